Background: an optimization exercise with open tools, aiming at small area, a short achievable clock period and few clock cycles. Do not read the settings as production practice. RTL that was checked went through simulation tests only; none was proved equivalent to the original. The runs stand in the order in which they began. Some may have run side by side, so a run need not build on the results above it, and the first need not be the original design. The series may have gaps, and a smaller design here may also do less where the tests do not look. The RTL of runs 3, 6 to 8, 13, 14, 17 and 21 to 23 was laid out without a check of its function.

--- flow/design.v ---
module tmc_decoder (
    input  wire         clk,
    input  wire         rst,
    input  wire         in_valid,
    output wire         in_ready,
    input  wire [1:0]   in_op,        
    input  wire         in_clk,
    input  wire         in_dat,
    input  wire         in_stb,
    input  wire         cfg_clk_present,
    input  wire         cfg_dat_present,
    input  wire         cfg_stb_present,
    input  wire [31:0]  cfg_samplerate,
    input  wire [1:0]   cfg_radix,
    output wire         out_valid,
    input  wire         out_ready,
    output reg  [3:0]   out_kind,
    output reg  [15:0]  out_ss,
    output reg  [15:0]  out_es,
    output reg  [7:0]   out_val,
    output reg  [3:0]   out_nbits,
    output reg  [263:0] out_blist,    
    output reg  [47:0]  out_rate,
    output wire [1:0]   status_err,
    output wire [1:0]   out_radix
);
    localparam [1:0] FIND_START = 2'd0, FIND_DATA = 2'd1,
                     FIND_ACK   = 2'd2, FIND_STOP = 2'd3;
    localparam [3:0] K_START = 4'd1, K_STOP = 4'd2, K_BIT = 4'd3,
                     K_COMMAND = 4'd4, K_DATA = 4'd5, K_ACK = 4'd6,
                     K_NACK = 4'd7, K_BITRATE = 4'd8;
    localparam [2:0] OP_START = 3'd0, OP_BIT2W = 3'd1, OP_BIT3W = 3'd2,
                     OP_STOP  = 3'd3, OP_ACK   = 3'd4, OP_NACK  = 3'd5;
    localparam [3:0] PH_IDLE  = 4'd0, PH_START = 4'd1, PH_BIT  = 4'd2,
                     PH_FBITS = 4'd3, PH_BYTE  = 4'd4, PH_MUL  = 4'd5,
                     PH_DIV   = 4'd6, PH_RATE  = 4'd7, PH_STOP = 4'd8,
                     PH_ACK   = 4'd9;
    reg  [1:0]  state;
    reg         variant;         
    reg  [3:0]  bit_count;
    reg  [7:0]  value;
    reg         bit_v  [0:7];
    reg  [15:0] bit_ss [0:7];
    reg  [15:0] bit_es [0:7];
    reg         byte_seen;       
    reg  [15:0] byte_ss;
    reg  [15:0] ack_ss;
    reg  [15:0] pdu_ss;
    reg  [15:0] pdu_bit_count;
    reg  [15:0] sn;
    reg  [2:0]  prev;            
    reg         started;
    reg  [1:0]  err;
    reg         c_stb;
    reg  [31:0] c_rate;
    reg  [1:0]  c_radix;
    reg  [3:0]  phase;
    reg  [2:0]  op;
    reg  [2:0]  em_idx;          
    reg  [3:0]  em_n;            
    reg         cur_d;           
    reg  [47:0] dividend;        
    reg  [15:0] remainder;
    reg  [15:0] divisor;
    reg  [5:0]  div_cnt;
    assign in_ready   = (phase == PH_IDLE);
    assign out_valid  = (phase != PH_IDLE) && (phase != PH_MUL) && (phase != PH_DIV);
    assign status_err = err;
    assign out_radix  = c_radix;
    wire cur_stb  = c_stb & in_stb;
    wire stb_fall = c_stb &  prev[2] & ~cur_stb;
    wire stb_rise = c_stb & ~prev[2] &  cur_stb;
    wire dat_fall =  prev[1] & ~in_dat;
    wire dat_rise = ~prev[1] &  in_dat;
    wire clk_rise = ~prev[0] &  in_clk;
    wire clk_fall =  prev[0] & ~in_clk;
    wire is_start_3w = (state == FIND_START) && stb_fall;
    wire is_start_2w = (state == FIND_START) && !stb_fall && in_clk && dat_fall;
    wire is_stop     = ((state == FIND_DATA) || (state == FIND_STOP)) &&
                       (stb_rise || (in_clk && dat_rise));
    wire is_bit      = (state == FIND_DATA) && !is_stop && clk_rise;
    wire is_ack      = (state == FIND_ACK) && clk_fall;
    wire take        = in_valid && in_ready;
    wire take_reset  = take && (in_op == 2'd1);
    wire take_sample = take && (in_op == 2'd0);
    wire running     = started && (err == 2'd0);
    wire rec_taken   = out_valid && out_ready;
    wire [2:0] last_idx = bit_count[2:0] - 3'd1;
    wire [15:0] k = sn - pdu_ss - 16'd1;
    wire [16:0] rem_shift = {remainder[15:0], dividend[47]};
    wire        rem_ge    = (rem_shift >= {1'b0, divisor});
    wire [16:0] rem_next  = rem_ge ? (rem_shift - {1'b0, divisor}) : rem_shift;
    integer i;
    always @(*) begin
        out_kind  = 4'd0;
        out_ss    = 16'd0;
        out_es    = 16'd0;
        out_val   = 8'd0;
        out_nbits = 4'd0;
        out_blist = 264'd0;
        out_rate  = 48'd0;
        case (phase)
            PH_START: begin
                out_kind = K_START;
                out_ss   = sn;
                out_es   = sn;
            end
            PH_BIT, PH_FBITS: begin
                out_kind = K_BIT;
                out_ss   = bit_ss[em_idx];
                out_es   = bit_es[em_idx];
                out_val  = {7'd0, bit_v[em_idx]};
            end
            PH_BYTE: begin
                out_kind  = byte_seen ? K_DATA : K_COMMAND;
                out_ss    = byte_ss;
                out_es    = sn;
                out_val   = value;
                out_nbits = em_n;
                for (i = 0; i < 8; i = i + 1)
                    if (i < em_n)
                        out_blist[33*i +: 33] = {bit_es[i], bit_ss[i], bit_v[i]};
            end
            PH_RATE: begin
                out_kind = K_BITRATE;
                out_ss   = byte_ss;
                out_es   = sn;
                out_rate = dividend;
            end
            PH_STOP: begin
                out_kind = K_STOP;
                out_ss   = sn;
                out_es   = sn;
            end
            PH_ACK: begin
                out_kind = (op == OP_NACK) ? K_NACK : K_ACK;
                out_ss   = ack_ss;
                out_es   = sn;
            end
            default: ;
        endcase
    end
    always @(posedge clk) begin
        if (rst || take_reset) begin
            state         <= FIND_START;
            variant       <= 1'b0;
            bit_count     <= 4'd0;
            value         <= 8'd0;
            byte_seen     <= 1'b0;
            byte_ss       <= 16'd0;
            ack_ss        <= 16'd0;
            pdu_ss        <= 16'd0;
            pdu_bit_count <= 16'd0;
            sn            <= 16'd0;
            prev          <= 3'd0;
            started       <= 1'b0;
            err           <= 2'd0;
            c_stb         <= 1'b0;
            c_rate        <= 32'd0;
            c_radix       <= 2'd0;
            phase         <= PH_IDLE;
            op            <= OP_START;
            em_idx        <= 3'd0;
            em_n          <= 4'd0;
            cur_d         <= 1'b0;
        end else if (phase == PH_IDLE) begin
            if (take_sample && !started) begin
                started <= 1'b1;
                c_stb   <= cfg_stb_present;
                c_rate  <= cfg_samplerate;
                c_radix <= cfg_radix;
                if (!cfg_clk_present || !cfg_dat_present)
                    err <= 2'd1;
                else if (cfg_samplerate == 32'd0)
                    err <= 2'd2;
                else begin
                    sn   <= 16'd0;
                    prev <= {cfg_stb_present & in_stb, in_dat, in_clk};
                end
            end else if (take_sample && running) begin
                sn   <= sn + 16'd1;
                prev <= {cur_stb, in_dat, in_clk};
                if (is_start_3w || is_start_2w) begin
                    variant       <= is_start_3w;
                    pdu_ss        <= sn + 16'd1;
                    pdu_bit_count <= 16'd0;
                    byte_seen     <= 1'b0;
                    bit_count     <= 4'd0;
                    value         <= 8'd0;
                    state         <= FIND_DATA;
                    op            <= OP_START;
                    phase         <= PH_START;
                end else if (is_stop) begin
                    op <= OP_STOP;
                    if (variant && bit_count != 4'd0) begin
                        bit_es[last_idx] <= sn + 16'd1;
                        em_idx <= 3'd0;
                        em_n   <= bit_count;
                        phase  <= PH_FBITS;
                    end else begin
                        phase  <= PH_MUL;
                    end
                end else if (is_bit && !variant) begin
                    pdu_bit_count <= pdu_bit_count + 16'd1;
                    op <= OP_BIT2W;
                    em_n <= (bit_count == 4'd8) ? 4'd8 : 4'd0;
                    if (bit_count != 4'd0) begin
                        bit_es[last_idx] <= sn + 16'd1;
                        em_idx <= bit_count[2:0] - 3'd1;
                        phase  <= PH_BIT;
                    end
                    if (bit_count == 4'd0)
                        byte_ss <= sn + 16'd1;
                    if (bit_count != 4'd8) begin
                        bit_v [bit_count[2:0]] <= in_dat;
                        bit_ss[bit_count[2:0]] <= sn + 16'd1;
                        bit_es[bit_count[2:0]] <= sn + 16'd1;
                        bit_count <= bit_count + 4'd1;
                        value     <= {in_dat, value[7:1]};
                    end
                end else if (is_bit && variant) begin
                    pdu_bit_count <= pdu_bit_count + 16'd1;
                    if (bit_count == 4'd8) begin
                        bit_es[7] <= sn + 16'd1;
                        cur_d  <= in_dat;
                        em_idx <= 3'd0;
                        em_n   <= 4'd8;
                        op     <= OP_BIT3W;
                        phase  <= PH_FBITS;
                    end else begin
                        if (bit_count != 4'd0)
                            bit_es[last_idx] <= sn + 16'd1;
                        else
                            byte_ss <= sn + 16'd1;
                        bit_v [bit_count[2:0]] <= in_dat;
                        bit_ss[bit_count[2:0]] <= sn + 16'd1;
                        bit_es[bit_count[2:0]] <= sn + 16'd1;
                        bit_count <= bit_count + 4'd1;
                        value     <= {in_dat, value[7:1]};
                    end
                end else if (is_ack) begin
                    op    <= in_dat ? OP_NACK : OP_ACK;
                    state <= FIND_DATA;
                    phase <= PH_ACK;
                end
            end
        end else begin
            case (phase)
                PH_START, PH_STOP, PH_ACK: begin
                    if (rec_taken) begin
                        phase <= PH_IDLE;
                        if (phase == PH_STOP) begin
                            bit_count <= 4'd0;
                            value     <= 8'd0;
                            state     <= FIND_START;
                        end
                    end
                end
                PH_BIT: begin
                    if (rec_taken) begin
                        if (em_n == 4'd8)
                            phase <= PH_BYTE;
                        else
                            phase <= PH_IDLE;
                    end
                end
                PH_FBITS: begin
                    if (rec_taken) begin
                        if ({1'b0, em_idx} == em_n - 4'd1)
                            phase <= PH_BYTE;
                        else
                            em_idx <= em_idx + 3'd1;
                    end
                end
                PH_BYTE: begin
                    if (rec_taken) begin
                        byte_seen <= 1'b1;
                        bit_count <= 4'd0;
                        value     <= 8'd0;
                        case (op)
                            OP_BIT2W: begin
                                ack_ss <= sn;
                                state  <= FIND_ACK;
                                phase  <= PH_IDLE;
                            end
                            OP_BIT3W: begin
                                byte_ss   <= sn;
                                bit_v[0]  <= cur_d;
                                bit_ss[0] <= sn;
                                bit_es[0] <= sn;
                                bit_count <= 4'd1;
                                value     <= {cur_d, 7'd0};
                                phase     <= PH_IDLE;
                            end
                            default: phase <= PH_MUL;    
                        endcase
                    end
                end
                PH_MUL: begin
                    if (k == 16'd0) begin
                        phase <= PH_STOP;
                    end else begin
                        dividend  <= pdu_bit_count * c_rate;
                        remainder <= 16'd0;
                        divisor   <= k;
                        div_cnt   <= 6'd0;
                        phase     <= PH_DIV;
                    end
                end
                PH_DIV: begin
                    remainder <= rem_next[15:0];
                    dividend  <= {dividend[46:0], rem_ge};
                    div_cnt   <= div_cnt + 6'd1;
                    if (div_cnt == 6'd47)
                        phase <= PH_RATE;
                end
                PH_RATE: begin
                    if (rec_taken)
                        phase <= PH_STOP;
                end
                default: phase <= PH_IDLE;
            endcase
        end
    end
endmodule
--- flow/run.sh ---
#!/bin/bash
# synth_recipe.tcl (not shown) runs the flow's synth.tcl, then flattens the netlist and writes it again
# the make line also repeats each setting of config.mk as NAME=value (left out here)
make -C /OpenROAD-flow-scripts/flow DESIGN_CONFIG=/design/flow/config.mk WORK_HOME=/design/flow/orfs CLKGATE_MAP_FILE= SYNTH_SCRIPT=/design/flow/synth_recipe.tcl finish
--- flow/config.mk ---
export PLATFORM = sky130hd
export DESIGN_NAME = tmc_decoder
export DESIGN_NICKNAME = tmc_decoder
export VERILOG_FILES = /design/flow/design.v
export SDC_FILE = /design/flow/constraint.sdc
export NUM_CORES = 4
export LEC_CHECK = 0
export CAP_MARGIN = 20
export CORE_MARGIN = 2
export CORE_UTILIZATION = 40
export SLEW_MARGIN = 20
--- flow/constraint.sdc ---
create_clock -name core_clock -period 8.0 [get_ports {clk}]
set_input_delay 1.6000 -clock core_clock [delete_from_list [all_inputs] [get_ports {clk}]]
set_output_delay 1.6000 -clock core_clock [all_outputs]
set_load 0.01 [all_outputs]
==> notes.md, run 1 <==
initial antenna violation count 14; Syn Area/Cell 9.76 µm²; Required @ worst endpoint 8390 ps; most frequent cell after synthesis nand2_1; RSZ-0062 raised after global routing no; CTS Buffer Depth 3; CTS Hold Bufs 0; Synth warnings 1; final total negative setup slack 0 ps; Routed WL per cell 23.7 µm; Final Cycle Share 0.893; pin count of the biggest net entering global routing 89; cell taking the most area after synthesis edfxtp_1; Yosys reg bits 505; Die Ht 329 µm; status complete, no violations; CTS tree built; Achievable Freq 0.140 GHz; Via-to-Cell Ratio 5.43; delay-heaviest family, CP adder cells; post-cts resize count 0; die width 329 µm; slew margin rel. 0.247; Core Region 0.105 mm²; sequential area share after synthesis 0.321; First-pass DRT Iterations 6; row count 119; fraction of layout cells with a size suffix above 1 0.0721; arrival time at the worst endpoint 7540 ps; Fin Clk Skew 49.1 ps; final slew viol count 0; worst slew pin tran 1120 ps; Top FF cell, synth edfxtp_1; Nets 5,248; synth cell count leaders nand2_1 (588), and2_1 (496), inv_1 (494); Port Buffers 411; Syn Std Cell Area 0.0424 mm²; most area-consuming cells after synthesis edfxtp_1 (25%), fa_1 (20%), and2_1 (7.3%); clk latency of the worst-skew pair 690 ps; drc violations 0; 1st-iter DRT viols 3,140; first-pass GRT wire length 217 mm; Root Driver clkbuf_16; crit path max-delay cell type dfxtp_1; final setup vio count 0; top-area cell type share of the netlist area 0.248; Area growth, synth to finish 18.2%; Worst Path Buf+Inv 3; Worst-path clk slew 60 ps; H-tree Lvls 2; ys async rst share 0; cts bufs inserted 58; Routability Congestion 0.929; Via Count 32,916; Ports 412; worst hold path type flop to flop; ANT nets after route 0; Die ar. 0.109 mm²; Crit Path Class flop to flop; Initial Utilization 0.403; Hold Vio Cnt, Final 0; Mapped Nets 4,967; setup bufs post-CTS 0; dpl hpwl 107 mm; grt ovf 0; final WL 144 mm; Total GRT Usage 0.265; CP startpoint kind flop; CP most frequent cell fa_1; number of global-route vias before repair 33,527; crit-path max FO 21; Synth Instances 4,340; Final min period 7150 ps; crit path cell chain nand2_1 > fa_1 > inv_1 > fa_1 > fa_1 > fa_1 > fa_1 > inv_1 > fa_1 > inv_1 > ha_1 > nand2_1 > nor3_1 > nand2_1 > a2111oi_0 > nor2_1 > o21ai_1 > a211oi_1 > mux2_2 > nor2_1; crit-path max cell delay 870 ps; Sink Count 505; MaxCap Viol Count 0; Post-synth EDFFs 350; Distinct cells, synth 90; Crit. End Element flop
[layout make-up]
| type | count | area, µm² |
|---|---|---|
| tap | 1391 | 1740 |
| fill | 10045 | 55000 |
| inverter | 495 | 1860 |
| clock inverter | 36 | 399 |
| timing repair buffer | 518 | 4930 |
| multi-input combinational | 3043 | 26000 |
| antenna | 5 | 12.5 |
| sequential | 505 | 13600 |
| clock buffer | 74 | 1590 |
[cells by family after synthesis]
group	Yosys count	synth area share
AOI/OAI and AO/OA	533	0.0779
xor gates and xnor gates	257	0.0531
adders and majority gates	581	0.246
buffers and inverters	792	0.0714
DFF	505	0.321
muxes	116	0.0469
and+or+nand+nor	1556	0.183
[final timing paths]
| path | end | cells after the start | start | slack, ps |
|---|---|---|---|---|
| worst min-delay path | c_rate[30] | 2 | c_rate[30] | 450 |
| worst max-delay path | dividend[44] | 20 | pdu_bit_count[7] | 850 |
| worst min register to register | c_rate[30] | 2 | c_rate[30] | 450 |
| worst max register to register | dividend[44] | 20 | pdu_bit_count[7] | 850 |
[cell usage in the layout (no fill, tap or decap), types with 152 or more instances in the layout]
cell type	instances
dfxtp_1	152
inv_1	494
ha_1	161
a21oi_1	186
nor2_1	176
clkdlybuf4s50_1	411
fa_1	420
and2_1	496
edfxtp_1	350
nand2_1	588
[routing by layer]
metal  global-route usage  share of wire  wire length, µm  vias to the layer above
met5                    0        0.00060               86                        -
met4               0.0658          0.024             3510                       14
met3               0.0763           0.10            14700                      190
met2                0.421           0.46            66300                     1348
met1                0.356           0.41            59400                    16626
li1                     -              -                -                    14738
[per-stage QoR]
stage                     setup slack (ps)   util  instances  hold slack, ps  cell area [µm²]
after global placement                 930  0.457       5952             441            48100
after CTS                              830  0.477       6062             455            50100
after global routing                   337  0.477       6064             469            50100
after detailed placement               842  0.458       5952             446            48100
after floorplan                       1100      -       4340             432            42400
final                                  852  0.477       6067             455            50100
[worst reg2reg max path, stage by stage (launching register included)]
cell	delay, ps
dfxtp_1	870
nand2_1	200
fa_1	570
inv_1	50
fa_1	500
fa_1	600
fa_1	440
fa_1	490
inv_1	50
fa_1	470
inv_1	40
ha_1	420
nand2_1	110
nor3_1	400
nand2_1	90
a2111oi_0	660
nor2_1	160
o21ai_1	320
a211oi_1	170
mux2_2	250
nor2_1	40
[flip-flops by register name (all words and copies together) (netlist names), 6 cells and up, named ones only]
signal         flops
bit_es           128
bit_ss           128
dividend          48
c_rate            32
ack_ss            16
byte_ss           16
divisor           16
pdu_bit_count     16
pdu_ss            16
remainder         16
sn                16
bit_v              8
value              8
div_cnt            6
Testbench counts, summed over its fixed seeds: cycles 77,090.
Power of run 1 is not shown: the default activity estimate is doubtful for this run.
==> run 2, diff against run 1 <==
==> flow/design.v (replaced) <==
module tmc_decoder (
    input  wire         clk,
    input  wire         rst,
    input  wire         in_valid,
    output wire         in_ready,
    input  wire [1:0]   in_op,        
    input  wire         in_clk,
    input  wire         in_dat,
    input  wire         in_stb,
    input  wire         cfg_clk_present,
    input  wire         cfg_dat_present,
    input  wire         cfg_stb_present,
    input  wire [31:0]  cfg_samplerate,
    input  wire [1:0]   cfg_radix,
    output wire         out_valid,
    input  wire         out_ready,
    output reg  [3:0]   out_kind,
    output reg  [15:0]  out_ss,
    output reg  [15:0]  out_es,
    output reg  [7:0]   out_val,
    output reg  [3:0]   out_nbits,
    output reg  [263:0] out_blist,    
    output reg  [47:0]  out_rate,
    output wire [1:0]   status_err,
    output wire [1:0]   out_radix
);
    localparam integer DIV_STEPS = 2;                
    localparam integer DIV_CYC   = 48 / DIV_STEPS;
    localparam [1:0] FIND_START = 2'd0, FIND_DATA = 2'd1, FIND_ACK = 2'd2;
    localparam [3:0] K_START = 4'd1, K_STOP = 4'd2, K_BIT = 4'd3,
                     K_COMMAND = 4'd4, K_DATA = 4'd5, K_ACK = 4'd6,
                     K_NACK = 4'd7, K_BITRATE = 4'd8;
    localparam [3:0] PH_IDLE = 4'd0, PH_START = 4'd1, PH_LBIT = 4'd2,
                     PH_PRE  = 4'd3, PH_FBITS = 4'd4, PH_POST = 4'd5,
                     PH_BYTE = 4'd6, PH_WAIT  = 4'd7, PH_RATE = 4'd8,
                     PH_STOP = 4'd9, PH_ACK   = 4'd10;
    reg  [1:0]  state;
    reg         variant;         
    reg  [3:0]  n;               
    reg  [7:0]  value;
    reg  [15:0] ss [0:8];
    reg         sv [0:8];
    reg         byte_seen;
    reg  [15:0] byte_ss;
    reg  [15:0] pdu_ss;          
    reg  [15:0] sn;
    reg  [2:0]  prev;            
    reg         started;
    reg  [1:0]  err;
    reg         c_stb;
    reg  [31:0] c_rate;
    reg  [1:0]  c_radix;
    reg  [3:0]  phase;
    reg  [3:0]  j;               
    reg         ninth;           
    reg         op_stop;         
    reg         has_rate;        
    reg         cur_d;           
    reg  [47:0] num;             
    reg  [15:0] rem;
    reg  [5:0]  dcnt;
    reg         busy;
    assign in_ready   = (phase == PH_IDLE);
    assign out_valid  = (phase != PH_IDLE) && (phase != PH_PRE) &&
                        (phase != PH_POST) && (phase != PH_WAIT);
    assign status_err = err;
    assign out_radix  = c_radix;
    wire cur_stb  = c_stb & in_stb;
    wire stb_fall = c_stb &  prev[2] & ~cur_stb;
    wire stb_rise = c_stb & ~prev[2] &  cur_stb;
    wire dat_fall =  prev[1] & ~in_dat;
    wire dat_rise = ~prev[1] &  in_dat;
    wire clk_rise = ~prev[0] &  in_clk;
    wire clk_fall =  prev[0] & ~in_clk;
    wire is_start_3w = (state == FIND_START) && stb_fall;
    wire is_start_2w = (state == FIND_START) && !stb_fall && in_clk && dat_fall;
    wire is_stop     = (state == FIND_DATA) && (stb_rise || (in_clk && dat_rise));
    wire is_bit      = (state == FIND_DATA) && !is_stop && clk_rise;
    wire is_ack      = (state == FIND_ACK) && clk_fall;
    wire take        = in_valid && in_ready;
    wire take_reset  = take && (in_op == 2'd1);
    wire take_sample = take && (in_op == 2'd0);
    wire running     = started && (err == 2'd0);
    wire rec_taken   = out_valid && out_ready;
    wire [15:0] sn1  = sn + 16'd1;
    wire        n_full = n[3];
    reg         do_shift2;       
    reg         do_rot;          
    reg         wr7;             
    reg  [15:0] new_ss;
    reg         new_v;
    integer i;
    always @(*) begin
        out_kind  = 4'd0;
        out_ss    = 16'd0;
        out_es    = 16'd0;
        out_val   = 8'd0;
        out_nbits = 4'd0;
        out_blist = 264'd0;
        out_rate  = 48'd0;
        case (phase)
            PH_START: begin
                out_kind = K_START;
                out_ss   = sn;
                out_es   = sn;
            end
            PH_LBIT: begin
                out_kind = K_BIT;
                out_ss   = ss[7];
                out_es   = sn;
                out_val  = {7'd0, sv[7]};
            end
            PH_FBITS: begin
                out_kind = K_BIT;
                out_ss   = ss[8];
                out_es   = ss[0];
                out_val  = {7'd0, sv[8]};
            end
            PH_BYTE: begin
                out_kind  = byte_seen ? K_DATA : K_COMMAND;
                out_ss    = byte_ss;
                out_es    = sn;
                out_val   = value;
                out_nbits = n;
                for (i = 0; i < 8; i = i + 1)
                    if (i < n)
                        out_blist[33*i +: 33] = {ss[i+1], ss[i], sv[i]};
            end
            PH_RATE: begin
                out_kind = K_BITRATE;
                out_ss   = byte_ss;
                out_es   = sn;
                out_rate = num;
            end
            PH_STOP: begin
                out_kind = K_STOP;
                out_ss   = sn;
                out_es   = sn;
            end
            PH_ACK: begin
                out_kind = cur_d ? K_NACK : K_ACK;
                out_ss   = ss[8];
                out_es   = sn;
            end
            default: ;
        endcase
    end
    reg  [47:0] dn;
    reg  [15:0] dr;
    reg  [16:0] rs;
    reg  [16:0] rd;
    integer s;
    always @(*) begin
        dn = num;
        dr = rem;
        for (s = 0; s < DIV_STEPS; s = s + 1) begin
            rs = {dr, dn[47]};
            rd = rs - {1'b0, pdu_ss};
            dn = {dn[46:0], ~rd[16]};
            dr = rd[16] ? rs[15:0] : rd[15:0];
        end
    end
    integer q;
    always @(posedge clk) begin
        if (do_shift2) begin
            for (q = 0; q < 8; q = q + 1) begin
                ss[q] <= ss[q+1];
                sv[q] <= sv[q+1];
            end
            ss[8] <= new_ss;
            sv[8] <= new_v;
        end else if (do_rot) begin
            for (q = 0; q < 7; q = q + 1) begin
                ss[q] <= ss[q+1];
                sv[q] <= sv[q+1];
            end
            ss[7] <= wr7 ? new_ss : ss[8];
            sv[7] <= wr7 ? new_v  : sv[8];
            ss[8] <= ss[0];
            sv[8] <= sv[0];
        end
    end
    always @(*) begin
        do_shift2 = 1'b0;
        do_rot    = 1'b0;
        wr7       = 1'b0;
        new_ss    = sn1;
        new_v     = in_dat;
        if (rst || take_reset) begin
        end else if (phase == PH_IDLE) begin
            if (take_sample && started && running && !(is_start_3w || is_start_2w)) begin
                if (is_stop) begin
                    if (variant && n != 4'd0) begin
                        do_rot = 1'b1;
                        wr7    = 1'b1;
                    end
                end else if (is_bit) begin
                    if (variant) begin
                        do_rot = 1'b1;
                        wr7    = 1'b1;
                    end else begin
                        do_shift2 = 1'b1;
                    end
                end
            end
        end else begin
            case (phase)
                PH_PRE, PH_POST: do_rot = 1'b1;
                PH_FBITS: do_rot = rec_taken;
                PH_BYTE: begin
                    if (rec_taken && !op_stop && variant) begin
                        do_rot = 1'b1;
                        wr7    = 1'b1;
                        new_ss = sn;
                        new_v  = cur_d;
                    end
                end
                default: ;
            endcase
        end
    end
    always @(posedge clk) begin
        if (rst || take_reset) begin
            state     <= FIND_START;
            variant   <= 1'b0;
            n         <= 4'd0;
            value     <= 8'd0;
            byte_seen <= 1'b0;
            byte_ss   <= 16'd0;
            pdu_ss    <= 16'd0;
            sn        <= 16'd0;
            prev      <= 3'd0;
            started   <= 1'b0;
            err       <= 2'd0;
            c_stb     <= 1'b0;
            c_rate    <= 32'd0;
            c_radix   <= 2'd0;
            phase     <= PH_IDLE;
            busy      <= 1'b0;
            num       <= 48'd0;
        end else begin
            if (busy) begin
                num  <= dn;
                rem  <= dr;
                dcnt <= dcnt + 6'd1;
                if (dcnt == DIV_CYC - 1) begin
                    busy <= 1'b0;
                    if (phase == PH_WAIT)
                        phase <= PH_RATE;
                end
            end
            if (phase == PH_IDLE) begin
                if (take_sample && !started) begin
                    started <= 1'b1;
                    c_stb   <= cfg_stb_present;
                    c_rate  <= cfg_samplerate;
                    c_radix <= cfg_radix;
                    if (!cfg_clk_present || !cfg_dat_present)
                        err <= 2'd1;
                    else if (cfg_samplerate == 32'd0)
                        err <= 2'd2;
                    else begin
                        sn   <= 16'd0;
                        prev <= {cfg_stb_present & in_stb, in_dat, in_clk};
                    end
                end else if (take_sample && running) begin
                    sn   <= sn1;
                    prev <= {cur_stb, in_dat, in_clk};
                    if (is_start_3w || is_start_2w) begin
                        variant   <= is_start_3w;
                        pdu_ss    <= sn1;
                        num       <= 48'd0;
                        byte_seen <= 1'b0;
                        n         <= 4'd0;
                        value     <= 8'd0;
                        state     <= FIND_DATA;
                        phase     <= PH_START;
                    end else if (is_stop) begin
                        op_stop  <= 1'b1;
                        has_rate <= (sn != pdu_ss);
                        pdu_ss   <= sn - pdu_ss;      
                        rem      <= 16'd0;
                        dcnt     <= 6'd0;
                        busy     <= (sn != pdu_ss);
                        if (variant && n != 4'd0) begin
                            j     <= n;
                            phase <= n_full ? PH_FBITS : PH_PRE;
                            if (n_full)
                                j <= 4'd0;
                        end else if (sn == pdu_ss) begin
                            phase <= PH_STOP;
                        end else begin
                            phase <= PH_WAIT;
                        end
                    end else if (is_bit) begin
                        num <= num + {16'd0, c_rate};
                        if (n_full) begin
                            cur_d   <= in_dat;
                            ninth   <= 1'b1;
                            op_stop <= 1'b0;
                            j       <= 4'd0;
                            phase   <= variant ? PH_FBITS : PH_LBIT;
                        end else begin
                            if (n == 4'd0)
                                byte_ss <= sn1;
                            n     <= n + 4'd1;
                            value <= {in_dat, value[7:1]};
                            ninth <= 1'b0;
                            if (!variant && n != 4'd0)
                                phase <= PH_LBIT;
                        end
                    end else if (is_ack) begin
                        cur_d <= in_dat;
                        state <= FIND_DATA;
                        phase <= PH_ACK;
                    end
                end
            end else begin
                case (phase)
                    PH_START, PH_ACK: begin
                        if (rec_taken)
                            phase <= PH_IDLE;
                    end
                    PH_STOP: begin
                        if (rec_taken) begin
                            phase <= PH_IDLE;
                            n     <= 4'd0;
                            value <= 8'd0;
                            state <= FIND_START;
                        end
                    end
                    PH_LBIT: begin
                        if (rec_taken)
                            phase <= ninth ? PH_BYTE : PH_IDLE;
                    end
                    PH_PRE: begin
                        j <= j + 4'd1;
                        if (j == 4'd7) begin
                            j     <= 4'd0;
                            phase <= PH_FBITS;
                        end
                    end
                    PH_FBITS: begin
                        if (rec_taken) begin
                            j <= j + 4'd1;
                            if (j == n - 4'd1) begin
                                j     <= n;
                                phase <= n_full ? PH_BYTE : PH_POST;
                            end
                        end
                    end
                    PH_POST: begin
                        j <= j + 4'd1;
                        if (j == 4'd7)
                            phase <= PH_BYTE;
                    end
                    PH_BYTE: begin
                        if (rec_taken) begin
                            byte_seen <= 1'b1;
                            n         <= 4'd0;
                            value     <= 8'd0;
                            if (op_stop) begin
                                if (!has_rate)
                                    phase <= PH_STOP;
                                else if (busy && dcnt != DIV_CYC - 1)
                                    phase <= PH_WAIT;
                                else
                                    phase <= PH_RATE;
                            end else if (variant) begin
                                byte_ss <= sn;
                                n       <= 4'd1;
                                value   <= {cur_d, 7'd0};
                                phase   <= PH_IDLE;
                            end else begin
                                state <= FIND_ACK;
                                phase <= PH_IDLE;
                            end
                        end
                    end
                    PH_RATE: begin
                        if (rec_taken)
                            phase <= PH_STOP;
                    end
                    default: ;    
                endcase
            end
        end
    end
endmodule
==> notes.md, run 2 <==
Routed WL per cell 22.4 µm; Top FF cell, synth edfxtp_1; register area 0.00866 mm²; Area growth, synth to finish 27.8%; Synth warnings 3; crit path cell chain nor2b_1 > nand2_1 > nand2b_1 > a222oi_1 > nand2_1 > clkdlybuf4s50_1; Root Driver clkbuf_16; mux share of post-synthesis cell area 0.0348; first-pass GRT wire length 120 mm; arrival time at the worst endpoint 4490 ps; Total GRT Usage 0.277; final slew viol count 0; Worst Path Buf+Inv 1; First-pass DRT Iterations 5; 1st-iter DRT viols 2,043; DP Area 0.0262 mm²; Sink Count 341; Nets 2,973; largest family of logic cells by synthesized area simple AND/OR/NAND/NOR gates; drc violations 0; dpl hpwl 59.3 mm; final total negative setup slack 0 ps; Syn Area/Cell 8.55 µm²; top-area cell type share of the netlist area 0.256; final setup vio count 0; RSZ-0062 raised after global routing no; Post-synth EDFFs 183; ys async rst share 0; ANT nets after route 0; die width 236 µm; crit path max-delay cell type dfxtp_1; cell taking the most area after synthesis edfxtp_1; Core Region 0.0529 mm²; row count 84; final WL 79.6 mm; clk latency of the worst-skew pair 570 ps; Mapped Nets 2,647; initial antenna violation count 8; status complete, no violations; Hold Vio Cnt, Final 0; Fin Clk Skew 21.0 ps; worst hold path type flop to flop; crit-path max FO 26; pin count of the biggest net entering global routing 88; Via Count 20,469; post-cts resize count 0; crit-path max cell delay 850 ps; post-synthesis compound-gate area fraction 0.171; Achievable Freq 0.164 GHz; max reg flops 144; Ports 412; Synth Instances 2,511; Distinct cells, synth 89; CTS Buffer Depth 3; Die ar. 0.0556 mm²; Final Cycle Share 0.761; fraction of layout cells with a size suffix above 1 0.0509; Port Buffers 411; Die Ht 236 µm; register name with the most flops ss; Crit. End Element primary output; Crit Path Class flop to primary output; CTS Hold Bufs 0; xor/xnor share of the synthesized area 0.0510; Initial Utilization 0.406; CP most frequent cell nand2_1; slew margin rel. 0.313; post-synthesis simple-gate area fraction 0.247; Yosys reg bits 341; post-synthesis adder-cell area fraction 0.0538; Routability Congestion 0.887; multi-input logic area 0.0121 mm²; CTS tree built; commonest non-fill, non-tap cell in the layout clkdlybuf4s50_1; most frequent cell after synthesis nand2_1; CP startpoint kind flop; fill count 4,969; MaxCap Viol Count 0; H-tree Lvls 2; most area-consuming cells after synthesis edfxtp_1 (26%), dfxtp_1 (15%), and2_1 (5.8%); top flop regs ss x144, num x48, c_rate x32; synth cell count leaders nand2_1 (310), nor2_1 (280), a21oi_1 (224); worst slew pin tran 1030 ps; setup bufs post-CTS 0; sequential area share after synthesis 0.403; commonest cells after routing, fill and taps aside clkdlybuf4s50_1 (411), nand2_1 (310), nor2_1 (274), a21oi_1 (224), and2_1 (198); design area 0.0274 mm²; number of global-route vias before repair 19,692; delay-heaviest family, CP simple AND/OR/NAND/NOR gates; grt ovf 0; Worst-path clk slew 60 ps; cts bufs inserted 39; Final min period 6090 ps; Syn Std Cell Area 0.0215 mm²; Via-to-Cell Ratio 5.75; Required @ worst endpoint 6400 ps
run 2: path summary, 6_finish.rpt:
check | from | to | slack (ps) | depth (start not counted)
min reg2reg | sv[5] | sv[4] | 450 | 0
max reg2reg | num[47] | rem[6] | 2220 | 21
max | phase[2] | out_ss[15] | 1910 | 6
min | sv[5] | sv[4] | 450 | 0
run 2: per-stage QoR:
step	utilization	cells	setup WS, ps	hold slack (ps)
after floorplan	-	2511	605	406
after global placement	0.495	3484	2450	425
after detailed placement	0.495	3484	2270	430
after CTS	0.519	3555	1790	444
after global routing	0.519	3555	1680	454
final	0.519	3558	1910	447
run 2: logic make-up (layout without fill, tap and decap cells):
logic type	Yosys count	after routing
AOI/OAI and AO/OA	583	583
other	0	3
and+or+nand+nor	1084	1084
xor gates and xnor gates	122	122
DFF	341	341
buffers and inverters	218	574
muxes	73	73
adders and majority gates	90	90
run 2: metal layers:
metal / GRT usage / routed length, µm / share of wire / vias to the layer above
met2: 0.453 / 37400 / 0.47 / 720
met4: 0.0768 / 1900 / 0.024 / 0
met1: 0.378 / 35000 / 0.44 / 10051
met5: 0 / 0 / 0 / -
met3: 0.0460 / 5280 / 0.066 / 112
li1: - / - / - / 9586
run 2: final cells by class:
cell class | instances | share of cell area
multi-input combinational | 1952 | 0.440
antenna | 3 | 0.000274
sequential | 341 | 0.316
inverter | 58 | 0.00793
clock buffer | 61 | 0.0419
tap | 688 | 0.0314
timing repair buffer | 445 | 0.159
clock inverter | 10 | 0.00419
Testbench counts for the RTL of run 2, summed over its fixed seeds: cycles 67,974.
Power of run 2 is not shown: the default activity estimate is doubtful for this run.
==> run 3, diff against run 2 <==
--- a/flow/design.v
+++ b/flow/design.v
@@ -222,22 +222,12 @@
     always @(posedge clk) begin
         if (rst || take_reset) begin
             state     <= FIND_START;
-            variant   <= 1'b0;
-            n         <= 4'd0;
-            value     <= 8'd0;
-            byte_seen <= 1'b0;
             byte_ss   <= 16'd0;
-            pdu_ss    <= 16'd0;
-            sn        <= 16'd0;
-            prev      <= 3'd0;
             started   <= 1'b0;
             err       <= 2'd0;
-            c_stb     <= 1'b0;
-            c_rate    <= 32'd0;
             c_radix   <= 2'd0;
             phase     <= PH_IDLE;
             busy      <= 1'b0;
-            num       <= 48'd0;
         end else begin
             if (busy) begin
                 num  <= dn;
--- a/flow/config.mk
+++ b/flow/config.mk
@@ -5,7 +5,9 @@
 export SDC_FILE = /design/flow/constraint.sdc
 export NUM_CORES = 4
 export LEC_CHECK = 0
+export ABC_CLOCK_PERIOD_IN_PS = 3500
 export CAP_MARGIN = 20
 export CORE_MARGIN = 2
 export CORE_UTILIZATION = 40
+export SETUP_SLACK_MARGIN = 4.5
 export SLEW_MARGIN = 20
==> notes.md, run 3 <==
status complete, no violations; Sink Count 341; worst reg2reg setup slack 2760 ps; final setup vio count 0; sequential area share after synthesis 0.464; Final Cycle Share 0.655; most frequent cell after synthesis edfxtp_1; max reg flops 144; Hold Vio Cnt, Final 0; first-pass GRT wire length 137 mm; worst r2r src num[47]; Required @ worst endpoint 8310 ps; design area 0.0358 mm²; clk latency of the worst-skew pair 570 ps; top flop regs ss x144, num x48, c_rate x32; H-tree Lvls 2; pin count of the biggest net entering global routing 79; Initial Utilization 0.406; Mapped Nets 2,370; Core Region 0.0529 mm²; Achievable Freq 0.191 GHz; 1st-iter DRT viols 3,049; cts bufs inserted 41; crit-path max FO 6; MaxCap Viol Count 0; Synth warnings 3; Ports 412; top-area cell type share of the netlist area 0.438; most area-consuming cells after synthesis edfxtp_1 (44%), ha_1 (5.0%), and2_1 (4.7%); RSZ-0062 raised after global routing yes; Area growth, synth to finish 66.7%; Port Buffers 411; Crit Path Class flop to flop; First-pass DRT Iterations 8; largest family of logic cells by synthesized area simple AND/OR/NAND/NOR gates; Root Driver clkbuf_16; Fin Clk Skew 21.9 ps; slew margin rel. 0.347; synth cell count leaders edfxtp_1 (313), nor2_1 (252), nand2_1 (243); xor/xnor share of the synthesized area 0.0535; post-synthesis compound-gate area fraction 0.149; initial antenna violation count 5; ys async rst share 0; worst r2r dst rem[7]; dpl hpwl 55.6 mm; final WL 99.5 mm; CTS tree built; worst slew pin tran 977 ps; Via-to-Cell Ratio 6.13; Crit. End Element flop; Syn Area/Cell 9.61 µm²; Hold Path Stages 0; number of global-route vias before repair 20,877; post-synthesis adder-cell area fraction 0.0538; Distinct cells, synth 76; Die ar. 0.0556 mm²; register name with the most flops ss; final slew viol count 0; Total GRT Usage 0.322; Top FF cell, synth edfxtp_1; Worst-path clk slew 70 ps; Yosys reg bits 341; Synth Instances 2,234; WHS Endpoint sv[0]; Nets 3,148; DP Area 0.0264 mm²; final total negative setup slack 0 ps; ANT nets after route 0; fraction of layout cells with a size suffix above 1 0.463; Final min period 5240 ps; commonest cells after routing, fill and taps aside buf_6 (436), edfxtp_1 (313), nand2_1 (184), nor2_1 (164), and2_4 (151); CP startpoint kind flop; CTS Buffer Depth 3; post-synthesis simple-gate area fraction 0.207; cell taking the most area after synthesis edfxtp_1; row count 84; commonest non-fill, non-tap cell in the layout buf_6; mux share of post-synthesis cell area 0.0380; hold_sp sv[1]; path depth of the worst reg2reg path 25; grt ovf 0; Routability Congestion 0.889; arrival time at the worst endpoint 5550 ps; Post-synth EDFFs 313; Via Count 22,891; Syn Std Cell Area 0.0215 mm²; die width 236 µm; Routed WL per cell 26.6 µm; worst hold path type flop to flop; Die Ht 236 µm; drc violations 0
-- run 3: worst max-delay path: stages, from the launching register on --
cell and delay (ps):
edfxtp_1 420, inv_2 100, ha_4 130, inv_2 30
fa_2 350, a211oi_2 220, nor2_2 70, o22ai_2 190
nor3_4 80, a311oi_4 270, buf_6 180, xnor2_4 200
buf_6 160, mux2i_4 220, ha_1 260, o21a_1 140
nor2_2 180, a21oi_4 60, a211o_1 290, a21o_1 190
a31o_4 240, a31oi_4 200, xor2_4 150, clkbuf_16 190
or3_1 310, o2111a_1 140
-- run 3: logic make-up after synthesis --
group,Yosys count
AND/OR/NAND/NOR,913
AO/OA/AOI/OAI,489
flip-flops,341
buffers and inverters,195
XOR/XNOR,127
adder cells (fa/ha/maj),90
multiplexers,79
-- run 3: per-stage QoR --
step | setup slack, ps | hold slack [ps] | cells | util
floorplan | 717 | 417 | 2234 | -
global placement | 2200 | 430 | 3221 | 0.499
detailed placement | 2100 | 435 | 3221 | 0.500
CTS | 2770 | 452 | 3615 | 0.611
global route | 2510 | 455 | 3730 | 0.677
finish | 2760 | 463 | 3732 | 0.677
-- run 3: area by class of cell --
cell class | count | area [µm²]
clock inverters | 26 | 313
diodes | 2 | 5.00
repair buffers | 867 | 9890
fillers | 3743 | 17100
flip-flops and latches | 341 | 9980
multi-input cells | 1706 | 13400
inverters | 55 | 229
well taps | 688 | 861
clock buffers | 47 | 1090
-- run 3: timing repair --
item / in CTS / in global routing
gates resized for setup: 2147 / 593
endpoints found under the setup margin: 763 / 624
pin swaps: 154 / 122
hold buffers: 0 / 0
setup buffers: 272 / 106
cloned: 49 / 9
-- run 3: how the worst max path moves through the flow --
stage / start / endpoint / slack (ps) / cells past startpoint
after CTS: num[47] / rem[7] / 2770 / 24
after floorplan: in_valid / ss[0][0] / 720 / 6
after global placement: num[47] / rem[2] / 2200 / 23
after detailed placement: num[47] / rem[5] / 2100 / 23
final: num[47] / rem[7] / 2760 / 25
after global routing: num[47] / rem[12] / 2510 / 25
-- run 3: routing by layer --
metal	GRT usage	wire, µm	part of all wire
met1	0.454	39400	0.40
met2	0.502	45000	0.45
met3	0.0694	10800	0.11
met4	0.0811	4240	0.043
met5	0	26	0.00026
Power of run 3 is not shown: the default activity estimate is doubtful for this run.
==> run 4, diff against run 3 <==
==> flow/design.v (replaced) <==
module tmc_decoder (
    input  wire         clk,
    input  wire         rst,
    input  wire         in_valid,
    output wire         in_ready,
    input  wire [1:0]   in_op,        
    input  wire         in_clk,
    input  wire         in_dat,
    input  wire         in_stb,
    input  wire         cfg_clk_present,
    input  wire         cfg_dat_present,
    input  wire         cfg_stb_present,
    input  wire [31:0]  cfg_samplerate,
    input  wire [1:0]   cfg_radix,
    output wire         out_valid,
    input  wire         out_ready,
    output reg  [3:0]   out_kind,
    output reg  [15:0]  out_ss,
    output reg  [15:0]  out_es,
    output reg  [7:0]   out_val,
    output reg  [3:0]   out_nbits,
    output reg  [263:0] out_blist,    
    output reg  [47:0]  out_rate,
    output wire [1:0]   status_err,
    output wire [1:0]   out_radix
);
    localparam integer DIV_CYC   = 48;               
    localparam [1:0] FIND_START = 2'd0, FIND_DATA = 2'd1, FIND_ACK = 2'd2;
    localparam integer P_IDLE = 0, P_START = 1, P_LBIT = 2, P_PRE  = 3,
                       P_FBITS = 4, P_POST = 5, P_BYTE = 6, P_WAIT = 7,
                       P_RATE  = 8, P_STOP = 9, P_ACK  = 10;
    reg  [1:0]  state;
    reg         variant;         
    reg  [3:0]  n;               
    reg  [7:0]  value;
    reg  [15:0] ssn [0:8];       
    reg         svn [0:8];       
    reg         byte_seen;
    reg  [15:0] byte_ss;
    reg  [15:0] kc;              
    reg  [15:0] sn;
    reg  [2:0]  prev;            
    reg         started;
    reg  [1:0]  err;
    reg         c_stb;
    reg  [31:0] c_rate;
    reg  [1:0]  c_radix;
    reg  [10:0] ph;
    reg  [7:0]  bm;              
    reg  [3:0]  j;               
    reg         ninth;           
    reg         op_stop;         
    reg         has_rate;        
    reg         cur_d;           
    reg  [47:0] num;             
    reg  [15:0] rem;
    reg  [5:0]  dcnt;
    reg         busy;
    wire idle = ph[P_IDLE];
    assign in_ready   = idle;
    assign out_valid  = ph[P_START] | ph[P_LBIT] | ph[P_FBITS] | ph[P_BYTE] |
                        ph[P_RATE]  | ph[P_STOP] | ph[P_ACK];
    assign status_err = err;
    assign out_radix  = c_radix;
    wire cur_stb  = c_stb & in_stb;
    wire stb_fall = c_stb &  prev[2] & ~cur_stb;
    wire stb_rise = c_stb & ~prev[2] &  cur_stb;
    wire dat_fall =  prev[1] & ~in_dat;
    wire dat_rise = ~prev[1] &  in_dat;
    wire clk_rise = ~prev[0] &  in_clk;
    wire clk_fall =  prev[0] & ~in_clk;
    wire is_start_3w = (state == FIND_START) && stb_fall;
    wire is_start_2w = (state == FIND_START) && !stb_fall && in_clk && dat_fall;
    wire is_start    = is_start_3w || is_start_2w;
    wire is_stop     = (state == FIND_DATA) && (stb_rise || (in_clk && dat_rise));
    wire is_bit      = (state == FIND_DATA) && !is_stop && clk_rise;
    wire is_ack      = (state == FIND_ACK) && clk_fall;
    wire take        = in_valid && idle;
    wire take_reset  = take && (in_op == 2'd1);
    wire take_sample = take && (in_op == 2'd0);
    wire running     = started && (err == 2'd0);
    wire take_run    = take_sample && running;
    wire rec_taken   = out_valid && out_ready;
    wire [15:0] sn1  = sn + 16'd1;
    wire        n_full = n[3];
    wire        kz   = (kc == 16'd0);
    wire [15:0] ss0 = ~ssn[0];
    wire [15:0] ss7 = ~ssn[7];
    wire [15:0] ss8 = ~ssn[8];
    wire        bit_rec = ph[P_LBIT] | ph[P_FBITS];
    integer i;
    always @(*) begin
        out_kind[0] = ph[P_START] | bit_rec | (ph[P_BYTE] & byte_seen) |
                      (ph[P_ACK] & cur_d);
        out_kind[1] = ph[P_STOP] | bit_rec | ph[P_ACK];
        out_kind[2] = ph[P_BYTE] | ph[P_ACK];
        out_kind[3] = ph[P_RATE];
        out_ss = ({16{ph[P_START] | ph[P_STOP]}} & sn) |
                 ({16{ph[P_LBIT]}} & ss7) |
                 ({16{ph[P_FBITS] | ph[P_ACK]}} & ss8) |
                 ({16{ph[P_BYTE] | ph[P_RATE]}} & byte_ss);
        out_es = ({16{ph[P_FBITS]}} & ss0) |
                 ({16{ph[P_START] | ph[P_LBIT] | ph[P_BYTE] | ph[P_RATE] |
                      ph[P_STOP] | ph[P_ACK]}} & sn);
        out_val = ({8{ph[P_BYTE]}} & value) |
                  {7'd0, (ph[P_LBIT] & ~svn[7]) | (ph[P_FBITS] & ~svn[8])};
        out_nbits = {4{ph[P_BYTE]}} & n;
        out_rate  = {48{ph[P_RATE]}} & num;
        for (i = 0; i < 8; i = i + 1)
            out_blist[33*i +: 33] = {33{bm[i]}} &
                                    ~{ssn[i+1], ssn[i], svn[i]};
    end
    wire        dpha = (dcnt[5:4] == 2'd0);
    wire [16:0] drs  = {rem, dpha ? num[15] : num[47]};
    wire [16:0] drd  = drs - {1'b0, kc};
    wire [15:0] dr   = drd[16] ? drs[15:0] : drd[15:0];
    wire        dq   = ~drd[16];
    wire [47:0] nacc = {num[15:0], num[47:16]} + {16'd0, c_rate};
    reg         do_shift2;       
    reg         do_rot;          
    reg         wr7;             
    reg  [15:0] new_ss;
    reg         new_v;
    always @(*) begin
        do_shift2 = 1'b0;
        do_rot    = 1'b0;
        wr7       = 1'b0;
        new_ss    = sn1;
        new_v     = in_dat;
        if (idle) begin
            if (take_run && !is_start) begin
                if (is_stop) begin
                    if (variant && n != 4'd0) begin
                        do_rot = 1'b1;
                        wr7    = 1'b1;
                    end
                end else if (is_bit) begin
                    do_rot    = variant;
                    wr7       = variant;
                    do_shift2 = !variant;
                end
            end
        end else begin
            if (ph[P_PRE] | ph[P_POST])
                do_rot = 1'b1;
            if (ph[P_FBITS])
                do_rot = rec_taken;
            if (ph[P_BYTE] && rec_taken && !op_stop && variant) begin
                do_rot = 1'b1;
                wr7    = 1'b1;
                new_ss = sn;
                new_v  = cur_d;
            end
        end
    end
    integer q;
    always @(posedge clk) begin
        if (do_shift2) begin
            for (q = 0; q < 8; q = q + 1) begin
                ssn[q] <= ssn[q+1];
                svn[q] <= svn[q+1];
            end
            ssn[8] <= ~new_ss;
            svn[8] <= ~new_v;
        end else if (do_rot) begin
            for (q = 0; q < 7; q = q + 1) begin
                ssn[q] <= ssn[q+1];
                svn[q] <= svn[q+1];
            end
            ssn[7] <= wr7 ? ~new_ss : ssn[8];
            svn[7] <= wr7 ? ~new_v  : svn[8];
            ssn[8] <= ssn[0];
            svn[8] <= svn[0];
        end
    end
    always @(posedge clk) begin
        if (rst || take_reset) begin
            state     <= FIND_START;
            byte_ss   <= 16'd0;
            started   <= 1'b0;
            err       <= 2'd0;
            c_radix   <= 2'd0;
            ph        <= 11'd1 << P_IDLE;
            busy      <= 1'b0;
            bm        <= 8'd0;
        end else begin
            if (busy) begin
                num[15:0] <= {num[14:0], dq};
                if (!dpha)
                    num[47:16] <= num[46:15];
                rem  <= dr;
                dcnt <= dcnt + 6'd1;
                if (dcnt == DIV_CYC - 1) begin
                    busy <= 1'b0;
                    if (ph[P_WAIT])
                        ph <= 11'd1 << P_RATE;
                end
            end
            if (idle) begin
                if (take_sample && !started) begin
                    started <= 1'b1;
                    c_stb   <= cfg_stb_present;
                    c_rate  <= cfg_samplerate;
                    c_radix <= cfg_radix;
                    if (!cfg_clk_present || !cfg_dat_present)
                        err <= 2'd1;
                    else if (cfg_samplerate == 32'd0)
                        err <= 2'd2;
                    else begin
                        sn   <= 16'd0;
                        prev <= {cfg_stb_present & in_stb, in_dat, in_clk};
                    end
                end else if (take_run) begin
                    sn   <= sn1;
                    prev <= {cur_stb, in_dat, in_clk};
                    if (!is_stop)
                        kc <= is_start ? 16'd0 : kc + 16'd1;
                    if (is_start) begin
                        variant   <= is_start_3w;
                        num       <= 48'd0;
                        byte_seen <= 1'b0;
                        n         <= 4'd0;
                        value     <= 8'd0;
                        state     <= FIND_DATA;
                        ph        <= 11'd1 << P_START;
                    end else if (is_stop) begin
                        op_stop  <= 1'b1;
                        has_rate <= !kz;
                        rem      <= 16'd0;
                        dcnt     <= (num[15:0] == 16'd0) ? 6'd16 : 6'd0;
                        busy     <= !kz;
                        if (variant && n != 4'd0) begin
                            j  <= n_full ? 4'd0 : n;
                            ph <= n_full ? (11'd1 << P_FBITS) : (11'd1 << P_PRE);
                        end else if (kz) begin
                            ph <= 11'd1 << P_STOP;
                        end else begin
                            ph <= 11'd1 << P_WAIT;
                        end
                    end else if (is_bit) begin
                        num <= {nacc[31:0], nacc[47:32]};
                        if (n_full) begin
                            cur_d   <= in_dat;
                            ninth   <= 1'b1;
                            op_stop <= 1'b0;
                            j       <= 4'd0;
                            ph      <= variant ? (11'd1 << P_FBITS) : (11'd1 << P_LBIT);
                        end else begin
                            if (n == 4'd0)
                                byte_ss <= sn1;
                            n     <= n + 4'd1;
                            value <= {in_dat, value[7:1]};
                            ninth <= 1'b0;
                            if (!variant && n != 4'd0)
                                ph <= 11'd1 << P_LBIT;
                        end
                    end else if (is_ack) begin
                        cur_d <= in_dat;
                        state <= FIND_DATA;
                        ph    <= 11'd1 << P_ACK;
                    end
                end
            end
            if ((ph[P_START] | ph[P_ACK]) && rec_taken)
                ph <= 11'd1 << P_IDLE;
            if (ph[P_STOP] && rec_taken) begin
                ph    <= 11'd1 << P_IDLE;
                n     <= 4'd0;
                value <= 8'd0;
                state <= FIND_START;
            end
            if (ph[P_LBIT] && rec_taken)
                ph <= ninth ? (11'd1 << P_BYTE) : (11'd1 << P_IDLE);
            if (ph[P_PRE]) begin
                j <= j + 4'd1;
                if (j == 4'd7) begin
                    j  <= 4'd0;
                    ph <= 11'd1 << P_FBITS;
                end
            end
            if (ph[P_FBITS] && rec_taken) begin
                j <= j + 4'd1;
                if (j == n - 4'd1) begin
                    j  <= n;
                    ph <= n_full ? (11'd1 << P_BYTE) : (11'd1 << P_POST);
                end
            end
            if (ph[P_POST]) begin
                j <= j + 4'd1;
                if (j == 4'd7)
                    ph <= 11'd1 << P_BYTE;
            end
            if (ph[P_BYTE] && rec_taken) begin
                byte_seen <= 1'b1;
                n         <= 4'd0;
                value     <= 8'd0;
                if (op_stop) begin
                    if (!has_rate)
                        ph <= 11'd1 << P_STOP;
                    else if (busy && dcnt != DIV_CYC - 1)
                        ph <= 11'd1 << P_WAIT;
                    else
                        ph <= 11'd1 << P_RATE;
                end else if (variant) begin
                    byte_ss <= sn;
                    n       <= 4'd1;
                    value   <= {cur_d, 7'd0};
                    ph      <= 11'd1 << P_IDLE;
                end else begin
                    state <= FIND_ACK;
                    ph    <= 11'd1 << P_IDLE;
                end
            end
            if (ph[P_RATE] && rec_taken)
                ph <= 11'd1 << P_STOP;
            for (i = 0; i < 8; i = i + 1)
                bm[i] <= ((ph[P_LBIT] & rec_taken & ninth) |
                          (ph[P_FBITS] & rec_taken & (j == n - 4'd1) & n_full) |
                          (ph[P_POST] & (j == 4'd7)) |
                          (ph[P_BYTE] & ~rec_taken)) && (n > i);
        end
    end
endmodule
--- a/flow/config.mk
+++ b/flow/config.mk
@@ -5,9 +5,8 @@
 export SDC_FILE = /design/flow/constraint.sdc
 export NUM_CORES = 4
 export LEC_CHECK = 0
-export ABC_CLOCK_PERIOD_IN_PS = 3500
 export CAP_MARGIN = 20
 export CORE_MARGIN = 2
 export CORE_UTILIZATION = 40
-export SETUP_SLACK_MARGIN = 4.5
+export SETUP_SLACK_MARGIN = 4.3
 export SLEW_MARGIN = 20
==> notes.md, run 4 <==
cts bufs inserted 41; Yosys reg bits 356; CP startpoint kind flop; row count 83; Routability Congestion 0.900; Distinct cells, synth 89; DP Area 0.0255 mm²; sequential area share after synthesis 0.492; most frequent cell after synthesis edfxtp_1; Synth Instances 2,049; worst slew pin tran 962 ps; worst hold path type flop to flop; CTS Buffer Depth 3; Total GRT Usage 0.259; mux share of post-synthesis cell area 0.0448; Hold Vio Cnt, Final 0; Fin Clk Skew 22.7 ps; fraction of layout cells with a size suffix above 1 0.120; drc violations 0; Mapped Nets 2,154; Initial Utilization 0.406; crit-path max cell delay 560 ps; initial antenna violation count 4; xor/xnor share of the synthesized area 0.0417; crit path max-delay cell type or4_4; Die Ht 232 µm; design area 0.0278 mm²; Root Driver clkbuf_16; Via-to-Cell Ratio 5.69; ANT nets after route 0; Ports 412; H-tree Lvls 2; pin count of the biggest net entering global routing 66; Final Cycle Share 0.486; number of global-route vias before repair 16,915; Syn Area/Cell 10.2 µm²; status complete, no violations; Syn Std Cell Area 0.0208 mm²; Top FF cell, synth edfxtp_1; top-area cell type share of the netlist area 0.451; commonest cells after routing, fill and taps aside clkdlybuf4s50_1 (372), edfxtp_1 (313), nor2b_1 (277), nor2_1 (145), nand2_1 (132); crit path cell chain or2_4 > or4_4 > buf_6 > buf_6 > nand2_4 > o21ai_4 > buf_6; CTS tree built; dpl hpwl 52.2 mm; Post-synth EDFFs 313; Area growth, synth to finish 33.2%; Synth warnings 3; Worst-path clk slew 60 ps; RSZ-0062 raised after global routing yes; final WL 72.8 mm; MaxCap Viol Count 0; first-pass GRT wire length 107 mm; Die ar. 0.0540 mm²; commonest non-fill, non-tap cell in the layout clkdlybuf4s50_1; First-pass DRT Iterations 6; final total negative setup slack 0 ps; most area-consuming cells after synthesis edfxtp_1 (45%), nor2b_1 (8.4%), dfxtp_1 (4.1%); Via Count 18,033; Final min period 3890 ps; final setup vio count 0; fill count 4,561; post-synthesis compound-gate area fraction 0.135; crit-path max FO 5; clk latency of the worst-skew pair 580 ps; largest family of logic cells by synthesized area simple AND/OR/NAND/NOR gates; Required @ worst endpoint 6400 ps; cell taking the most area after synthesis edfxtp_1; Core Region 0.0514 mm²; grt ovf 0; Port Buffers 411; arrival time at the worst endpoint 2290 ps; synth cell count leaders edfxtp_1 (313), nor2b_1 (280), nor2_1 (153); top flop regs ssn x144, num x48, c_rate x32; ys async rst share 0; Crit Path Class flop to primary output; register name with the most flops ssn; Routed WL per cell 22.9 µm; Achievable Freq 0.257 GHz; final slew viol count 0; post-synthesis simple-gate area fraction 0.217; Sink Count 356; Crit. End Element primary output; delay-heaviest family, CP simple AND/OR/NAND/NOR gates; post-synthesis adder-cell area fraction 0.0361; Worst Path Buf+Inv 3; die width 232 µm; CP most frequent cell buf_6; 1st-iter DRT viols 1,726; Nets 2,566; max reg flops 144; slew margin rel. 0.359
[run 4: cell count changes in the layout (fill, tap and decap cells not counted), moves of 43 or more]
cell             delta
and2_1             +60
and2_4            -151
and3_4             -58
buf_12             -51
buf_2             -100
buf_4              -82
buf_6             -416
clkdlybuf4s50_1   +330
nand2_1            -52
nor2_2             -43
nor2b_1           +269
[run 4: area by class of cell]
| type | instances | area, µm² | share of cell area |
|---|---|---|---|
| clock inverters | 22 | 268 | 0.00965 |
| repair buffers | 491 | 4790 | 0.173 |
| inverters | 45 | 183 | 0.00658 |
| multi-input cells | 1526 | 10300 | 0.370 |
| clock buffers | 51 | 1080 | 0.0390 |
| well taps | 680 | 851 | 0.0306 |
| diodes | 1 | 2.50 | 0.0000901 |
| flip-flops and latches | 356 | 10300 | 0.371 |
[run 4: cells by family after synthesis]
family | after synthesis
mux | 89
flops | 356
fa+ha+maj | 59
buf+inv | 173
xor+xnor | 97
compound gates | 437
simple gates | 838
[run 4: worst register-to-register path, stage by stage (launching register included)]
cell	delay, ps
edfxtp_1	430
ha_1	250
fa_1	430
a211oi_1	440
o211ai_1	180
a32o_2	350
a2111oi_4	420
o311ai_4	240
and3_1	290
xnor2_1	150
o21ai_1	70
[run 4: worst paths after layout]
kind | startpoint | end | cells past startpoint | slack, ps
hold reg to reg | svn[1] | svn[0] | 0 | 440
setup reg to reg | num[16] | num[6] | 10 | 4490
hold / removal | svn[1] | svn[0] | 0 | 440
setup / recovery | ph[1] | out_es[2] | 7 | 4110
[run 4: repair_timing]
action,in CTS,in global routing
setup buffers,32,27
setup endpoints to repair,585,271
hold endpoints to repair,0,0
gates cloned,6,1
hold buffers,0,0
pin swaps,12,9
gates resized for setup,194,67
[run 4: metal layers]
layer  wire length, µm  global-route usage  share of wire  vias to the layer above
met5                21                   0        0.00029                        -
met4              2290              0.0885          0.031                        4
met3              4920              0.0370          0.068                      122
met2             34000               0.414           0.47                      767
met1             31600               0.358           0.43                     8893
li1                  -                   -              -                     8247
[run 4: metrics by stage]
stage               instances  hold WS (ps)  utilization  setup slack (ps)
finish                   3172           435        0.540              4110
global route             3171           455        0.540              4070
CTS                      3143           443        0.532              4080
detailed placement       3032           436        0.496              2490
global placement         3032           433        0.496              2600
floorplan                2049           427            -              3720
Testbench counts for the RTL of run 4, summed over its fixed seeds: cycles 70,566.
Power of run 4 is not shown: the default activity estimate is doubtful for this run.
==> run 5, diff against run 4 <==
==> flow/flow/run.sh (new file) <==
#!/bin/bash
export BUFFER_PORTS_ARGS="-buffer_cell sky130_fd_sc_hd__buf_1"
bash standard.sh > standard.log 2>&1
==> flow/standard.sh (new file) <==
#!/bin/bash
# synth_recipe.tcl (not shown) runs the flow's synth.tcl, then flattens the netlist and writes it again
# the make line also repeats each setting of config.mk as NAME=value (left out here)
make -C /OpenROAD-flow-scripts/flow DESIGN_CONFIG=/design/flow/config.mk WORK_HOME=/design/flow/orfs CLKGATE_MAP_FILE= SYNTH_SCRIPT=/design/flow/synth_recipe.tcl "${@:-finish}"
removed: flow/run.sh
==> notes.md, run 5 <==
status complete, no violations; fraction of layout cells with a size suffix above 1 0.102; Worst-path clk slew 60 ps; Final Cycle Share 0.486; Final min period 3890 ps; Mapped Nets 2,154; Yosys reg bits 356; Sink Count 356; final WL 66.9 mm; Ports 412; worst r2r src dcnt[4]; MaxCap Viol Count 0; Crit. End Element primary output; most area-consuming cells after synthesis edfxtp_1 (45%), nor2b_1 (8.4%), dfxtp_1 (4.1%); drc violations 0; Total GRT Usage 0.238; Top FF cell, synth edfxtp_1; Synth warnings 3; die width 232 µm; Nets 2,523; cell taking the most area after synthesis edfxtp_1; dpl hpwl 48.2 mm; ys async rst share 0; fill count 4,828; Die ar. 0.0540 mm²; register area 0.0103 mm²; max reg flops 144; final total negative setup slack 0 ps; final setup vio count 0; crit-path max cell delay 610 ps; crit path cell chain or2_4 > or4_4 > buf_12 > nand2_2 > o21ai_2 > buf_2; Routability Congestion 0.927; register name with the most flops ssn; synth cell count leaders edfxtp_1 (313), nor2b_1 (280), nor2_1 (153); sequential area share after synthesis 0.492; clk latency of the worst-skew pair 580 ps; Required @ worst endpoint 6400 ps; Crit Path Class flop to primary output; CTS Buffer Depth 3; top flop regs ssn x144, num x48, c_rate x32; arrival time at the worst endpoint 2290 ps; Syn Area/Cell 10.2 µm²; Routed WL per cell 21.3 µm; Initial Utilization 0.406; cts bufs inserted 41; Port Buffers 411; worst reg2reg setup slack 4460 ps; CTS tree built; Fin Clk Skew 24.1 ps; Synth Instances 2,049; first-pass GRT wire length 99.3 mm; worst hold path type flop to flop; Hold Vio Cnt, Final 0; WHS Endpoint svn[2]; grt ovf 0; worst r2r dst num[0]; crit path max-delay cell type or4_4; Syn Std Cell Area 0.0208 mm²; path depth of the worst reg2reg path 14; H-tree Lvls 2; hold_sp svn[3]; RSZ-0062 raised after global routing yes; crit-path max FO 5; multi-input logic area 0.0102 mm²; Die Ht 232 µm; CTS Hold Bufs 0; Via-to-Cell Ratio 5.64; 1st-iter DRT viols 1,623; pin count of the biggest net entering global routing 70; number of global-route vias before repair 16,446; slew margin rel. 0.374; CP startpoint kind flop; worst slew pin tran 937 ps; Post-synth EDFFs 313; row count 83; top-area cell type share of the netlist area 0.451; Root Driver clkbuf_16; Area growth, synth to finish 19.9%; most frequent cell after synthesis edfxtp_1; Hold Path Stages 0; Achievable Freq 0.257 GHz; initial antenna violation count 2; Via Count 17,657; Core Region 0.0514 mm²; Distinct cells, synth 89; First-pass DRT Iterations 5; commonest cells after routing, fill and taps aside buf_1 (392), edfxtp_1 (313), nor2b_1 (280), nor2_1 (147), nand2_1 (131); ANT nets after route 0; final slew viol count 0; commonest non-fill, non-tap cell in the layout buf_1
[run 5: cell counts after synthesis]
Identical to the previous run, type by type.
[run 5: worst max path at each step]
stage               from          to  slack, ps  cells after the start
4_1_cts            ph[1]   out_es[9]       4120                      6
3_5_place_dp   out_ready   ssn[6][9]       2580                      8
6_report           ph[6]  out_es[14]       4110                      6
5_1_grt            ph[6]  out_es[14]       4090                      6
3_3_place_gp   out_ready  ssn[6][14]       2800                      8
2_1_floorplan     in_clk   ssn[0][0]       3720                      8
[run 5: critical path, delay by kind of cell, from the launching register on]
kind / cells / cell delay (ps)
simple gates: 3 / 950
flops: 1 / 350
buf+inv: 2 / 350
compound gates: 1 / 70
[run 5: layout make-up]
class,count,share of cell area
Antenna cell,1,0.000100
Clock buffer,57,0.0474
Clock inverter,19,0.0127
Inverter,45,0.00726
Multi-Input combinational cell,1523,0.409
Sequential cell,356,0.411
Tap cell,680,0.0340
Timing Repair Buffer,451,0.0789
[run 5: stage by stage]
step,setup slack (ps),instance area (µm²),utilization,hold WS [ps],cells
finish,4110,25000,0.486,467,3132
global route,4090,25000,0.486,490,3131
CTS,4120,24800,0.483,467,3129
detailed placement,2580,22900,0.446,444,3029
global placement,2800,22900,0.446,438,3029
floorplan,3720,20900,-,427,2049
[run 5: what timing repair did]
item,CTS,global route
gates cloned,3,0
pin swaps,10,8
endpoints found under the setup margin,267,168
gates resized for setup,74,51
setup buffers,21,2
[run 5: kinds of logic (layout without fill, tap and decap cells)]
family,count (synthesis),count (layout),share of synthesized area
DFF,356,356,0.492
AOI/OAI and AO/OA,437,437,0.135
buffers and inverters,173,572,0.0336
muxes,89,89,0.0448
adders and majority gates,59,59,0.0361
xor gates and xnor gates,97,97,0.0417
other,0,1,0
and+or+nand+nor,838,841,0.217
[run 5: routing by layer]
metal	up-vias	global-route usage	share of wire
li1	8155	-	-
met1	8672	0.333	0.44
met2	711	0.370	0.46
met3	119	0.0405	0.075
met4	0	0.0871	0.030
met5	-	0	0
Power of run 5 is not shown: the default activity estimate is doubtful for this run.
==> run 6, diff against run 5 <==
--- a/flow/design.v
+++ b/flow/design.v
@@ -47,6 +47,7 @@
     reg  [1:0]  c_radix;
     reg  [10:0] ph;
     reg  [7:0]  bm;              
+    reg         o_ov, o_sssn, o_ss8, o_ssb, o_essn, o_k0, o_k1, o_k2;
     reg  [3:0]  j;               
     reg         ninth;           
     reg         op_stop;         
@@ -58,8 +59,7 @@
     reg         busy;
     wire idle = ph[P_IDLE];
     assign in_ready   = idle;
-    assign out_valid  = ph[P_START] | ph[P_LBIT] | ph[P_FBITS] | ph[P_BYTE] |
-                        ph[P_RATE]  | ph[P_STOP] | ph[P_ACK];
+    assign out_valid  = o_ov;
     assign status_err = err;
     assign out_radix  = c_radix;
     wire cur_stb  = c_stb & in_stb;
@@ -87,21 +87,18 @@
     wire [15:0] ss0 = ~ssn[0];
     wire [15:0] ss7 = ~ssn[7];
     wire [15:0] ss8 = ~ssn[8];
-    wire        bit_rec = ph[P_LBIT] | ph[P_FBITS];
     integer i;
     always @(*) begin
-        out_kind[0] = ph[P_START] | bit_rec | (ph[P_BYTE] & byte_seen) |
-                      (ph[P_ACK] & cur_d);
-        out_kind[1] = ph[P_STOP] | bit_rec | ph[P_ACK];
-        out_kind[2] = ph[P_BYTE] | ph[P_ACK];
+        out_kind[0] = o_k0 | (ph[P_BYTE] & byte_seen) | (ph[P_ACK] & cur_d);
+        out_kind[1] = o_k1;
+        out_kind[2] = o_k2;
         out_kind[3] = ph[P_RATE];
-        out_ss = ({16{ph[P_START] | ph[P_STOP]}} & sn) |
+        out_ss = ({16{o_sssn}} & sn) |
                  ({16{ph[P_LBIT]}} & ss7) |
-                 ({16{ph[P_FBITS] | ph[P_ACK]}} & ss8) |
-                 ({16{ph[P_BYTE] | ph[P_RATE]}} & byte_ss);
+                 ({16{o_ss8}} & ss8) |
+                 ({16{o_ssb}} & byte_ss);
         out_es = ({16{ph[P_FBITS]}} & ss0) |
-                 ({16{ph[P_START] | ph[P_LBIT] | ph[P_BYTE] | ph[P_RATE] |
-                      ph[P_STOP] | ph[P_ACK]}} & sn);
+                 ({16{o_essn}} & sn);
         out_val = ({8{ph[P_BYTE]}} & value) |
                   {7'd0, (ph[P_LBIT] & ~svn[7]) | (ph[P_FBITS] & ~svn[8])};
         out_nbits = {4{ph[P_BYTE]}} & n;
@@ -173,6 +170,63 @@
             svn[8] <= svn[0];
         end
     end
+    localparam [10:0] H_IDLE  = 11'd1 << P_IDLE,  H_START = 11'd1 << P_START,
+                      H_LBIT  = 11'd1 << P_LBIT,  H_PRE   = 11'd1 << P_PRE,
+                      H_FBITS = 11'd1 << P_FBITS, H_POST  = 11'd1 << P_POST,
+                      H_BYTE  = 11'd1 << P_BYTE,  H_WAIT  = 11'd1 << P_WAIT,
+                      H_RATE  = 11'd1 << P_RATE,  H_STOP  = 11'd1 << P_STOP,
+                      H_ACK   = 11'd1 << P_ACK;
+    wire div_last = busy && (dcnt == DIV_CYC - 1);
+    reg  [10:0] phn;
+    always @(*) begin
+        phn = ph;
+        if (div_last && ph[P_WAIT])
+            phn = H_RATE;
+        if (idle && take_run) begin
+            if (is_start)
+                phn = H_START;
+            else if (is_stop)
+                phn = (variant && n != 4'd0) ? (n_full ? H_FBITS : H_PRE) :
+                      (kz ? H_STOP : H_WAIT);
+            else if (is_bit) begin
+                if (n_full)
+                    phn = variant ? H_FBITS : H_LBIT;
+                else if (!variant && n != 4'd0)
+                    phn = H_LBIT;
+            end else if (is_ack)
+                phn = H_ACK;
+        end
+        if ((ph[P_START] | ph[P_ACK] | ph[P_STOP]) && rec_taken)
+            phn = H_IDLE;
+        if (ph[P_LBIT] && rec_taken)
+            phn = ninth ? H_BYTE : H_IDLE;
+        if (ph[P_PRE] && j == 4'd7)
+            phn = H_FBITS;
+        if (ph[P_FBITS] && rec_taken && j == n - 4'd1)
+            phn = n_full ? H_BYTE : H_POST;
+        if (ph[P_POST] && j == 4'd7)
+            phn = H_BYTE;
+        if (ph[P_BYTE] && rec_taken)
+            phn = !op_stop ? H_IDLE : !has_rate ? H_STOP :
+                  (busy && !div_last) ? H_WAIT : H_RATE;
+        if (ph[P_RATE] && rec_taken)
+            phn = H_STOP;
+        if (rst || take_reset)
+            phn = H_IDLE;
+    end
+    always @(posedge clk) begin
+        ph     <= phn;
+        o_ov   <= |(phn & (H_START | H_LBIT | H_FBITS | H_BYTE | H_RATE | H_STOP | H_ACK));
+        o_sssn <= |(phn & (H_START | H_STOP));
+        o_ss8  <= |(phn & (H_FBITS | H_ACK));
+        o_ssb  <= |(phn & (H_BYTE | H_RATE));
+        o_essn <= |(phn & (H_START | H_LBIT | H_BYTE | H_RATE | H_STOP | H_ACK));
+        o_k0   <= |(phn & (H_START | H_LBIT | H_FBITS));
+        o_k1   <= |(phn & (H_STOP | H_LBIT | H_FBITS | H_ACK));
+        o_k2   <= |(phn & (H_BYTE | H_ACK));
+        for (i = 0; i < 8; i = i + 1)
+            bm[i] <= phn[P_BYTE] && (n > i);
+    end
     always @(posedge clk) begin
         if (rst || take_reset) begin
             state     <= FIND_START;
@@ -180,9 +234,7 @@
             started   <= 1'b0;
             err       <= 2'd0;
             c_radix   <= 2'd0;
-            ph        <= 11'd1 << P_IDLE;
             busy      <= 1'b0;
-            bm        <= 8'd0;
         end else begin
             if (busy) begin
                 num[15:0] <= {num[14:0], dq};
@@ -190,11 +242,8 @@
                     num[47:16] <= num[46:15];
                 rem  <= dr;
                 dcnt <= dcnt + 6'd1;
-                if (dcnt == DIV_CYC - 1) begin
+                if (div_last)
                     busy <= 1'b0;
-                    if (ph[P_WAIT])
-                        ph <= 11'd1 << P_RATE;
-                end
             end
             if (idle) begin
                 if (take_sample && !started) begin
@@ -222,21 +271,13 @@
                         n         <= 4'd0;
                         value     <= 8'd0;
                         state     <= FIND_DATA;
-                        ph        <= 11'd1 << P_START;
                     end else if (is_stop) begin
                         op_stop  <= 1'b1;
                         has_rate <= !kz;
                         rem      <= 16'd0;
                         dcnt     <= (num[15:0] == 16'd0) ? 6'd16 : 6'd0;
                         busy     <= !kz;
-                        if (variant && n != 4'd0) begin
-                            j  <= n_full ? 4'd0 : n;
-                            ph <= n_full ? (11'd1 << P_FBITS) : (11'd1 << P_PRE);
-                        end else if (kz) begin
-                            ph <= 11'd1 << P_STOP;
-                        end else begin
-                            ph <= 11'd1 << P_WAIT;
-                        end
+                        j        <= n_full ? 4'd0 : n;
                     end else if (is_bit) begin
                         num <= {nacc[31:0], nacc[47:32]};
                         if (n_full) begin
@@ -244,80 +285,48 @@
                             ninth   <= 1'b1;
                             op_stop <= 1'b0;
                             j       <= 4'd0;
-                            ph      <= variant ? (11'd1 << P_FBITS) : (11'd1 << P_LBIT);
                         end else begin
                             if (n == 4'd0)
                                 byte_ss <= sn1;
                             n     <= n + 4'd1;
                             value <= {in_dat, value[7:1]};
                             ninth <= 1'b0;
-                            if (!variant && n != 4'd0)
-                                ph <= 11'd1 << P_LBIT;
                         end
                     end else if (is_ack) begin
                         cur_d <= in_dat;
                         state <= FIND_DATA;
-                        ph    <= 11'd1 << P_ACK;
                     end
                 end
             end
-            if ((ph[P_START] | ph[P_ACK]) && rec_taken)
-                ph <= 11'd1 << P_IDLE;
             if (ph[P_STOP] && rec_taken) begin
-                ph    <= 11'd1 << P_IDLE;
                 n     <= 4'd0;
                 value <= 8'd0;
                 state <= FIND_START;
             end
-            if (ph[P_LBIT] && rec_taken)
-                ph <= ninth ? (11'd1 << P_BYTE) : (11'd1 << P_IDLE);
             if (ph[P_PRE]) begin
                 j <= j + 4'd1;
-                if (j == 4'd7) begin
-                    j  <= 4'd0;
-                    ph <= 11'd1 << P_FBITS;
-                end
+                if (j == 4'd7)
+                    j <= 4'd0;
             end
             if (ph[P_FBITS] && rec_taken) begin
                 j <= j + 4'd1;
-                if (j == n - 4'd1) begin
-                    j  <= n;
-                    ph <= n_full ? (11'd1 << P_BYTE) : (11'd1 << P_POST);
-                end
+                if (j == n - 4'd1)
+                    j <= n;
             end
-            if (ph[P_POST]) begin
+            if (ph[P_POST])
                 j <= j + 4'd1;
-                if (j == 4'd7)
-                    ph <= 11'd1 << P_BYTE;
-            end
             if (ph[P_BYTE] && rec_taken) begin
                 byte_seen <= 1'b1;
                 n         <= 4'd0;
                 value     <= 8'd0;
-                if (op_stop) begin
-                    if (!has_rate)
-                        ph <= 11'd1 << P_STOP;
-                    else if (busy && dcnt != DIV_CYC - 1)
-                        ph <= 11'd1 << P_WAIT;
-                    else
-                        ph <= 11'd1 << P_RATE;
-                end else if (variant) begin
+                if (!op_stop && variant) begin
                     byte_ss <= sn;
                     n       <= 4'd1;
                     value   <= {cur_d, 7'd0};
-                    ph      <= 11'd1 << P_IDLE;
-                end else begin
+                end else if (!op_stop) begin
                     state <= FIND_ACK;
-                    ph    <= 11'd1 << P_IDLE;
                 end
             end
-            if (ph[P_RATE] && rec_taken)
-                ph <= 11'd1 << P_STOP;
-            for (i = 0; i < 8; i = i + 1)
-                bm[i] <= ((ph[P_LBIT] & rec_taken & ninth) |
-                          (ph[P_FBITS] & rec_taken & (j == n - 4'd1) & n_full) |
-                          (ph[P_POST] & (j == 4'd7)) |
-                          (ph[P_BYTE] & ~rec_taken)) && (n > i);
         end
     end
 endmodule
--- a/flow/config.mk
+++ b/flow/config.mk
@@ -8,5 +8,5 @@
 export CAP_MARGIN = 20
 export CORE_MARGIN = 2
 export CORE_UTILIZATION = 40
-export SETUP_SLACK_MARGIN = 4.3
+export SETUP_SLACK_MARGIN = 4.5
 export SLEW_MARGIN = 20
==> notes.md, run 6 <==
most area-consuming cells after synthesis edfxtp_1 (45%), nor2b_1 (8.2%), dfxtp_1 (4.9%); Required @ worst endpoint 8280 ps; Top FF cell, synth edfxtp_1; worst hold path type flop to flop; final setup vio count 0; drc violations 0; Synth warnings 3; CP startpoint kind flop; most frequent cell after synthesis edfxtp_1; Syn Std Cell Area 0.0209 mm²; fraction of layout cells with a size suffix above 1 0.102; Total GRT Usage 0.242; Synth Instances 2,062; top-area cell type share of the netlist area 0.450; top flop regs ssn x144, num x48, c_rate x32; max reg flops 144; worst r2r src dcnt[4]; final total negative setup slack 0 ps; arrival time at the worst endpoint 3880 ps; worst reg2reg setup slack 4400 ps; Root Driver clkbuf_16; Routability Congestion 0.944; status complete, no violations; dpl hpwl 49.2 mm; Sink Count 364; Nets 2,551; CTS Buffer Depth 3; synth cell count leaders edfxtp_1 (313), nor2b_1 (274), nand2_1 (174); Port Buffers 411; crit-path max FO 5; Area growth, synth to finish 21.1%; ANT nets after route 0; final WL 68.8 mm; path depth of the worst reg2reg path 16; register name with the most flops ssn; Crit Path Class flop to flop; MaxCap Viol Count 0; Die Ht 232 µm; worst slew pin tran 965 ps; H-tree Lvls 2; Syn Area/Cell 10.1 µm²; Initial Utilization 0.406; RSZ-0062 raised after global routing yes; row count 83; pin count of the biggest net entering global routing 76; Routed WL per cell 21.8 µm; number of global-route vias before repair 16,471; Final min period 3600 ps; sequential area share after synthesis 0.499; Final Cycle Share 0.450; initial antenna violation count 3; Achievable Freq 0.278 GHz; grt ovf 0; slew margin rel. 0.355; Hold Vio Cnt, Final 0; 1st-iter DRT viols 1,444; CTS tree built; commonest non-fill, non-tap cell in the layout buf_1; ys async rst share 0; # placed instances 3,042; Via Count 17,630; cts bufs inserted 43; Worst-path clk slew 60 ps; CP Capture Point rem[4]; first-pass GRT wire length 101 mm; cell taking the most area after synthesis edfxtp_1; Fin Clk Skew 40.3 ps; launch point of the worst path dcnt[4]; Crit. End Element flop; non-filler instance count after layout 3,162; Yosys reg bits 364; Die ar. 0.0540 mm²; Mapped Nets 2,167; Via-to-Cell Ratio 5.58; First-pass DRT Iterations 6; final slew viol count 0; worst r2r dst rem[4]; Ports 412; Distinct cells, synth 87; Core Region 0.0514 mm²; clk latency of the worst-skew pair 590 ps; die width 232 µm; commonest cells after routing, fill and taps aside buf_1 (402), edfxtp_1 (313), nor2b_1 (272), nand2_1 (166), nor2_1 (118); Post-synth EDFFs 313
-- run 6: changes by cell type in the layout (fill, tap and decap cells not counted), moves of 8 or more --
cell	delta
o211ai_1	-22
buf_1	+10
o21ai_0	+21
o21ai_1	+10
mux2_2	-15
nand2_1	+35
inv_1	+16
a221o_1	+15
nor2b_1	-8
nor2_1	-29
a31oi_1	+8
inv_2	+8
-- run 6: kinds of logic (layout without fill, tap and decap cells) --
kind of cell,Yosys count,count (layout),share of synthesized area
compound gates,449,449,0.138
xor+xnor,98,98,0.0415
fa+ha+maj,59,59,0.0361
buf+inv,194,610,0.0380
flops,364,364,0.499
mux,75,75,0.0371
other cells,0,1,0
simple gates,823,826,0.210
-- run 6: per-stage QoR --
stage	worst slack [ps]	hold WS [ps]	instance area, µm²	util
floorplan	3930	427	21100	-
global placement	2600	439	23000	0.448
detailed placement	2510	441	23000	0.448
CTS	4340	455	25000	0.486
global route	4200	457	25300	0.491
finish	4400	456	25300	0.491
-- run 6: final cells by class --
class | instances | area [µm²]
Timing Repair Buffer | 462 | 2170
Inverter | 68 | 267
Fill cell | 4739 | 26100
Clock buffer | 67 | 1290
Multi-Input combinational cell | 1507 | 10000
Tap cell | 680 | 851
Antenna cell | 1 | 2.50
Sequential cell | 364 | 10500
Clock inverter | 13 | 200
-- run 6: worst min-delay path by stage --
stage	from	endpoint	slack, ps	depth (start not counted)
after floorplan	svn[1]	svn[0]	430	0
after global placement	svn[3]	svn[2]	440	0
after detailed placement	svn[2]	svn[1]	440	0
after CTS	svn[2]	svn[1]	460	0
after global routing	svn[2]	svn[1]	460	0
final	svn[2]	svn[1]	460	0
-- run 6: repair_timing --
action | 4_1_cts | 5_1_grt
gates resized for setup | 60 | 45
hold buffers | 0 | 0
endpoints found under the setup margin | 520 | 212
gates cloned | 6 | 3
pin swaps | 26 | 11
setup buffers | 18 | 12
-- run 6: metal layers --
layer  track usage  up-vias  share of wire
li1              -     8171              -
met1         0.311     8627           0.41
met2         0.420      726           0.50
met3        0.0348      104          0.065
met4        0.0745        2          0.027
met5             0        -        0.00015
-- run 6: critical path, cell delays in order (launching register included) --
cell,delay (ps)
edfxtp_1,400
nor2_2,160
mux2i_2,290
ha_2,240
inv_2,40
fa_2,340
a211o_1,260
o211ai_1,140
a211o_1,250
o31ai_4,90
a221oi_4,350
xnor2_4,210
buf_6,150
buf_12,110
nor2b_1,40
a31oi_1,140
a21oi_1,90
Power of run 6 is not shown: the default activity estimate is doubtful for this run.
==> run 7, diff against run 6 <==
--- a/flow/design.v
+++ b/flow/design.v
@@ -46,8 +46,8 @@
     reg  [31:0] c_rate;
     reg  [1:0]  c_radix;
     reg  [10:0] ph;
-    reg  [7:0]  bm;              
-    reg         o_ov, o_sssn, o_ss8, o_ssb, o_essn, o_k0, o_k1, o_k2;
+    reg  [7:0]  bmn;             
+    reg         o_ov, o_sssn, o_ss8, o_essn, o_k0, o_k1, o_k2;
     reg  [3:0]  j;               
     reg         ninth;           
     reg         op_stop;         
@@ -96,7 +96,8 @@
         out_ss = ({16{o_sssn}} & sn) |
                  ({16{ph[P_LBIT]}} & ss7) |
                  ({16{o_ss8}} & ss8) |
-                 ({16{o_ssb}} & byte_ss);
+                 ({16{ph[P_BYTE]}} & ss0) |
+                 ({16{ph[P_RATE]}} & byte_ss);
         out_es = ({16{ph[P_FBITS]}} & ss0) |
                  ({16{o_essn}} & sn);
         out_val = ({8{ph[P_BYTE]}} & value) |
@@ -104,8 +105,7 @@
         out_nbits = {4{ph[P_BYTE]}} & n;
         out_rate  = {48{ph[P_RATE]}} & num;
         for (i = 0; i < 8; i = i + 1)
-            out_blist[33*i +: 33] = {33{bm[i]}} &
-                                    ~{ssn[i+1], ssn[i], svn[i]};
+            out_blist[33*i +: 33] = ~({33{bmn[i]}} | {ssn[i+1], ssn[i], svn[i]});
     end
     wire        dpha = (dcnt[5:4] == 2'd0);
     wire [16:0] drs  = {rem, dpha ? num[15] : num[47]};
@@ -116,13 +116,13 @@
     reg         do_shift2;       
     reg         do_rot;          
     reg         wr7;             
-    reg  [15:0] new_ss;
+    reg         wr7v;            
     reg         new_v;
     always @(*) begin
         do_shift2 = 1'b0;
         do_rot    = 1'b0;
         wr7       = 1'b0;
-        new_ss    = sn1;
+        wr7v      = 1'b0;
         new_v     = in_dat;
         if (idle) begin
             if (take_run && !is_start) begin
@@ -130,10 +130,12 @@
                     if (variant && n != 4'd0) begin
                         do_rot = 1'b1;
                         wr7    = 1'b1;
+                        wr7v   = 1'b1;
                     end
                 end else if (is_bit) begin
                     do_rot    = variant;
                     wr7       = variant;
+                    wr7v      = variant;
                     do_shift2 = !variant;
                 end
             end
@@ -144,8 +146,7 @@
                 do_rot = rec_taken;
             if (ph[P_BYTE] && rec_taken && !op_stop && variant) begin
                 do_rot = 1'b1;
-                wr7    = 1'b1;
-                new_ss = sn;
+                wr7v   = 1'b1;
                 new_v  = cur_d;
             end
         end
@@ -157,15 +158,15 @@
                 ssn[q] <= ssn[q+1];
                 svn[q] <= svn[q+1];
             end
-            ssn[8] <= ~new_ss;
+            ssn[8] <= ~sn1;
             svn[8] <= ~new_v;
         end else if (do_rot) begin
             for (q = 0; q < 7; q = q + 1) begin
                 ssn[q] <= ssn[q+1];
                 svn[q] <= svn[q+1];
             end
-            ssn[7] <= wr7 ? ~new_ss : ssn[8];
-            svn[7] <= wr7 ? ~new_v  : svn[8];
+            ssn[7] <= wr7  ? ~sn1   : ssn[8];
+            svn[7] <= wr7v ? ~new_v : svn[8];
             ssn[8] <= ssn[0];
             svn[8] <= svn[0];
         end
@@ -219,13 +220,12 @@
         o_ov   <= |(phn & (H_START | H_LBIT | H_FBITS | H_BYTE | H_RATE | H_STOP | H_ACK));
         o_sssn <= |(phn & (H_START | H_STOP));
         o_ss8  <= |(phn & (H_FBITS | H_ACK));
-        o_ssb  <= |(phn & (H_BYTE | H_RATE));
         o_essn <= |(phn & (H_START | H_LBIT | H_BYTE | H_RATE | H_STOP | H_ACK));
         o_k0   <= |(phn & (H_START | H_LBIT | H_FBITS));
         o_k1   <= |(phn & (H_STOP | H_LBIT | H_FBITS | H_ACK));
         o_k2   <= |(phn & (H_BYTE | H_ACK));
         for (i = 0; i < 8; i = i + 1)
-            bm[i] <= phn[P_BYTE] && (n > i);
+            bmn[i] <= !(phn[P_BYTE] && (n > i));
     end
     always @(posedge clk) begin
         if (rst || take_reset) begin
@@ -281,6 +281,8 @@
                     end else if (is_bit) begin
                         num <= {nacc[31:0], nacc[47:32]};
                         if (n_full) begin
+                            if (variant)
+                                byte_ss <= sn1;      
                             cur_d   <= in_dat;
                             ninth   <= 1'b1;
                             op_stop <= 1'b0;
@@ -320,7 +322,6 @@
                 n         <= 4'd0;
                 value     <= 8'd0;
                 if (!op_stop && variant) begin
-                    byte_ss <= sn;
                     n       <= 4'd1;
                     value   <= {cur_d, 7'd0};
                 end else if (!op_stop) begin
==> flow/flow/run.sh (replaced) <==
#!/bin/bash
export BUFFER_PORTS_ARGS="-buffer_cell sky130_fd_sc_hd__buf_1"
export CTS_ARGS="-sink_clustering_enable -repair_clock_nets -dont_use_dummy_load -buf_list {sky130_fd_sc_hd__clkbuf_4 sky130_fd_sc_hd__clkbuf_8}"
bash standard.sh > standard.log 2>&1
==> notes.md, run 7 <==
pre-CTS setup slack 2410 ps; MaxCap Viol Count 0; setup ws final 4340 ps; Routed WL per cell 23.0 µm; Routability Congestion 0.997; Hold Vio Cnt, Final 0; crit path cell chain nor2_2 > mux2i_2 > ha_2 > inv_2 > fa_2 > a211o_4 > a2111oi_4 > or4_4 > a211oi_2 > a211oi_2 > buf_6 > mux2_4 > mux2i_1 > nor2_1; fill count 4,641; synth cell count leaders nor2_1 (389), edfxtp_1 (313), nand2_1 (177); Top FF cell, synth edfxtp_1; Nets 2,618; Required @ worst endpoint 8350 ps; Port Buffers 411; Initial Utilization 0.402; Achievable Freq 0.273 GHz; Crit. End Element flop; Post-Route Utilization 0.504; CP startpoint kind flop; final setup vio count 0; status complete, no violations; First-pass DRT Iterations 8; pin count of the biggest net entering global routing 60; met1 Use GR 0.336; Via Count 18,147; register name with the most flops ssn; arrival time at the worst endpoint 4010 ps; commonest non-fill, non-tap cell in the layout nor2_1; 1st-iter DRT viols 1,523; drc violations 0; worst hold path type flop to flop; Distinct cells, synth 87; GRT Max-Usage Layer met2; most area-consuming cells after synthesis edfxtp_1 (47%), nor2_1 (7.3%), dfxtp_1 (5.0%); final WL 73.3 mm; sequential area share after synthesis 0.518; first-pass GRT wire length 108 mm; Yosys reg bits 363; final total negative setup slack 0 ps; Sink Count 363; Mapped Nets 2,141; Area growth, synth to finish 25.3%; Worst-path clk slew 60 ps; ys async rst share 0; cts bufs inserted 68; Final min period 3660 ps; CTS Buffer Depth 3; Synth warnings 3; Final Cycle Share 0.457; met3 GRT Util 0.0466; dpl hpwl 49.9 mm; number of global-route vias before repair 17,437; Syn Area/Cell 9.85 µm²; Post-synth EDFFs 313; row count 82; crit-path max FO 3; crit-path max cell delay 410 ps; Crit Path Class flop to flop; worst slew pin tran 1090 ps; Syn Std Cell Area 0.0201 mm²; final hold slack 442 ps; GR Util met2 0.459; delay-heaviest family, CP compound AO/OA/AOI/OAI gates; final slew viol count 0; worst reg2reg setup slack 4340 ps; most frequent cell after synthesis nor2_1; CP most frequent cell a211oi_2; Synth Instances 2,036; H-tree Lvls 3; Die Ht 228 µm; Die ar. 0.0520 mm²; top-area cell type share of the netlist area 0.469; fraction of layout cells with a size suffix above 1 0.150; n_diodes 0; Worst Path Buf+Inv 2; crit path max-delay cell type edfxtp_1; cell taking the most area after synthesis edfxtp_1; clk latency of the worst-skew pair 650 ps; grt ovf 0; Total GRT Usage 0.269; slew margin rel. 0.270; die width 228 µm; Fin Clk Skew 71.5 ps; commonest cells after routing, fill and taps aside nor2_1 (379), buf_1 (358), edfxtp_1 (313), nand2_1 (174), o21ai_0 (90); max reg flops 144; CTS tree built; Core Region 0.0499 mm²; Ports 412; ANT nets after route 0; Root Driver clkbuf_8; initial antenna violation count 1; Via-to-Cell Ratio 5.70; top flop regs ssn x144, num x48, c_rate x32; RSZ-0062 raised after global routing yes
-- run 7: area by class of cell --
class / count / area [µm²] / area share
Tap cell: 672 / 841 / 0.0335
Timing Repair Buffer: 520 / 2980 / 0.119
Inverter: 66 / 264 / 0.0105
Clock buffer: 68 / 936 / 0.0372
Sequential cell: 363 / 10400 / 0.415
Multi-Input combinational cell: 1494 / 9690 / 0.386
-- run 7: final timing paths --
| path | cells after the start | end | from |
|---|---|---|---|
| max reg2reg | 14 | rem[2] | dcnt[5] |
| max | 14 | rem[2] | dcnt[5] |
| min | 0 | svn[4] | svn[5] |
| min reg2reg | 0 | svn[4] | svn[5] |
-- run 7: cells by family (layout without fill, tap and decap cells) --
family	Yosys count	after routing	share of synthesized area
xor+xnor	76	76	0.0332
mux	56	56	0.0281
fa+ha+maj	59	59	0.0376
compound gates	440	440	0.148
flops	363	363	0.518
buf+inv	195	654	0.0390
simple gates	847	863	0.195
-- run 7: worst register-to-register path, stage by stage (launching register included) --
cell,delay [ps]
edfxtp_1,410
nor2_2,150
mux2i_2,250
ha_2,230
inv_2,40
fa_2,360
a211o_4,360
a2111oi_4,350
or4_4,220
a211oi_2,70
a211oi_2,280
buf_6,200
mux2_4,310
mux2i_1,140
nor2_1,50
-- run 7: timing repair --
action	CTS	global route
setup buffers	52	19
endpoints found under the setup margin	398	261
hold buffers	0	0
gates cloned	16	13
resized for setup	107	157
pin swaps	42	24
-- run 7: metrics by stage --
step | cells | instance area (µm²)
5_1_grt | 3183 | 25100
6_report | 3183 | 25100
2_1_floorplan | 2036 | 20200
3_5_place_dp | 3015 | 22300
3_3_place_gp | 3014 | 22200
4_1_cts | 3151 | 24300
-- run 7: per-layer routing --
layer	routed length, µm	vias up
li1	-	8347
met5	16	-
met3	4820	149
met1	29400	8823
met4	3140	2
met2	35800	826
Power of run 7 is not shown: the default activity estimate is doubtful for this run.
==> run 8, diff against run 7 <==
==> flow/flow/run.sh (replaced) <==
#!/bin/bash
export BUFFER_PORTS_ARGS="-buffer_cell sky130_fd_sc_hd__buf_1"
bash standard.sh > standard.log 2>&1
==> notes.md, run 8 <==
cts bufs inserted 43; Worst-path clk slew 60 ps; fraction of layout cells with a size suffix above 1 0.118; final setup vio count 0; mux share of post-synthesis cell area 0.0281; pin count of the biggest net entering global routing 60; grt ovf 0; register name with the most flops ssn; path depth of the worst reg2reg path 14; Yosys reg bits 363; Initial Utilization 0.402; largest family of logic cells by synthesized area simple AND/OR/NAND/NOR gates; Syn Area/Cell 9.85 µm²; number of global-route vias before repair 17,383; Post-synth EDFFs 313; Nets 2,600; Total GRT Usage 0.268; sequential area share after synthesis 0.518; final WL 72.6 mm; post-synthesis adder-cell area fraction 0.0376; max reg flops 144; worst r2r src dcnt[4]; MaxCap Viol Count 0; WHS Endpoint svn[4]; initial antenna violation count 1; synth cell count leaders nor2_1 (389), edfxtp_1 (313), nand2_1 (177); worst slew pin tran 1070 ps; Die ar. 0.0520 mm²; most frequent cell after synthesis nor2_1; Ports 412; H-tree Lvls 2; Final min period 3670 ps; 1st-iter DRT viols 1,475; Root Driver clkbuf_16; Via Count 18,043; dpl hpwl 49.9 mm; CTS tree built; final slew viol count 0; Area growth, synth to finish 26.2%; cell taking the most area after synthesis edfxtp_1; first-pass GRT wire length 108 mm; crit-path max FO 3; commonest cells after routing, fill and taps aside buf_1 (404), nor2_1 (379), edfxtp_1 (313), nand2_1 (170), o21ai_0 (90); Die Ht 228 µm; Crit. End Element flop; crit path max-delay cell type edfxtp_1; final total negative setup slack 0 ps; Routability Congestion 0.997; non-filler instance count after layout 3,200; crit path cell chain nor2_2 > mux2i_1 > ha_2 > inv_2 > fa_2 > a211o_4 > a2111oi_4 > or4_4 > a211oi_2 > a211oi_2 > buf_6 > mux2_4 > mux2i_1 > nor2_1; Hold Path Stages 0; First-pass DRT Iterations 6; CTS Buffer Depth 3; CTS Hold Bufs 0; ANT nets after route 0; top-area cell type share of the netlist area 0.469; die width 228 µm; Core Region 0.0499 mm²; Via-to-Cell Ratio 5.64; CP startpoint kind flop; Required @ worst endpoint 8300 ps; Mapped Nets 2,141; most area-consuming cells after synthesis edfxtp_1 (47%), nor2_1 (7.3%), dfxtp_1 (5.0%); Achievable Freq 0.272 GHz; Synth Instances 2,036; post-synthesis simple-gate area fraction 0.195; Syn Std Cell Area 0.0201 mm²; RSZ-0062 raised after global routing yes; commonest non-fill, non-tap cell in the layout buf_1; slew margin rel. 0.279; drc violations 0; xor/xnor share of the synthesized area 0.0332; Hold Vio Cnt, Final 0; ys async rst share 0; Fin Clk Skew 32.8 ps; Routed WL per cell 22.7 µm; post-synthesis compound-gate area fraction 0.148; Port Buffers 411; worst reg2reg setup slack 4330 ps; top flop regs ssn x144, num x48, c_rate x32; row count 82; status complete, no violations; arrival time at the worst endpoint 3970 ps; Distinct cells, synth 87; worst r2r dst rem[2]; crit-path max cell delay 430 ps; Crit Path Class flop to flop; worst hold path type flop to flop; Synth warnings 3; Final Cycle Share 0.459; # placed instances 3,015; Sink Count 363; Top FF cell, synth edfxtp_1; clk latency of the worst-skew pair 590 ps; hold_sp svn[5]
==> run 8: cell count changes in the layout (fill, tap and decap cells not counted), moves of 9 or more <==
cell / before / now
and2_1: 50 / 73
clkinv_2: 0 / 9
clkbuf_16: 5 / 45
and2_4: 23 / 0
buf_6: 31 / 16
buf_1: 358 / 404
clkbuf_2: 25 / 1
clkbuf_1: 0 / 11
clkbuf_8: 68 / 1
==> run 8: logic make-up (layout without fill, tap and decap cells) <==
group / after synthesis / in the layout
xor+xnor: 76 / 76
compound gates: 440 / 440
buf+inv: 195 / 669
fa+ha+maj: 59 / 59
flops: 363 / 363
simple gates: 847 / 864
other cells: 0 / 1
mux: 56 / 56
==> run 8: final cells by class <==
class / instances / area (µm²)
diodes: 1 / 2.50
well taps: 672 / 841
fillers: 4630 / 24500
multi-input cells: 1495 / 9630
repair buffers: 526 / 2850
clock inverters: 22 / 189
clock buffers: 55 / 1130
flip-flops and latches: 363 / 10400
inverters: 66 / 264
==> run 8: through the flow <==
step | util | hold slack [ps] | area, µm² | worst slack [ps]
after floorplan | - | 421 | 20200 | 3790
after global placement | 0.446 | 437 | 22200 | 2560
after detailed placement | 0.446 | 435 | 22300 | 2410
after CTS | 0.499 | 447 | 24900 | 4300
after global routing | 0.508 | 466 | 25300 | 4140
final | 0.508 | 449 | 25300 | 4330
==> run 8: worst max-delay path by stage <==
stage	cells past startpoint	from	end
after CTS	7	in_dat	ssn[7][1]
after global placement	10	in_op[0]	ssn[2][0]
final	14	dcnt[4]	rem[2]
after global routing	14	dcnt[4]	rem[15]
after floorplan	8	in_op[0]	ssn[0][0]
after detailed placement	10	in_op[0]	ssn[2][0]
==> run 8: metal layers <==
metal,up-vias,share of wire,global-route usage
met4,0,0.039,0.108
li1,8354,-,-
met2,758,0.49,0.459
met5,-,0,0
met1,8824,0.41,0.340
met3,107,0.063,0.0419
==> run 8: repair_timing <==
item                       CTS  global route
resized for setup          118            31
pin swaps                   44            20
setup buffers               55            27
setup endpoints to repair  421           263
gates cloned                22             3
==> run 8: worst max-delay path, delay by kind of cell, from the launching register on <==
family / cells / cell delay [ps]
mux: 3 / 690
fa+ha+maj: 2 / 590
compound gates: 4 / 1060
buf+inv: 2 / 220
simple gates: 3 / 420
flops: 1 / 430
Power of run 8 is not shown: the default activity estimate is doubtful for this run.
==> run 9, diff against run 8 <==
--- a/flow/design.v
+++ b/flow/design.v
@@ -56,6 +56,8 @@
     reg  [47:0] num;             
     reg  [15:0] rem;
     reg  [5:0]  dcnt;
+    reg         dpha;            
+    reg         dbit;            
     reg         busy;
     wire idle = ph[P_IDLE];
     assign in_ready   = idle;
@@ -107,8 +109,7 @@
         for (i = 0; i < 8; i = i + 1)
             out_blist[33*i +: 33] = ~({33{bmn[i]}} | {ssn[i+1], ssn[i], svn[i]});
     end
-    wire        dpha = (dcnt[5:4] == 2'd0);
-    wire [16:0] drs  = {rem, dpha ? num[15] : num[47]};
+    wire [16:0] drs  = {rem, dbit};
     wire [16:0] drd  = drs - {1'b0, kc};
     wire [15:0] dr   = drd[16] ? drs[15:0] : drd[15:0];
     wire        dq   = ~drd[16];
@@ -179,40 +180,42 @@
                       H_ACK   = 11'd1 << P_ACK;
     wire div_last = busy && (dcnt == DIV_CYC - 1);
     reg  [10:0] phn;
+    wire        rt     = rec_taken;
+    wire        tk     = take_run;               
+    wire        e_stop = tk && !is_start && is_stop;
+    wire        e_bit  = tk && !is_start && !is_stop && is_bit;
+    wire        e_ack  = tk && is_ack;
+    wire        flush  = variant && n != 4'd0;
+    wire        j7     = (j == 4'd7);
+    wire        jl     = (j == n - 4'd1);
+    wire        clr    = rst || take_reset;
     always @(*) begin
-        phn = ph;
-        if (div_last && ph[P_WAIT])
-            phn = H_RATE;
-        if (idle && take_run) begin
-            if (is_start)
-                phn = H_START;
-            else if (is_stop)
-                phn = (variant && n != 4'd0) ? (n_full ? H_FBITS : H_PRE) :
-                      (kz ? H_STOP : H_WAIT);
-            else if (is_bit) begin
-                if (n_full)
-                    phn = variant ? H_FBITS : H_LBIT;
-                else if (!variant && n != 4'd0)
-                    phn = H_LBIT;
-            end else if (is_ack)
-                phn = H_ACK;
-        end
-        if ((ph[P_START] | ph[P_ACK] | ph[P_STOP]) && rec_taken)
-            phn = H_IDLE;
-        if (ph[P_LBIT] && rec_taken)
-            phn = ninth ? H_BYTE : H_IDLE;
-        if (ph[P_PRE] && j == 4'd7)
-            phn = H_FBITS;
-        if (ph[P_FBITS] && rec_taken && j == n - 4'd1)
-            phn = n_full ? H_BYTE : H_POST;
-        if (ph[P_POST] && j == 4'd7)
-            phn = H_BYTE;
-        if (ph[P_BYTE] && rec_taken)
-            phn = !op_stop ? H_IDLE : !has_rate ? H_STOP :
-                  (busy && !div_last) ? H_WAIT : H_RATE;
-        if (ph[P_RATE] && rec_taken)
-            phn = H_STOP;
-        if (rst || take_reset)
+        phn[P_IDLE]  = (idle && !((tk && is_start) || e_stop || e_ack ||
+                                  (e_bit && (n_full || (!variant && n != 4'd0))))) ||
+                       ((ph[P_START] || ph[P_ACK] || ph[P_STOP]) && rt) ||
+                       (ph[P_LBIT] && rt && !ninth) ||
+                       (ph[P_BYTE] && rt && !op_stop);
+        phn[P_START] = (tk && is_start) || (ph[P_START] && !rt);
+        phn[P_LBIT]  = (e_bit && !variant && (n_full || n != 4'd0)) ||
+                       (ph[P_LBIT] && !rt);
+        phn[P_PRE]   = (e_stop && flush && !n_full) || (ph[P_PRE] && !j7);
+        phn[P_FBITS] = (e_stop && flush && n_full) || (e_bit && n_full && variant) ||
+                       (ph[P_PRE] && j7) || (ph[P_FBITS] && !(rt && jl));
+        phn[P_POST]  = (ph[P_FBITS] && rt && jl && !n_full) || (ph[P_POST] && !j7);
+        phn[P_BYTE]  = (ph[P_LBIT] && rt && ninth) ||
+                       (ph[P_FBITS] && rt && jl && n_full) ||
+                       (ph[P_POST] && j7) || (ph[P_BYTE] && !rt);
+        phn[P_WAIT]  = (e_stop && !flush && !kz) ||
+                       (ph[P_BYTE] && rt && op_stop && has_rate && busy && !div_last) ||
+                       (ph[P_WAIT] && !div_last);
+        phn[P_RATE]  = (ph[P_WAIT] && div_last) ||
+                       (ph[P_BYTE] && rt && op_stop && has_rate && !(busy && !div_last)) ||
+                       (ph[P_RATE] && !rt);
+        phn[P_STOP]  = (e_stop && !flush && kz) ||
+                       (ph[P_BYTE] && rt && op_stop && !has_rate) ||
+                       (ph[P_RATE] && rt) || (ph[P_STOP] && !rt);
+        phn[P_ACK]   = e_ack || (ph[P_ACK] && !rt);
+        if (clr)
             phn = H_IDLE;
     end
     always @(posedge clk) begin
@@ -240,6 +243,9 @@
                 num[15:0] <= {num[14:0], dq};
                 if (!dpha)
                     num[47:16] <= num[46:15];
+                dbit <= !dpha ? num[46] : (dcnt[3:0] == 4'd15) ? num[47] : num[14];
+                if (dcnt[3:0] == 4'd15)
+                    dpha <= 1'b0;
                 rem  <= dr;
                 dcnt <= dcnt + 6'd1;
                 if (div_last)
@@ -276,6 +282,8 @@
                         has_rate <= !kz;
                         rem      <= 16'd0;
                         dcnt     <= (num[15:0] == 16'd0) ? 6'd16 : 6'd0;
+                        dpha     <= (num[15:0] != 16'd0);
+                        dbit     <= (num[15:0] == 16'd0) ? num[47] : num[15];
                         busy     <= !kz;
                         j        <= n_full ? 4'd0 : n;
                     end else if (is_bit) begin
==> flow/flow/run.sh (replaced) <==
#!/bin/bash
export BUFFER_PORTS_ARGS="-buffer_cell sky130_fd_sc_hd__buf_1"
export CTS_ARGS="-sink_clustering_enable -repair_clock_nets -dont_use_dummy_load -buf_list {sky130_fd_sc_hd__clkbuf_4 sky130_fd_sc_hd__clkbuf_8}"
bash standard.sh > standard.log 2>&1
--- a/flow/config.mk
+++ b/flow/config.mk
@@ -8,5 +8,5 @@
 export CAP_MARGIN = 20
 export CORE_MARGIN = 2
 export CORE_UTILIZATION = 40
-export SETUP_SLACK_MARGIN = 4.5
+export SETUP_SLACK_MARGIN = 4.7
 export SLEW_MARGIN = 20
==> notes.md, run 9 <==
slew margin rel. 0.300; row count 81; commonest non-fill, non-tap cell in the layout nor2_1; design area 0.0246 mm²; Initial Utilization 0.405; ys async rst share 0; Final min period 3480 ps; Crit Path Class flop to primary output; cell taking the most area after synthesis edfxtp_1; Fin Clk Skew 57.6 ps; grt ovf 0; clk latency of the worst-skew pair 630 ps; Syn Std Cell Area 0.0198 mm²; top-area cell type share of the netlist area 0.477; synth cell count leaders nor2_1 (400), edfxtp_1 (315), nand2_1 (131); worst slew pin tran 1050 ps; Crit. End Element primary output; final slew viol count 0; max reg flops 144; Mapped Nets 2,071; First-pass DRT Iterations 14; drc violations 0; ANT nets after route 0; Final Cycle Share 0.435; Via Count 17,514; RSZ-0062 raised after global routing yes; Die ar. 0.0514 mm²; sequential area share after synthesis 0.527; fraction of layout cells with a size suffix above 1 0.153; Achievable Freq 0.288 GHz; Core Region 0.0490 mm²; final WL 67.5 mm; Total GRT Usage 0.247; arrival time at the worst endpoint 1880 ps; H-tree Lvls 3; register name with the most flops ssn; Sink Count 365; Routability Congestion 0.923; cts bufs inserted 66; CP startpoint kind flop; dpl hpwl 45.8 mm; 1st-iter DRT viols 1,668; crit-path max FO 7; top flop regs ssn x144, num x48, c_rate x32; final total negative setup slack 0 ps; Hold Vio Cnt, Final 0; most area-consuming cells after synthesis edfxtp_1 (48%), nor2_1 (7.6%), dfxtp_1 (5.0%); initial antenna violation count 2; Synth warnings 3; status complete, no violations; worst hold path type flop to flop; final setup vio count 0; commonest cells after routing, fill and taps aside nor2_1 (391), buf_1 (369), edfxtp_1 (315), nand2_1 (128), a21oi_1 (86); Post-synth EDFFs 315; MaxCap Viol Count 0; Ports 412; Syn Area/Cell 10.1 µm²; most frequent cell after synthesis nor2_1; pin count of the biggest net entering global routing 67; first-pass GRT wire length 96.1 mm; DP Area 0.0220 mm²; Routed WL per cell 21.9 µm; Root Driver clkbuf_8; Via-to-Cell Ratio 5.67; Die Ht 227 µm; die width 227 µm; Required @ worst endpoint 6400 ps; Port Buffers 411; number of global-route vias before repair 16,059; Worst-path clk slew 50 ps; Yosys reg bits 365; CTS Buffer Depth 3; Nets 2,530; CTS tree built; Synth Instances 1,966; Distinct cells, synth 83; Area growth, synth to finish 23.9%; Top FF cell, synth edfxtp_1
==> run 9: cell types whose count changed in the layout (fill, tap and decap cells not counted), moves of 15 or more <==
cell       before  now
o21ai_0        90   61
nand3_1        29   45
clkbuf_8        1   66
a222oi_1       16    0
mux2_2          2   33
nand2_8        15    0
inv_1          61   37
buf_1         404  369
buf_4          76   59
nand2_1       170  128
buf_2           3   24
clkbuf_16      45    8
==> run 9: kinds of logic after synthesis <==
| group | share of synthesized area |
|---|---|
| and+or+nand+nor | 0.185 |
| AOI/OAI and AO/OA | 0.135 |
| DFF | 0.527 |
| buffers and inverters | 0.0327 |
| muxes | 0.0450 |
| xor gates and xnor gates | 0.0367 |
| adders and majority gates | 0.0380 |
==> run 9: per-stage QoR <==
stage	utilization	hold WS (ps)	setup slack [ps]	instances
after floorplan	-	427	2210	1966
after global placement	0.450	434	3110	2942
after detailed placement	0.450	433	2930	2942
after CTS	0.488	445	4560	3056
after global routing	0.502	455	4460	3088
final	0.502	445	4520	3088
==> run 9: layout make-up <==
class | count | area, µm²
multi-input combinational | 1436 | 9260
antenna | 1 | 2.50
tap | 664 | 831
sequential | 365 | 10500
fill | 4458 | 24400
clock buffer | 66 | 908
inverter | 44 | 185
timing repair buffer | 512 | 2890
==> run 9: worst paths after layout <==
kind            from    endpoint  slack [ps]  depth (start not counted)
max            ph[6]  out_ss[14]        4520                          6
min           svn[2]      svn[1]         450                          0
max reg2reg  num[16]      num[8]        4770                         10
min reg2reg   svn[2]      svn[1]         450                          0
==> run 9: worst max-delay path, cell delays in order (launching register included) <==
cell and delay [ps]:
dfxtp_4 360, clkinvlp_4 190, buf_8 210, o21ai_1 170, a21oi_2 60, o221ai_2 100
buf_2 190
==> run 9: metal layers <==
layer  share of wire  vias up  global-route usage
met2            0.46      836               0.380
met1            0.43     8533               0.341
met5         0.00019        -                   0
met4           0.024        2              0.0787
li1                -     8026                   -
met3           0.092      117              0.0617
==> run 9: timing repair <==
item	CTS	global route
endpoints found under the hold margin	0	0
resized for setup	155	96
cloned	4	8
pin swaps	10	17
setup buffers	44	23
hold buffers	0	0
endpoints found under the setup margin	629	443
Testbench counts for the RTL of run 9, summed over its fixed seeds: cycles 70,566.
Power of run 9 is not shown: the default activity estimate is doubtful for this run.
==> run 10, diff against run 9 <==
--- a/flow/config.mk
+++ b/flow/config.mk
@@ -8,5 +8,5 @@
 export CAP_MARGIN = 20
 export CORE_MARGIN = 2
 export CORE_UTILIZATION = 40
-export SETUP_SLACK_MARGIN = 4.7
+export SETUP_SLACK_MARGIN = 4.5
 export SLEW_MARGIN = 20
==> notes.md, run 10 <==
status complete, no violations; Synth Instances 1,966; path depth of the worst reg2reg path 12; dpl hpwl 46.6 mm; Area growth, synth to finish 18.6%; Worst-path clk slew 50 ps; Via-to-Cell Ratio 5.71; Nets 2,484; Syn Area/Cell 10.1 µm²; worst r2r dst rem[15]; Hold Vio Cnt, Final 0; multi-input logic area 0.00894 mm²; Synth warnings 3; CP startpoint kind primary input; CTS Hold Bufs 0; WHS Endpoint svn[1]; fraction of layout cells with a size suffix above 1 0.0947; worst r2r src dbit; final slew viol count 0; first-pass GRT wire length 94.9 mm; MaxCap Viol Count 0; register area 0.0105 mm²; final WL 65.5 mm; max reg flops 144; initial antenna violation count 2; cts bufs inserted 66; die width 227 µm; CTS tree built; Final min period 3480 ps; Total GRT Usage 0.244; number of global-route vias before repair 15,939; 1st-iter DRT viols 1,584; top flop regs ssn x144, num x48, c_rate x32; Core Region 0.0490 mm²; Fin Clk Skew 54.1 ps; arrival time at the worst endpoint 3780 ps; ANT nets after route 0; xor/xnor share of the synthesized area 0.0367; cell taking the most area after synthesis edfxtp_1; worst hold path type flop to flop; fill count 4,623; worst reg2reg setup slack 4670 ps; Yosys reg bits 365; Mapped Nets 2,071; synth cell count leaders nor2_1 (400), edfxtp_1 (315), nand2_1 (131); commonest non-fill, non-tap cell in the layout buf_1; Sink Count 365; Achievable Freq 0.287 GHz; Top FF cell, synth edfxtp_1; largest family of logic cells by synthesized area simple AND/OR/NAND/NOR gates; Die Ht 227 µm; commonest cells after routing, fill and taps aside buf_1 (408), nor2_1 (395), edfxtp_1 (315), nand2_1 (129), a21oi_1 (101); clk latency of the worst-skew pair 630 ps; Syn Std Cell Area 0.0198 mm²; Crit. End Element flop; Routability Congestion 0.934; Ports 412; Crit Path Class primary input to flop; Die ar. 0.0514 mm²; CTS Buffer Depth 3; post-synthesis simple-gate area fraction 0.185; mux share of post-synthesis cell area 0.0450; Final Cycle Share 0.435; slew margin rel. 0.307; final total negative setup slack 0 ps; row count 81; Initial Utilization 0.405; register name with the most flops ssn; Port Buffers 411; final setup vio count 0; pin count of the biggest net entering global routing 76; Post-synth EDFFs 315; RSZ-0062 raised after global routing yes; Root Driver clkbuf_8; sequential area share after synthesis 0.527; Required @ worst endpoint 8300 ps; grt ovf 0; most frequent cell after synthesis nor2_1; Routed WL per cell 21.5 µm; post-synthesis adder-cell area fraction 0.0380; hold_sp svn[2]; Hold Path Stages 0; ys async rst share 0; post-synthesis compound-gate area fraction 0.135; crit-path max FO 19; Via Count 17,382; H-tree Lvls 3; Distinct cells, synth 83; top-area cell type share of the netlist area 0.477; First-pass DRT Iterations 5; worst slew pin tran 1040 ps; drc violations 0; most area-consuming cells after synthesis edfxtp_1 (48%), nor2_1 (7.6%), dfxtp_1 (5.0%)
run 10: cell counts after synthesis:
No cell type changed its count.
run 10: final cells by class:
cell class	instances	area share
Sequential cell	365	0.446
Multi-Input combinational cell	1436	0.380
Timing Repair Buffer	465	0.0922
Clock buffer	66	0.0386
Tap cell	664	0.0353
Inverter	44	0.00798
Timing Repair inverter	1	0.000213
Antenna cell	1	0.000106
run 10: per-layer routing:
layer	GRT usage	up-vias	part of all wire
met5	0	-	0.00011
li1	-	7923	-
met1	0.336	8537	0.43
met2	0.375	788	0.45
met4	0.0834	2	0.029
met3	0.0573	132	0.089
run 10: worst max-delay path by stage:
stage | startpoint | to | slack (ps) | cells after the start
5_1_grt | ssn[0][13] | out_ss[13] | 4490 | 4
4_1_cts | ph[6] | out_ss[2] | 4510 | 6
2_1_floorplan | in_op[0] | ssn[0][0] | 2210 | 8
3_3_place_gp | in_clk | ssn[0][9] | 3100 | 9
6_report | in_op[0] | ssn[7][2] | 4520 | 11
3_5_place_dp | in_clk | ssn[0][8] | 3010 | 9
run 10: what timing repair did:
action,in CTS,in global routing
setup buffers,15,17
resized for setup,38,24
setup endpoints to repair,536,275
pin swaps,3,4
gates cloned,2,3
run 10: kinds of logic (layout without fill, tap and decap cells):
logic type               after synthesis  count (layout)
adder cells (fa/ha/maj)               59              59
AO/OA/AOI/OAI                        413             413
flip-flops                           365             365
XOR/XNOR                              81              81
buffers and inverters                165             576
multiplexers                          85              85
other                                  0               1
AND/OR/NAND/NOR                      798             798
run 10: worst max-delay path, cell delays in order:
cell and delay [ps]:
buf_1 90, nand4bb_4 240, or4b_4 630, nor2_2 140, and3b_1 220, buf_12 150
nor2b_4 50, o21ai_4 160, buf_12 160, buf_12 130, clkbuf_16 200
run 10: through the flow:
stage,cell area (µm²),instances,hold WS [ps],util,worst slack [ps]
after floorplan,20000,1966,427,-,2210
after global placement,22000,2938,435,0.449,3100
after detailed placement,22000,2938,435,0.449,3010
after CTS,23300,3021,448,0.475,4510
after global routing,23500,3041,456,0.481,4490
final,23500,3042,448,0.481,4520
Power of run 10 is not shown: the default activity estimate is doubtful for this run.
==> run 11, diff against run 10 <==
--- a/flow/config.mk
+++ b/flow/config.mk
@@ -7,6 +7,6 @@
 export LEC_CHECK = 0
 export CAP_MARGIN = 20
 export CORE_MARGIN = 2
-export CORE_UTILIZATION = 40
+export CORE_UTILIZATION = 55
 export SETUP_SLACK_MARGIN = 4.5
 export SLEW_MARGIN = 20
==> notes.md, run 11 <==
status complete, no violations; fraction of layout cells with a size suffix above 1 0.0943; H-tree Lvls 2; commonest non-fill, non-tap cell in the layout nor2_1; Nets 2,471; Yosys reg bits 365; First-pass DRT Iterations 6; row count 69; number of global-route vias before repair 16,410; Crit. End Element primary output; Final Cycle Share 0.437; delay-heaviest family, CP flip-flops; CTS tree built; Synth warnings 3; Via Count 17,174; Area growth, synth to finish 16.4%; post-synthesis compound-gate area fraction 0.135; Routability Congestion 0.951; Final min period 3490 ps; arrival time at the worst endpoint 1890 ps; Die Ht 194 µm; most frequent cell after synthesis nor2_1; sequential area share after synthesis 0.527; Core Region 0.0356 mm²; post-synthesis adder-cell area fraction 0.0380; Ports 412; Worst-path clk slew 60 ps; Total GRT Usage 0.324; worst slew pin tran 1000 ps; Mapped Nets 2,071; most area-consuming cells after synthesis edfxtp_1 (48%), nor2_1 (7.6%), dfxtp_1 (5.0%); top-area cell type share of the netlist area 0.477; Port Buffers 411; Required @ worst endpoint 6400 ps; ANT nets after route 0; Top FF cell, synth edfxtp_1; die width 194 µm; ys async rst share 0; final setup vio count 0; MaxCap Viol Count 0; crit path cell chain o21ai_0 > a21oi_1 > o221ai_2 > clkbuf_2; Synth Instances 1,966; mux share of post-synthesis cell area 0.0450; Crit Path Class flop to primary output; Initial Utilization 0.558; first-pass GRT wire length 94.6 mm; CTS Hold Bufs 0; Via-to-Cell Ratio 6.08; worst hold path type flop to flop; Syn Std Cell Area 0.0198 mm²; CTS Buffer Depth 3; Sink Count 365; crit-path max FO 4; crit-path max cell delay 560 ps; grt ovf 0; top flop regs ssn x144, num x48, c_rate x32; Post-synth EDFFs 315; commonest cells after routing, fill and taps aside nor2_1 (396), buf_1 (395), edfxtp_1 (315), nand2_1 (130), a21oi_1 (100); 1st-iter DRT viols 1,538; xor/xnor share of the synthesized area 0.0367; Routed WL per cell 22.0 µm; register name with the most flops ssn; RSZ-0062 raised after global routing yes; Worst Path Buf+Inv 1; final total negative setup slack 0 ps; clk latency of the worst-skew pair 670 ps; cell taking the most area after synthesis edfxtp_1; final WL 62.3 mm; post-synthesis simple-gate area fraction 0.185; slew margin rel. 0.331; cts bufs inserted 61; max reg flops 144; Achievable Freq 0.286 GHz; final slew viol count 0; largest family of logic cells by synthesized area simple AND/OR/NAND/NOR gates; dpl hpwl 44.8 mm; drc violations 0; Fin Clk Skew 71.4 ps; Hold Vio Cnt, Final 0; CP startpoint kind flop; Syn Area/Cell 10.1 µm²; Die ar. 0.0376 mm²; synth cell count leaders nor2_1 (400), edfxtp_1 (315), nand2_1 (131); initial antenna violation count 4; crit path max-delay cell type edfxtp_1; Root Driver clkbuf_8; Distinct cells, synth 83; pin count of the biggest net entering global routing 70
[run 11: final timing paths]
kind | start | endpoint | slack, ps | depth (start not counted)
min | svn[5] | svn[4] | 460 | 0
min reg2reg | svn[5] | svn[4] | 460 | 0
max reg2reg | num[30] | num[1] | 4640 | 9
max | ssn[0][5] | out_ss[5] | 4510 | 4
[run 11: kinds of logic after synthesis]
family | count (synthesis)
AND/OR/NAND/NOR | 798
flip-flops | 365
AO/OA/AOI/OAI | 413
buffers and inverters | 165
XOR/XNOR | 81
adder cells (fa/ha/maj) | 59
multiplexers | 85
[run 11: worst reg2reg max path, delay by kind of cell, from the launching register on]
| kind | cells | cell delay, ps |
|---|---|---|
| AO/OA/AOI/OAI | 7 | 1850 |
| flip-flops | 1 | 470 |
| adder cells (fa/ha/maj) | 1 | 470 |
| AND/OR/NAND/NOR | 1 | 370 |
[run 11: layer usage]
metal  track usage  share of wire  vias to the layer above
li1              -              -                     7898
met3        0.0656          0.092                      106
met1         0.452           0.42                     8355
met4         0.109          0.028                        4
met5             0        0.00037                        -
met2         0.507           0.45                      811
[run 11: what timing repair did]
item                                    CTS  global route
gates resized for setup                  39            42
pin swaps                                 2             3
cloned                                    2             2
endpoints found under the setup margin  454           218
setup buffers                            16             6
[run 11: layout make-up]
class	count	area, µm²
Antenna cell	1	2.50
Clock buffer	61	840
Fill cell	3047	12500
Inverter	44	185
Multi-Input combinational cell	1437	8950
Sequential cell	365	10500
Tap cell	461	577
Timing Repair Buffer	457	2070
[run 11: stage by stage]
stage,setup slack [ps],area [µm²],hold slack [ps],utilization,std cells
finish,4510,23100,456,0.650,2826
global route,4390,23100,466,0.650,2826
CTS,4460,22900,453,0.644,2817
detailed placement,2800,21800,440,0.612,2738
global placement,2870,21800,433,0.612,2738
floorplan,2210,20000,427,-,1966
Power of run 11 is not shown: the default activity estimate is doubtful for this run.
==> run 12, diff against run 11 <==
--- a/flow/config.mk
+++ b/flow/config.mk
@@ -7,6 +7,6 @@
 export LEC_CHECK = 0
 export CAP_MARGIN = 20
 export CORE_MARGIN = 2
-export CORE_UTILIZATION = 55
-export SETUP_SLACK_MARGIN = 4.5
+export CORE_UTILIZATION = 40
+export SETUP_SLACK_MARGIN = 4.4
 export SLEW_MARGIN = 20
==> notes.md, run 12 <==
Routed WL per cell 21.1 µm; Die ar. 0.0514 mm²; Worst-path clk slew 60 ps; Mapped Nets 2,071; Fin Clk Skew 73.7 ps; final WL 64.0 mm; Core Region 0.0490 mm²; most area-consuming cells after synthesis edfxtp_1 (48%), nor2_1 (7.6%), dfxtp_1 (5.0%); ys async rst share 0; dpl hpwl 45.9 mm; crit-path max cell delay 580 ps; CP startpoint kind flop; pin count of the biggest net entering global routing 76; commonest cells after routing, fill and taps aside buf_1 (408), nor2_1 (396), edfxtp_1 (315), nand2_1 (130), a21oi_1 (102); max reg flops 144; Via-to-Cell Ratio 5.66; Synth warnings 3; Top FF cell, synth edfxtp_1; register area 0.0105 mm²; final total negative setup slack 0 ps; 1st-iter DRT viols 1,490; Final Cycle Share 0.444; die width 227 µm; top-area cell type share of the netlist area 0.477; RSZ-0062 raised after global routing no; Die Ht 227 µm; status complete, no violations; MaxCap Viol Count 0; most frequent cell after synthesis nor2_1; Root Driver clkbuf_8; number of global-route vias before repair 15,786; Nets 2,467; top flop regs ssn x144, num x48, c_rate x32; crit path max-delay cell type edfxtp_1; slew margin rel. 0.295; Final min period 3550 ps; crit-path max FO 4; worst hold path type flop to flop; CTS Buffer Depth 3; commonest non-fill, non-tap cell in the layout buf_1; fill count 4,629; grt ovf 0; clk latency of the worst-skew pair 650 ps; final slew viol count 0; first-pass GRT wire length 93.4 mm; multi-input logic area 0.00887 mm²; CTS tree built; Yosys reg bits 365; Sink Count 365; Via Count 17,142; cell taking the most area after synthesis edfxtp_1; arrival time at the worst endpoint 1950 ps; cts bufs inserted 66; Distinct cells, synth 83; worst slew pin tran 1060 ps; Routability Congestion 0.904; Hold Vio Cnt, Final 0; ANT nets after route 0; Syn Std Cell Area 0.0198 mm²; Required @ worst endpoint 6400 ps; Crit. End Element primary output; drc violations 0; Ports 412; sequential area share after synthesis 0.527; Syn Area/Cell 10.1 µm²; H-tree Lvls 3; First-pass DRT Iterations 7; fraction of layout cells with a size suffix above 1 0.0809; Post-synth EDFFs 315; Achievable Freq 0.281 GHz; CTS Hold Bufs 0; Total GRT Usage 0.239; initial antenna violation count 4; crit path cell chain o21ai_0 > a21oi_1 > o221ai_1 > buf_1; Area growth, synth to finish 17.2%; row count 81; Crit Path Class flop to primary output; final setup vio count 0; Port Buffers 411; Initial Utilization 0.405; Synth Instances 1,966; synth cell count leaders nor2_1 (400), edfxtp_1 (315), nand2_1 (131); register name with the most flops ssn
-- run 12: cell counts after synthesis --
Identical to the previous run, type by type.
-- run 12: cell type report --
class                           count  area share
Inverter                           44     0.00780
Clock buffer                       66      0.0391
Multi-Input combinational cell   1436       0.382
Tap cell                          664      0.0357
Timing Repair Buffer              449      0.0850
Sequential cell                   365       0.451
Antenna cell                        2    0.000215
-- run 12: repair_timing --
| action | 4_1_cts | 5_1_grt |
|---|---|---|
| endpoints found under the hold margin | 0 | 0 |
| setup endpoints to repair | 341 | 181 |
| pin swaps | 2 | 1 |
| gates cloned | 2 | 1 |
| gates resized for setup | 19 | 13 |
| setup buffers | 8 | 4 |
-- run 12: logic make-up (layout without fill, tap and decap cells) --
kind of cell | Yosys count | in the layout | share of synthesized area
simple gates | 798 | 798 | 0.185
other cells | 0 | 2 | 0
buf+inv | 165 | 559 | 0.0327
xor+xnor | 81 | 81 | 0.0367
compound gates | 413 | 413 | 0.135
fa+ha+maj | 59 | 59 | 0.0380
flops | 365 | 365 | 0.527
mux | 85 | 85 | 0.0450
-- run 12: metrics by stage --
step	util	hold WS, ps	setup WS, ps	cells	area [µm²]
after detailed placement	0.450	435	3050	2943	22000
after global placement	0.450	435	3140	2943	22000
after floorplan	-	427	2210	1966	19900
after global routing	0.475	463	4390	3024	23200
final	0.475	453	4450	3026	23200
after CTS	0.473	454	4370	3019	23100
-- run 12: worst paths after layout --
kind | start | to | slack (ps) | cells past startpoint
worst max-delay path | ssn[0][0] | out_ss[0] | 4450 | 4
worst min-delay path | svn[5] | svn[4] | 450 | 0
worst max register to register | num[16] | num[8] | 4600 | 10
worst min register to register | svn[5] | svn[4] | 450 | 0
-- run 12: critical path, delay by kind of cell (launching register included) --
family | cells | cell delay [ps]
compound gates | 3 | 510
buf+inv | 1 | 200
flops | 1 | 580
-- run 12: layer usage --
metal / vias to the layer above / track usage / part of all wire / routed length, µm
met5: - / 0 / 0.00016 / 10
met4: 2 / 0.0855 / 0.031 / 2000
met3: 137 / 0.0584 / 0.087 / 5550
met2: 768 / 0.373 / 0.45 / 29000
met1: 8341 / 0.324 / 0.43 / 27400
li1: 7894 / - / - / -
Power of run 12 is not shown: the default activity estimate is doubtful for this run.
==> run 13, diff against run 12 <==
--- a/flow/design.v
+++ b/flow/design.v
@@ -48,6 +48,7 @@
     reg  [10:0] ph;
     reg  [7:0]  bmn;             
     reg         o_ov, o_sssn, o_ss8, o_essn, o_k0, o_k1, o_k2;
+    reg         o_es0, o_s7, o_s0, o_sr, o_rate, o_val;    
     reg  [3:0]  j;               
     reg         ninth;           
     reg         op_stop;         
@@ -96,16 +97,16 @@
         out_kind[2] = o_k2;
         out_kind[3] = ph[P_RATE];
         out_ss = ({16{o_sssn}} & sn) |
-                 ({16{ph[P_LBIT]}} & ss7) |
+                 ({16{o_s7}} & ss7) |
                  ({16{o_ss8}} & ss8) |
-                 ({16{ph[P_BYTE]}} & ss0) |
-                 ({16{ph[P_RATE]}} & byte_ss);
-        out_es = ({16{ph[P_FBITS]}} & ss0) |
+                 ({16{o_s0}} & ss0) |
+                 ({16{o_sr}} & byte_ss);
+        out_es = ({16{o_es0}} & ss0) |
                  ({16{o_essn}} & sn);
-        out_val = ({8{ph[P_BYTE]}} & value) |
+        out_val = ({8{o_val}} & value) |
                   {7'd0, (ph[P_LBIT] & ~svn[7]) | (ph[P_FBITS] & ~svn[8])};
-        out_nbits = {4{ph[P_BYTE]}} & n;
-        out_rate  = {48{ph[P_RATE]}} & num;
+        out_nbits = {4{o_val}} & n;
+        out_rate  = {48{o_rate}} & num;
         for (i = 0; i < 8; i = i + 1)
             out_blist[33*i +: 33] = ~({33{bmn[i]}} | {ssn[i+1], ssn[i], svn[i]});
     end
@@ -114,62 +115,24 @@
     wire [15:0] dr   = drd[16] ? drs[15:0] : drd[15:0];
     wire        dq   = ~drd[16];
     wire [47:0] nacc = {num[15:0], num[47:16]} + {16'd0, c_rate};
-    reg         do_shift2;       
-    reg         do_rot;          
-    reg         wr7;             
-    reg         wr7v;            
-    reg         new_v;
-    always @(*) begin
-        do_shift2 = 1'b0;
-        do_rot    = 1'b0;
-        wr7       = 1'b0;
-        wr7v      = 1'b0;
-        new_v     = in_dat;
-        if (idle) begin
-            if (take_run && !is_start) begin
-                if (is_stop) begin
-                    if (variant && n != 4'd0) begin
-                        do_rot = 1'b1;
-                        wr7    = 1'b1;
-                        wr7v   = 1'b1;
-                    end
-                end else if (is_bit) begin
-                    do_rot    = variant;
-                    wr7       = variant;
-                    wr7v      = variant;
-                    do_shift2 = !variant;
-                end
-            end
-        end else begin
-            if (ph[P_PRE] | ph[P_POST])
-                do_rot = 1'b1;
-            if (ph[P_FBITS])
-                do_rot = rec_taken;
-            if (ph[P_BYTE] && rec_taken && !op_stop && variant) begin
-                do_rot = 1'b1;
-                wr7v   = 1'b1;
-                new_v  = cur_d;
-            end
-        end
-    end
+    wire        mv_take = idle && take_run && (state == FIND_DATA) &&
+                          (is_stop ? (variant && n != 4'd0) : clk_rise);
+    wire        mv      = mv_take || ph[P_PRE] || ph[P_POST] ||
+                          (ph[P_FBITS] && rec_taken) ||
+                          (ph[P_BYTE] && rec_taken && !op_stop && variant);
+    wire        in3     = idle && variant;       
+    wire        in2     = idle && !variant;      
     integer q;
     always @(posedge clk) begin
-        if (do_shift2) begin
-            for (q = 0; q < 8; q = q + 1) begin
-                ssn[q] <= ssn[q+1];
-                svn[q] <= svn[q+1];
-            end
-            ssn[8] <= ~sn1;
-            svn[8] <= ~new_v;
-        end else if (do_rot) begin
+        if (mv) begin
             for (q = 0; q < 7; q = q + 1) begin
                 ssn[q] <= ssn[q+1];
                 svn[q] <= svn[q+1];
             end
-            ssn[7] <= wr7  ? ~sn1   : ssn[8];
-            svn[7] <= wr7v ? ~new_v : svn[8];
-            ssn[8] <= ssn[0];
-            svn[8] <= svn[0];
+            ssn[7] <= in3 ? ~sn1 : ssn[8];
+            svn[7] <= in3 ? ~in_dat : ph[P_BYTE] ? ~cur_d : svn[8];
+            ssn[8] <= in2 ? ~sn1 : ssn[0];
+            svn[8] <= in2 ? ~in_dat : svn[0];
         end
     end
     localparam [10:0] H_IDLE  = 11'd1 << P_IDLE,  H_START = 11'd1 << P_START,
@@ -227,6 +190,12 @@
         o_k0   <= |(phn & (H_START | H_LBIT | H_FBITS));
         o_k1   <= |(phn & (H_STOP | H_LBIT | H_FBITS | H_ACK));
         o_k2   <= |(phn & (H_BYTE | H_ACK));
+        o_es0  <= phn[P_FBITS];
+        o_s7   <= phn[P_LBIT];
+        o_s0   <= phn[P_BYTE];
+        o_sr   <= phn[P_RATE];
+        o_rate <= phn[P_RATE];
+        o_val  <= phn[P_BYTE];
         for (i = 0; i < 8; i = i + 1)
             bmn[i] <= !(phn[P_BYTE] && (n > i));
     end
@@ -239,6 +208,20 @@
             c_radix   <= 2'd0;
             busy      <= 1'b0;
         end else begin
+            if (idle) begin
+                rem      <= 16'd0;
+                dcnt     <= (num[15:0] == 16'd0) ? 6'd16 : 6'd0;
+                dpha     <= (num[15:0] != 16'd0);
+                dbit     <= (num[15:0] == 16'd0) ? num[47] : num[15];
+                has_rate <= !kz;
+                j        <= n_full ? 4'd0 : n;
+                ninth    <= n_full;
+                cur_d    <= in_dat;
+            end
+            if (!started) begin
+                c_stb  <= cfg_stb_present;
+                c_rate <= cfg_samplerate;
+            end
             if (busy) begin
                 num[15:0] <= {num[14:0], dq};
                 if (!dpha)
@@ -254,8 +237,6 @@
             if (idle) begin
                 if (take_sample && !started) begin
                     started <= 1'b1;
-                    c_stb   <= cfg_stb_present;
-                    c_rate  <= cfg_samplerate;
                     c_radix <= cfg_radix;
                     if (!cfg_clk_present || !cfg_dat_present)
                         err <= 2'd1;
@@ -279,31 +260,20 @@
                         state     <= FIND_DATA;
                     end else if (is_stop) begin
                         op_stop  <= 1'b1;
-                        has_rate <= !kz;
-                        rem      <= 16'd0;
-                        dcnt     <= (num[15:0] == 16'd0) ? 6'd16 : 6'd0;
-                        dpha     <= (num[15:0] != 16'd0);
-                        dbit     <= (num[15:0] == 16'd0) ? num[47] : num[15];
                         busy     <= !kz;
-                        j        <= n_full ? 4'd0 : n;
                     end else if (is_bit) begin
                         num <= {nacc[31:0], nacc[47:32]};
                         if (n_full) begin
                             if (variant)
                                 byte_ss <= sn1;      
-                            cur_d   <= in_dat;
-                            ninth   <= 1'b1;
                             op_stop <= 1'b0;
-                            j       <= 4'd0;
                         end else begin
                             if (n == 4'd0)
                                 byte_ss <= sn1;
                             n     <= n + 4'd1;
                             value <= {in_dat, value[7:1]};
-                            ninth <= 1'b0;
                         end
                     end else if (is_ack) begin
-                        cur_d <= in_dat;
                         state <= FIND_DATA;
                     end
                 end
--- a/flow/config.mk
+++ b/flow/config.mk
@@ -7,6 +7,6 @@
 export LEC_CHECK = 0
 export CAP_MARGIN = 20
 export CORE_MARGIN = 2
-export CORE_UTILIZATION = 40
-export SETUP_SLACK_MARGIN = 4.4
+export CORE_UTILIZATION = 55
+export SETUP_SLACK_MARGIN = 4.5
 export SLEW_MARGIN = 20
==> notes.md, run 13 <==
Core Region 0.0354 mm²; Port Buffers 411; Routed WL per cell 21.3 µm; CTS Buffer Depth 3; CTS tree built; Crit Path Class flop to primary output; post-synthesis simple-gate area fraction 0.191; Routability Congestion 0.956; most frequent cell after synthesis nor2_1; DP Area 0.0215 mm²; Nets 2,478; n_diodes 0; dpl hpwl 44.0 mm; Required @ worst endpoint 6400 ps; final slew viol count 0; MaxCap Viol Count 0; Synth Instances 1,979; Total GRT Usage 0.317; ANT nets after route 0; First-pass DRT Iterations 5; final WL 60.4 mm; commonest non-fill, non-tap cell in the layout buf_1; CP startpoint kind flop; worst slew pin tran 936 ps; Die Ht 193 µm; post-synthesis adder-cell area fraction 0.0383; worst hold path type flop to flop; grt ovf 0; commonest cells after routing, fill and taps aside buf_1 (397), nor2_1 (373), edfxtp_1 (315), nand2_1 (197), a21oi_1 (80); fraction of layout cells with a size suffix above 1 0.0759; arrival time at the worst endpoint 1880 ps; Syn Area/Cell 9.95 µm²; crit-path max FO 5; initial antenna violation count 0; most area-consuming cells after synthesis edfxtp_1 (48%), nor2_1 (7.3%), dfxtp_1 (5.1%); Die ar. 0.0373 mm²; Yosys reg bits 365; sequential area share after synthesis 0.531; setup ws final 4520 ps; Area growth, synth to finish 15.9%; max reg flops 144; Fin Clk Skew 31.4 ps; pre-CTS setup slack 3740 ps; xor/xnor share of the synthesized area 0.0396; Mapped Nets 2,084; die width 193 µm; cts bufs inserted 59; final setup vio count 0; non-filler instance count after layout 2,832; register name with the most flops ssn; top-area cell type share of the netlist area 0.480; crit path max-delay cell type dfxtp_4; synth cell count leaders nor2_1 (383), edfxtp_1 (315), nand2_1 (200); CTS Hold Bufs 0; design area 0.0228 mm²; Worst Path Buf+Inv 4; worst reg2reg setup slack 4640 ps; delay-heaviest family, CP buffers and inverters; Synth warnings 3; top flop regs ssn x144, num x48, c_rate x32; cell taking the most area after synthesis edfxtp_1; Ports 412; mux share of post-synthesis cell area 0.0312; RSZ-0062 raised after global routing yes; crit path cell chain clkinvlp_4 > buf_12 > buf_16 > o21ai_0 > a21oi_1 > o221ai_1 > buf_4; Worst-path clk slew 60 ps; Post-synth EDFFs 315; Distinct cells, synth 93; row count 69; Sink Count 365; largest family of logic cells by synthesized area simple AND/OR/NAND/NOR gates; status complete, no violations; number of global-route vias before repair 15,963; Crit. End Element primary output; Hold Vio Cnt, Final 0; pin count of the biggest net entering global routing 142; clk latency of the worst-skew pair 650 ps; Via Count 16,857; Initial Utilization 0.556; 1st-iter DRT viols 1,307; H-tree Lvls 2; # placed instances 2,745; Final Cycle Share 0.435; crit-path max cell delay 370 ps; Final min period 3480 ps; first-pass GRT wire length 92.8 mm; Via-to-Cell Ratio 5.95; Root Driver clkbuf_8; slew margin rel. 0.376; drc violations 0; Syn Std Cell Area 0.0197 mm²; Top FF cell, synth edfxtp_1; post-synthesis compound-gate area fraction 0.134; ys async rst share 0; Achievable Freq 0.288 GHz; final total negative setup slack 0 ps
run 13: cell count changes in the layout (fill, tap and decap cells not counted), sizes merged, moves of 7 or more:
cell and change:
mux2 -30, xnor2 +10, nor2 -17, nand2 +69
o21ai +19, a21o -9, a21oi -18, buf +7
a211oi -7
run 13: final timing paths:
kind | endpoint | cells after the start | from
worst max-delay path | out_ss[3] | 7 | ph[6]
worst min-delay path | svn[4] | 0 | svn[5]
worst max register to register | num[6] | 8 | num[39]
worst min register to register | svn[4] | 0 | svn[5]
run 13: layout make-up:
cell class                      count  area [µm²]
Timing Repair Buffer              457        2050
Clock buffer                       59         812
Sequential cell                   365       10500
Inverter                           44         181
Multi-Input combinational cell   1445        8710
Tap cell                          461         577
Fill cell                        2975       12600
Timing Repair inverter              1        7.51
run 13: metal layers:
layer  track usage  up-vias  wire length [µm]
met1         0.418     8040             25300
met5             0        -                 0
li1              -     7898                 -
met2         0.518      767             28100
met4         0.148        0              2940
met3        0.0486      152              4090
run 13: cells by family after synthesis:
kind of cell | after synthesis
AOI/OAI and AO/OA | 403
xor gates and xnor gates | 89
adders and majority gates | 59
buffers and inverters | 169
DFF | 365
muxes | 61
and+or+nand+nor | 833
run 13: what timing repair did:
action	CTS	global route
cloned	2	1
resized for setup	48	38
pin swaps	1	4
setup endpoints to repair	156	221
setup buffers	13	12
run 13: through the flow:
step | util | hold slack [ps]
finish | 0.645 | 458
global route | 0.645 | 479
CTS | 0.639 | 461
detailed placement | 0.608 | 439
global placement | 0.608 | 438
floorplan | - | 424
Power of run 13 is not shown: the default activity estimate is doubtful for this run.
==> run 14, diff against run 13 <==
--- a/flow/config.mk
+++ b/flow/config.mk
@@ -7,6 +7,6 @@
 export LEC_CHECK = 0
 export CAP_MARGIN = 20
 export CORE_MARGIN = 2
-export CORE_UTILIZATION = 55
+export CORE_UTILIZATION = 40
 export SETUP_SLACK_MARGIN = 4.5
 export SLEW_MARGIN = 20
==> notes.md, run 14 <==
status complete, no violations; Hold Vio Cnt, Final 0; Crit. End Element primary output; worst hold path type flop to flop; met1 Use GR 0.327; Worst-path clk slew 50 ps; top flop regs ssn x144, num x48, c_rate x32; Final min period 3520 ps; Top FF cell, synth edfxtp_1; Ports 412; most area-consuming cells after synthesis edfxtp_1 (48%), nor2_1 (7.3%), dfxtp_1 (5.1%); Via-to-Cell Ratio 5.63; Sink Count 365; first-pass GRT wire length 92.0 mm; final WL 63.1 mm; top-area cell type share of the netlist area 0.480; hold_sp svn[6]; fraction of layout cells with a size suffix above 1 0.0819; path depth of the worst reg2reg path 10; design area 0.0232 mm²; Post-synth EDFFs 315; dpl hpwl 45.6 mm; Achievable Freq 0.284 GHz; commonest non-fill, non-tap cell in the layout buf_1; setup ws final 4480 ps; Area growth, synth to finish 17.7%; crit-path max FO 7; drc violations 0; sequential area share after synthesis 0.531; Core Region 0.0487 mm²; GRT Max-Usage Layer met2; Crit Path Class flop to primary output; pin count of the biggest net entering global routing 154; Total GRT Usage 0.238; worst reg2reg setup slack 4650 ps; DP Area 0.0218 mm²; Initial Utilization 0.404; Synth Instances 1,979; MaxCap Viol Count 0; grt ovf 0; number of global-route vias before repair 15,650; GR Util met2 0.366; cts bufs inserted 66; non-filler instance count after layout 3,035; pre-CTS setup slack 3770 ps; worst r2r src num[16]; Distinct cells, synth 93; worst r2r dst num[6]; Synth warnings 3; RSZ-0062 raised after global routing yes; commonest cells after routing, fill and taps aside buf_1 (392), nor2_1 (376), edfxtp_1 (315), nand2_1 (196), o21ai_0 (78); ANT nets after route 0; arrival time at the worst endpoint 1920 ps; # placed instances 2,948; Via Count 17,100; synth cell count leaders nor2_1 (383), edfxtp_1 (315), nand2_1 (200); Mapped Nets 2,084; Routability Congestion 0.913; H-tree Lvls 3; First-pass DRT Iterations 8; Die Ht 226 µm; CTS tree built; CTS Buffer Depth 3; final setup vio count 0; most frequent cell after synthesis nor2_1; register name with the most flops ssn; max reg flops 144; die width 226 µm; Final Cycle Share 0.440; 1st-iter DRT viols 1,584; worst slew pin tran 995 ps; Yosys reg bits 365; Required @ worst endpoint 6400 ps; Root Driver clkbuf_8; initial antenna violation count 4; Die ar. 0.0510 mm²; met3 GRT Util 0.0558; Port Buffers 411; Routed WL per cell 20.8 µm; clk latency of the worst-skew pair 660 ps; CP startpoint kind flop; Fin Clk Skew 64.7 ps; ys async rst share 0; cell taking the most area after synthesis edfxtp_1; slew margin rel. 0.319; CTS Hold Bufs 0; row count 81; WHS Endpoint svn[5]; Syn Area/Cell 9.95 µm²; final slew viol count 0; Nets 2,477; Hold Path Stages 0; Syn Std Cell Area 0.0197 mm²
## run 14: worst max-delay path by stage
| stage | start | to | depth (start not counted) |
|---|---|---|---|
| final | ph[6] | out_ss[7] | 7 |
| after global routing | ph[6] | out_ss[12] | 7 |
| after CTS | ph[4] | out_es[1] | 3 |
| after detailed placement | in_dat | num[0] | 9 |
| after global placement | in_dat | num[0] | 9 |
| after floorplan | in_clk | ssn[0][0] | 4 |
## run 14: kinds of logic (layout without fill, tap and decap cells)
family | count (synthesis) | after routing | synth area share
adder cells (fa/ha/maj) | 59 | 59 | 0.0383
multiplexers | 61 | 61 | 0.0312
AND/OR/NAND/NOR | 833 | 833 | 0.191
XOR/XNOR | 89 | 89 | 0.0396
other | 0 | 1 | 0
AO/OA/AOI/OAI | 403 | 403 | 0.134
buffers and inverters | 169 | 560 | 0.0341
flip-flops | 365 | 365 | 0.531
## run 14: layout make-up
class | instances | area [µm²]
Timing Repair inverter | 1 | 7.51
Antenna cell | 1 | 2.50
Inverter | 44 | 185
Timing Repair Buffer | 449 | 1990
Tap cell | 664 | 831
Fill cell | 4627 | 25600
Multi-Input combinational cell | 1445 | 8770
Sequential cell | 365 | 10500
Clock buffer | 66 | 908
## run 14: critical path, stage by stage, from the launching register on
cell and delay [ps]:
dfxtp_4 370, buf_6 120, buf_12 100, clkinvlp_4 180, o21ai_1 220, a21oi_2 50
o221ai_1 90, buf_2 170
## run 14: stage by stage
stage / TNS, ps / hold WS [ps] / util
4_1_cts: 0 / 459 / 0.471
3_3_place_gp: 0 / 437 / 0.447
5_1_grt: 0 / 479 / 0.475
2_1_floorplan: -325850 / 424 / -
3_5_place_dp: 0 / 444 / 0.447
6_report: 0 / 460 / 0.475
## run 14: repair_timing
action                     4_1_cts  5_1_grt
setup buffers                   12        5
pin swaps                        7        2
hold endpoints to repair         0        0
setup endpoints to repair      177      207
resized for setup               50       53
gates cloned                     2        1
## run 14: metal layers
| metal | routed length (µm) | part of all wire | up-vias |
|---|---|---|---|
| li1 | - | - | 7881 |
| met1 | 27700 | 0.44 | 8318 |
| met2 | 28300 | 0.45 | 768 |
| met3 | 5070 | 0.080 | 129 |
| met4 | 2020 | 0.032 | 4 |
| met5 | 26 | 0.00041 | - |
Power of run 14 is not shown: the default activity estimate is doubtful for this run.
==> run 15, diff against run 14 <==
--- a/flow/design.v
+++ b/flow/design.v
@@ -200,6 +200,20 @@
             bmn[i] <= !(phn[P_BYTE] && (n > i));
     end
     always @(posedge clk) begin
+        if (busy) begin
+            dbit <= !dpha ? num[46] : (dcnt[3:0] == 4'd15) ? num[47] : num[14];
+            if (dcnt[3:0] == 4'd15)
+                dpha <= 1'b0;
+            rem  <= dr;
+            dcnt <= dcnt + 6'd1;
+        end else begin
+            rem  <= 16'd0;
+            dcnt <= (num[15:0] == 16'd0) ? 6'd16 : 6'd0;
+            dpha <= (num[15:0] != 16'd0);
+            dbit <= (num[15:0] == 16'd0) ? num[47] : num[15];
+        end
+    end
+    always @(posedge clk) begin
         if (rst || take_reset) begin
             state     <= FIND_START;
             byte_ss   <= 16'd0;
@@ -209,10 +223,6 @@
             busy      <= 1'b0;
         end else begin
             if (idle) begin
-                rem      <= 16'd0;
-                dcnt     <= (num[15:0] == 16'd0) ? 6'd16 : 6'd0;
-                dpha     <= (num[15:0] != 16'd0);
-                dbit     <= (num[15:0] == 16'd0) ? num[47] : num[15];
                 has_rate <= !kz;
                 j        <= n_full ? 4'd0 : n;
                 ninth    <= n_full;
@@ -226,11 +236,6 @@
                 num[15:0] <= {num[14:0], dq};
                 if (!dpha)
                     num[47:16] <= num[46:15];
-                dbit <= !dpha ? num[46] : (dcnt[3:0] == 4'd15) ? num[47] : num[14];
-                if (dcnt[3:0] == 4'd15)
-                    dpha <= 1'b0;
-                rem  <= dr;
-                dcnt <= dcnt + 6'd1;
                 if (div_last)
                     busy <= 1'b0;
             end
--- a/flow/config.mk
+++ b/flow/config.mk
@@ -7,6 +7,6 @@
 export LEC_CHECK = 0
 export CAP_MARGIN = 20
 export CORE_MARGIN = 2
-export CORE_UTILIZATION = 40
+export CORE_UTILIZATION = 55
 export SETUP_SLACK_MARGIN = 4.5
 export SLEW_MARGIN = 20
==> notes.md, run 15 <==
Crit Path Class flop to primary output; register name with the most flops ssn; most frequent cell after synthesis nor2_1; Synth Instances 1,930; Crit. End Element primary output; fraction of layout cells with a size suffix above 1 0.0899; grt ovf 0; synth cell count leaders nor2_1 (386), edfxtp_1 (292), nand2_1 (145); sequential area share after synthesis 0.528; RSZ-0062 raised after global routing yes; Hold Vio Cnt, Final 0; Hold Path Stages 1; Sink Count 365; path depth of the worst reg2reg path 11; number of global-route vias before repair 14,919; die width 192 µm; First-pass DRT Iterations 5; Core Region 0.0346 mm²; Top FF cell, synth edfxtp_1; H-tree Lvls 2; Die ar. 0.0367 mm²; Yosys reg bits 365; non-filler instance count after layout 2,768; Achievable Freq 0.284 GHz; Final min period 3520 ps; dpl hpwl 41.8 mm; worst hold path type flop to flop; design area 0.0224 mm²; worst slew pin tran 997 ps; slew margin rel. 0.335; status complete, no violations; arrival time at the worst endpoint 1920 ps; Syn Std Cell Area 0.0194 mm²; Routability Congestion 0.941; commonest non-fill, non-tap cell in the layout buf_1; final WL 58.5 mm; Mapped Nets 2,035; most area-consuming cells after synthesis edfxtp_1 (45%), dfxtp_1 (7.5%), nor2_1 (7.5%); Port Buffers 411; crit-path max FO 5; final hold slack 441 ps; Ports 412; top-area cell type share of the netlist area 0.453; Fin Clk Skew 64.0 ps; Die Ht 192 µm; # placed instances 2,688; Post-synth EDFFs 292; Synth warnings 3; Worst-path clk slew 60 ps; pin count of the biggest net entering global routing 154; WHS Endpoint dcnt[0]; Nets 2,420; Final Cycle Share 0.440; DP Area 0.0211 mm²; n_diodes 0; hold_sp dcnt[0]; Via Count 16,503; Via-to-Cell Ratio 5.96; worst r2r dst num[12]; 1st-iter DRT viols 1,494; first-pass GRT wire length 85.8 mm; row count 68; top flop regs ssn x144, num x48, c_rate x32; Routed WL per cell 21.1 µm; Initial Utilization 0.559; final slew viol count 0; max reg flops 144; cell taking the most area after synthesis edfxtp_1; CTS Buffer Depth 3; commonest cells after routing, fill and taps aside buf_1 (388), nor2_1 (384), edfxtp_1 (292), nand2_1 (143); CTS Hold Bufs 0; final setup vio count 0; CP startpoint kind flop; clk latency of the worst-skew pair 660 ps; Area growth, synth to finish 15.7%; ANT nets after route 0; Distinct cells, synth 90; Syn Area/Cell 10.0 µm²; pre-CTS setup slack 3370 ps; Required @ worst endpoint 6400 ps; setup ws final 4480 ps; cts bufs inserted 59; worst r2r src num[16]; initial antenna violation count 1; ys async rst share 0; CTS tree built; Root Driver clkbuf_8; Total GRT Usage 0.307; drc violations 0; fill count 2,922; MaxCap Viol Count 0; worst reg2reg setup slack 4620 ps
-- run 15: cell types whose count changed in the layout (fill, tap and decap cells not counted), moves of 9 or more --
cell	before	now
nand2_1	196	143
edfxtp_1	315	292
dfxtp_1	42	61
nor2b_1	4	23
o21ai_1	32	15
nand3_1	38	24
o211ai_1	13	4
o21a_1	8	17
-- run 15: cell families (layout without fill, tap and decap cells) --
logic type      count (synthesis)  in the layout  share of synthesized area
flops                         365            365                      0.528
fa+ha+maj                      59             59                     0.0389
mux                            63             63                     0.0328
buf+inv                       168            551                     0.0365
simple gates                  786            786                      0.188
xor+xnor                       98             98                     0.0443
compound gates                391            391                      0.132
-- run 15: final cells by class --
cell class	count	area (µm²)	area share
repair buffers	443	1900	0.0850
well taps	455	569	0.0254
clock buffers	59	812	0.0362
inverters	48	200	0.00894
repair inverters	1	7.51	0.000335
flip-flops and latches	365	10200	0.457
multi-input cells	1397	8660	0.387
-- run 15: through the flow --
stage	TNS, ps	utilization
2_1_floorplan	-332910	-
3_3_place_gp	0	0.611
3_5_place_dp	0	0.611
4_1_cts	0	0.640
5_1_grt	0	0.647
6_report	0	0.647
-- run 15: worst max path at each step --
stage,startpoint,endpoint,slack (ps),cells past startpoint
after global placement,in_dat,num[3],3530,10
after CTS,ph[6],out_ss[2],4370,6
after detailed placement,in_dat,num[12],3370,10
after global routing,ph[6],out_ss[9],4420,6
after floorplan,in_stb,ssn[0][0],-2180,6
final,ph[6],out_ss[2],4480,6
-- run 15: metal layers --
| metal | vias up | part of all wire | GRT usage |
|---|---|---|---|
| met5 | - | 0 | 0 |
| met4 | 0 | 0.021 | 0.0820 |
| met3 | 96 | 0.088 | 0.0559 |
| met2 | 760 | 0.45 | 0.470 |
| met1 | 8031 | 0.44 | 0.450 |
| li1 | 7616 | - | - |
-- run 15: repair_timing --
action	in CTS	in global routing
setup endpoints to repair	463	160
pin swaps	2	7
setup buffers	12	6
gates cloned	1	1
gates resized for setup	43	65
-- run 15: critical path: stages (launching register included) --
cell and delay [ps]:
dfxtp_4 360, clkinvlp_4 140, buf_8 170, o21ai_4 60, a21oi_2 180, o221ai_2 170
buf_2 180
Testbench counts for the RTL of run 15, summed over its fixed seeds: cycles 70,566.
Power of run 15 is not shown: the default activity estimate is doubtful for this run.
==> run 16, diff against run 15 <==
==> flow/flow/run.sh (replaced) <==
#!/bin/bash
export BUFFER_PORTS_ARGS="-buffer_cell sky130_fd_sc_hd__buf_1"
export CTS_ARGS="-sink_clustering_enable -repair_clock_nets -dont_use_dummy_load -buf_list {sky130_fd_sc_hd__clkbuf_4}"
bash standard.sh > standard.log 2>&1
==> notes.md, run 16 <==
fill count 2,920; Routed WL per cell 20.9 µm; Port Buffers 411; final slew viol count 0; dpl hpwl 41.8 mm; Initial Utilization 0.559; grt ovf 0; crit-path max cell delay 370 ps; ys async rst share 0; Crit. End Element primary output; met1 Use GR 0.444; CTS tree built; Crit Path Class flop to primary output; Synth warnings 3; number of global-route vias before repair 15,390; Via Count 16,810; cts bufs inserted 95; final setup vio count 0; CTS Buffer Depth 3; H-tree Lvls 3; synth cell count leaders nor2_1 (386), edfxtp_1 (292), nand2_1 (145); Sink Count 365; Post-Route Utilization 0.657; Mapped Nets 2,035; Total GRT Usage 0.312; RSZ-0062 raised after global routing yes; Synth Instances 1,930; post-synthesis simple-gate area fraction 0.188; Required @ worst endpoint 6400 ps; path depth of the worst reg2reg path 11; Top FF cell, synth edfxtp_1; post-synthesis compound-gate area fraction 0.132; cell taking the most area after synthesis edfxtp_1; commonest cells after routing, fill and taps aside nor2_1 (380), buf_1 (371), edfxtp_1 (292), nand2_1 (142), clkbuf_4 (95); top flop regs ssn x144, num x48, c_rate x32; most frequent cell after synthesis nor2_1; Via-to-Cell Ratio 5.97; largest family of logic cells by synthesized area simple AND/OR/NAND/NOR gates; die width 192 µm; First-pass DRT Iterations 6; MaxCap Viol Count 0; CP startpoint kind flop; Ports 412; Final Cycle Share 0.456; first-pass GRT wire length 87.0 mm; hold_sp dcnt[0]; multi-input logic area 0.00881 mm²; met3 GRT Util 0.0753; Hold Vio Cnt, Final 0; Hold Path Stages 1; Core Region 0.0346 mm²; ANT nets after route 0; Worst Path Buf+Inv 3; worst hold path type flop to flop; max reg flops 144; register area 0.0103 mm²; Achievable Freq 0.274 GHz; Area growth, synth to finish 17.4%; drc violations 0; Syn Std Cell Area 0.0194 mm²; Post-synth EDFFs 292; GR Util met2 0.476; worst reg2reg setup slack 4600 ps; Syn Area/Cell 10.0 µm²; Die Ht 192 µm; clk latency of the worst-skew pair 770 ps; Routability Congestion 0.941; Nets 2,467; mux share of post-synthesis cell area 0.0328; post-synthesis adder-cell area fraction 0.0389; Yosys reg bits 365; Die ar. 0.0367 mm²; final WL 58.9 mm; Final min period 3650 ps; crit-path max FO 7; commonest non-fill, non-tap cell in the layout nor2_1; Fin Clk Skew 84.6 ps; worst slew pin tran 984 ps; sequential area share after synthesis 0.528; 1st-iter DRT viols 1,552; worst r2r dst num[12]; most area-consuming cells after synthesis edfxtp_1 (45%), dfxtp_1 (7.5%), nor2_1 (7.5%); row count 68; Worst-path clk slew 60 ps; pin count of the biggest net entering global routing 154; initial antenna violation count 2; delay-heaviest family, CP buffers and inverters; worst r2r src num[16]; register name with the most flops ssn; crit path max-delay cell type dfxtp_4; status complete, no violations; Distinct cells, synth 90; GRT Max-Usage Layer met2; fraction of layout cells with a size suffix above 1 0.128; top-area cell type share of the netlist area 0.453; WHS Endpoint dcnt[0]; arrival time at the worst endpoint 2050 ps; Root Driver clkbuf_4; slew margin rel. 0.344; crit path cell chain buf_6 > clkinvlp_4 > o21ai_1 > a21oi_1 > o221ai_1 > buf_2; CTS Hold Bufs 0; xor/xnor share of the synthesized area 0.0443
==> run 16: metrics by stage <==
| step | instance area, µm² | setup WS [ps] | TNS, ps | std cells | hold WS, ps |
|---|---|---|---|---|---|
| 2_1_floorplan | 19400 | -2180 | -332910 | 1930 | 412 |
| 3_3_place_gp | 21100 | 3530 | 0 | 2688 | 438 |
| 3_5_place_dp | 21100 | 3370 | 0 | 2688 | 433 |
| 4_1_cts | 22400 | 4240 | 0 | 2807 | 445 |
| 5_1_grt | 22700 | 4250 | 0 | 2816 | 465 |
| 6_report | 22700 | 4350 | 0 | 2817 | 440 |
==> run 16: area by class of cell <==
class                      count  share of cell area
clock buffer                  95              0.0314
timing repair inverter         1            0.000330
inverter                      48             0.00880
tap                          455              0.0250
timing repair buffer         454              0.0955
antenna                        2            0.000220
sequential                   365               0.452
multi-input combinational   1397               0.387
==> run 16: kinds of logic after synthesis <==
family,Yosys count
DFF,365
buffers and inverters,168
xor gates and xnor gates,98
and+or+nand+nor,786
AOI/OAI and AO/OA,391
muxes,63
adders and majority gates,59
==> run 16: per-layer routing <==
layer | routed length [µm] | share of wire | vias up
met5 | 13 | 0.00022 | -
met4 | 1210 | 0.020 | 2
met3 | 5500 | 0.093 | 95
met2 | 26900 | 0.46 | 822
met1 | 25300 | 0.43 | 8125
li1 | - | - | 7766
==> run 16: worst max-delay path by stage <==
stage           start          to  slack [ps]  cells after the start
2_1_floorplan  in_stb   ssn[0][0]       -2180                      6
3_3_place_gp   in_dat      num[3]        3530                     10
3_5_place_dp   in_dat     num[12]        3370                     10
4_1_cts         ph[6]   out_ss[2]        4240                      6
5_1_grt         ph[6]  out_ss[13]        4250                      6
6_report        ph[6]  out_ss[13]        4350                      6
==> run 16: repair_timing <==
item / 4_1_cts / 5_1_grt
pin swaps: 16 / 3
setup buffers: 22 / 7
setup endpoints to repair: 452 / 82
cloned: 2 / 0
resized for setup: 114 / 94
Power of run 16 is not shown: the default activity estimate is doubtful for this run.
==> run 17, diff against run 16 <==
--- a/flow/design.v
+++ b/flow/design.v
@@ -32,7 +32,7 @@
     reg  [1:0]  state;
     reg         variant;         
     reg  [3:0]  n;               
-    reg  [7:0]  value;
+    reg  [7:0]  valn;            
     reg  [15:0] ssn [0:8];       
     reg         svn [0:8];       
     reg         byte_seen;
@@ -47,8 +47,8 @@
     reg  [1:0]  c_radix;
     reg  [10:0] ph;
     reg  [7:0]  bmn;             
-    reg         o_ov, o_sssn, o_ss8, o_essn, o_k0, o_k1, o_k2;
-    reg         o_es0, o_s7, o_s0, o_sr, o_rate, o_val;    
+    reg         o_ov, o_sssn, o_essn, o_k0, o_k1, o_k2;
+    reg         o_es0n, o_s7n, o_s8n, o_s0n, o_sr, o_rate, o_valn, o_lbn, o_fbn;
     reg  [3:0]  j;               
     reg         ninth;           
     reg         op_stop;         
@@ -87,9 +87,6 @@
     wire [15:0] sn1  = sn + 16'd1;
     wire        n_full = n[3];
     wire        kz   = (kc == 16'd0);
-    wire [15:0] ss0 = ~ssn[0];
-    wire [15:0] ss7 = ~ssn[7];
-    wire [15:0] ss8 = ~ssn[8];
     integer i;
     always @(*) begin
         out_kind[0] = o_k0 | (ph[P_BYTE] & byte_seen) | (ph[P_ACK] & cur_d);
@@ -97,15 +94,15 @@
         out_kind[2] = o_k2;
         out_kind[3] = ph[P_RATE];
         out_ss = ({16{o_sssn}} & sn) |
-                 ({16{o_s7}} & ss7) |
-                 ({16{o_ss8}} & ss8) |
-                 ({16{o_s0}} & ss0) |
+                 ~({16{o_s7n}} | ssn[7]) |
+                 ~({16{o_s8n}} | ssn[8]) |
+                 ~({16{o_s0n}} | ssn[0]) |
                  ({16{o_sr}} & byte_ss);
-        out_es = ({16{o_es0}} & ss0) |
+        out_es = ~({16{o_es0n}} | ssn[0]) |
                  ({16{o_essn}} & sn);
-        out_val = ({8{o_val}} & value) |
-                  {7'd0, (ph[P_LBIT] & ~svn[7]) | (ph[P_FBITS] & ~svn[8])};
-        out_nbits = {4{o_val}} & n;
+        out_val = ~({8{o_valn}} | valn) |
+                  {7'd0, ~(o_lbn | svn[7]) | ~(o_fbn | svn[8])};
+        out_nbits = {4{ph[P_BYTE]}} & n;
         out_rate  = {48{o_rate}} & num;
         for (i = 0; i < 8; i = i + 1)
             out_blist[33*i +: 33] = ~({33{bmn[i]}} | {ssn[i+1], ssn[i], svn[i]});
@@ -185,17 +182,19 @@
         ph     <= phn;
         o_ov   <= |(phn & (H_START | H_LBIT | H_FBITS | H_BYTE | H_RATE | H_STOP | H_ACK));
         o_sssn <= |(phn & (H_START | H_STOP));
-        o_ss8  <= |(phn & (H_FBITS | H_ACK));
         o_essn <= |(phn & (H_START | H_LBIT | H_BYTE | H_RATE | H_STOP | H_ACK));
         o_k0   <= |(phn & (H_START | H_LBIT | H_FBITS));
         o_k1   <= |(phn & (H_STOP | H_LBIT | H_FBITS | H_ACK));
         o_k2   <= |(phn & (H_BYTE | H_ACK));
-        o_es0  <= phn[P_FBITS];
-        o_s7   <= phn[P_LBIT];
-        o_s0   <= phn[P_BYTE];
+        o_es0n <= !phn[P_FBITS];
+        o_s7n  <= !phn[P_LBIT];
+        o_s8n  <= !(phn[P_FBITS] | phn[P_ACK]);
+        o_s0n  <= !phn[P_BYTE];
+        o_valn <= !phn[P_BYTE];
+        o_lbn  <= !phn[P_LBIT];
+        o_fbn  <= !phn[P_FBITS];
         o_sr   <= phn[P_RATE];
         o_rate <= phn[P_RATE];
-        o_val  <= phn[P_BYTE];
         for (i = 0; i < 8; i = i + 1)
             bmn[i] <= !(phn[P_BYTE] && (n > i));
     end
@@ -261,7 +260,7 @@
                         num       <= 48'd0;
                         byte_seen <= 1'b0;
                         n         <= 4'd0;
-                        value     <= 8'd0;
+                        valn      <= 8'hff;
                         state     <= FIND_DATA;
                     end else if (is_stop) begin
                         op_stop  <= 1'b1;
@@ -276,7 +275,7 @@
                             if (n == 4'd0)
                                 byte_ss <= sn1;
                             n     <= n + 4'd1;
-                            value <= {in_dat, value[7:1]};
+                            valn  <= {~in_dat, valn[7:1]};
                         end
                     end else if (is_ack) begin
                         state <= FIND_DATA;
@@ -285,7 +284,7 @@
             end
             if (ph[P_STOP] && rec_taken) begin
                 n     <= 4'd0;
-                value <= 8'd0;
+                valn  <= 8'hff;
                 state <= FIND_START;
             end
             if (ph[P_PRE]) begin
@@ -303,10 +302,10 @@
             if (ph[P_BYTE] && rec_taken) begin
                 byte_seen <= 1'b1;
                 n         <= 4'd0;
-                value     <= 8'd0;
+                valn      <= 8'hff;
                 if (!op_stop && variant) begin
                     n       <= 4'd1;
-                    value   <= {cur_d, 7'd0};
+                    valn    <= {~cur_d, 7'h7f};
                 end else if (!op_stop) begin
                     state <= FIND_ACK;
                 end
==> flow/flow/run.sh (replaced) <==
#!/bin/bash
export BUFFER_PORTS_ARGS="-buffer_cell sky130_fd_sc_hd__buf_1"
export CTS_ARGS="-sink_clustering_enable -repair_clock_nets -dont_use_dummy_load -buf_list {sky130_fd_sc_hd__clkbuf_4 sky130_fd_sc_hd__clkbuf_8}"
bash standard.sh > standard.log 2>&1
--- a/flow/config.mk
+++ b/flow/config.mk
@@ -7,6 +7,6 @@
 export LEC_CHECK = 0
 export CAP_MARGIN = 20
 export CORE_MARGIN = 2
-export CORE_UTILIZATION = 55
+export CORE_UTILIZATION = 65
 export SETUP_SLACK_MARGIN = 4.5
 export SLEW_MARGIN = 20
==> notes.md, run 17 <==
status complete, no violations; H-tree Lvls 2; Via-to-Cell Ratio 6.21; Crit Path Class flop to primary output; register name with the most flops ssn; Worst-path clk slew 60 ps; most frequent cell after synthesis nor2_1; Post-synth EDFFs 292; number of global-route vias before repair 15,415; Initial Utilization 0.656; ANT nets after route 0; Mapped Nets 2,031; commonest cells after routing, fill and taps aside nor2_1 (412), buf_1 (409), edfxtp_1 (292), nand2_1 (133), a21oi_1 (72); crit path cell chain o21ai_0 > buf_1; grt ovf 0; Achievable Freq 0.286 GHz; Synth warnings 3; clk latency of the worst-skew pair 610 ps; MaxCap Viol Count 0; Core Region 0.0295 mm²; ys async rst share 0; pin count of the biggest net entering global routing 154; GRT Max-Usage Layer met2; Sink Count 368; crit-path max FO 4; CP startpoint kind flop; row count 63; Hold Vio Cnt, Final 0; final total negative setup slack 0 ps; Distinct cells, synth 86; Die Ht 176 µm; crit path max-delay cell type o21ai_0; worst hold path type flop to flop; final slew viol count 0; 1st-iter DRT viols 1,709; Fin Clk Skew 66.6 ps; RSZ-0062 raised after global routing yes; Routed WL per cell 21.3 µm; Final Cycle Share 0.437; slew margin rel. 0.295; n_diodes 0; Worst Path Buf+Inv 1; met1 Use GR 0.461; dpl hpwl 40.8 mm; Port Buffers 411; CTS tree built; Hold Path Stages 1; met3 GRT Util 0.0624; Area growth, synth to finish 15.4%; top flop regs ssn x144, num x48, c_rate x32; worst slew pin tran 1050 ps; First-pass DRT Iterations 7; Crit. End Element primary output; Total GRT Usage 0.357; Yosys reg bits 368; cell taking the most area after synthesis edfxtp_1; cts bufs inserted 59; Final min period 3490 ps; die width 176 µm; most area-consuming cells after synthesis edfxtp_1 (45%), nor2_1 (8.1%), dfxtp_1 (7.9%); Syn Area/Cell 10.0 µm²; Die ar. 0.0311 mm²; crit-path max cell delay 560 ps; synth cell count leaders nor2_1 (417), edfxtp_1 (292), nand2_1 (135); Nets 2,415; drc violations 0; CTS Buffer Depth 3; delay-heaviest family, CP compound AO/OA/AOI/OAI gates; Synth Instances 1,926; fraction of layout cells with a size suffix above 1 0.0715; fill count 2,086; initial antenna violation count 0; sequential area share after synthesis 0.532; register area 0.0103 mm²; Routability Congestion 0.974; final hold slack 447 ps; max reg flops 144; top-area cell type share of the netlist area 0.453; WP depth 2; GR Util met2 0.594; arrival time at the worst endpoint 1890 ps; final WL 57.6 mm; CTS Hold Bufs 0; Via Count 16,760; first-pass GRT wire length 86.2 mm; final setup vio count 0; Top FF cell, synth edfxtp_1; Root Driver clkbuf_8; path depth of the worst reg2reg path 9; Ports 412; commonest non-fill, non-tap cell in the layout nor2_1; Required @ worst endpoint 6400 ps; Syn Std Cell Area 0.0193 mm²; multi-input logic area 0.00868 mm²
==> run 17: cell types whose count changed in the layout (fill, tap and decap cells not counted), sizes merged, moves of 8 or more <==
cell / previous run / this run
and2: 78 / 64
nand2: 147 / 135
nor2: 388 / 419
o21ai: 107 / 99
clkbuf: 103 / 59
a21oi: 93 / 75
o21a: 18 / 10
nor4: 24 / 16
a221oi: 1 / 18
==> run 17: final timing paths <==
| path | startpoint | slack [ps] | to |
|---|---|---|---|
| worst max-delay path | ssn[0][4] | 4510 | out_es[4] |
| worst min-delay path | dcnt[0] | 450 | dcnt[0] |
| worst max register to register | num[23] | 4620 | num[8] |
| worst min register to register | dcnt[0] | 450 | dcnt[0] |
==> run 17: cells by family (layout without fill, tap and decap cells) <==
logic type | count (synthesis) | in the layout | share of synthesized area
AOI/OAI and AO/OA | 385 | 385 | 0.133
xor gates and xnor gates | 98 | 98 | 0.0454
adders and majority gates | 59 | 59 | 0.0389
buffers and inverters | 165 | 546 | 0.0334
DFF | 368 | 368 | 0.532
muxes | 60 | 60 | 0.0312
and+or+nand+nor | 791 | 792 | 0.186
==> run 17: layout make-up <==
cell class	count	share of cell area
Sequential cell	368	0.462
Multi-Input combinational cell	1394	0.389
Timing Repair Buffer	442	0.0837
Clock buffer	59	0.0364
Tap cell	390	0.0219
Inverter	45	0.00773
==> run 17: per-layer routing <==
| layer | wire (µm) | share of wire |
|---|---|---|
| met1 | 22000 | 0.38 |
| met2 | 28000 | 0.49 |
| met3 | 5100 | 0.088 |
| met4 | 2490 | 0.043 |
| met5 | 0 | 0 |
==> run 17: stage by stage <==
stage	instance area [µm²]	util	cells	worst slack [ps]
2_1_floorplan	19500	-	1926	2840
3_3_place_gp	21200	0.718	2624	3310
3_5_place_dp	21200	0.718	2624	3130
4_1_cts	22200	0.752	2691	4510
5_1_grt	22300	0.757	2698	4450
6_report	22300	0.757	2698	4510
==> run 17: repair_timing <==
action	4_1_cts	5_1_grt
endpoints found under the hold margin	0	0
cloned	1	0
pin swaps	1	2
gates resized for setup	23	20
setup buffers	7	7
endpoints found under the setup margin	268	95
Power of run 17 is not shown: the default activity estimate is doubtful for this run.
==> run 18, diff against run 17 <==
==> flow/design.v: back to that of run 15 <==
==> notes.md, run 18 <==
# placed instances 2,626; cts bufs inserted 58; Crit Path Class flop to primary output; Final Cycle Share 0.434; Syn Area/Cell 10.0 µm²; Worst-path clk slew 50 ps; commonest cells after routing, fill and taps aside buf_1 (399), nor2_1 (383), edfxtp_1 (292), nand2_1 (144), o21ai_0 (91); crit path cell chain clkinvlp_4 > buf_8 > o21ai_0 > a21oi_1 > o221ai_1 > buf_2; slew margin rel. 0.349; grt ovf 0; final WL 56.6 mm; Fin Clk Skew 71.9 ps; top flop regs ssn x144, num x48, c_rate x32; Crit. End Element primary output; cell taking the most area after synthesis edfxtp_1; CTS Hold Bufs 0; Final min period 3470 ps; crit-path max FO 10; Total GRT Usage 0.349; Synth Instances 1,930; Via-to-Cell Ratio 6.13; first-pass GRT wire length 84.0 mm; max reg flops 144; Distinct cells, synth 90; non-filler instance count after layout 2,715; Syn Std Cell Area 0.0194 mm²; register name with the most flops ssn; Initial Utilization 0.657; final total negative setup slack 0 ps; initial antenna violation count 3; final setup vio count 0; Core Region 0.0295 mm²; Post-synth EDFFs 292; die width 177 µm; clk latency of the worst-skew pair 620 ps; Top FF cell, synth edfxtp_1; setup ws final 4530 ps; MaxCap Viol Count 0; Hold Vio Cnt, Final 0; Nets 2,429; synth cell count leaders nor2_1 (386), edfxtp_1 (292), nand2_1 (145); ANT nets after route 0; most area-consuming cells after synthesis edfxtp_1 (45%), dfxtp_1 (7.5%), nor2_1 (7.5%); Sink Count 365; Yosys reg bits 365; number of global-route vias before repair 15,025; worst slew pin tran 976 ps; First-pass DRT Iterations 6; sequential area share after synthesis 0.528; crit path max-delay cell type dfxtp_4; commonest non-fill, non-tap cell in the layout buf_1; Port Buffers 411; arrival time at the worst endpoint 1870 ps; Routed WL per cell 20.8 µm; fraction of layout cells with a size suffix above 1 0.0805; fill count 2,138; row count 63; Via Count 16,646; crit-path max cell delay 410 ps; CTS Buffer Depth 3; dpl hpwl 40.3 mm; 1st-iter DRT viols 1,943; Ports 412; Area growth, synth to finish 15.3%; worst hold path type flop to flop; CP startpoint kind flop; Mapped Nets 2,035; Die ar. 0.0312 mm²; delay-heaviest family, CP buffers and inverters; Achievable Freq 0.288 GHz; pin count of the biggest net entering global routing 69; drc violations 0; Post-Route Utilization 0.757; CTS tree built; Routability Congestion 0.962; ys async rst share 0; final slew viol count 0; most frequent cell after synthesis nor2_1; H-tree Lvls 2; top-area cell type share of the netlist area 0.453; Synth warnings 3; Worst Path Buf+Inv 3; Root Driver clkbuf_8; Die Ht 177 µm; Required @ worst endpoint 6400 ps; status complete, no violations; RSZ-0062 raised after global routing yes; pre-CTS setup slack 3290 ps
run 18: cell families (layout without fill, tap and decap cells):
family	count (synthesis)	count (layout)	synth area share
mux	63	63	0.0328
fa+ha+maj	59	59	0.0389
flops	365	365	0.528
other cells	0	3	0
compound gates	391	391	0.132
simple gates	786	786	0.188
buf+inv	168	560	0.0365
xor+xnor	98	98	0.0443
run 18: area by class of cell:
type	instances	area (µm²)	area share
inverter	48	200	0.00897
tap	390	488	0.0219
timing repair buffer	453	1980	0.0888
antenna	3	7.51	0.000336
clock buffer	58	798	0.0358
multi-input combinational	1397	8590	0.385
sequential	365	10200	0.459
timing repair inverter	1	7.51	0.000336
run 18: worst paths after layout:
path / end / cells past startpoint / from / slack, ps
hold reg to reg: dcnt[0] / 1 / dcnt[0] / 440
setup / recovery: out_ss[15] / 6 / ph[6] / 4530
setup reg to reg: num[12] / 11 / num[16] / 4660
hold / removal: dcnt[0] / 1 / dcnt[0] / 440
run 18: routing by layer:
layer / global-route usage / vias up / routed length [µm]
met5: 0 / - / 13
met4: 0.0940 / 2 / 1420
met3: 0.0950 / 126 / 6890
met2: 0.531 / 1001 / 25300
met1: 0.498 / 7859 / 23000
li1: - / 7658 / -
run 18: timing repair:
item	in CTS	in global routing
pin swaps	3	0
setup buffers	16	8
gates resized for setup	33	33
cloned	2	0
endpoints found under the setup margin	421	166
run 18: worst reg2reg max path, stage by stage (launching register included):
cell      delay [ps]
edfxtp_1         440
ha_1             260
fa_1             440
a211oi_1         380
o21ai_1          160
a211o_1          330
and2_1           220
a21oi_4          260
o21a_4           210
nor4_1            80
a22o_1           200
a21o_1           140
run 18: metrics by stage:
stage               hold slack, ps  cell area [µm²]
detailed placement             432            21100
global placement               423            21100
CTS                            433            22200
floorplan                      412            19400
finish                         437            22300
global route                   435            22300
Testbench counts for the RTL of run 18, summed over its fixed seeds: cycles 70,566.
Power of run 18 is not shown: the default activity estimate is doubtful for this run.
==> run 19, diff against run 18 <==
==> flow/flow/run.sh (replaced) <==
#!/bin/bash
export BUFFER_PORTS_ARGS="-buffer_cell sky130_fd_sc_hd__buf_1"
export CTS_ARGS="-sink_clustering_enable -repair_clock_nets -dont_use_dummy_load -sink_clustering_size 24 -sink_clustering_max_diameter 80 -buf_list {sky130_fd_sc_hd__clkbuf_8 sky130_fd_sc_hd__clkbuf_16}"
bash standard.sh > standard.log 2>&1
==> notes.md, run 19 <==
register name with the most flops ssn; die width 177 µm; Syn Area/Cell 10.0 µm²; Synth warnings 3; top flop regs ssn x144, num x48, c_rate x32; Worst-path clk slew 90 ps; Initial Utilization 0.657; RSZ-0062 raised after global routing no; Hold Path Stages 1; initial antenna violation count 3; WHS Endpoint dcnt[0]; Final Cycle Share 0.431; dpl hpwl 40.3 mm; Nets 2,386; Yosys reg bits 365; commonest non-fill, non-tap cell in the layout buf_1; multi-input logic area 0.00858 mm²; Via-to-Cell Ratio 6.18; crit path cell chain clkinvlp_4 > buf_12 > o21ai_0 > buf_1; Via Count 16,498; H-tree Lvls 1; Area growth, synth to finish 13.5%; row count 63; CTS Hold Bufs 0; worst slew pin tran 940 ps; crit path max-delay cell type dfxtp_1; final slew viol count 0; hold_sp dcnt[0]; worst r2r src num[16]; Total GRT Usage 0.342; Routability Congestion 0.962; fraction of layout cells with a size suffix above 1 0.0584; Distinct cells, synth 90; path depth of the worst reg2reg path 11; Port Buffers 411; Die Ht 177 µm; Syn Std Cell Area 0.0194 mm²; Required @ worst endpoint 6400 ps; status complete, no violations; Mapped Nets 2,035; most frequent cell after synthesis nor2_1; sequential area share after synthesis 0.528; worst reg2reg setup slack 4650 ps; final setup vio count 0; drc violations 0; ANT nets after route 0; Post-synth EDFFs 292; delay-heaviest family, CP buffers and inverters; MaxCap Viol Count 0; worst hold path type flop to flop; Worst Path Buf+Inv 3; fill count 2,187; grt ovf 0; 1st-iter DRT viols 1,995; Sink Count 365; synth cell count leaders nor2_1 (386), edfxtp_1 (292), nand2_1 (145); most area-consuming cells after synthesis edfxtp_1 (45%), dfxtp_1 (7.5%), nor2_1 (7.5%); Die ar. 0.0312 mm²; worst r2r dst num[12]; slew margin rel. 0.372; Root Driver clkbuf_16; number of global-route vias before repair 14,631; first-pass GRT wire length 82.6 mm; Fin Clk Skew 40.1 ps; Synth Instances 1,930; clk latency of the worst-skew pair 530 ps; Achievable Freq 0.290 GHz; Core Region 0.0295 mm²; crit-path max cell delay 450 ps; max reg flops 144; Top FF cell, synth edfxtp_1; top-area cell type share of the netlist area 0.453; Crit. End Element primary output; Routed WL per cell 21.0 µm; CP startpoint kind flop; First-pass DRT Iterations 6; CTS Buffer Depth 3; ys async rst share 0; crit-path max FO 14; final total negative setup slack 0 ps; cell taking the most area after synthesis edfxtp_1; commonest cells after routing, fill and taps aside buf_1 (409), nor2_1 (383), edfxtp_1 (292), nand2_1 (144), o21ai_0 (96); register area 0.0102 mm²; final WL 56.1 mm; Final min period 3450 ps; CTS tree built; cts bufs inserted 20; arrival time at the worst endpoint 1850 ps; Ports 412; pin count of the biggest net entering global routing 136; Hold Vio Cnt, Final 0; Crit Path Class flop to primary output
[run 19: how the worst max path moves through the flow]
| stage | start | end | slack [ps] | depth (start not counted) |
|---|---|---|---|---|
| CTS | ph[4] | out_es[1] | 4500 | 3 |
| finish | ph[4] | out_es[1] | 4550 | 4 |
| detailed placement | in_dat | value[1] | 3290 | 9 |
| global placement | in_dat | value[0] | 3470 | 9 |
| global route | in_stb | num[3] | 4500 | 10 |
| floorplan | in_stb | ssn[0][0] | -2180 | 6 |
[run 19: stage by stage]
step | util | hold slack, ps | std cells | setup slack, ps | instance area, µm²
floorplan | - | 412 | 1930 | -2180 | 19400
global route | 0.746 | 464 | 2669 | 4500 | 22000
global placement | 0.715 | 423 | 2626 | 3470 | 21100
CTS | 0.739 | 446 | 2657 | 4500 | 21800
finish | 0.746 | 442 | 2670 | 4550 | 22000
detailed placement | 0.715 | 432 | 2626 | 3290 | 21100
[run 19: per-layer routing]
layer | wire length [µm] | GRT usage | vias to the layer above
met1 | 23000 | 0.493 | 7841
met5 | 27 | 0 | -
li1 | - | - | 7570
met3 | 6570 | 0.0853 | 100
met2 | 25400 | 0.528 | 983
met4 | 1200 | 0.0761 | 4
[run 19: timing repair]
action                                  in CTS  in global routing
gates resized for setup                     28                 16
endpoints found under the setup margin     370                218
pin swaps                                    2                  1
cloned                                       1                  3
setup buffers                               10                  7
endpoints found under the hold margin        0                  0
[run 19: final cells by class]
cell class,count,area share
inverters,48,0.00899
clock buffers,20,0.0228
repair inverters,1,0.000341
flip-flops and latches,365,0.466
well taps,390,0.0222
multi-input cells,1397,0.390
repair buffers,448,0.0893
diodes,1,0.000114
[run 19: cells by family after synthesis]
logic type               synth area share
flip-flops                          0.528
multiplexers                       0.0328
buffers and inverters              0.0365
XOR/XNOR                           0.0443
AND/OR/NAND/NOR                     0.188
AO/OA/AOI/OAI                       0.132
adder cells (fa/ha/maj)            0.0389
Power of run 19 is not shown: the default activity estimate is doubtful for this run.
==> run 20, diff against run 19 <==
==> flow/flow/run.sh (replaced) <==
#!/bin/bash
export BUFFER_PORTS_ARGS="-buffer_cell sky130_fd_sc_hd__buf_1"
export CTS_ARGS="-sink_clustering_enable -repair_clock_nets -dont_use_dummy_load -sink_clustering_size 24 -sink_clustering_max_diameter 80 -buf_list {sky130_fd_sc_hd__clkbuf_16}"
bash standard.sh > standard.log 2>&1
==> notes.md, run 20 <==
Yosys reg bits 365; worst r2r dst num[12]; pin count of the biggest net entering global routing 136; MaxCap Viol Count 0; Nets 2,386; commonest cells after routing, fill and taps aside buf_1 (409), nor2_1 (383), edfxtp_1 (292), nand2_1 (144), o21ai_0 (96); grt ovf 0; Sink Count 365; cell taking the most area after synthesis edfxtp_1; First-pass DRT Iterations 6; top-area cell type share of the netlist area 0.453; Initial Utilization 0.657; number of global-route vias before repair 14,631; Top FF cell, synth edfxtp_1; initial antenna violation count 3; Core Region 0.0295 mm²; ys async rst share 0; most area-consuming cells after synthesis edfxtp_1 (45%), dfxtp_1 (7.5%), nor2_1 (7.5%); Max Used Layer met5; fraction of layout cells with a size suffix above 1 0.0584; RSZ-0062 raised after global routing no; Post-synth EDFFs 292; Via-to-Cell Ratio 6.18; row count 63; CTS tree built; Die ar. 0.0312 mm²; status complete, no violations; Die Ht 177 µm; Via Count 16,498; Synth Instances 1,930; Final Cycle Share 0.431; Worst-path clk slew 90 ps; Crit. End Element primary output; non-filler instance count after layout 2,670; Syn Area/Cell 10.0 µm²; arrival time at the worst endpoint 1850 ps; clk latency of the worst-skew pair 530 ps; slew margin rel. 0.372; Crit Path Class flop to primary output; final setup vio count 0; top flop regs ssn x144, num x48, c_rate x32; cts bufs inserted 20; Final min period 3450 ps; ANT nets after route 0; Achievable Freq 0.290 GHz; Syn Std Cell Area 0.0194 mm²; Routed WL per cell 21.0 µm; dpl hpwl 40.3 mm; CP startpoint kind flop; 1st-iter DRT viols 1,995; drc violations 0; final WL 56.1 mm; Post-Route Utilization 0.746; worst slew pin tran 940 ps; Total GRT Usage 0.342; CP Capture Point out_es[1]; sequential area share after synthesis 0.528; die width 177 µm; CTS Buffer Depth 3; crit-path max FO 14; max reg flops 144; Area growth, synth to finish 13.5%; synth cell count leaders nor2_1 (386), edfxtp_1 (292), nand2_1 (145); Routability Congestion 0.962; final hold slack 442 ps; final slew viol count 0; # placed instances 2,626; Synth warnings 3; Mapped Nets 2,035; H-tree Lvls 1; path depth of the worst reg2reg path 11; Required @ worst endpoint 6400 ps; most frequent cell after synthesis nor2_1; Ports 412; first-pass GRT wire length 82.6 mm; commonest non-fill, non-tap cell in the layout buf_1; worst reg2reg setup slack 4650 ps; Distinct cells, synth 90; Port Buffers 411; worst hold path type flop to flop; register name with the most flops ssn; Root Driver clkbuf_16; wl on met1 23.0 mm; Met2 Wirelength 25.4 mm; worst r2r src num[16]; Hold Vio Cnt, Final 0; met3 WL 6.57 mm; launch point of the worst path ph[4]; Fin Clk Skew 40.1 ps
run 20: cell counts in the layout (fill, tap and decap cells not counted):
No cell type changed its count.
run 20: cells by family (layout without fill, tap and decap cells):
family / Yosys count / in the layout / synth area share
XOR/XNOR: 98 / 98 / 0.0443
other: 0 / 1 / 0
AO/OA/AOI/OAI: 391 / 391 / 0.132
adder cells (fa/ha/maj): 59 / 59 / 0.0389
multiplexers: 63 / 63 / 0.0328
AND/OR/NAND/NOR: 786 / 786 / 0.188
flip-flops: 365 / 365 / 0.528
buffers and inverters: 168 / 517 / 0.0365
run 20: worst max-delay path, stage by stage, from the launching register on:
cell        delay, ps
dfxtp_1           450
clkinvlp_4        160
buf_12            170
o21ai_0           320
buf_1             210
run 20: area by class of cell:
class | count | area (µm²)
flip-flops and latches | 365 | 10200
clock buffers | 20 | 500
fillers | 2187 | 7490
inverters | 48 | 198
repair inverters | 1 | 7.51
multi-input cells | 1397 | 8580
diodes | 1 | 2.50
repair buffers | 448 | 1960
well taps | 390 | 488
run 20: through the flow:
step | cell area, µm² | TNS (ps) | worst slack, ps
2_1_floorplan | 19400 | -332910 | -2180
3_3_place_gp | 21100 | 0 | 3470
3_5_place_dp | 21100 | 0 | 3290
4_1_cts | 21800 | 0 | 4500
5_1_grt | 22000 | 0 | 4500
6_report | 22000 | 0 | 4550
run 20: layer usage:
metal  vias to the layer above  global-route usage
met5                         -                   0
met4                         4              0.0761
met3                       100              0.0853
met2                       983               0.528
met1                      7841               0.493
li1                       7570                   -
run 20: what timing repair did:
action	in CTS	in global routing
setup buffers	10	7
pin swaps	2	1
resized for setup	28	16
endpoints found under the setup margin	370	218
hold buffers	0	0
cloned	1	3
run 20: worst min path at each step:
stage / slack, ps / endpoint / from / cells after the start
after floorplan: 410 / dcnt[0] / dcnt[0] / 1
after global placement: 420 / dcnt[0] / dcnt[0] / 1
after detailed placement: 430 / dcnt[0] / dcnt[0] / 1
after CTS: 450 / dcnt[0] / dcnt[0] / 1
after global routing: 460 / svn[5] / svn[6] / 0
final: 440 / dcnt[0] / dcnt[0] / 1
Power of run 20 is not shown: the default activity estimate is doubtful for this run.
==> run 21, diff against run 20 <==
--- a/flow/design.v
+++ b/flow/design.v
@@ -88,6 +88,7 @@
     wire        n_full = n[3];
     wire        kz   = (kc == 16'd0);
     wire [15:0] ss0 = ~ssn[0];
+    wire [15:0] ss1 = ~ssn[1];
     wire [15:0] ss7 = ~ssn[7];
     wire [15:0] ss8 = ~ssn[8];
     integer i;
@@ -101,10 +102,10 @@
                  ({16{o_ss8}} & ss8) |
                  ({16{o_s0}} & ss0) |
                  ({16{o_sr}} & byte_ss);
-        out_es = ({16{o_es0}} & ss0) |
+        out_es = ({16{o_es0}} & ss1) |
                  ({16{o_essn}} & sn);
         out_val = ({8{o_val}} & value) |
-                  {7'd0, (ph[P_LBIT] & ~svn[7]) | (ph[P_FBITS] & ~svn[8])};
+                  {7'd0, (ph[P_LBIT] & ~svn[7]) | (ph[P_FBITS] & ~svn[0])};
         out_nbits = {4{o_val}} & n;
         out_rate  = {48{o_rate}} & num;
         for (i = 0; i < 8; i = i + 1)
@@ -117,22 +118,19 @@
     wire [47:0] nacc = {num[15:0], num[47:16]} + {16'd0, c_rate};
     wire        mv_take = idle && take_run && (state == FIND_DATA) &&
                           (is_stop ? (variant && n != 4'd0) : clk_rise);
-    wire        mv      = mv_take || ph[P_PRE] || ph[P_POST] ||
-                          (ph[P_FBITS] && rec_taken) ||
-                          (ph[P_BYTE] && rec_taken && !op_stop && variant);
-    wire        in3     = idle && variant;       
-    wire        in2     = idle && !variant;      
+    wire        rot     = ph[P_PRE] || ph[P_POST] || (ph[P_FBITS] && rec_taken);
+    wire        pfa     = ph[P_BYTE] && rec_taken && !op_stop && variant;
     integer q;
     always @(posedge clk) begin
-        if (mv) begin
-            for (q = 0; q < 7; q = q + 1) begin
+        if (mv_take || rot) begin
+            for (q = 0; q < 8; q = q + 1) begin
                 ssn[q] <= ssn[q+1];
                 svn[q] <= svn[q+1];
             end
-            ssn[7] <= in3 ? ~sn1 : ssn[8];
-            svn[7] <= in3 ? ~in_dat : ph[P_BYTE] ? ~cur_d : svn[8];
-            ssn[8] <= in2 ? ~sn1 : ssn[0];
-            svn[8] <= in2 ? ~in_dat : svn[0];
+            ssn[8] <= idle ? ~sn1 : ssn[0];
+            svn[8] <= idle ? ~in_dat : svn[0];
+        end else if (pfa) begin
+            svn[8] <= ~cur_d;
         end
     end
     localparam [10:0] H_IDLE  = 11'd1 << P_IDLE,  H_START = 11'd1 << P_START,
@@ -150,6 +148,7 @@
     wire        e_ack  = tk && is_ack;
     wire        flush  = variant && n != 4'd0;
     wire        j7     = (j == 4'd7);
+    wire        j8     = (j == 4'd8);
     wire        jl     = (j == n - 4'd1);
     wire        clr    = rst || take_reset;
     always @(*) begin
@@ -164,10 +163,9 @@
         phn[P_PRE]   = (e_stop && flush && !n_full) || (ph[P_PRE] && !j7);
         phn[P_FBITS] = (e_stop && flush && n_full) || (e_bit && n_full && variant) ||
                        (ph[P_PRE] && j7) || (ph[P_FBITS] && !(rt && jl));
-        phn[P_POST]  = (ph[P_FBITS] && rt && jl && !n_full) || (ph[P_POST] && !j7);
+        phn[P_POST]  = (ph[P_FBITS] && rt && jl) || (ph[P_POST] && !j8);
         phn[P_BYTE]  = (ph[P_LBIT] && rt && ninth) ||
-                       (ph[P_FBITS] && rt && jl && n_full) ||
-                       (ph[P_POST] && j7) || (ph[P_BYTE] && !rt);
+                       (ph[P_POST] && j8) || (ph[P_BYTE] && !rt);
         phn[P_WAIT]  = (e_stop && !flush && !kz) ||
                        (ph[P_BYTE] && rt && op_stop && has_rate && busy && !div_last) ||
                        (ph[P_WAIT] && !div_last);
@@ -185,14 +183,14 @@
         ph     <= phn;
         o_ov   <= |(phn & (H_START | H_LBIT | H_FBITS | H_BYTE | H_RATE | H_STOP | H_ACK));
         o_sssn <= |(phn & (H_START | H_STOP));
-        o_ss8  <= |(phn & (H_FBITS | H_ACK));
+        o_ss8  <= phn[P_ACK];
         o_essn <= |(phn & (H_START | H_LBIT | H_BYTE | H_RATE | H_STOP | H_ACK));
         o_k0   <= |(phn & (H_START | H_LBIT | H_FBITS));
         o_k1   <= |(phn & (H_STOP | H_LBIT | H_FBITS | H_ACK));
         o_k2   <= |(phn & (H_BYTE | H_ACK));
         o_es0  <= phn[P_FBITS];
         o_s7   <= phn[P_LBIT];
-        o_s0   <= phn[P_BYTE];
+        o_s0   <= phn[P_BYTE] | phn[P_FBITS];
         o_sr   <= phn[P_RATE];
         o_rate <= phn[P_RATE];
         o_val  <= phn[P_BYTE];
==> flow/flow/run.sh (replaced) <==
#!/bin/bash
export BUFFER_PORTS_ARGS="-buffer_cell sky130_fd_sc_hd__buf_1"
export CTS_ARGS="-sink_clustering_enable -repair_clock_nets -dont_use_dummy_load -sink_clustering_size 24 -sink_clustering_max_diameter 80 -buf_list {sky130_fd_sc_hd__clkbuf_8 sky130_fd_sc_hd__clkbuf_16}"
bash standard.sh > standard.log 2>&1
==> notes.md, run 21 <==
Nets 2,346; Hold Vio Cnt, Final 0; crit path cell chain a222oi_1 > o221ai_1 > buf_1; Via Count 16,444; dpl hpwl 41.8 mm; Post-synth EDFFs 292; Syn Area/Cell 10.2 µm²; top flop regs ssn x144, num x48, c_rate x32; initial antenna violation count 3; Syn Std Cell Area 0.0191 mm²; register name with the most flops ssn; Fin Clk Skew 32.1 ps; most area-consuming cells after synthesis edfxtp_1 (46%), dfxtp_1 (7.6%), nor2_1 (7.6%); Ports 412; CP startpoint kind flop; MaxCap Viol Count 0; Distinct cells, synth 89; CTS tree built; arrival time at the worst endpoint 1880 ps; top-area cell type share of the netlist area 0.459; commonest cells after routing, fill and taps aside buf_1 (408), nor2_1 (381), edfxtp_1 (292), nand2_1 (119), and2_1 (75); Via-to-Cell Ratio 6.27; worst reg2reg setup slack 4690 ps; Die ar. 0.0308 mm²; DP Area 0.0209 mm²; number of global-route vias before repair 15,121; ys async rst share 0; WHS Endpoint svn[7]; final WL 57.4 mm; die width 175 µm; Port Buffers 411; worst r2r src num[22]; H-tree Lvls 1; grt ovf 0; Top FF cell, synth edfxtp_1; final setup vio count 0; Required @ worst endpoint 6400 ps; commonest non-fill, non-tap cell in the layout buf_1; Worst-path clk slew 100 ps; path depth of the worst reg2reg path 12; Mapped Nets 1,987; slew margin rel. 0.350; CTS Hold Bufs 0; worst slew pin tran 972 ps; Core Region 0.0289 mm²; cell taking the most area after synthesis edfxtp_1; final total negative setup slack 0 ps; fraction of layout cells with a size suffix above 1 0.0634; crit-path max cell delay 520 ps; Die Ht 175 µm; row count 62; Synth Instances 1,881; Sink Count 365; Routability Congestion 0.964; CTS Buffer Depth 3; First-pass DRT Iterations 9; Synth warnings 3; Yosys reg bits 365; Crit. End Element primary output; Routed WL per cell 21.9 µm; Crit Path Class flop to primary output; worst hold path type flop to flop; ANT nets after route 0; Initial Utilization 0.662; Area growth, synth to finish 14.0%; first-pass GRT wire length 85.0 mm; RSZ-0062 raised after global routing yes; Achievable Freq 0.287 GHz; pin count of the biggest net entering global routing 153; cts bufs inserted 20; sequential area share after synthesis 0.535; clk latency of the worst-skew pair 530 ps; Root Driver clkbuf_16; Final min period 3480 ps; Final Cycle Share 0.436; Hold Path Stages 0; hold_sp svn[8]; wl on met1 22.6 mm; drc violations 0; status complete, no violations; design area 0.0218 mm²; most frequent cell after synthesis nor2_1; met3 WL 6.92 mm; max reg flops 144; worst r2r dst num[7]; Met2 Wirelength 25.7 mm; crit-path max FO 16; crit path max-delay cell type a222oi_1; Total GRT Usage 0.358; synth cell count leaders nor2_1 (385), edfxtp_1 (292), nand2_1 (121); final slew viol count 0; 1st-iter DRT viols 2,037; Max Used Layer met5
## run 21: cell types whose count changed in the layout (fill, tap and decap cells not counted), moves of 8 or more
| cell | previous run | this run |
|---|---|---|
| nand3_1 | 24 | 32 |
| inv_1 | 43 | 68 |
| o21ai_0 | 96 | 74 |
| a222oi_1 | 0 | 16 |
| a21oi_1 | 88 | 74 |
| xnor2_1 | 63 | 55 |
| a31oi_1 | 17 | 8 |
| o221ai_1 | 13 | 21 |
| nand2_1 | 144 | 119 |
| o21a_1 | 17 | 4 |
## run 21: area by class of cell
class                      count  area [µm²]
antenna                        2        5.00
clock buffer                  20         500
fill                        2113        7060
inverter                      74         293
multi-input combinational   1329        8320
sequential                   365       10200
tap                          384         480
timing repair buffer         450        1960
## run 21: repair_timing
item | CTS | global route
gates cloned | 0 | 1
resized for setup | 17 | 25
hold endpoints to repair | 0 | 0
setup buffers | 12 | 10
pin swaps | 3 | 8
endpoints found under the setup margin | 203 | 209
## run 21: logic make-up after synthesis
family                     count (synthesis)  synth area share
AOI/OAI and AO/OA                        355             0.126
adders and majority gates                 60            0.0401
and+or+nand+nor                          767             0.188
xor gates and xnor gates                  85            0.0399
DFF                                      365             0.535
muxes                                     62            0.0326
buffers and inverters                    187            0.0389
## run 21: worst max path at each step
stage / startpoint / to / slack, ps
finish: o_s0 / out_ss[6] / 4520
global route: in_clk / num[47] / 4440
CTS: num[16] / num[14] / 4510
detailed placement: in_clk / byte_ss[10] / 3420
global placement: in_clk / byte_ss[1] / 3290
floorplan: in_valid / ssn[0][0] / 3060
## run 21: critical path, delay by kind of cell, from the launching register on
kind	cells	cell delay, ps
flip-flops	1	430
buffers and inverters	1	180
AO/OA/AOI/OAI	2	750
## run 21: per-layer routing
| metal | up-vias | track usage |
|---|---|---|
| met5 | - | 0 |
| met4 | 2 | 0.128 |
| met3 | 132 | 0.0961 |
| met2 | 1038 | 0.550 |
| met1 | 7851 | 0.494 |
| li1 | 7421 | - |
## run 21: metrics by stage
step	util	hold slack, ps	setup slack, ps	instances
after CTS	0.749	432	4510	2611
after global routing	0.755	448	4440	2623
after global placement	0.725	409	3290	2578
after detailed placement	0.726	409	3420	2579
after floorplan	-	400	3060	1881
final	0.755	443	4520	2624
Power of run 21 is not shown: the default activity estimate is doubtful for this run.
==> run 22, diff against run 21 <==
==> flow/flow/run.sh (replaced) <==
#!/bin/bash
export BUFFER_PORTS_ARGS="-buffer_cell sky130_fd_sc_hd__buf_1"
export CTS_ARGS="-sink_clustering_enable -repair_clock_nets -dont_use_dummy_load -sink_clustering_size 20 -sink_clustering_max_diameter 80 -buf_list {sky130_fd_sc_hd__clkbuf_8 sky130_fd_sc_hd__clkbuf_16}"
bash standard.sh > standard.log 2>&1
==> notes.md, run 22 <==
status complete, no violations; first-pass GRT wire length 85.5 mm; hold_sp svn[8]; fraction of layout cells with a size suffix above 1 0.0689; First-pass DRT Iterations 8; Synth Instances 1,881; Via-to-Cell Ratio 6.27; final total negative setup slack 0 ps; worst r2r src num[24]; worst slew pin tran 963 ps; Area growth, synth to finish 14.6%; Final Cycle Share 0.438; Met2 Wirelength 26.2 mm; CTS Buffer Depth 3; fill count 2,089; cell taking the most area after synthesis edfxtp_1; top flop regs ssn x144, num x48, c_rate x32; Post-Route Utilization 0.759; die width 175 µm; max reg flops 144; Nets 2,357; sequential area share after synthesis 0.535; Crit Path Class flop to primary output; RSZ-0062 raised after global routing yes; Die ar. 0.0308 mm²; register name with the most flops ssn; row count 62; H-tree Lvls 1; delay-heaviest family, CP compound AO/OA/AOI/OAI gates; wl on met1 22.8 mm; Worst Path Buf+Inv 1; Sink Count 365; pin count of the biggest net entering global routing 153; Fin Clk Skew 41.8 ps; Mapped Nets 1,987; Total GRT Usage 0.360; met3 WL 6.94 mm; crit-path max FO 6; crit path cell chain a222oi_1 > o221ai_1 > buf_2; Hold Path Stages 0; CTS Hold Bufs 0; Yosys reg bits 365; Root Driver clkbuf_16; top-area cell type share of the netlist area 0.459; crit path max-delay cell type a222oi_1; Synth warnings 3; initial antenna violation count 5; CTS tree built; final WL 58.1 mm; Required @ worst endpoint 6400 ps; WP depth 3; Die Ht 175 µm; Post-synth EDFFs 292; worst hold path type flop to flop; ANT nets after route 0; final setup vio count 0; crit-path max cell delay 550 ps; Syn Std Cell Area 0.0191 mm²; Top FF cell, synth edfxtp_1; Final min period 3500 ps; commonest cells after routing, fill and taps aside buf_1 (408), nor2_1 (381), edfxtp_1 (292), nand2_1 (119), and2_1 (75); Core Region 0.0289 mm²; Syn Area/Cell 10.2 µm²; arrival time at the worst endpoint 1900 ps; ys async rst share 0; design area 0.0219 mm²; most area-consuming cells after synthesis edfxtp_1 (46%), dfxtp_1 (7.6%), nor2_1 (7.6%); Hold Vio Cnt, Final 0; clk latency of the worst-skew pair 540 ps; Crit. End Element primary output; Worst-path clk slew 80 ps; launch point of the worst path ph[8]; Initial Utilization 0.662; number of global-route vias before repair 15,168; DP Area 0.0209 mm²; Ports 412; 1st-iter DRT viols 2,376; Port Buffers 411; Max Used Layer met5; Routed WL per cell 22.0 µm; path depth of the worst reg2reg path 11; drc violations 0; Distinct cells, synth 89; MaxCap Viol Count 0; slew margin rel. 0.356; dpl hpwl 41.8 mm; Via Count 16,529; cts bufs inserted 22; commonest non-fill, non-tap cell in the layout buf_1; final slew viol count 0; Routability Congestion 0.964; grt ovf 0; Achievable Freq 0.286 GHz; synth cell count leaders nor2_1 (385), edfxtp_1 (292), nand2_1 (121); CP startpoint kind flop; most frequent cell after synthesis nor2_1
==> run 22: through the flow <==
step / setup slack [ps] / hold WS [ps] / std cells
detailed placement: 3420 / 409 / 2579
floorplan: 3060 / 400 / 1881
global route: 4440 / 444 / 2634
CTS: 4510 / 429 / 2612
finish: 4500 / 436 / 2637
global placement: 3290 / 409 / 2578
==> run 22: kinds of logic (layout without fill, tap and decap cells) <==
kind of cell	Yosys count	count (layout)	share of synthesized area
AOI/OAI and AO/OA	355	355	0.126
xor gates and xnor gates	85	85	0.0399
adders and majority gates	60	60	0.0401
buffers and inverters	187	555	0.0389
DFF	365	365	0.535
muxes	62	62	0.0326
other	0	4	0
and+or+nand+nor	767	767	0.188
==> run 22: final cells by class <==
class                           count  area (µm²)  area share
Multi-Input combinational cell   1329        8310       0.379
Sequential cell                   365       10200       0.468
Inverter                           74         292      0.0133
Timing Repair Buffer              459        2020      0.0921
Clock buffer                       22         551      0.0251
Antenna cell                        4        10.0    0.000457
Tap cell                          384         480      0.0219
==> run 22: metal layers <==
layer  vias to the layer above  track usage
met5                         -            0
met4                         4        0.128
met3                       136       0.0855
met2                      1011        0.554
met1                      7928        0.504
li1                       7450            -
==> run 22: final timing paths <==
path	slack, ps	to
worst min register to register	440	svn[7]
worst max register to register	4640	num[11]
worst min-delay path	440	svn[7]
worst max-delay path	4500	out_ss[6]
==> run 22: what timing repair did <==
| action | 4_1_cts | 5_1_grt |
|---|---|---|
| pin swaps | 3 | 6 |
| endpoints found under the setup margin | 193 | 175 |
| setup buffers | 11 | 19 |
| gates resized for setup | 18 | 23 |
| gates cloned | 0 | 1 |
Power of run 22 is not shown: the default activity estimate is doubtful for this run.
==> run 23, diff against run 22 <==
--- a/flow/design.v
+++ b/flow/design.v
@@ -211,6 +211,41 @@
             dbit <= (num[15:0] == 16'd0) ? num[47] : num[15];
         end
     end
+    wire fs     = (state == FIND_START);
+    wire num_en = busy || (take_run && (is_start || is_bit));
+    wire kc_en  = take_run && !is_stop;
+    wire sp_en  = take_sample && (!started || running);
+    wire n_en   = (take_run && (is_start || (is_bit && !n_full))) ||
+                  ((ph[P_STOP] || ph[P_BYTE]) && rec_taken);
+    always @(posedge clk) begin
+        if (num_en) begin
+            if (busy) begin
+                num[15:0] <= {num[14:0], dq};
+                if (!dpha)
+                    num[47:16] <= num[46:15];
+            end else begin
+                num <= fs ? 48'd0 : {nacc[31:0], nacc[47:32]};
+            end
+        end
+        if (kc_en)
+            kc <= fs ? 16'd0 : kc + 16'd1;
+        if (sp_en) begin
+            sn   <= started ? sn1 : 16'd0;
+            prev <= {started ? cur_stb : cfg_stb_present & in_stb, in_dat, in_clk};
+        end
+        if (n_en) begin
+            if (idle) begin
+                n     <= fs ? 4'd0 : n + 4'd1;
+                value <= fs ? 8'd0 : {in_dat, value[7:1]};
+            end else if (ph[P_BYTE] && !op_stop && variant) begin
+                n     <= 4'd1;               
+                value <= {cur_d, 7'd0};
+            end else begin
+                n     <= 4'd0;
+                value <= 8'd0;
+            end
+        end
+    end
     always @(posedge clk) begin
         if (rst || take_reset) begin
             state     <= FIND_START;
@@ -230,13 +265,8 @@
                 c_stb  <= cfg_stb_present;
                 c_rate <= cfg_samplerate;
             end
-            if (busy) begin
-                num[15:0] <= {num[14:0], dq};
-                if (!dpha)
-                    num[47:16] <= num[46:15];
-                if (div_last)
-                    busy <= 1'b0;
-            end
+            if (div_last)
+                busy <= 1'b0;
             if (idle) begin
                 if (take_sample && !started) begin
                     started <= 1'b1;
@@ -245,27 +275,15 @@
                         err <= 2'd1;
                     else if (cfg_samplerate == 32'd0)
                         err <= 2'd2;
-                    else begin
-                        sn   <= 16'd0;
-                        prev <= {cfg_stb_present & in_stb, in_dat, in_clk};
-                    end
                 end else if (take_run) begin
-                    sn   <= sn1;
-                    prev <= {cur_stb, in_dat, in_clk};
-                    if (!is_stop)
-                        kc <= is_start ? 16'd0 : kc + 16'd1;
                     if (is_start) begin
                         variant   <= is_start_3w;
-                        num       <= 48'd0;
                         byte_seen <= 1'b0;
-                        n         <= 4'd0;
-                        value     <= 8'd0;
                         state     <= FIND_DATA;
                     end else if (is_stop) begin
                         op_stop  <= 1'b1;
                         busy     <= !kz;
                     end else if (is_bit) begin
-                        num <= {nacc[31:0], nacc[47:32]};
                         if (n_full) begin
                             if (variant)
                                 byte_ss <= sn1;      
@@ -273,19 +291,14 @@
                         end else begin
                             if (n == 4'd0)
                                 byte_ss <= sn1;
-                            n     <= n + 4'd1;
-                            value <= {in_dat, value[7:1]};
                         end
                     end else if (is_ack) begin
                         state <= FIND_DATA;
                     end
                 end
             end
-            if (ph[P_STOP] && rec_taken) begin
-                n     <= 4'd0;
-                value <= 8'd0;
+            if (ph[P_STOP] && rec_taken)
                 state <= FIND_START;
-            end
             if (ph[P_PRE]) begin
                 j <= j + 4'd1;
                 if (j == 4'd7)
@@ -300,14 +313,8 @@
                 j <= j + 4'd1;
             if (ph[P_BYTE] && rec_taken) begin
                 byte_seen <= 1'b1;
-                n         <= 4'd0;
-                value     <= 8'd0;
-                if (!op_stop && variant) begin
-                    n       <= 4'd1;
-                    value   <= {cur_d, 7'd0};
-                end else if (!op_stop) begin
+                if (!op_stop && !variant)
                     state <= FIND_ACK;
-                end
             end
         end
     end
==> notes.md, run 23 <==
status complete, no violations; Hold Path Stages 1; worst slew pin tran 1140 ps; Fin Clk Skew 27.6 ps; Port Buffers 411; slew margin rel. 0.239; Die ar. 0.0303 mm²; Yosys reg bits 365; Crit Path Class flop to primary output; WHS Endpoint dcnt[0]; Nets 2,321; final setup vio count 0; pre-CTS setup slack 3210 ps; number of global-route vias before repair 14,982; fill count 2,047; register name with the most flops ssn; Crit. End Element primary output; Area growth, synth to finish 14.4%; final slew viol count 0; Initial Utilization 0.657; Synth warnings 3; 1st-iter DRT viols 1,610; CTS tree built; hold_sp dcnt[0]; register area 0.0102 mm²; top flop regs ssn x144, num x48, c_rate x32; max reg flops 144; ANT nets after route 0; worst reg2reg setup slack 4580 ps; Syn Std Cell Area 0.0188 mm²; setup ws final 4440 ps; drc violations 0; Post-Route Utilization 0.751; top-area cell type share of the netlist area 0.466; ys async rst share 0; Root Driver clkbuf_16; Achievable Freq 0.281 GHz; Via-to-Cell Ratio 6.27; multi-input logic area 0.00805 mm²; Final min period 3560 ps; n_diodes 0; Routability Congestion 0.978; Mapped Nets 1,965; Ports 412; cell taking the most area after synthesis edfxtp_1; first-pass GRT wire length 85.9 mm; H-tree Lvls 1; Routed WL per cell 21.8 µm; WP depth 4; pin count of the biggest net entering global routing 77; Worst Path Buf+Inv 2; crit path max-delay cell type dfxtp_4; crit path cell chain buf_2 > a222oi_1 > o221ai_1 > buf_1; dpl hpwl 40.7 mm; synth cell count leaders nor2_1 (382), edfxtp_1 (292), nand2_1 (125); Post-synth EDFFs 292; worst r2r dst num[46]; Worst-path clk slew 80 ps; RSZ-0062 raised after global routing yes; final WL 56.6 mm; commonest cells after routing, fill and taps aside buf_1 (409), nor2_1 (377), edfxtp_1 (292), nand2_1 (124), o21ai_0 (73); grt ovf 0; Syn Area/Cell 10.1 µm²; First-pass DRT Iterations 6; final total negative setup slack 0 ps; Hold Vio Cnt, Final 0; row count 62; Die Ht 174 µm; launch point of the worst path ph[8]; initial antenna violation count 0; Via Count 16,275; Required @ worst endpoint 6400 ps; cts bufs inserted 22; CTS Buffer Depth 3; Distinct cells, synth 78; arrival time at the worst endpoint 1960 ps; clk latency of the worst-skew pair 530 ps; path depth of the worst reg2reg path 11; commonest non-fill, non-tap cell in the layout buf_1; sequential area share after synthesis 0.544; MaxCap Viol Count 0; fraction of layout cells with a size suffix above 1 0.0502; Synth Instances 1,859; CP startpoint kind flop; Top FF cell, synth edfxtp_1; crit-path max FO 6; Core Region 0.0286 mm²; Final Cycle Share 0.445; delay-heaviest family, CP compound AO/OA/AOI/OAI gates; die width 174 µm; most area-consuming cells after synthesis edfxtp_1 (47%), dfxtp_1 (7.8%), nor2_1 (7.6%); worst hold path type flop to flop; worst r2r src num[16]; Sink Count 365; crit-path max cell delay 390 ps; Total GRT Usage 0.363; most frequent cell after synthesis nor2_1
[run 23: cell count changes in the layout (fill, tap and decap cells not counted), moves of 11 or more]
cell and change:
o22ai_1 -31, nand2b_1 +15, a21oi_1 -11, mux2i_1 -41, and3_1 +15, a22o_1 +28
[run 23: worst register-to-register path, delay by kind of cell, from the launching register on]
| family | cells | cell delay (ps) |
|---|---|---|
| buf+inv | 1 | 70 |
| simple gates | 2 | 370 |
| flops | 1 | 370 |
| compound gates | 6 | 1790 |
| fa+ha+maj | 2 | 590 |
[run 23: how the worst max path moves through the flow]
stage | slack, ps | endpoint
after floorplan | 3150 | ssn[0][0]
after global placement | 3260 | num[22]
after detailed placement | 3210 | num[24]
after CTS | 4490 | num[46]
after global routing | 4420 | num[46]
final | 4440 | out_ss[6]
[run 23: cell families after synthesis]
family / Yosys count / synth area share
AO/OA/AOI/OAI: 369 / 0.139
XOR/XNOR: 77 / 0.0359
adder cells (fa/ha/maj): 60 / 0.0407
buffers and inverters: 180 / 0.0371
flip-flops: 365 / 0.544
multiplexers: 19 / 0.0101
AND/OR/NAND/NOR: 789 / 0.193
[run 23: metal layers]
layer | GRT usage | part of all wire | routed length [µm] | up-vias
li1 | - | - | - | 7379
met1 | 0.493 | 0.39 | 22100 | 7758
met2 | 0.592 | 0.47 | 26700 | 1000
met3 | 0.0566 | 0.097 | 5510 | 138
met4 | 0.140 | 0.043 | 2410 | 0
met5 | 0 | 0 | 0 | -
[run 23: metrics by stage]
stage	hold slack, ps	instance area (µm²)	cells
finish	444	21500	2597
global route	454	21500	2597
CTS	444	21400	2591
detailed placement	422	20600	2554
global placement	407	20600	2554
floorplan	400	18900	1859
[run 23: layout make-up]
| cell class | count | area share |
|---|---|---|
| clock buffer | 22 | 0.0256 |
| inverter | 65 | 0.0120 |
| multi-input combinational | 1315 | 0.374 |
| sequential | 365 | 0.476 |
| tap | 384 | 0.0223 |
| timing repair buffer | 446 | 0.0894 |
[run 23: timing repair]
action / CTS / global route
pin swaps: 4 / 7
setup buffers: 13 / 6
gates cloned: 2 / 0
resized for setup: 17 / 20
hold buffers: 0 / 0
endpoints found under the setup margin: 305 / 263
Power of run 23 is not shown: the default activity estimate is doubtful for this run.
==> run 24, diff against run 23 <==
==> flow/design.v: back to that of run 15 <==
==> notes.md, run 24 <==
Area growth, synth to finish 13.4%; DP Area 0.0211 mm²; Sink Count 365; design area 0.0220 mm²; Hold Vio Cnt, Final 0; Die ar. 0.0312 mm²; RSZ-0062 raised after global routing yes; dpl hpwl 40.3 mm; Port Buffers 411; final slew viol count 0; initial antenna violation count 2; most frequent cell after synthesis nor2_1; sequential area share after synthesis 0.528; Synth warnings 3; cts bufs inserted 22; First-pass DRT Iterations 5; H-tree Lvls 1; CP startpoint kind flop; setup ws final 4570 ps; commonest non-fill, non-tap cell in the layout buf_1; Syn Area/Cell 10.0 µm²; Synth Instances 1,930; cell taking the most area after synthesis edfxtp_1; crit-path max FO 9; die width 177 µm; Required @ worst endpoint 6400 ps; fraction of layout cells with a size suffix above 1 0.0576; crit-path max cell delay 390 ps; Initial Utilization 0.657; Final min period 3430 ps; status complete, no violations; Crit. End Element primary output; pre-CTS setup slack 3290 ps; Worst-path clk slew 90 ps; Post-Route Utilization 0.745; multi-input logic area 0.00858 mm²; fill count 2,176; Nets 2,383; row count 63; Yosys reg bits 365; post-synthesis compound-gate area fraction 0.132; grt ovf 0; post-synthesis adder-cell area fraction 0.0389; Root Driver clkbuf_16; worst slew pin tran 964 ps; commonest cells after routing, fill and taps aside buf_1 (408), nor2_1 (383), edfxtp_1 (292), nand2_1 (144), o21ai_0 (96); non-filler instance count after layout 2,667; crit path max-delay cell type dfxtp_2; pin count of the biggest net entering global routing 69; Achievable Freq 0.292 GHz; Fin Clk Skew 60.0 ps; synth cell count leaders nor2_1 (386), edfxtp_1 (292), nand2_1 (145); Top FF cell, synth edfxtp_1; arrival time at the worst endpoint 1830 ps; 1st-iter DRT viols 1,953; MaxCap Viol Count 0; largest family of logic cells by synthesized area simple AND/OR/NAND/NOR gates; Ports 412; CTS tree built; top-area cell type share of the netlist area 0.453; Die Ht 177 µm; final setup vio count 0; final WL 55.7 mm; ys async rst share 0; Post-synth EDFFs 292; clk latency of the worst-skew pair 560 ps; Final Cycle Share 0.428; ANT nets after route 0; Mapped Nets 2,035; mux share of post-synthesis cell area 0.0328; number of global-route vias before repair 14,672; first-pass GRT wire length 83.1 mm; Total GRT Usage 0.344; Via Count 16,458; crit path cell chain clkinvlp_4 > buf_4 > o21ai_0 > buf_1; Routed WL per cell 20.9 µm; max reg flops 144; # placed instances 2,626; post-synthesis simple-gate area fraction 0.188; drc violations 0; Syn Std Cell Area 0.0194 mm²; Routability Congestion 0.962; register name with the most flops ssn; Via-to-Cell Ratio 6.17; worst hold path type flop to flop; slew margin rel. 0.356; most area-consuming cells after synthesis edfxtp_1 (45%), dfxtp_1 (7.5%), nor2_1 (7.5%); CTS Buffer Depth 3; Crit Path Class flop to primary output; Core Region 0.0295 mm²; Distinct cells, synth 90; register area 0.0102 mm²; xor/xnor share of the synthesized area 0.0443; top flop regs ssn x144, num x48, c_rate x32
==> run 24: routing by layer <==
metal,vias to the layer above,GRT usage,part of all wire
met5,-,0,0
met4,0,0.0820,0.024
met3,96,0.0780,0.12
met2,958,0.527,0.45
met1,7840,0.502,0.41
li1,7564,-,-
==> run 24: area by class of cell <==
type	count	share of cell area
repair inverters	1	0.000342
inverters	48	0.00911
clock buffers	22	0.0251
repair buffers	443	0.0862
multi-input cells	1397	0.390
well taps	390	0.0222
diodes	1	0.000114
flip-flops and latches	365	0.467
==> run 24: final timing paths <==
kind	start	end	slack, ps	cells after the start
min	dcnt[0]	dcnt[0]	440	1
max	ph[4]	out_es[6]	4570	4
min reg2reg	dcnt[0]	dcnt[0]	440	1
max reg2reg	num[16]	num[12]	4660	11
==> run 24: logic make-up after synthesis <==
group / after synthesis
compound gates: 391
xor+xnor: 98
fa+ha+maj: 59
buf+inv: 168
flops: 365
mux: 63
simple gates: 786
==> run 24: critical path, delay by kind of cell, from the launching register on <==
| kind | cells | cell delay (ps) |
|---|---|---|
| AOI/OAI and AO/OA | 1 | 260 |
| buffers and inverters | 3 | 610 |
| DFF | 1 | 390 |
==> run 24: repair_timing <==
action                                  in CTS  in global routing
endpoints found under the setup margin     399                176
hold buffers                                 0                  0
setup buffers                               14                  0
gates cloned                                 2                  0
resized for setup                           29                 15
pin swaps                                    3                  0
==> run 24: through the flow <==
step / setup TNS, ps / hold slack (ps)
after floorplan: -332910 / 412
after global placement: 0 / 423
after detailed placement: 0 / 432
after CTS: 0 / 446
after global routing: 0 / 458
final: 0 / 440
Testbench counts for the RTL of run 24, summed over its fixed seeds: cycles 70,566.
Power of run 24 is not shown: the default activity estimate is doubtful for this run.
==> run 25, diff against run 24 <==
--- a/flow/design.v
+++ b/flow/design.v
@@ -47,7 +47,7 @@
     reg  [1:0]  c_radix;
     reg  [10:0] ph;
     reg  [7:0]  bmn;             
-    reg         o_ov, o_sssn, o_ss8, o_essn, o_k0, o_k1, o_k2;
+    reg         o_ov, o_sssn, o_essn, o_k0, o_k1, o_k2;
     reg         o_es0, o_s7, o_s0, o_sr, o_rate, o_val;    
     reg  [3:0]  j;               
     reg         ninth;           
@@ -88,8 +88,8 @@
     wire        n_full = n[3];
     wire        kz   = (kc == 16'd0);
     wire [15:0] ss0 = ~ssn[0];
+    wire [15:0] ss1 = ~ssn[1];
     wire [15:0] ss7 = ~ssn[7];
-    wire [15:0] ss8 = ~ssn[8];
     integer i;
     always @(*) begin
         out_kind[0] = o_k0 | (ph[P_BYTE] & byte_seen) | (ph[P_ACK] & cur_d);
@@ -98,13 +98,12 @@
         out_kind[3] = ph[P_RATE];
         out_ss = ({16{o_sssn}} & sn) |
                  ({16{o_s7}} & ss7) |
-                 ({16{o_ss8}} & ss8) |
                  ({16{o_s0}} & ss0) |
                  ({16{o_sr}} & byte_ss);
-        out_es = ({16{o_es0}} & ss0) |
+        out_es = ({16{o_es0}} & ss1) |
                  ({16{o_essn}} & sn);
         out_val = ({8{o_val}} & value) |
-                  {7'd0, (ph[P_LBIT] & ~svn[7]) | (ph[P_FBITS] & ~svn[8])};
+                  {7'd0, (ph[P_LBIT] & ~svn[7]) | (ph[P_FBITS] & ~svn[0])};
         out_nbits = {4{o_val}} & n;
         out_rate  = {48{o_rate}} & num;
         for (i = 0; i < 8; i = i + 1)
@@ -117,22 +116,20 @@
     wire [47:0] nacc = {num[15:0], num[47:16]} + {16'd0, c_rate};
     wire        mv_take = idle && take_run && (state == FIND_DATA) &&
                           (is_stop ? (variant && n != 4'd0) : clk_rise);
-    wire        mv      = mv_take || ph[P_PRE] || ph[P_POST] ||
-                          (ph[P_FBITS] && rec_taken) ||
-                          (ph[P_BYTE] && rec_taken && !op_stop && variant);
-    wire        in3     = idle && variant;       
-    wire        in2     = idle && !variant;      
+    wire        rot     = ph[P_PRE] || ph[P_POST] || (ph[P_FBITS] && rec_taken) ||
+                          (ph[P_BYTE] && rec_taken && !op_stop && !variant);
+    wire        pfa     = ph[P_BYTE] && rec_taken && !op_stop && variant;
     integer q;
     always @(posedge clk) begin
-        if (mv) begin
-            for (q = 0; q < 7; q = q + 1) begin
+        if (mv_take || rot) begin
+            for (q = 0; q < 8; q = q + 1) begin
                 ssn[q] <= ssn[q+1];
                 svn[q] <= svn[q+1];
             end
-            ssn[7] <= in3 ? ~sn1 : ssn[8];
-            svn[7] <= in3 ? ~in_dat : ph[P_BYTE] ? ~cur_d : svn[8];
-            ssn[8] <= in2 ? ~sn1 : ssn[0];
-            svn[8] <= in2 ? ~in_dat : svn[0];
+            ssn[8] <= idle ? ~sn1 : ssn[0];
+            svn[8] <= idle ? ~in_dat : svn[0];
+        end else if (pfa) begin
+            svn[8] <= ~cur_d;
         end
     end
     localparam [10:0] H_IDLE  = 11'd1 << P_IDLE,  H_START = 11'd1 << P_START,
@@ -150,6 +147,7 @@
     wire        e_ack  = tk && is_ack;
     wire        flush  = variant && n != 4'd0;
     wire        j7     = (j == 4'd7);
+    wire        j8     = (j == 4'd8);
     wire        jl     = (j == n - 4'd1);
     wire        clr    = rst || take_reset;
     always @(*) begin
@@ -164,10 +162,9 @@
         phn[P_PRE]   = (e_stop && flush && !n_full) || (ph[P_PRE] && !j7);
         phn[P_FBITS] = (e_stop && flush && n_full) || (e_bit && n_full && variant) ||
                        (ph[P_PRE] && j7) || (ph[P_FBITS] && !(rt && jl));
-        phn[P_POST]  = (ph[P_FBITS] && rt && jl && !n_full) || (ph[P_POST] && !j7);
+        phn[P_POST]  = (ph[P_FBITS] && rt && jl) || (ph[P_POST] && !j8);
         phn[P_BYTE]  = (ph[P_LBIT] && rt && ninth) ||
-                       (ph[P_FBITS] && rt && jl && n_full) ||
-                       (ph[P_POST] && j7) || (ph[P_BYTE] && !rt);
+                       (ph[P_POST] && j8) || (ph[P_BYTE] && !rt);
         phn[P_WAIT]  = (e_stop && !flush && !kz) ||
                        (ph[P_BYTE] && rt && op_stop && has_rate && busy && !div_last) ||
                        (ph[P_WAIT] && !div_last);
@@ -185,14 +182,13 @@
         ph     <= phn;
         o_ov   <= |(phn & (H_START | H_LBIT | H_FBITS | H_BYTE | H_RATE | H_STOP | H_ACK));
         o_sssn <= |(phn & (H_START | H_STOP));
-        o_ss8  <= |(phn & (H_FBITS | H_ACK));
         o_essn <= |(phn & (H_START | H_LBIT | H_BYTE | H_RATE | H_STOP | H_ACK));
         o_k0   <= |(phn & (H_START | H_LBIT | H_FBITS));
         o_k1   <= |(phn & (H_STOP | H_LBIT | H_FBITS | H_ACK));
         o_k2   <= |(phn & (H_BYTE | H_ACK));
         o_es0  <= phn[P_FBITS];
-        o_s7   <= phn[P_LBIT];
-        o_s0   <= phn[P_BYTE];
+        o_s7   <= phn[P_LBIT] | phn[P_ACK];
+        o_s0   <= phn[P_BYTE] | phn[P_FBITS];
         o_sr   <= phn[P_RATE];
         o_rate <= phn[P_RATE];
         o_val  <= phn[P_BYTE];
@@ -213,6 +209,41 @@
             dbit <= (num[15:0] == 16'd0) ? num[47] : num[15];
         end
     end
+    wire fs     = (state == FIND_START);
+    wire num_en = busy || (take_run && (is_start || is_bit));
+    wire kc_en  = take_run && !is_stop;
+    wire sp_en  = take_sample && (!started || running);
+    wire n_en   = (take_run && (is_start || (is_bit && !n_full))) ||
+                  ((ph[P_STOP] || ph[P_BYTE]) && rec_taken);
+    always @(posedge clk) begin
+        if (num_en) begin
+            if (busy) begin
+                num[15:0] <= {num[14:0], dq};
+                if (!dpha)
+                    num[47:16] <= num[46:15];
+            end else begin
+                num <= fs ? 48'd0 : {nacc[31:0], nacc[47:32]};
+            end
+        end
+        if (kc_en)
+            kc <= fs ? 16'd0 : kc + 16'd1;
+        if (sp_en) begin
+            sn   <= started ? sn1 : 16'd0;
+            prev <= {started ? cur_stb : cfg_stb_present & in_stb, in_dat, in_clk};
+        end
+        if (n_en) begin
+            if (idle) begin
+                n     <= fs ? 4'd0 : n + 4'd1;
+                value <= fs ? 8'd0 : {in_dat, value[7:1]};
+            end else if (ph[P_BYTE] && !op_stop && variant) begin
+                n     <= 4'd1;               
+                value <= {cur_d, 7'd0};
+            end else begin
+                n     <= 4'd0;
+                value <= 8'd0;
+            end
+        end
+    end
     always @(posedge clk) begin
         if (rst || take_reset) begin
             state     <= FIND_START;
@@ -232,13 +263,8 @@
                 c_stb  <= cfg_stb_present;
                 c_rate <= cfg_samplerate;
             end
-            if (busy) begin
-                num[15:0] <= {num[14:0], dq};
-                if (!dpha)
-                    num[47:16] <= num[46:15];
-                if (div_last)
-                    busy <= 1'b0;
-            end
+            if (div_last)
+                busy <= 1'b0;
             if (idle) begin
                 if (take_sample && !started) begin
                     started <= 1'b1;
@@ -247,27 +273,15 @@
                         err <= 2'd1;
                     else if (cfg_samplerate == 32'd0)
                         err <= 2'd2;
-                    else begin
-                        sn   <= 16'd0;
-                        prev <= {cfg_stb_present & in_stb, in_dat, in_clk};
-                    end
                 end else if (take_run) begin
-                    sn   <= sn1;
-                    prev <= {cur_stb, in_dat, in_clk};
-                    if (!is_stop)
-                        kc <= is_start ? 16'd0 : kc + 16'd1;
                     if (is_start) begin
                         variant   <= is_start_3w;
-                        num       <= 48'd0;
                         byte_seen <= 1'b0;
-                        n         <= 4'd0;
-                        value     <= 8'd0;
                         state     <= FIND_DATA;
                     end else if (is_stop) begin
                         op_stop  <= 1'b1;
                         busy     <= !kz;
                     end else if (is_bit) begin
-                        num <= {nacc[31:0], nacc[47:32]};
                         if (n_full) begin
                             if (variant)
                                 byte_ss <= sn1;      
@@ -275,19 +289,14 @@
                         end else begin
                             if (n == 4'd0)
                                 byte_ss <= sn1;
-                            n     <= n + 4'd1;
-                            value <= {in_dat, value[7:1]};
                         end
                     end else if (is_ack) begin
                         state <= FIND_DATA;
                     end
                 end
             end
-            if (ph[P_STOP] && rec_taken) begin
-                n     <= 4'd0;
-                value <= 8'd0;
+            if (ph[P_STOP] && rec_taken)
                 state <= FIND_START;
-            end
             if (ph[P_PRE]) begin
                 j <= j + 4'd1;
                 if (j == 4'd7)
@@ -302,14 +311,8 @@
                 j <= j + 4'd1;
             if (ph[P_BYTE] && rec_taken) begin
                 byte_seen <= 1'b1;
-                n         <= 4'd0;
-                value     <= 8'd0;
-                if (!op_stop && variant) begin
-                    n       <= 4'd1;
-                    value   <= {cur_d, 7'd0};
-                end else if (!op_stop) begin
+                if (!op_stop && !variant)
                     state <= FIND_ACK;
-                end
             end
         end
     end
==> notes.md, run 25 <==
status complete, no violations; slew margin rel. 0.321; fill count 2,028; dpl hpwl 38.6 mm; final setup vio count 0; CTS Buffer Depth 3; initial antenna violation count 6; Top FF cell, synth edfxtp_1; Post-synth EDFFs 292; crit-path max FO 82; RSZ-0062 raised after global routing yes; CP startpoint kind primary input; first-pass GRT wire length 79.7 mm; final total negative setup slack 0 ps; H-tree Lvls 1; crit-path max cell delay 570 ps; Core Region 0.0279 mm²; Hold Vio Cnt, Final 0; synth cell count leaders nor2_1 (366), edfxtp_1 (292), nand2_1 (159); Routed WL per cell 21.1 µm; Via Count 15,783; Syn Area/Cell 10.0 µm²; worst hold path type flop to flop; top-area cell type share of the netlist area 0.475; Die ar. 0.0298 mm²; Nets 2,301; Worst Path Buf+Inv 2; ys async rst share 0; most area-consuming cells after synthesis edfxtp_1 (48%), dfxtp_1 (8.0%), nor2_1 (7.4%); Final min period 3450 ps; commonest cells after routing, fill and taps aside buf_1 (411), nor2_1 (364), edfxtp_1 (292), nand2_1 (158), o21ai_0 (120); Ports 412; Achievable Freq 0.290 GHz; pin count of the biggest net entering global routing 83; grt ovf 0; Crit Path Class primary input to flop; Port Buffers 411; final slew viol count 0; delay-heaviest family, CP simple AND/OR/NAND/NOR gates; Crit. End Element flop; crit path cell chain buf_1 > nand3b_1 > o21ai_2 > nor4_2 > a31o_2 > a21oi_2 > nand2b_4 > buf_12; Worst-path clk slew 80 ps; number of global-route vias before repair 14,092; Fin Clk Skew 15.7 ps; drc violations 0; clk latency of the worst-skew pair 530 ps; cell taking the most area after synthesis edfxtp_1; top flop regs ssn x144, num x48, c_rate x32; Distinct cells, synth 67; Mapped Nets 1,949; Final Cycle Share 0.431; Root Driver clkbuf_16; cts bufs inserted 22; commonest non-fill, non-tap cell in the layout buf_1; First-pass DRT Iterations 5; Yosys reg bits 366; Total GRT Usage 0.353; Required @ worst endpoint 8190 ps; worst slew pin tran 1010 ps; Synth warnings 3; Routability Congestion 0.960; final WL 54.4 mm; max reg flops 144; register name with the most flops ssn; Sink Count 366; crit path max-delay cell type nor4_2; sequential area share after synthesis 0.555; die width 172 µm; ANT nets after route 0; Via-to-Cell Ratio 6.13; Syn Std Cell Area 0.0185 mm²; 1st-iter DRT viols 1,954; CTS tree built; Die Ht 172 µm; most frequent cell after synthesis nor2_1; Initial Utilization 0.662; arrival time at the worst endpoint 3640 ps; Area growth, synth to finish 13.5%; Synth Instances 1,843; row count 61; fraction of layout cells with a size suffix above 1 0.0383; MaxCap Viol Count 0
==> run 25: cell types whose count changed after synthesis, sizes merged, moves of 12 or more <==
| cell | delta |
|---|---|
| mux2i | -47 |
| o22ai | -36 |
| nand3 | +31 |
| a21oi | -23 |
| nor2 | -22 |
| o21ai | +20 |
| and3 | +17 |
| o221ai | -16 |
| a221o | +14 |
| nand2 | +12 |
| xnor2 | -12 |
==> run 25: worst paths after layout <==
kind	from	to	slack, ps	depth (start not counted)
max reg2reg	num[17]	num[35]	4750	10
max	in_stb	ssn[0][14]	4550	8
min reg2reg	dcnt[0]	dcnt[0]	450	1
min	dcnt[0]	dcnt[0]	450	1
==> run 25: area by class of cell <==
type                       instances  area [µm²]  area share
inverter                          57         221      0.0106
tap                              378         473      0.0226
multi-input combinational       1320        7690       0.367
clock buffer                      22         551      0.0263
sequential                       366       10300       0.490
antenna                            4        10.0    0.000478
timing repair buffer             428        1750      0.0833
==> run 25: what timing repair did <==
item / CTS / global route
resized for setup: 13 / 4
gates cloned: 3 / 0
setup buffers: 4 / 2
endpoints found under the setup margin: 272 / 120
hold buffers: 0 / 0
==> run 25: metal layers <==
| layer | up-vias | GRT usage | share of wire |
|---|---|---|---|
| met5 | - | 0 | 0.00072 |
| met4 | 6 | 0.114 | 0.033 |
| met3 | 126 | 0.0817 | 0.12 |
| met2 | 908 | 0.534 | 0.45 |
| met1 | 7513 | 0.509 | 0.40 |
| li1 | 7230 | - | - |
==> run 25: stage by stage <==
step | setup slack, ps | cell area [µm²] | std cells | util | hold WS (ps)
after CTS | 4500 | 20900 | 2569 | 0.750 | 448
after global routing | 4480 | 20900 | 2573 | 0.752 | 471
after global placement | 3280 | 20200 | 2540 | 0.725 | 421
after floorplan | 4080 | 18500 | 1843 | - | 400
after detailed placement | 3180 | 20200 | 2540 | 0.725 | 421
final | 4550 | 21000 | 2575 | 0.752 | 449
==> run 25: logic make-up after synthesis <==
logic type / synth area share
flip-flops: 0.555
multiplexers: 0.00705
AND/OR/NAND/NOR: 0.203
buffers and inverters: 0.0339
AO/OA/AOI/OAI: 0.121
XOR/XNOR: 0.0380
adder cells (fa/ha/maj): 0.0415
Testbench counts for the RTL of run 25, summed over its fixed seeds: cycles 70,746.
Power of run 25 is not shown: the default activity estimate is doubtful for this run.
==> run 26, diff against run 25 <==
--- a/flow/config.mk
+++ b/flow/config.mk
@@ -7,6 +7,6 @@
 export LEC_CHECK = 0
 export CAP_MARGIN = 20
 export CORE_MARGIN = 2
-export CORE_UTILIZATION = 65
+export CORE_UTILIZATION = 70
 export SETUP_SLACK_MARGIN = 4.5
 export SLEW_MARGIN = 20
==> notes.md, run 26 <==
final WL 56.1 mm; Mapped Nets 1,949; cell taking the most area after synthesis edfxtp_1; status complete, no violations; Routed WL per cell 22.2 µm; crit path cell chain clkinvlp_4 > buf_12 > o21ai_0 > buf_1; ys async rst share 0; Sink Count 366; Routability Congestion 0.999; WHS Endpoint svn[7]; cts bufs inserted 22; most area-consuming cells after synthesis edfxtp_1 (48%), dfxtp_1 (8.0%), nor2_1 (7.4%); Hold Path Stages 0; top flop regs ssn x144, num x48, c_rate x32; die width 166 µm; clk latency of the worst-skew pair 550 ps; most frequent cell after synthesis nor2_1; row count 59; Die Ht 166 µm; Yosys reg bits 366; grt ovf 0; Crit Path Class flop to primary output; arrival time at the worst endpoint 1880 ps; Area growth, synth to finish 13.6%; sequential area share after synthesis 0.555; H-tree Lvls 1; final total negative setup slack 0 ps; Synth Instances 1,843; met3 GRT Util 0.0968; pin count of the biggest net entering global routing 99; Via Count 16,360; Port Buffers 411; worst r2r src ph[0]; Post-synth EDFFs 292; Hold Vio Cnt, Final 0; crit path max-delay cell type dfxtp_1; Die ar. 0.0277 mm²; Final min period 3480 ps; CTS tree built; Core Region 0.0260 mm²; drc violations 0; crit-path max cell delay 420 ps; Required @ worst endpoint 6400 ps; Worst-path clk slew 80 ps; MaxCap Viol Count 0; fraction of layout cells with a size suffix above 1 0.0392; commonest cells after routing, fill and taps aside buf_1 (411), nor2_1 (364), edfxtp_1 (292), nand2_1 (159), o21ai_0 (119); synth cell count leaders nor2_1 (366), edfxtp_1 (292), nand2_1 (159); initial antenna violation count 3; Nets 2,302; Top FF cell, synth edfxtp_1; Fin Clk Skew 67.0 ps; worst slew pin tran 1110 ps; 1st-iter DRT viols 2,209; dpl hpwl 39.2 mm; max reg flops 144; Achievable Freq 0.288 GHz; top-area cell type share of the netlist area 0.475; Root Driver clkbuf_16; ANT nets after route 0; Initial Utilization 0.710; final slew viol count 0; register name with the most flops ssn; crit-path max FO 13; Ports 412; Total GRT Usage 0.389; final setup vio count 0; commonest non-fill, non-tap cell in the layout buf_1; worst hold path type flop to flop; GR Util met2 0.595; RSZ-0062 raised after global routing no; Final Cycle Share 0.435; First-pass DRT Iterations 7; Syn Area/Cell 10.0 µm²; CTS Buffer Depth 3; Crit. End Element primary output; GRT Max-Usage Layer met2; CP startpoint kind flop; slew margin rel. 0.260; path depth of the worst reg2reg path 8; CTS Hold Bufs 0; number of global-route vias before repair 15,158; first-pass GRT wire length 85.2 mm; Via-to-Cell Ratio 6.46; worst reg2reg setup slack 4750 ps; worst r2r dst num[22]; Distinct cells, synth 67; hold_sp svn[8]; Synth warnings 3; Syn Std Cell Area 0.0185 mm²; met1 Use GR 0.546
==> run 26: cell counts after synthesis <==
No cell type changed its count.
==> run 26: layer usage <==
metal	up-vias	part of all wire	routed length (µm)
li1	7230	-	-
met1	7708	0.38	21100
met2	1247	0.45	25200
met3	173	0.13	7510
met4	2	0.040	2250
met5	-	0.00023	13
==> run 26: timing repair <==
item,CTS,global route
cloned,2,1
setup buffers,4,4
resized for setup,13,10
setup endpoints to repair,322,164
endpoints found under the hold margin,0,0
==> run 26: cells by family after synthesis <==
logic type | count (synthesis) | synth area share
compound gates | 353 | 0.121
xor+xnor | 80 | 0.0380
fa+ha+maj | 60 | 0.0415
buf+inv | 160 | 0.0339
flops | 366 | 0.555
mux | 13 | 0.00705
simple gates | 811 | 0.203
==> run 26: final cells by class <==
class                   count  area, µm²
diodes                      2       5.00
clock buffers              22        551
fillers                  1668       5020
inverters                  57        221
multi-input cells        1319       7690
flip-flops and latches    366      10300
well taps                 335        419
repair buffers            430       1810
==> run 26: worst max-delay path by stage <==
stage             start         end  cells past startpoint
2_1_floorplan  in_op[1]      svn[8]                      7
3_3_place_gp   in_op[1]  ssn[1][14]                      7
3_5_place_dp   in_op[1]  ssn[1][14]                      7
4_1_cts            o_s0   out_ss[4]                      2
5_1_grt        in_op[1]   ssn[7][2]                      7
6_report          ph[4]  out_es[15]                      4
==> run 26: stage by stage <==
stage	hold WS [ps]	cell area (µm²)	util	std cells	worst slack [ps]
global route	424	21000	0.807	2531	4510
floorplan	400	18500	-	1843	4080
CTS	427	20800	0.801	2524	4500
finish	417	21000	0.807	2531	4520
detailed placement	431	20100	0.775	2496	3210
global placement	418	20100	0.775	2496	3320
==> run 26: worst max-delay path, delay by kind of cell (launching register included) <==
kind / cells / cell delay (ps)
buffers and inverters: 3 / 580
flip-flops: 1 / 420
AO/OA/AOI/OAI: 1 / 330
Power of run 26 is not shown: the default activity estimate is doubtful for this run.
==> run 27, diff against run 26 <==
--- a/flow/config.mk
+++ b/flow/config.mk
@@ -7,6 +7,6 @@
 export LEC_CHECK = 0
 export CAP_MARGIN = 20
 export CORE_MARGIN = 2
-export CORE_UTILIZATION = 70
-export SETUP_SLACK_MARGIN = 4.5
+export CORE_UTILIZATION = 65
+export SETUP_SLACK_MARGIN = 4.6
 export SLEW_MARGIN = 20
==> notes.md, run 27 <==
final slew viol count 0; clk latency of the worst-skew pair 530 ps; Crit Path Class primary input to flop; most area-consuming cells after synthesis edfxtp_1 (48%), dfxtp_1 (8.0%), nor2_1 (7.4%); die width 172 µm; cts bufs inserted 22; CTS Hold Bufs 0; Routed WL per cell 21.3 µm; CTS Buffer Depth 3; register area 0.0103 mm²; row count 61; most frequent cell after synthesis nor2_1; worst hold path type flop to flop; delay-heaviest family, CP simple AND/OR/NAND/NOR gates; setup ws final 4580 ps; top-area cell type share of the netlist area 0.475; sequential area share after synthesis 0.555; top flop regs ssn x144, num x48, c_rate x32; Via-to-Cell Ratio 6.12; H-tree Lvls 1; Mapped Nets 1,949; max reg flops 144; fill count 2,015; Ports 412; fraction of layout cells with a size suffix above 1 0.0427; register name with the most flops ssn; first-pass GRT wire length 80.1 mm; multi-input logic area 0.00770 mm²; ys async rst share 0; Total GRT Usage 0.355; Port Buffers 411; 1st-iter DRT viols 1,869; Syn Area/Cell 10.0 µm²; status complete, no violations; Synth Instances 1,843; crit-path max FO 82; Fin Clk Skew 15.9 ps; dpl hpwl 38.6 mm; slew margin rel. 0.341; Core Region 0.0279 mm²; First-pass DRT Iterations 6; crit-path max cell delay 550 ps; Syn Std Cell Area 0.0185 mm²; MaxCap Viol Count 0; commonest cells after routing, fill and taps aside buf_1 (410), nor2_1 (364), edfxtp_1 (292), nand2_1 (158), o21ai_0 (111); Sink Count 366; Achievable Freq 0.293 GHz; grt ovf 0; Via Count 15,789; ANT nets after route 0; Top FF cell, synth edfxtp_1; Required @ worst endpoint 8180 ps; pin count of the biggest net entering global routing 83; Worst-path clk slew 80 ps; synth cell count leaders nor2_1 (366), edfxtp_1 (292), nand2_1 (159); final setup vio count 0; commonest non-fill, non-tap cell in the layout buf_1; RSZ-0062 raised after global routing yes; drc violations 0; worst slew pin tran 985 ps; Die Ht 172 µm; Worst Path Buf+Inv 2; Post-synth EDFFs 292; Distinct cells, synth 67; Initial Utilization 0.662; final hold slack 449 ps; CP startpoint kind primary input; Area growth, synth to finish 13.9%; final total negative setup slack 0 ps; number of global-route vias before repair 14,101; Nets 2,307; pre-CTS setup slack 3180 ps; Hold Vio Cnt, Final 0; Crit. End Element flop; Yosys reg bits 366; crit path cell chain buf_1 > nand3b_1 > o21ai_2 > nor4_2 > a31o_2 > a21oi_2 > nand2b_4 > buf_12; Final min period 3420 ps; Synth warnings 3; CTS tree built; Routability Congestion 0.960; initial antenna violation count 5; Post-Route Utilization 0.755; Final Cycle Share 0.427; Die ar. 0.0298 mm²; arrival time at the worst endpoint 3600 ps; final WL 55.0 mm; crit path max-delay cell type nor4_2; cell taking the most area after synthesis edfxtp_1; Root Driver clkbuf_16
## run 27: cell counts after synthesis
Identical to the previous run, type by type.
## run 27: cells by family (layout without fill, tap and decap cells)
kind of cell	Yosys count	count (layout)	synth area share
flip-flops	366	366	0.555
multiplexers	13	13	0.00705
AO/OA/AOI/OAI	353	354	0.121
adder cells (fa/ha/maj)	60	60	0.0415
buffers and inverters	160	513	0.0339
XOR/XNOR	80	80	0.0380
AND/OR/NAND/NOR	811	813	0.203
other	0	3	0
## run 27: layout make-up
class | count | share of cell area
sequential | 366 | 0.489
multi-input combinational | 1320 | 0.366
timing repair buffer | 434 | 0.0857
clock buffer | 22 | 0.0262
tap | 378 | 0.0225
inverter | 57 | 0.0105
antenna | 3 | 0.000357
## run 27: metal layers
metal	part of all wire	vias to the layer above	GRT usage
met5	0.00051	-	0
met4	0.031	4	0.111
met3	0.12	115	0.0856
met2	0.45	940	0.536
met1	0.40	7479	0.512
li1	-	7251	-
## run 27: worst paths after layout
check | startpoint | endpoint | slack (ps) | cells past startpoint
max reg2reg | busy | o_ov | 4850 | 8
min | dcnt[0] | dcnt[0] | 450 | 1
max | in_stb | ssn[0][14] | 4580 | 8
min reg2reg | dcnt[0] | dcnt[0] | 450 | 1
## run 27: what timing repair did
item                                    in CTS  in global routing
resized for setup                           17                 18
endpoints found under the setup margin     354                188
gates cloned                                 3                  0
setup buffers                                8                  4
## run 27: per-stage QoR
step                std cells  instance area, µm²
global route             2579               21000
global placement         2540               20200
floorplan                1843               18500
finish                   2580               21000
detailed placement       2540               20200
CTS                      2573               20900
## run 27: worst reg2reg max path, stage by stage, from the launching register on
cell and delay [ps]:
dfxtp_2 580, buf_4 680, inv_2 450, nor2_1 270
nor2_1 80, a21oi_1 150, nor2_1 70, or4_4 550
or2_1 210
Power of run 27 is not shown: the default activity estimate is doubtful for this run.
==> run 28, diff against run 27 <==
--- a/flow/config.mk
+++ b/flow/config.mk
@@ -8,5 +8,5 @@
 export CAP_MARGIN = 20
 export CORE_MARGIN = 2
 export CORE_UTILIZATION = 65
-export SETUP_SLACK_MARGIN = 4.6
+export SETUP_SLACK_MARGIN = 4.7
 export SLEW_MARGIN = 20
==> notes.md, run 28 <==
worst hold path type flop to flop; Syn Area/Cell 10.0 µm²; slew margin rel. 0.329; drc violations 0; row count 61; Required @ worst endpoint 6400 ps; Mapped Nets 1,949; cell taking the most area after synthesis edfxtp_1; cts bufs inserted 22; Nets 2,333; Routability Congestion 0.980; most frequent cell after synthesis nor2_1; synth cell count leaders nor2_1 (366), edfxtp_1 (292), nand2_1 (159); MaxCap Viol Count 0; Distinct cells, synth 67; worst r2r dst num[40]; Port Buffers 411; Hold Path Stages 0; Via Count 16,320; hold_sp svn[8]; CP startpoint kind flop; Total GRT Usage 0.367; Crit Path Class flop to primary output; final total negative setup slack 0 ps; max reg flops 144; pin count of the biggest net entering global routing 88; WHS Endpoint svn[7]; Ports 412; grt ovf 0; Core Region 0.0279 mm²; Die ar. 0.0298 mm²; Initial Utilization 0.662; Final Cycle Share 0.419; dpl hpwl 39.4 mm; Syn Std Cell Area 0.0185 mm²; die width 172 µm; Die Ht 172 µm; CTS tree built; Achievable Freq 0.298 GHz; most area-consuming cells after synthesis edfxtp_1 (48%), dfxtp_1 (8.0%), nor2_1 (7.4%); met1 Use GR 0.519; sequential area share after synthesis 0.555; first-pass GRT wire length 82.7 mm; H-tree Lvls 1; Fin Clk Skew 23.7 ps; First-pass DRT Iterations 9; Sink Count 366; met3 GRT Util 0.0938; ANT nets after route 0; 1st-iter DRT viols 2,284; register name with the most flops ssn; Via-to-Cell Ratio 6.26; clk latency of the worst-skew pair 540 ps; Post-synth EDFFs 292; GRT Max-Usage Layer met2; Final min period 3350 ps; RSZ-0062 raised after global routing yes; worst slew pin tran 1010 ps; number of global-route vias before repair 14,382; fill count 1,973; status complete, no violations; Area growth, synth to finish 15.9%; top-area cell type share of the netlist area 0.475; Worst-path clk slew 90 ps; final setup vio count 0; path depth of the worst reg2reg path 12; GR Util met2 0.559; worst r2r src num[16]; Synth Instances 1,843; crit-path max FO 4; final WL 56.9 mm; Yosys reg bits 366; CTS Buffer Depth 3; Crit. End Element primary output; arrival time at the worst endpoint 1750 ps; final slew viol count 0; Routed WL per cell 21.8 µm; fraction of layout cells with a size suffix above 1 0.0715; Hold Vio Cnt, Final 0; Top FF cell, synth edfxtp_1; Synth warnings 3; worst reg2reg setup slack 4960 ps; top flop regs ssn x144, num x48, c_rate x32; commonest cells after routing, fill and taps aside buf_1 (390), nor2_1 (361), edfxtp_1 (292), nand2_1 (159), o21ai_0 (99); Root Driver clkbuf_16; initial antenna violation count 5; commonest non-fill, non-tap cell in the layout buf_1; ys async rst share 0
[run 28: cell type report]
class,count,area (µm²),area share
Antenna cell,2,5.00,0.000234
Inverter,57,221,0.0104
Clock buffer,22,551,0.0257
Tap cell,378,473,0.0221
Multi-Input combinational cell,1320,7790,0.364
Timing Repair Buffer,459,2050,0.0961
Timing Repair inverter,1,5.00,0.000234
Sequential cell,366,10300,0.481
[run 28: per-layer routing]
layer / vias up / part of all wire
li1: 7306 / -
met1: 7780 / 0.39
met2: 1085 / 0.45
met3: 147 / 0.13
met4: 2 / 0.035
met5: - / 0.00023
[run 28: worst max path at each step]
| stage | startpoint | endpoint | slack (ps) | depth (start not counted) |
|---|---|---|---|---|
| 3_5_place_dp | in_dat | ssn[7][10] | 3230 | 8 |
| 5_1_grt | ph[4] | out_es[3] | 4620 | 3 |
| 4_1_cts | out_ready | ssn[2][4] | 4610 | 6 |
| 3_3_place_gp | in_stb | ssn[7][10] | 3300 | 8 |
| 2_1_floorplan | in_op[1] | svn[8] | 4080 | 7 |
| 6_report | ph[4] | out_es[12] | 4650 | 3 |
[run 28: kinds of logic after synthesis]
family | after synthesis | share of synthesized area
compound gates | 353 | 0.121
mux | 13 | 0.00705
buf+inv | 160 | 0.0339
fa+ha+maj | 60 | 0.0415
flops | 366 | 0.555
simple gates | 811 | 0.203
xor+xnor | 80 | 0.0380
[run 28: critical path: stages (launching register included)]
cell	delay [ps]
dfxtp_4	400
clkinvlp_2	250
o21ai_0	360
buf_1	200
[run 28: what timing repair did]
item | 4_1_cts | 5_1_grt
setup endpoints to repair | 376 | 218
hold buffers | 0 | 0
endpoints found under the hold margin | 0 | 0
gates resized for setup | 40 | 58
cloned | 5 | 0
setup buffers | 19 | 17
pin swaps | 1 | 4
[run 28: metrics by stage]
| stage | cell area, µm² | cells | hold slack, ps | util | setup slack (ps) |
|---|---|---|---|---|---|
| after CTS | 21100 | 2585 | 437 | 0.758 | 4610 |
| after detailed placement | 20200 | 2539 | 417 | 0.725 | 3230 |
| after global placement | 20200 | 2539 | 418 | 0.725 | 3300 |
| final | 21400 | 2605 | 441 | 0.767 | 4650 |
| after global routing | 21400 | 2604 | 451 | 0.767 | 4620 |
| after floorplan | 18500 | 1843 | 400 | - | 4080 |
Power of run 28 is not shown: the default activity estimate is doubtful for this run.
==> run 29, diff against run 28 <==
--- a/flow/config.mk
+++ b/flow/config.mk
@@ -8,5 +8,5 @@
 export CAP_MARGIN = 20
 export CORE_MARGIN = 2
 export CORE_UTILIZATION = 65
-export SETUP_SLACK_MARGIN = 4.7
+export SETUP_SLACK_MARGIN = 4.9
 export SLEW_MARGIN = 20
==> notes.md, run 29 <==
status complete, no violations; Routed WL per cell 23.1 µm; Crit. End Element primary output; CTS tree built; crit path cell chain clkinvlp_4 > buf_12 > o21ai_1 > a221o_1 > buf_2; final slew viol count 0; final setup vio count 0; Final min period 3290 ps; worst r2r dst num[44]; worst r2r src num[16]; Synth Instances 1,843; worst reg2reg setup slack 4910 ps; Die ar. 0.0298 mm²; CTS Buffer Depth 3; 1st-iter DRT viols 2,254; Post-synth EDFFs 292; Routability Congestion 0.970; final total negative setup slack 0 ps; Sink Count 366; Required @ worst endpoint 6400 ps; sequential area share after synthesis 0.555; Hold Vio Cnt, Final 0; worst slew pin tran 1120 ps; ys async rst share 0; Achievable Freq 0.304 GHz; row count 61; MaxCap Viol Count 0; pin count of the biggest net entering global routing 68; crit-path max cell delay 340 ps; initial antenna violation count 7; most area-consuming cells after synthesis edfxtp_1 (48%), dfxtp_1 (8.0%), nor2_1 (7.4%); Via-to-Cell Ratio 6.38; CP startpoint kind flop; Max Used Layer met5; max reg flops 144; Area growth, synth to finish 22.3%; crit-path max FO 16; grt ovf 0; Mapped Nets 1,949; final WL 61.0 mm; Synth warnings 3; most frequent cell after synthesis nor2_1; Nets 2,362; First-pass DRT Iterations 8; path depth of the worst reg2reg path 11; Final Cycle Share 0.412; Core Region 0.0279 mm²; register name with the most flops ssn; slew margin rel. 0.248; CP Capture Point out_ss[6]; Syn Area/Cell 10.0 µm²; cts bufs inserted 22; Syn Std Cell Area 0.0185 mm²; Ports 412; Die Ht 172 µm; Crit Path Class flop to primary output; Distinct cells, synth 67; Worst-path clk slew 80 ps; Met2 Wirelength 27.2 mm; cell taking the most area after synthesis edfxtp_1; fraction of layout cells with a size suffix above 1 0.145; Initial Utilization 0.662; launch point of the worst path o_s7; Port Buffers 411; wl on met1 22.7 mm; first-pass GRT wire length 84.9 mm; arrival time at the worst endpoint 1690 ps; crit path max-delay cell type dfxtp_2; top flop regs ssn x144, num x48, c_rate x32; synth cell count leaders nor2_1 (366), edfxtp_1 (292), nand2_1 (159); Total GRT Usage 0.379; Yosys reg bits 366; ANT nets after route 0; H-tree Lvls 1; RSZ-0062 raised after global routing yes; clk latency of the worst-skew pair 540 ps; top-area cell type share of the netlist area 0.475; Via Count 16,821; met3 WL 8.32 mm; number of global-route vias before repair 14,840; Root Driver clkbuf_16; commonest cells after routing, fill and taps aside nor2_1 (354), buf_1 (322), edfxtp_1 (292), nand2_1 (159), o21ai_0 (94); Fin Clk Skew 35.6 ps; Top FF cell, synth edfxtp_1; dpl hpwl 39.6 mm; commonest non-fill, non-tap cell in the layout nor2_1; worst hold path type flop to flop; drc violations 0; die width 172 µm
## run 29: cell counts after synthesis
No cell type changed its count.
## run 29: final cells by class
| class | instances | area [µm²] |
|---|---|---|
| Inverter | 57 | 221 |
| Fill cell | 1746 | 5290 |
| Clock buffer | 22 | 551 |
| Sequential cell | 366 | 10300 |
| Timing Repair Buffer | 487 | 2960 |
| Tap cell | 378 | 473 |
| Antenna cell | 3 | 7.51 |
| Multi-Input combinational cell | 1322 | 8070 |
## run 29: logic make-up (layout without fill, tap and decap cells)
kind of cell | count (synthesis) | in the layout | share of synthesized area
other | 0 | 3 | 0
XOR/XNOR | 80 | 80 | 0.0380
adder cells (fa/ha/maj) | 60 | 60 | 0.0415
buffers and inverters | 160 | 566 | 0.0339
AND/OR/NAND/NOR | 811 | 814 | 0.203
multiplexers | 13 | 13 | 0.00705
flip-flops | 366 | 366 | 0.555
AO/OA/AOI/OAI | 353 | 355 | 0.121
## run 29: how the worst min path moves through the flow
stage	startpoint	end	slack, ps	cells after the start
2_1_floorplan	svn[8]	svn[7]	400	0
3_3_place_gp	dcnt[0]	dcnt[0]	420	1
3_5_place_dp	svn[8]	svn[7]	430	0
4_1_cts	svn[4]	svn[3]	450	0
5_1_grt	dcnt[0]	dcnt[0]	470	1
6_report	dcnt[0]	dcnt[0]	450	1
## run 29: timing repair
action | 4_1_cts | 5_1_grt
endpoints found under the setup margin | 532 | 255
cloned | 8 | 5
pin swaps | 0 | 6
hold buffers | 0 | 0
setup buffers | 39 | 17
resized for setup | 164 | 176
endpoints found under the hold margin | 0 | 0
## run 29: critical path, delay by kind of cell, from the launching register on
family | cells | cell delay [ps]
buffers and inverters | 3 | 380
AO/OA/AOI/OAI | 2 | 420
flip-flops | 1 | 340
## run 29: per-stage QoR
stage               utilization  area (µm²)  setup slack [ps]  cells  hold WS [ps]
floorplan                     -       18500              4080   1843           400
global placement          0.726       20200              3610   2541           424
detailed placement        0.726       20200              3540   2541           425
CTS                       0.781       21700              4740   2610           455
global route              0.810       22600              4690   2634           468
finish                    0.810       22600              4710   2635           451
## run 29: per-layer routing
layer	vias up	GRT usage
met4	4	0.129
met5	-	0
met3	216	0.0954
met2	1267	0.579
li1	7366	-
met1	7968	0.532
Power of run 29 is not shown: the default activity estimate is doubtful for this run.
==> run 30, diff against run 29 <==
--- a/flow/config.mk
+++ b/flow/config.mk
@@ -8,5 +8,5 @@
 export CAP_MARGIN = 20
 export CORE_MARGIN = 2
 export CORE_UTILIZATION = 65
-export SETUP_SLACK_MARGIN = 4.9
+export SETUP_SLACK_MARGIN = 4.8
 export SLEW_MARGIN = 20
==> notes.md, run 30 <==
status complete, no violations; grt ovf 0; Worst Path Buf+Inv 4; Distinct cells, synth 67; Die ar. 0.0298 mm²; clk latency of the worst-skew pair 550 ps; drc violations 0; Required @ worst endpoint 6400 ps; Via-to-Cell Ratio 6.21; crit-path max cell delay 350 ps; Met2 Wirelength 25.0 mm; Via Count 16,192; Final Cycle Share 0.425; Achievable Freq 0.294 GHz; Worst-path clk slew 90 ps; Max Used Layer met5; Synth warnings 3; register name with the most flops ssn; H-tree Lvls 1; top-area cell type share of the netlist area 0.475; Final min period 3400 ps; dpl hpwl 38.6 mm; Mapped Nets 1,949; final total negative setup slack 0 ps; final setup vio count 0; worst hold path type flop to flop; arrival time at the worst endpoint 1800 ps; Sink Count 366; register area 0.0103 mm²; Post-synth EDFFs 292; Synth Instances 1,843; Initial Utilization 0.662; DP Area 0.0202 mm²; final WL 56.2 mm; cts bufs inserted 22; Root Driver clkbuf_16; Yosys reg bits 366; Fin Clk Skew 51.1 ps; slew margin rel. 0.347; ANT nets after route 0; row count 61; most area-consuming cells after synthesis edfxtp_1 (48%), dfxtp_1 (8.0%), nor2_1 (7.4%); die width 172 µm; crit-path max FO 8; non-filler instance count after layout 2,608; crit path max-delay cell type dfxtp_2; final slew viol count 0; First-pass DRT Iterations 6; Total GRT Usage 0.362; fill count 1,927; CTS tree built; Die Ht 172 µm; synth cell count leaders nor2_1 (366), edfxtp_1 (292), nand2_1 (159); Crit Path Class flop to primary output; pin count of the biggest net entering global routing 87; Syn Area/Cell 10.0 µm²; delay-heaviest family, CP buffers and inverters; Routed WL per cell 21.6 µm; Nets 2,335; worst slew pin tran 977 ps; CTS Buffer Depth 3; fraction of layout cells with a size suffix above 1 0.0871; Hold Vio Cnt, Final 0; commonest non-fill, non-tap cell in the layout buf_1; RSZ-0062 raised after global routing yes; cell taking the most area after synthesis edfxtp_1; Area growth, synth to finish 17.0%; max reg flops 144; 1st-iter DRT viols 1,965; top flop regs ssn x144, num x48, c_rate x32; CP startpoint kind flop; met3 WL 6.87 mm; sequential area share after synthesis 0.555; Syn Std Cell Area 0.0185 mm²; wl on met1 22.4 mm; design area 0.0216 mm²; Core Region 0.0279 mm²; # placed instances 2,538; ys async rst share 0; Crit. End Element primary output; CTS Hold Bufs 0; initial antenna violation count 6; Routability Congestion 0.938; number of global-route vias before repair 14,141; MaxCap Viol Count 0; first-pass GRT wire length 81.4 mm; commonest cells after routing, fill and taps aside buf_1 (372), nor2_1 (362), edfxtp_1 (292), nand2_1 (156), o21ai_0 (89); most frequent cell after synthesis nor2_1; multi-input logic area 0.00786 mm²; Port Buffers 411; Top FF cell, synth edfxtp_1; crit path cell chain clkinvlp_4 > buf_12 > buf_4 > o21ai_2 > a221o_1 > buf_2; Ports 412
==> run 30: per-layer routing <==
metal  GRT usage  up-vias
met5           0        -
met2       0.553     1037
met3      0.0959      175
met1       0.513     7666
met4       0.107        4
li1            -     7310
==> run 30: cells by family (layout without fill, tap and decap cells) <==
logic type | Yosys count | after routing | share of synthesized area
AO/OA/AOI/OAI | 353 | 354 | 0.121
AND/OR/NAND/NOR | 811 | 813 | 0.203
other | 0 | 3 | 0
XOR/XNOR | 80 | 80 | 0.0380
adder cells (fa/ha/maj) | 60 | 60 | 0.0415
flip-flops | 366 | 366 | 0.555
buffers and inverters | 160 | 541 | 0.0339
multiplexers | 13 | 13 | 0.00705
==> run 30: cell type report <==
cell class                      count  share of cell area
Sequential cell                   366               0.476
Multi-Input combinational cell   1320               0.364
Timing Repair Buffer              462               0.102
Clock buffer                       22              0.0255
Tap cell                          378              0.0219
Inverter                           57              0.0103
Antenna cell                        3            0.000348
==> run 30: stage by stage <==
step	setup slack (ps)	hold slack (ps)	util
final	4600	440	0.775
after global placement	3320	408	0.725
after CTS	4660	438	0.766
after global routing	4600	442	0.775
after floorplan	4080	400	-
after detailed placement	3270	418	0.725
==> run 30: repair_timing <==
action / in CTS / in global routing
endpoints found under the hold margin: 0 / 0
setup buffers: 30 / 10
endpoints found under the setup margin: 466 / 260
cloned: 5 / 0
gates resized for setup: 88 / 61
pin swaps: 0 / 1
==> run 30: worst paths after layout <==
kind,startpoint,to,cells past startpoint,slack [ps]
worst min register to register,svn[8],svn[7],0,440
worst max register to register,num[43],num[2],10,4890
worst max-delay path,o_s7,out_ss[14],6,4600
worst min-delay path,svn[8],svn[7],0,440
Power of run 30 is not shown: the default activity estimate is doubtful for this run.

afterwards: timing with drivers on the ports:
How much do the figures lean on ideal ports? The routed layouts below were timed once more, with nothing changed but the port constraints.
Step 1, drivers: a clkbuf_16 drives clk and a buf_2 each remaining input, both assumed.
Step 2 moves the port delays by t, midway between the first and last clock arrival at a register: inputs arrive t later, outputs are due t later. That takes back most of the time a late clock gives input paths.
Three values: ideal ports, drivers, drivers and shift; two values: the first two.
run | t (ns) | slack for setup (ns) | latest minus earliest clock arrival (ns) | worst register clock-pin slew, ns | pins driven straight from the clock port
run 1 | 0.734 | 0.852 / 0.852 / 0.852 | 0.055 / 0.055 | 0.07 / 0.07 | 1
run 2 | 0.627 | 1.914 / 1.848 / 2.223 | 0.021 / 0.021 | 0.07 / 0.07 | 1
run 3 | 0.622 | 2.763 / 2.763 / 2.763 | 0.022 / 0.022 | 0.07 / 0.07 | 1
run 4 | 0.633 | 4.111 / 4.049 / 3.750 | 0.026 / 0.025 | 0.06 / 0.06 | 1
run 5 | 0.631 | 4.114 / 4.053 / 3.828 | 0.025 / 0.025 | 0.07 / 0.07 | 1
run 6 | 0.623 | 4.399 / 4.399 / 3.940 | 0.041 / 0.040 | 0.06 / 0.06 | 1
run 7 | 0.660 | 4.342 / 4.331 / 3.732 | 0.083 / 0.082 | 0.06 / 0.06 | 1
run 8 | 0.634 | 4.328 / 4.299 / 3.665 | 0.034 / 0.034 | 0.07 / 0.07 | 1
run 9 | 0.660 | 4.522 / 4.464 / 4.063 | 0.059 / 0.059 | 0.06 / 0.06 | 1
run 10 | 0.667 | 4.520 / 4.473 / 3.888 | 0.062 / 0.062 | 0.06 / 0.06 | 1
run 11 | 0.688 | 4.508 / 4.454 / 3.851 | 0.079 / 0.079 | 0.06 / 0.06 | 1
run 12 | 0.671 | 4.446 / 4.391 / 3.805 | 0.075 / 0.075 | 0.06 / 0.06 | 1
run 13 | 0.690 | 4.524 / 4.465 / 3.959 | 0.035 / 0.036 | 0.06 / 0.06 | 1
run 14 | 0.672 | 4.481 / 4.427 / 3.900 | 0.074 / 0.075 | 0.06 / 0.06 | 1
run 15 | 0.683 | 4.481 / 4.429 / 3.857 | 0.064 / 0.064 | 0.06 / 0.06 | 1
run 16 | 0.780 | 4.355 / 4.302 / 3.835 | 0.085 / 0.084 | 0.07 / 0.07 | 1
run 17 | 0.623 | 4.506 / 4.457 / 3.970 | 0.080 / 0.079 | 0.07 / 0.07 | 1
run 18 | 0.639 | 4.528 / 4.474 / 3.987 | 0.072 / 0.072 | 0.06 / 0.06 | 1
run 19 | 0.567 | 4.555 / 4.502 / 4.030 | 0.040 / 0.040 | 0.09 / 0.09 | 1
run 20 | 0.567 | 4.555 / 4.502 / 4.030 | 0.040 / 0.040 | 0.09 / 0.09 | 1
run 21 | 0.570 | 4.515 / 4.460 / 3.995 | 0.033 / 0.032 | 0.10 / 0.10 | 1
run 22 | 0.570 | 4.499 / 4.444 / 3.992 | 0.042 / 0.042 | 0.09 / 0.09 | 1
run 23 | 0.571 | 4.438 / 4.387 / 4.031 | 0.028 / 0.027 | 0.09 / 0.09 | 1
run 24 | 0.581 | 4.574 / 4.520 / 4.033 | 0.061 / 0.061 | 0.09 / 0.09 | 1
run 25 | 0.577 | 4.548 / 4.499 / 3.972 | 0.015 / 0.016 | 0.09 / 0.09 | 1
run 26 | 0.568 | 4.524 / 4.469 / 4.077 | 0.068 / 0.067 | 0.09 / 0.09 | 1
run 27 | 0.576 | 4.582 / 4.558 / 4.008 | 0.016 / 0.016 | 0.09 / 0.09 | 1
run 28 | 0.585 | 4.649 / 4.593 / 4.171 | 0.023 / 0.023 | 0.09 / 0.09 | 1
run 29 | 0.579 | 4.707 / 4.651 / 4.300 | 0.036 / 0.035 | 0.09 / 0.09 | 1
run 30 | 0.575 | 4.599 / 4.545 / 4.326 | 0.051 / 0.051 | 0.09 / 0.09 | 1
After both steps every run listed still meets setup and hold. For run 8, which loses most, drivers alone change the setup slack by -0.029 ns; drivers and shift together by -0.663 ns.
